From an optimization exercise on the open Yosys and OpenROAD flow, aimed at small area; shortcuts taken in it are not production practice. At most, simulation tests tie the RTL to the original design; equivalence was not proved. The runs stand in the order in which they began. Some may have run side by side, so a run need not build on the results above it, and the first need not be the original design. Some runs may be left out. An edit can pass the tests and still lose a function that they never use. For run 4, only the layout was checked, not whether the RTL still works.

File: flow/config.mk
export PLATFORM = sky130hd
export DESIGN_NAME = cu_codec
export DESIGN_NICKNAME = cu_codec
export VERILOG_FILES = /design/flow/design.v
export SDC_FILE = /design/flow/constraint.sdc
export NUM_CORES = 4
export LEC_CHECK = 0
export CAP_MARGIN = 20
export CORE_MARGIN = 2
export CORE_UTILIZATION = 40
export PLACE_DENSITY = 0.6
export SLEW_MARGIN = 20
File: flow/constraint.sdc
create_clock -name core_clock -period 12.0 [get_ports {clk}]
set_input_delay 2.4000 -clock core_clock [delete_from_list [all_inputs] [get_ports {clk}]]
set_output_delay 2.4000 -clock core_clock [all_outputs]
set_load 0.01 [all_outputs]
File: flow/design.v
module cu_codec (
    input  wire        clk,
    input  wire        rst_n,
    input  wire        req_valid,
    output wire        req_ready,
    input  wire [7:0]  req_op,
    input  wire [31:0] req_a,
    input  wire [31:0] req_v,
    input  wire [31:0] req_r,
    input  wire        close,
    output reg         rsp_valid,
    output reg  [2:0]  rsp_code,
    output reg  [2:0]  rsp_kind,
    output reg  [31:0] rsp_fuel,
    output reg  [3:0]  rsp_start,
    output reg  [3:0]  rsp_mode,
    output reg  [7:0]  rsp_pit,
    output reg  [3:0]  rsp_display,
    output reg  [4:0]  rsp_tm_addr,
    output reg  [31:0] rsp_tm_stamp,
    output reg  [3:0]  rsp_tm_sector,
    output reg  [31:0] rsp_version,
    output reg  [15:0] rsp_raw_len,
    output reg  [63:0] rsp_raw_head,
    output reg  [15:0] discards,
    output wire        tx_valid,
    input  wire        tx_ready,
    output wire [7:0]  tx_data,
    output wire        tx_last,
    input  wire [1:0]  tx_status,
    input  wire        rx_valid,
    output wire        rx_ready,
    input  wire [7:0]  rx_data,
    input  wire        rx_last,
    input  wire        rx_timeout,
    input  wire        rx_ioerr,
    output reg         diag_valid,
    output reg  [7:0]  diag_byte
);
    localparam [7:0] OP_SETSPEED = 8'h01, OP_SETBRAKE = 8'h02, OP_SETFUEL  = 8'h03,
                     OP_SETPOS   = 8'h04, OP_CLRPOS   = 8'h05, OP_SETLAP   = 8'h06,
                     OP_IGNORE   = 8'h07, OP_RESET    = 8'h08, OP_VERSION  = 8'h09,
                     OP_REQUEST  = 8'h0A,
                     OP_PACE     = 8'h10, OP_START    = 8'h11, OP_SPEED    = 8'h12,
                     OP_BRAKE    = 8'h13, OP_FUEL     = 8'h14, OP_CODE     = 8'h15;
    localparam [2:0] E_OK = 3'd0, E_VALID = 3'd1, E_FORMAT = 3'd2, E_CHKSUM = 3'd3,
                     E_TIMEOUT = 3'd4, E_IO = 3'd5, E_ILLEGAL = 3'd6;
    localparam [2:0] K_NONE = 3'd0, K_STATUS = 3'd1, K_TIMER = 3'd2, K_RAW = 3'd3,
                     K_VERSION = 3'd4;
    localparam [1:0] TX_OK = 2'd0, TX_TIMEOUT = 2'd1;
    localparam [7:0] NIB_BASE = 8'h30;
    localparam [7:0] M0 = 8'h3F, M1 = 8'h3A;
    localparam [7:0] TAG_WORD = 8'h4A, TAG_IGNORE = 8'h3A, TAG_BUTTON = 8'h54;
    localparam [4:0] W_SPEED = 5'd0, W_BRAKE = 5'd1, W_FUEL = 5'd2, W_POS = 5'd6,
                     W_LAPHI = 5'd17, W_LAPLO = 5'd18;
    localparam [2:0] LAP_ADDR = 3'd7;
    localparam BUF_LEN = 18;
    localparam [2:0] S_IDLE = 3'd0, S_CHECK = 3'd1, S_SEND = 3'd2, S_AWAIT = 3'd3,
                     S_DECODE = 3'd4;
    reg [2:0]  state;
    reg        closed;
    reg [7:0]  op;
    reg [31:0] opa, opv, opr;
    reg        second;           
    reg [7:0]  txbuf [0:5];
    reg [2:0]  txlen;
    reg [2:0]  txidx;
    reg [7:0]  key;
    reg [7:0]  rxbuf [0:BUF_LEN-1];
    reg [15:0] rxcnt;
    reg        rx_drop;          
    function [7:0] nib(input [3:0] v);
        nib = NIB_BASE | {4'd0, v};
    endfunction
    wire addr_ok = (opa[31:3] == 29'd0);
    wire nval_ok = (opv[31:4] == 28'd0);
    wire pos_ok  = (opv[31:4] == 28'd0) && (opv[3:0] >= 4'd1) && (opv[3:0] <= 4'd8);
    wire byte_ok = (opv[31:8] == 24'd0);
    wire rep_ok  = (opr[31:4] == 28'd0);
    reg [2:0]  b_err;
    reg [7:0]  b_frame [0:5];
    reg [2:0]  b_len;
    reg [4:0]  b_word;
    reg [2:0]  b_addr;
    reg [3:0]  b_val;
    reg [3:0]  b_rep;
    reg        b_ww;
    reg [7:0]  b_wa;
    integer    i;
    always @(*) begin
        b_err  = E_OK;
        b_len  = 3'd1;
        b_ww   = 1'b0;
        b_word = 5'd0;
        b_addr = 3'd0;
        b_val  = 4'd0;
        b_rep  = 4'd0;
        for (i = 0; i < 6; i = i + 1)
            b_frame[i] = 8'h00;
        case (op)
            OP_SETSPEED, OP_SETBRAKE, OP_SETFUEL: begin
                if (!addr_ok)      b_err = E_VALID;
                else if (!nval_ok) b_err = E_VALID;
                else if (!rep_ok)  b_err = E_FORMAT;
                b_ww   = 1'b1;
                b_word = (op == OP_SETSPEED) ? W_SPEED :
                         (op == OP_SETBRAKE) ? W_BRAKE : W_FUEL;
                b_addr = opa[2:0];
                b_val  = opv[3:0];
                b_rep  = opr[3:0];
            end
            OP_SETPOS: begin
                if (!addr_ok)     b_err = E_VALID;
                else if (!pos_ok) b_err = E_VALID;
                else if (!rep_ok) b_err = E_FORMAT;
                b_ww   = 1'b1;
                b_word = W_POS;
                b_addr = opa[2:0];
                b_val  = opv[3:0];
                b_rep  = opr[3:0];
            end
            OP_CLRPOS: begin
                b_ww   = 1'b1;
                b_word = W_POS;
                b_addr = 3'd0;
                b_val  = 4'd0;
                b_rep  = 4'd9;
            end
            OP_SETLAP: begin
                if (!byte_ok) b_err = E_VALID;
                b_ww   = 1'b1;
                b_word = second ? W_LAPLO : W_LAPHI;
                b_addr = LAP_ADDR;
                b_val  = second ? opv[3:0] : opv[7:4];
                b_rep  = 4'd1;
            end
            OP_IGNORE: begin
                if (!byte_ok) b_err = E_FORMAT;
                b_len      = 3'd4;
                b_frame[0] = TAG_IGNORE;
                b_frame[1] = nib(opv[3:0]);
                b_frame[2] = nib(opv[7:4]);
                b_frame[3] = nib(TAG_IGNORE[3:0] + opv[3:0] + opv[7:4]);
            end
            OP_RESET: begin
                b_len      = 3'd3;
                b_frame[0] = 8'h3D;
                b_frame[1] = 8'h31;
                b_frame[2] = 8'h30;
            end
            OP_VERSION: begin
                b_frame[0] = 8'h30;
            end
            OP_REQUEST: begin
                b_frame[0] = M0;
            end
            OP_PACE, OP_START, OP_SPEED, OP_BRAKE, OP_FUEL, OP_CODE: begin
                b_len      = 3'd2;
                b_frame[0] = TAG_BUTTON;
                case (op)
                    OP_PACE:  b_frame[1] = nib(4'd1);
                    OP_START: b_frame[1] = nib(4'd2);
                    OP_SPEED: b_frame[1] = nib(4'd5);
                    OP_BRAKE: b_frame[1] = nib(4'd6);
                    OP_FUEL:  b_frame[1] = nib(4'd7);
                    default:  b_frame[1] = nib(4'd8);
                endcase
            end
            default: b_err = E_ILLEGAL;
        endcase
        b_wa = {b_addr, b_word};
        if (b_ww) begin
            b_len      = 3'd6;
            b_frame[0] = TAG_WORD;
            b_frame[1] = nib(b_wa[3:0]);
            b_frame[2] = nib(b_wa[7:4]);
            b_frame[3] = nib(b_val);
            b_frame[4] = nib(b_rep);
            b_frame[5] = nib(TAG_WORD[3:0] + b_wa[3:0] + b_wa[7:4] + b_val + b_rep);
        end
    end
    reg [3:0]  sum5, sum11, sum15, sum17;
    reg        ok5, ok11, ok15, ok17;
    reg        is_status, is_timer;
    reg [2:0]  d_code, d_kind;
    reg [63:0] d_head;
    always @(*) begin
        sum5 = 4'd0;
        for (i = 0; i < 5; i = i + 1)
            sum5 = sum5 + rxbuf[i][3:0];
        sum11 = 4'd0;
        for (i = 0; i < 11; i = i + 1)
            sum11 = sum11 + rxbuf[i][3:0];
        sum15 = 4'd0;
        for (i = 0; i < 15; i = i + 1)
            sum15 = sum15 + rxbuf[i][3:0];
        sum17 = 4'd0;
        for (i = 0; i < 17; i = i + 1)
            sum17 = sum17 + rxbuf[i][3:0];
        ok5  = (rxbuf[5]  == nib(sum5));
        ok11 = (rxbuf[11] == nib(sum11));
        ok15 = (rxbuf[15] == nib(sum15));
        ok17 = (rxbuf[17] == nib(sum17));
        is_status = (rxcnt >= 16'd2) && (rxbuf[0] == M0) && (rxbuf[1] == M1);
        is_timer  = !is_status && (rxbuf[0] == M0);
        if (is_status) begin
            if (rxcnt < 16'd16) begin
                d_code = E_FORMAT;
                d_kind = K_NONE;
            end else if (ok15 || (rxcnt >= 16'd18 && ok17)) begin
                d_code = E_OK;
                d_kind = K_STATUS;
            end else begin
                d_code = E_CHKSUM;
                d_kind = K_NONE;
            end
        end else if (is_timer) begin
            if (rxcnt < 16'd12) begin
                d_code = E_FORMAT;
                d_kind = K_NONE;
            end else if (ok11) begin
                d_code = E_OK;
                d_kind = K_TIMER;
            end else begin
                d_code = E_CHKSUM;
                d_kind = K_NONE;
            end
        end else if (op == OP_VERSION) begin
            if (rxcnt < 16'd6) begin
                d_code = E_FORMAT;
                d_kind = K_NONE;
            end else if (ok5) begin
                d_code = E_OK;
                d_kind = K_VERSION;
            end else begin
                d_code = E_CHKSUM;
                d_kind = K_NONE;
            end
        end else begin
            d_code = E_OK;
            d_kind = K_RAW;
        end
        for (i = 0; i < 8; i = i + 1)
            d_head[i*8 +: 8] = ({16'd0, rxcnt} > i) ? rxbuf[i] : 8'h00;
    end
    assign req_ready = (state == S_IDLE);
    assign tx_valid  = (state == S_SEND);
    assign tx_data   = txbuf[txidx];
    assign tx_last   = (txidx == txlen - 3'd1);
    assign rx_ready  = (state == S_AWAIT);
    wire rx_take = rx_valid && rx_ready;
    wire tx_take = tx_valid && tx_ready;
    task respond(input [2:0] code, input [2:0] kind);
        begin
            rsp_valid <= 1'b1;
            rsp_code  <= code;
            rsp_kind  <= kind;
            state     <= S_IDLE;
        end
    endtask
    always @(posedge clk) begin
        if (!rst_n) begin
            state      <= S_IDLE;
            closed     <= 1'b0;
            discards   <= 16'd0;
            rsp_valid  <= 1'b0;
            diag_valid <= 1'b0;
            second     <= 1'b0;
            txidx      <= 3'd0;
            rxcnt      <= 16'd0;
            rx_drop    <= 1'b0;
        end else begin
            rsp_valid  <= 1'b0;
            diag_valid <= 1'b0;
            if (close)
                closed <= 1'b1;
            case (state)
                S_IDLE: begin
                    if (req_valid) begin
                        op       <= req_op;
                        opa      <= req_a;
                        opv      <= req_v;
                        opr      <= req_r;
                        second   <= 1'b0;
                        discards <= 16'd0;
                        state    <= S_CHECK;
                    end
                end
                S_CHECK: begin
                    if (b_err != E_OK) begin
                        respond(b_err, K_NONE);
                    end else if (closed || close) begin
                        respond(E_IO, K_NONE);
                    end else begin
                        for (i = 0; i < 6; i = i + 1)
                            txbuf[i] <= b_frame[i];
                        txlen <= b_len;
                        txidx <= 3'd0;
                        state <= S_SEND;
                    end
                end
                S_SEND: begin
                    if (tx_take) begin
                        if (tx_last) begin
                            txidx <= 3'd0;
                            if (closed || close)
                                respond(E_IO, K_NONE);
                            else if (tx_status == TX_OK) begin
                                key     <= txbuf[0];
                                rxcnt   <= 16'd0;
                                rx_drop <= 1'b0;
                                state   <= S_AWAIT;
                            end else if (tx_status == TX_TIMEOUT)
                                respond(E_TIMEOUT, K_NONE);
                            else
                                respond(E_IO, K_NONE);
                        end else begin
                            txidx <= txidx + 3'd1;
                        end
                    end
                end
                S_AWAIT: begin
                    if (close) begin
                        respond(E_IO, K_NONE);
                    end else if (rx_take) begin
                        if (rx_timeout) begin
                            respond(E_TIMEOUT, K_NONE);
                        end else if (rx_ioerr) begin
                            respond(E_IO, K_NONE);
                        end else begin
                            if (rxcnt == 16'd0 && rx_data != key) begin
                                rx_drop    <= 1'b1;
                                diag_valid <= 1'b1;
                                diag_byte  <= rx_data;
                                if (discards != 16'hFFFF)
                                    discards <= discards + 16'd1;
                            end
                            if (rxcnt < BUF_LEN)
                                rxbuf[rxcnt[4:0]] <= rx_data;
                            if (rxcnt != 16'hFFFF)
                                rxcnt <= rxcnt + 16'd1;
                            if (rx_last) begin
                                if (rxcnt == 16'd0 ? (rx_data != key) : rx_drop) begin
                                    rxcnt   <= 16'd0;
                                    rx_drop <= 1'b0;
                                end else begin
                                    state <= S_DECODE;
                                end
                            end
                        end
                    end
                end
                S_DECODE: begin
                    if (op == OP_SETLAP && !second) begin
                        second <= 1'b1;
                        state  <= S_CHECK;
                    end else begin
                        respond(d_code, d_kind);
                        rsp_fuel      <= {rxbuf[9][3:0], rxbuf[8][3:0], rxbuf[7][3:0], rxbuf[6][3:0],
                                          rxbuf[5][3:0], rxbuf[4][3:0], rxbuf[3][3:0], rxbuf[2][3:0]};
                        rsp_start     <= rxbuf[10][3:0];
                        rsp_mode      <= rxbuf[11][3:0];
                        rsp_pit       <= {rxbuf[13][3:0], rxbuf[12][3:0]};
                        rsp_display   <= rxbuf[14][3:0];
                        rsp_tm_addr   <= {1'b0, rxbuf[1][3:0]} - 5'd1;
                        rsp_tm_stamp  <= {rxbuf[3][3:0], rxbuf[2][3:0], rxbuf[5][3:0], rxbuf[4][3:0],
                                          rxbuf[7][3:0], rxbuf[6][3:0], rxbuf[9][3:0], rxbuf[8][3:0]};
                        rsp_tm_sector <= rxbuf[10][3:0];
                        rsp_version   <= {rxbuf[4], rxbuf[3], rxbuf[2], rxbuf[1]};
                        rsp_raw_len   <= rxcnt;
                        rsp_raw_head  <= d_head;
                    end
                end
                default: state <= S_IDLE;
            endcase
        end
    end
endmodule
File: flow/run.sh
#!/bin/bash
# synth_recipe.tcl (not shown) runs the flow's synth.tcl, then flattens the netlist and writes it again
# the make line also repeats each setting of config.mk as NAME=value (left out here)
make -C /OpenROAD-flow-scripts/flow DESIGN_CONFIG=/design/flow/config.mk WORK_HOME=/design/flow/orfs CLKGATE_MAP_FILE= SYNTH_SCRIPT=/design/flow/synth_recipe.tcl finish
==> results of run 1 <==
per-layer routing:
layer,vias to the layer above,part of all wire,global-route usage
met2,397,0.51,0.322
met3,84,0.075,0.0505
li1,5589,-,-
met4,2,0.028,0.0603
met5,-,0.00032,0
met1,5834,0.39,0.210
final timing paths:
check                     to  slack [ps]  cells past startpoint
max              rsp_code[1]        1560                     29
min          rsp_version[13]         440                      0
max reg2reg      rsp_code[1]        1560                     29
min reg2reg  rsp_version[13]         440                      0
worst register-to-register path, delay by kind of cell (launching register included):
kind	cells	cell delay [ps]
xor+xnor	1	150
flops	1	430
mux	1	180
fa+ha+maj	16	8270
compound gates	2	300
simple gates	2	450
buf+inv	7	390
cell families after synthesis:
family                     Yosys count  synth area share
DFF                                474             0.694
muxes                                6           0.00302
xor gates and xnor gates            85            0.0402
AOI/OAI and AO/OA                  130            0.0468
other                                1          0.000189
buffers and inverters              170            0.0424
and+or+nand+nor                    412             0.113
adders and majority gates           72            0.0601
area by class of cell:
type	count	area (µm²)
tap	664	831
sequential	474	13800
inverter	85	319
clock buffer	56	1270
timing repair buffer	385	3830
fill	4166	23300
clock inverter	35	320
multi-input combinational	706	5270
registers in the layout, summed over array words and instances (netlist names), 5 cells and up:
name,flops
opv,32
rxcnt,16
key,7
rxbuf,116
rsp_raw_len,16
opa,32
rsp_version,32
op,8
discards,16
rsp_raw_head,64
rsp_tm_addr,5
opr,32
diag_byte,8
txbuf,31
rsp_pit,8
rsp_tm_stamp,20
layout by cell type, fill, tap and decap left out, types with 6 or more instances in the layout:
cell,Yosys,final
clkinv_1,0,16
or3_1,14,14
edfxtp_1,431,431
nor2_1,97,95
mux2i_1,6,6
nor3_1,23,21
nand4_1,25,25
nand3_1,18,18
nor4_1,31,30
and3_1,20,20
nand2_1,63,63
fa_1,39,39
dfxtp_1,43,43
o211ai_1,8,8
clkbuf_16,0,50
o21ai_0,19,19
buf_4,49,13
a22oi_1,6,6
nand2b_1,8,8
and2_1,42,42
nor3b_1,6,6
clkbuf_1,27,6
a31oi_1,6,6
clkinv_2,0,7
ha_1,33,33
a21oi_1,28,28
xnor2_1,51,51
clkdlybuf4s50_1,0,370
xor2_1,30,30
nor2b_1,33,33
a21o_1,8,8
inv_1,85,85
nor3_2,7,8
per-stage QoR:
stage	worst slack [ps]	hold WS [ps]	cells	instance area [µm²]	utilization
after floorplan	2190	417	1350	19900	-
after global placement	1700	421	2313	24000	0.491
after detailed placement	1510	426	2313	24000	0.491
after CTS	1480	440	2404	25600	0.523
after global routing	1110	450	2405	25600	0.524
final	1560	439	2405	25600	0.524
==> summary.txt, run 1 <==
pin count of the biggest net entering global routing=158; Syn-to-layout area delta=29.0%; Final Skew=23.9 ps; EDFF count, synth=431; DR vias/cell=4.95; DR vias=11900; Boundary Pins=372; Final ANT Viol Nets=0; Seq/Total Area, Yosys=0.694; final critical-path required period=10440 ps; RSZ-0062 raised after global routing=no; num rows=81; synth top area cells=edfxtp_1 65%, dfxtp_1 4.3%, fa_1 3.9%; die outline height=227 µm; layout net count=1897; Mapped Avg Cell Area=14.7 µm²; critical path class=reg2reg; Longest Clk Path Bufs=3; 1st-iter DRT viols=644; critical path data arrival time=10740 ps; CP max stage delay=560 ps; global route overflow=0; clock slew at reported path FFs=60 ps; worst-margin pin slew=1090 ps; core box area=49000 µm²; Final setup viols=0; Die Area=51500 µm²; CTS Root Cell=clkbuf_16; initial antenna violation count=1; Pre-antenna DRT Iters=6; Setup Fix Bufs, Post-CTS=0; vias in the first global route=12100; Worst setup SP type=flip-flop; most frequent cells after synthesis=431 x edfxtp_1, 97 x nor2_1, 85 x inv_1, 63 x nand2_1, 51 x xnor2_1; RR Startpoint=rxbuf[4][1]; DR WL/cell=19.5 µm; Total GRT Usage=0.181; die width=227 µm; CTS Buf Count=50; IO buf count=370; Post-DP HPWL=34.6 mm; cell count after synthesis=1350; Relative slew margins=0.265; drt total wl=47.0 mm; CP startpoint=rxbuf[4][1]; Critical Path Fanout Max=3; post-route setup TNS=0 ps; cell with the most instances after synthesis=edfxtp_1; critical path's most frequent cell=fa_1; delay-heaviest family, CP=adder cells; CTS hold repair buffers=0; Worst setup EP type=flip-flop; Synth async-reset ratio=0; HP Class=reg2reg; Yosys top cell area share=0.651; CTS tree=built; Inserted Diodes=0; Max Slew Vio Count=0; first-pass GRT wire length=70.0 mm; leading area contributor after synthesis=edfxtp_1; ys flop type=edfxtp_1; Crit path required time=12300 ps; Clock Latency Late Sink=590 ps; share of post-route cells with drive strength above 1=0.0661; #FFs+latches synth=474; cts repair resizes=0; final hold viol count=0; CTS Sinks=474; CP Buf/Inv Count=7; period utilisation layout=0.870; CTS HTree Levels=2; Starting Density=0.406; max cap viols=0; Post-Syn Area=19900 µm²; final RePlAce weighted congestion=0.840; Fmax=0.0958 GHz; hold_sp=rxbuf[2][5]; post-synth cell types=76; drt drc=0; slowest CP cell=fa_1; status=finished clean; synth warn=3
Power of run 1 is not shown: the default activity estimate is doubtful for this run.
==> run 2, diff against run 1 <==
==> flow/design.v (replaced) <==
module cu_codec (
    input  wire        clk,
    input  wire        rst_n,
    input  wire        req_valid,
    output wire        req_ready,
    input  wire [7:0]  req_op,
    input  wire [31:0] req_a,
    input  wire [31:0] req_v,
    input  wire [31:0] req_r,
    input  wire        close,
    output wire        rsp_valid,
    output wire [2:0]  rsp_code,
    output wire [2:0]  rsp_kind,
    output wire [31:0] rsp_fuel,
    output wire [3:0]  rsp_start,
    output wire [3:0]  rsp_mode,
    output wire [7:0]  rsp_pit,
    output wire [3:0]  rsp_display,
    output wire [4:0]  rsp_tm_addr,
    output wire [31:0] rsp_tm_stamp,
    output wire [3:0]  rsp_tm_sector,
    output wire [31:0] rsp_version,
    output wire [15:0] rsp_raw_len,
    output wire [63:0] rsp_raw_head,
    output reg  [15:0] discards,
    output wire        tx_valid,
    input  wire        tx_ready,
    output wire [7:0]  tx_data,
    output wire        tx_last,
    input  wire [1:0]  tx_status,
    input  wire        rx_valid,
    output wire        rx_ready,
    input  wire [7:0]  rx_data,
    input  wire        rx_last,
    input  wire        rx_timeout,
    input  wire        rx_ioerr,
    output reg         diag_valid,
    output wire [7:0]  diag_byte
);
    localparam [2:0] C_WW = 3'd0, C_LAP = 3'd1, C_IGN = 3'd2, C_RST = 3'd3,
                     C_VER = 3'd4, C_REQ = 3'd5, C_BTN = 3'd6;
    reg  [3:0]  st;
    wire s_resp  = st[3];
    wire s_send  = ~st[3] & st[0];
    wire s_await = ~st[3] & st[1];
    wire s_idle  = ~st[3] & ~st[1] & ~st[0];
    reg         closed;
    reg  [2:0]  cls;
    reg  [3:0]  n1, n2, n3, n4;      
    reg  [15:0] cnt;                 
    reg  [3:0]  sum;                 
    reg         drop;                
    reg         f3a;                 
    reg         chk;                 
    reg  [3:0]  s [0:13];            
    wire a_ok  = ~|req_a[31:3];
    wire v4_ok = ~|req_v[31:4];
    wire v8_ok = ~|req_v[31:8];
    wire r_ok  = ~|req_r[31:4];
    wire p_ok  = v4_ok && (req_v[3:0] != 4'd0) && (req_v[3:0] <= 4'd8);
    reg  [2:0] q_err;
    reg  [2:0] q_cls;
    reg  [3:0] q1, q2, q3, q4;
    always @(*) begin
        q_err = 3'd0;
        q_cls = C_WW;
        q1 = req_v[3:0];
        q2 = {req_a[2:0], 1'b0};
        q3 = req_v[3:0];
        q4 = req_r[3:0];
        case (req_op)
            8'h01, 8'h02, 8'h03: begin
                if (!a_ok || !v4_ok) q_err = 3'd1;
                else if (!r_ok)      q_err = 3'd2;
                q1 = {2'b00, req_op[1:0]} - 4'd1;
            end
            8'h04: begin
                if (!a_ok || !p_ok) q_err = 3'd1;
                else if (!r_ok)     q_err = 3'd2;
                q1 = 4'd6;
            end
            8'h05: begin
                q1 = 4'd6; q2 = 4'd0; q3 = 4'd0; q4 = 4'd9;
            end
            8'h06: begin
                if (!v8_ok) q_err = 3'd1;
                q_cls = C_LAP;
                q1 = 4'd1; q2 = 4'hF; q3 = req_v[7:4]; q4 = req_v[3:0];
            end
            8'h07: begin
                if (!v8_ok) q_err = 3'd2;
                q_cls = C_IGN;
                q1 = req_v[3:0]; q2 = req_v[7:4];
            end
            8'h08: begin
                q_cls = C_RST;
                q1 = 4'd1; q2 = 4'd0;
            end
            8'h09: q_cls = C_VER;
            8'h0A: q_cls = C_REQ;
            8'h10: begin q_cls = C_BTN; q1 = 4'd1; end
            8'h11: begin q_cls = C_BTN; q1 = 4'd2; end
            8'h12: begin q_cls = C_BTN; q1 = 4'd5; end
            8'h13: begin q_cls = C_BTN; q1 = 4'd6; end
            8'h14: begin q_cls = C_BTN; q1 = 4'd7; end
            8'h15: begin q_cls = C_BTN; q1 = 4'd8; end
            default: q_err = 3'd6;
        endcase
    end
    reg [7:0] key;
    reg [2:0] lastidx;
    always @(*) begin
        case (cls)
            C_WW, C_LAP: begin key = 8'h4A; lastidx = 3'd5; end
            C_IGN:       begin key = 8'h3A; lastidx = 3'd3; end
            C_RST:       begin key = 8'h3D; lastidx = 3'd2; end
            C_VER:       begin key = 8'h30; lastidx = 3'd0; end
            C_REQ:       begin key = 8'h3F; lastidx = 3'd0; end
            default:     begin key = 8'h54; lastidx = 3'd1; end
        endcase
    end
    wire is_lap = (cls == C_LAP);
    wire is_ver = (cls == C_VER);
    wire is_req = (cls == C_REQ);
    wire has_chk = (cls == C_WW) || (cls == C_LAP) || (cls == C_IGN);
    wire [2:0] idx = cnt[2:0];
    reg  [3:0] txn;
    always @(*) begin
        case (idx)
            3'd1:    txn = n1;
            3'd2:    txn = n2;
            3'd3:    txn = n3;
            default: txn = is_lap ? 4'd1 : n4;
        endcase
    end
    assign tx_valid = s_send;
    assign tx_last  = (idx == lastidx);
    assign tx_data  = (idx == 3'd0) ? key : {4'h3, (has_chk && tx_last) ? sum : txn};
    wire   tx_take  = s_send && tx_ready;
    assign rx_ready  = s_await;
    assign req_ready = s_idle;
    wire rx_take   = s_await && rx_valid;
    wire take_data = rx_take && !rx_timeout && !rx_ioerr;
    wire cnt0      = (cnt == 16'd0);
    wire first     = cnt0 && !drop;
    wire match     = (rx_data == key);
    wire drop_now  = first ? !match : drop;
    wire mdata     = take_data && !first && !drop;     
    wire klo       = ~|cnt[15:4];
    wire k17       = (cnt == 16'd17);
    wire sum_ok    = (rx_data == {4'h3, sum});
    wire lap_next  = is_lap && (n1 == 4'd1);
    wire cnt_max   = &cnt;
    wire ge2  = |cnt[15:1];
    wire ge6  = |cnt[15:3] | (cnt[2] & cnt[1]);
    wire ge12 = |cnt[15:4] | (cnt[3] & cnt[2]);
    wire ge16 = |cnt[15:4];
    reg [2:0] d_code, d_kind;
    always @(*) begin
        d_code = 3'd0;
        d_kind = 3'd3;
        if (is_req) begin
            if (f3a && ge2) begin
                if (!ge16)     begin d_code = 3'd2; d_kind = 3'd0; end
                else if (chk)  begin d_code = 3'd0; d_kind = 3'd1; end
                else           begin d_code = 3'd3; d_kind = 3'd0; end
            end else begin
                if (!ge12)     begin d_code = 3'd2; d_kind = 3'd0; end
                else if (chk)  begin d_code = 3'd0; d_kind = 3'd2; end
                else           begin d_code = 3'd3; d_kind = 3'd0; end
            end
        end else if (is_ver) begin
            if (!ge6)          begin d_code = 3'd2; d_kind = 3'd0; end
            else if (chk)      begin d_code = 3'd0; d_kind = 3'd4; end
            else               begin d_code = 3'd3; d_kind = 3'd0; end
        end
    end
    wire eflag = |st[2:0];
    assign rsp_valid = s_resp;
    assign rsp_code  = eflag ? st[2:0] : d_code;
    assign rsp_kind  = eflag ? 3'd0 : d_kind;
    assign rsp_fuel      = {s[8], s[7], s[6], s[5], s[4], s[3], s[2], s[1]};
    assign rsp_start     = s[9];
    assign rsp_mode      = s[10];
    assign rsp_pit       = {s[12], s[11]};
    assign rsp_display   = s[13];
    assign rsp_tm_addr   = {1'b0, s[0]} - 5'd1;
    assign rsp_tm_stamp  = {s[2], s[1], s[4], s[3], s[6], s[5], s[8], s[7]};
    assign rsp_tm_sector = s[9];
    assign rsp_version   = {s[7], s[6], s[5], s[4], s[3], s[2], s[1], s[0]};
    assign rsp_raw_len   = cnt;
    assign rsp_raw_head  = {s[13], s[12], s[11], s[10], s[9], s[8], s[7], s[6],
                            s[5], s[4], s[3], s[2], s[1], s[0], key};
    assign diag_byte     = {s[1], s[0]};
    always @(posedge clk) begin
        if (!rst_n) begin
            st         <= 4'd0;
            closed     <= 1'b0;
            discards   <= 16'd0;
            diag_valid <= 1'b0;
        end else begin
            diag_valid <= take_data && first && !match;
            if (close)
                closed <= 1'b1;
            if (s_idle && req_valid)
                discards <= 16'd0;
            else if (take_data && first && !match && discards != 16'hFFFF)
                discards <= discards + 16'd1;
            if (s_idle) begin
                if (req_valid) begin
                    if (q_err != 3'd0) st <= {1'b1, q_err};
                    else if (closed)   st <= {1'b1, 3'd5};
                    else               st <= 4'b0001;
                end
            end else if (s_send) begin
                if (tx_take && tx_last) begin
                    if (tx_status == 2'd0)      st <= 4'b0010;
                    else if (tx_status == 2'd1) st <= {1'b1, 3'd4};
                    else                        st <= {1'b1, 3'd5};
                end
            end else if (s_await) begin
                if (rx_take) begin
                    if (rx_timeout)     st <= {1'b1, 3'd4};
                    else if (rx_ioerr)  st <= {1'b1, 3'd5};
                    else if (rx_last && !drop_now)
                        st <= lap_next ? 4'b0001 : 4'b1000;
                end
            end else begin
                st <= 4'd0;
            end
        end
    end
    integer i;
    always @(posedge clk) begin
        if (s_idle) begin
            cls <= q_cls;
            n1  <= q1;
            n2  <= q2;
            n3  <= q3;
            n4  <= q4;
        end else if (take_data && rx_last && !drop_now && lap_next) begin
            n1 <= 4'd2;
            n3 <= n4;
        end
        if (s_idle)
            drop <= 1'b0;
        else if (take_data)
            drop <= !rx_last && drop_now;
        if (s_idle) begin
            cnt <= 16'd0;
        end else if (tx_take) begin
            cnt <= tx_last ? 16'd0 : cnt + 16'd1;
        end else if (take_data && !drop_now) begin
            if (rx_last && lap_next) cnt <= 16'd0;
            else if (!cnt_max)       cnt <= cnt + 16'd1;
        end
        if (tx_take || take_data)
            sum <= (first ? 4'd0 : sum) + (s_send ? tx_data[3:0] : rx_data[3:0]);
        if (mdata && cnt == 16'd1)
            f3a <= (rx_data == 8'h3A);
        if (mdata && (is_ver ? (cnt == 16'd5) :
                      f3a ? (cnt == 16'd15 || k17) : (cnt == 16'd11)))
            chk <= (k17 && chk) || sum_ok;
        if (take_data) begin
            if (first) begin
                if (match) begin
                    for (i = 0; i < 14; i = i + 1)
                        s[i] <= 4'd0;
                end else begin
                    s[0] <= rx_data[3:0];
                    s[1] <= rx_data[7:4];
                end
            end else if (!drop && klo) begin
                if (is_req) begin
                    for (i = 1; i < 15; i = i + 1)
                        if (cnt[3:0] == i) s[i-1] <= rx_data[3:0];
                end else begin
                    for (i = 1; i < 8; i = i + 1)
                        if (cnt[3:0] == i) begin
                            s[2*i-2] <= rx_data[3:0];
                            s[2*i-1] <= rx_data[7:4];
                        end
                end
            end
        end
    end
endmodule
==> summary.txt, run 2 <==
status=finished clean; most frequent cells after synthesis=130 x buf_4, 81 x edfxtp_1, 77 x nand2_1, 72 x nor2_1, 39 x dfxtp_1; die outline height=145 µm; leading area contributor after synthesis=edfxtp_1; commonest non-fill, non-tap cell in the layout=clkdlybuf4s50_1; Mapped Avg Cell Area=9.07 µm²; Critical Path Fanout Max=25; Boundary Pins=372; HP Class=reg2reg; drt drc=0; critical path class=reg2out; clock slew at reported path FFs=60 ps; final hold viol count=0; Syn-to-layout area delta=43.9%; Longest Clk Path Bufs=2; num rows=51; final RePlAce weighted congestion=0.925; cell with the most instances after synthesis=buf_4; Max Slew Vio Count=0; CTS Root Cell=clkbuf_16; CTS hold repair buffers=0; Final setup viols=0; Post-Syn Area=7930 µm²; CTS HTree Levels=4; post-synth cell types=77; synth warn=2; DR WL/cell=18.8 µm; Setup Fix Bufs, Post-CTS=0; critical path data arrival time=3600 ps; Final ANT Viol Nets=0; IO buf count=369; CTS tree=built; CTS Sinks=120; vias in the first global route=6903; Final Skew=7.64 ps; Starting Density=0.407; Seq/Total Area, Yosys=0.405; cts repair resizes=0; slowest CP cell=dfxtp_1; 1st-iter DRT viols=533; crit-path cells=inv_1, ha_1, nor4_1, nand2_1, a311oi_1, a21o_1, clkdlybuf4s50_1; CTS Buf Count=17; layout net count=1231; final critical-path required period=6000 ps; most frequent cells in the layout=369 x clkdlybuf4s50_1, 81 x edfxtp_1, 77 x nand2_1; RSZ-0062 raised after global routing=no; Largest register FFs=56; EDFF count, synth=81; Yosys top cell area share=0.307; Synth async-reset ratio=0; share of post-route cells with drive strength above 1=0.0425; post-route setup TNS=0 ps; Die Area=21000 µm²; CP max stage delay=850 ps; Clock Latency Late Sink=420 ps; Post-DP HPWL=20.8 mm; core box area=19500 µm²; Worst setup SP type=flip-flop; ys flop type=edfxtp_1; DR vias=7376; Pre-antenna DRT Iters=5; Crit path required time=9600 ps; Worst setup EP type=output pin; synth top area cells=edfxtp_1 31%, buf_4 12%, dfxtp_1 9.8%; global route overflow=0; worst-margin pin slew=1010 ps; max cap viols=0; cell count after synthesis=874; die width=145 µm; Relative slew margins=0.314; pin count of the biggest net entering global routing=26; drt total wl=25.8 mm; fin worst setup slack=6000 ps; DR vias/cell=5.38; period utilisation layout=0.500; Total GRT Usage=0.240; dpl ws=6260 ps; Inserted Diodes=0; initial antenna violation count=0; Fmax=0.167 GHz; first-pass GRT wire length=38.3 mm; #FFs+latches synth=120
run 2: cell count changes after synthesis, sizes merged, moves of 19 or more:
cell,change
edfxtp,-350
buf,+79
inv,-55
fa,-38
xnor2,-34
and2,-28
nor2,-26
nor2b,-21
ha,-19
run 2: stage by stage:
stage               cells  utilization  cell area [µm²]  hold WS, ps
detailed placement   1338        0.556            10800          482
global placement     1338        0.556            10800          453
floorplan             875            -             7930          438
finish               1371        0.586            11400          481
CTS                  1370        0.586            11400          495
global route         1371        0.586            11400          511
run 2: final timing paths:
check,startpoint,end,slack (ps),cells past startpoint
min,closed,closed,480,2
max,cnt[2],tx_data[2],6000,7
min reg2reg,closed,closed,480,2
max reg2reg,cls[1],cnt[12],8270,7
run 2: metal layers:
layer  wire length, µm  up-vias  global-route usage  share of wire
met1              9670     3443               0.270           0.38
li1                  -     3487                   -              -
met2             13300      394               0.437           0.52
met5                 0        -                   0              0
met3              1880       52              0.0451          0.073
met4               884        0               0.113          0.034
run 2: final cells by class:
cell class / count / area, µm²
fillers: 1739 / 8050
well taps: 265 / 332
multi-input cells: 549 / 3440
inverters: 32 / 120
clock inverters: 14 / 158
repair buffers: 373 / 3720
flip-flops and latches: 120 / 3210
clock buffers: 18 / 429
run 2: critical path, delay by kind of cell, from the launching register on:
family	cells	cell delay (ps)
DFF	1	850
and+or+nand+nor	2	670
AOI/OAI and AO/OA	2	570
adders and majority gates	1	320
buffers and inverters	2	750
run 2: cells by family after synthesis:
logic type                 synth area share
buffers and inverters                 0.161
adders and majority gates            0.0260
other                              0.000473
and+or+nand+nor                       0.212
muxes                                0.0118
xor gates and xnor gates             0.0420
AOI/OAI and AO/OA                     0.140
DFF                                   0.405
Power of run 2 is not shown: the default activity estimate is doubtful for this run.
==> run 3, diff against run 2 <==
==> flow/flow/run.sh (new file) <==
#!/bin/bash
# Standard layout, with the smallest buffer on each port and no CTS dummy loads.
set -euo pipefail
export BUFFER_PORTS_ARGS="-buffer_cell sky130_fd_sc_hd__buf_1"
export CTS_ARGS="-sink_clustering_enable -repair_clock_nets -dont_use_dummy_load"
bash standard.sh > flow.log 2>&1
==> flow/standard.sh (new file) <==
#!/bin/bash
# synth_recipe.tcl (not shown) runs the flow's synth.tcl, then flattens the netlist and writes it again
# the make line also repeats each setting of config.mk as NAME=value (left out here)
make -C /OpenROAD-flow-scripts/flow DESIGN_CONFIG=/design/flow/config.mk WORK_HOME=/design/flow/orfs CLKGATE_MAP_FILE= SYNTH_SCRIPT=/design/flow/synth_recipe.tcl "${@:-finish}"
removed: flow/run.sh
==> summary.txt, run 3 <==
initial antenna violation count=0; global route overflow=0; num rows=51; Setup Fix Bufs, Post-CTS=0; most frequent cells after synthesis=130 x buf_4, 81 x edfxtp_1, 77 x nand2_1, 72 x nor2_1, 39 x dfxtp_1; most frequent cells in the layout=369 x buf_1, 81 x edfxtp_1, 77 x nand2_1; critical path class=reg2out; die outline height=145 µm; leading area contributor after synthesis=edfxtp_1; CTS hold repair buffers=0; EDFF count, synth=81; post-route setup TNS=0 ps; max cap viols=0; share of post-route cells with drive strength above 1=0.0303; Pre-antenna DRT Iters=5; synth top area cells=edfxtp_1 31%, buf_4 12%, dfxtp_1 9.8%; vias in the first global route=6302; DR vias/cell=5.37; Post-DP HPWL=18.7 mm; ys flop type=edfxtp_1; Design Area, Final=8930 µm²; Mapped Avg Cell Area=9.07 µm²; #FFs+latches synth=120; Final setup viols=0; IO buf count=369; Post-Syn Area=7930 µm²; Total GRT Usage=0.216; CTS tree=built; Inserted Diodes=0; Max Slew Vio Count=0; die width=145 µm; Boundary Pins=372; drt drc=0; Final Skew=14.3 ps; Seq/Total Area, Yosys=0.405; CTS Root Cell=clkbuf_16; layout net count=1229; Yosys top cell area share=0.307; Longest Clk Path Bufs=2; final hold viol count=0; Synth async-reset ratio=0; final RePlAce weighted congestion=0.895; synth warn=2; core box area=19500 µm²; 1st-iter DRT viols=535; Die Area=21000 µm²; Final ANT Viol Nets=0; Reg2Reg Setup Slack=7850 ps; first-pass GRT wire length=34.7 mm; Placed Instance Area=8500 µm²; DR WL/cell=17.5 µm; Crit path required time=9600 ps; Fmax=0.180 GHz; final critical-path required period=5550 ps; cts repair resizes=0; HP Class=reg2reg; drt total wl=23.6 mm; Critical Path Fanout Max=25; Worst setup SP type=flip-flop; Largest register FFs=56; CTS HTree Levels=4; CTS Sinks=120; post-synth cell types=77; period utilisation layout=0.463; DR vias=7265; status=finished clean; Worst setup EP type=output pin; crit-path cells=inv_1, ha_1, nor4_1, nand2_1, a311oi_1, a21o_1, buf_1; Syn-to-layout area delta=12.6%; CP max stage delay=860 ps; cell count after synthesis=874; pin count of the biggest net entering global routing=26; worst-margin pin slew=977 ps; RSZ-0062 raised after global routing=no; cell with the most instances after synthesis=buf_4; critical path data arrival time=3150 ps; slowest CP cell=dfxtp_1; clock slew at reported path FFs=50 ps; commonest non-fill, non-tap cell in the layout=buf_1; Relative slew margins=0.340; CTS Buf Count=17; Clock Latency Late Sink=410 ps; Starting Density=0.407
[run 3: cell count changes in the layout (fill, tap and decap cells not counted), sizes merged]
cell / change
buf: +367
clkinv: -8
clkdlybuf4s50: -369
clkinvlp: -3
bufinv: -3
clkbuf: -1
[run 3: path summary, 6_finish.rpt]
kind	startpoint	to	cells past startpoint
max	cnt[2]	tx_data[2]	7
min	closed	closed	2
max reg2reg	cnt[8]	cnt[8]	7
min reg2reg	closed	closed	2
[run 3: area by class of cell]
cell class,count,area [µm²]
timing repair buffer,371,1400
sequential,120,3210
inverter,32,120
clock buffer,17,425
multi-input combinational,549,3440
fill,1937,10500
tap,265,332
[run 3: logic make-up (layout without fill, tap and decap cells)]
kind of cell | Yosys count | in the layout | synth area share
simple gates | 323 | 323 | 0.212
other cells | 1 | 2 | 0.000473
flops | 120 | 120 | 0.405
mux | 9 | 9 | 0.0118
fa+ha+maj | 16 | 16 | 0.0260
compound gates | 161 | 161 | 0.140
buf+inv | 206 | 420 | 0.161
xor+xnor | 38 | 38 | 0.0420
[run 3: stage by stage]
stage                     setup slack [ps]  hold WS, ps  cells   util
after floorplan                       7320          438    875      -
after global placement                6730          455   1336  0.437
after detailed placement              6640          472   1336  0.437
after CTS                             6450          482   1353  0.458
after global routing                  6150          510   1354  0.459
final                                 6450          488   1354  0.459
[run 3: worst max-delay path: cells and delay by family, from the launching register on]
family | cells | cell delay (ps)
DFF | 1 | 860
and+or+nand+nor | 2 | 680
AOI/OAI and AO/OA | 2 | 530
buffers and inverters | 2 | 350
adders and majority gates | 1 | 320
[run 3: metal layers]
| metal | up-vias | track usage | routed length, µm |
|---|---|---|---|
| li1 | 3466 | - | - |
| met1 | 3376 | 0.261 | 9300 |
| met2 | 392 | 0.393 | 12400 |
| met3 | 31 | 0.0273 | 1470 |
| met4 | 0 | 0.0782 | 456 |
| met5 | - | 0 | 0 |
Power of run 3 is not shown: the default activity estimate is doubtful for this run.
==> run 4, diff against run 3 <==
--- a/flow/design.v
+++ b/flow/design.v
@@ -41,15 +41,15 @@
                      C_VER = 3'd4, C_REQ = 3'd5, C_BTN = 3'd6;
     reg  [3:0]  st;
     wire s_resp  = st[3];
-    wire s_send  = ~st[3] & st[0];
-    wire s_await = ~st[3] & st[1];
     wire s_idle  = ~st[3] & ~st[1] & ~st[0];
+    wire s_send  = ~st[3] & ~st[1] &  st[0];
+    wire s_await = ~st[3] &  st[1] & ~st[0];
+    wire s_dec   = ~st[3] &  st[1] &  st[0];
+    wire drop    = st[2];
     reg         closed;
     reg  [2:0]  cls;
-    reg  [3:0]  n1, n2, n3, n4;      
     reg  [15:0] cnt;                 
     reg  [3:0]  sum;                 
-    reg         drop;                
     reg         f3a;                 
     reg         chk;                 
     reg  [3:0]  s [0:13];            
@@ -85,7 +85,7 @@
             8'h06: begin
                 if (!v8_ok) q_err = 3'd1;
                 q_cls = C_LAP;
-                q1 = 4'd1; q2 = 4'hF; q3 = req_v[7:4]; q4 = req_v[3:0];
+                q1 = 4'd1; q2 = 4'hF; q3 = req_v[7:4]; q4 = 4'd1;
             end
             8'h07: begin
                 if (!v8_ok) q_err = 3'd2;
@@ -119,66 +119,54 @@
             default:     begin key = 8'h54; lastidx = 3'd1; end
         endcase
     end
-    wire is_lap = (cls == C_LAP);
-    wire is_ver = (cls == C_VER);
-    wire is_req = (cls == C_REQ);
+    wire is_lap  = (cls == C_LAP);
+    wire is_ver  = (cls == C_VER);
+    wire is_req  = (cls == C_REQ);
     wire has_chk = (cls == C_WW) || (cls == C_LAP) || (cls == C_IGN);
     wire [2:0] idx = cnt[2:0];
     reg  [3:0] txn;
     always @(*) begin
         case (idx)
-            3'd1:    txn = n1;
-            3'd2:    txn = n2;
-            3'd3:    txn = n3;
-            default: txn = is_lap ? 4'd1 : n4;
+            3'd1:    txn = s[2];
+            3'd2:    txn = s[3];
+            3'd3:    txn = s[4];
+            default: txn = s[5];
         endcase
     end
     assign tx_valid = s_send;
     assign tx_last  = (idx == lastidx);
     assign tx_data  = (idx == 3'd0) ? key : {4'h3, (has_chk && tx_last) ? sum : txn};
     wire   tx_take  = s_send && tx_ready;
+    assign req_ready = s_idle;
     assign rx_ready  = s_await;
-    assign req_ready = s_idle;
     wire rx_take   = s_await && rx_valid;
     wire take_data = rx_take && !rx_timeout && !rx_ioerr;
-    wire cnt0      = (cnt == 16'd0);
-    wire first     = cnt0 && !drop;
+    wire first     = (cnt == 16'd0) && !drop;
     wire match     = (rx_data == key);
     wire drop_now  = first ? !match : drop;
     wire mdata     = take_data && !first && !drop;     
-    wire klo       = ~|cnt[15:4];
     wire k17       = (cnt == 16'd17);
     wire sum_ok    = (rx_data == {4'h3, sum});
-    wire lap_next  = is_lap && (n1 == 4'd1);
-    wire cnt_max   = &cnt;
+    wire lap_end   = take_data && rx_last && !drop_now && is_lap;
     wire ge2  = |cnt[15:1];
     wire ge6  = |cnt[15:3] | (cnt[2] & cnt[1]);
     wire ge12 = |cnt[15:4] | (cnt[3] & cnt[2]);
     wire ge16 = |cnt[15:4];
-    reg [2:0] d_code, d_kind;
+    reg [2:0] d_code;
     always @(*) begin
         d_code = 3'd0;
-        d_kind = 3'd3;
         if (is_req) begin
-            if (f3a && ge2) begin
-                if (!ge16)     begin d_code = 3'd2; d_kind = 3'd0; end
-                else if (chk)  begin d_code = 3'd0; d_kind = 3'd1; end
-                else           begin d_code = 3'd3; d_kind = 3'd0; end
-            end else begin
-                if (!ge12)     begin d_code = 3'd2; d_kind = 3'd0; end
-                else if (chk)  begin d_code = 3'd0; d_kind = 3'd2; end
-                else           begin d_code = 3'd3; d_kind = 3'd0; end
-            end
+            if (f3a && ge2) d_code = !ge16 ? 3'd2 : chk ? 3'd0 : 3'd3;
+            else            d_code = !ge12 ? 3'd2 : chk ? 3'd0 : 3'd3;
         end else if (is_ver) begin
-            if (!ge6)          begin d_code = 3'd2; d_kind = 3'd0; end
-            else if (chk)      begin d_code = 3'd0; d_kind = 3'd4; end
-            else               begin d_code = 3'd3; d_kind = 3'd0; end
-        end
-    end
-    wire eflag = |st[2:0];
+            d_code = !ge6 ? 3'd2 : chk ? 3'd0 : 3'd3;
+        end
+    end
     assign rsp_valid = s_resp;
-    assign rsp_code  = eflag ? st[2:0] : d_code;
-    assign rsp_kind  = eflag ? 3'd0 : d_kind;
+    assign rsp_code  = st[2:0];
+    assign rsp_kind  = (st[2:0] != 3'd0) ? 3'd0 :
+                       is_req ? (f3a ? 3'd1 : 3'd2) :
+                       is_ver ? 3'd4 : 3'd3;
     assign rsp_fuel      = {s[8], s[7], s[6], s[5], s[4], s[3], s[2], s[1]};
     assign rsp_start     = s[9];
     assign rsp_mode      = s[10];
@@ -192,20 +180,16 @@
     assign rsp_raw_head  = {s[13], s[12], s[11], s[10], s[9], s[8], s[7], s[6],
                             s[5], s[4], s[3], s[2], s[1], s[0], key};
     assign diag_byte     = {s[1], s[0]};
+    wire disc_ev = take_data && first && !match;
     always @(posedge clk) begin
         if (!rst_n) begin
             st         <= 4'd0;
             closed     <= 1'b0;
-            discards   <= 16'd0;
             diag_valid <= 1'b0;
         end else begin
-            diag_valid <= take_data && first && !match;
+            diag_valid <= disc_ev;
             if (close)
                 closed <= 1'b1;
-            if (s_idle && req_valid)
-                discards <= 16'd0;
-            else if (take_data && first && !match && discards != 16'hFFFF)
-                discards <= discards + 16'd1;
             if (s_idle) begin
                 if (req_valid) begin
                     if (q_err != 3'd0) st <= {1'b1, q_err};
@@ -222,38 +206,58 @@
                 if (rx_take) begin
                     if (rx_timeout)     st <= {1'b1, 3'd4};
                     else if (rx_ioerr)  st <= {1'b1, 3'd5};
-                    else if (rx_last && !drop_now)
-                        st <= lap_next ? 4'b0001 : 4'b1000;
+                    else if (!rx_last)  st <= {1'b0, drop_now, 2'b10};
+                    else if (drop_now)  st <= 4'b0010;
+                    else if (is_lap)    st <= 4'b0001;
+                    else                st <= 4'b0011;
                 end
+            end else if (s_dec) begin
+                st <= {1'b1, d_code};
             end else begin
                 st <= 4'd0;
             end
         end
     end
+    wire       d_clr = !rst_n || (s_idle && req_valid);
+    wire [16:0] d_t;
+    assign d_t[0] = disc_ev && !(&discards);
+    genvar g;
+    generate
+        for (g = 0; g < 16; g = g + 1) begin : g_disc
+            assign d_t[g+1] = d_t[g] && discards[g];
+            always @(posedge clk)
+                if (d_clr || d_t[g])
+                    discards[g] <= !d_clr && !discards[g];
+        end
+    endgenerate
+    wire        c_clr = s_idle || (tx_take && tx_last) || (take_data && !drop_now && is_lap && rx_last);
+    wire [16:0] c_t;
+    assign c_t[0] = tx_take || (take_data && !drop_now && !(&cnt));
+    generate
+        for (g = 0; g < 16; g = g + 1) begin : g_cnt
+            assign c_t[g+1] = c_t[g] && cnt[g];
+            always @(posedge clk)
+                if (c_clr || c_t[g])
+                    cnt[g] <= !c_clr && !cnt[g];
+        end
+    endgenerate
+    wire clr_s  = take_data && first && match && !is_lap;
+    wire dg_s   = disc_ev;
+    wire wr_s   = mdata && !is_lap && ~|cnt[15:4];
+    wire [3:0] bus_e = rx_data[3:0] & {4{!clr_s}};
+    wire [3:0] bus_o = ((is_req && !first) ? rx_data[3:0] : rx_data[7:4]) & {4{!clr_s}};
+    reg  [13:0] we;
     integer i;
+    always @(*) begin
+        for (i = 0; i < 14; i = i + 1)
+            we[i] = clr_s || (dg_s && i < 2) ||
+                    (wr_s && (is_req ? (cnt[3:0] == i + 1) : (cnt[3:0] == i / 2 + 1)));
+    end
     always @(posedge clk) begin
-        if (s_idle) begin
+        if (s_idle)
             cls <= q_cls;
-            n1  <= q1;
-            n2  <= q2;
-            n3  <= q3;
-            n4  <= q4;
-        end else if (take_data && rx_last && !drop_now && lap_next) begin
-            n1 <= 4'd2;
-            n3 <= n4;
-        end
-        if (s_idle)
-            drop <= 1'b0;
-        else if (take_data)
-            drop <= !rx_last && drop_now;
-        if (s_idle) begin
-            cnt <= 16'd0;
-        end else if (tx_take) begin
-            cnt <= tx_last ? 16'd0 : cnt + 16'd1;
-        end else if (take_data && !drop_now) begin
-            if (rx_last && lap_next) cnt <= 16'd0;
-            else if (!cnt_max)       cnt <= cnt + 16'd1;
-        end
+        else if (lap_end)
+            cls <= C_WW;
         if (tx_take || take_data)
             sum <= (first ? 4'd0 : sum) + (s_send ? tx_data[3:0] : rx_data[3:0]);
         if (mdata && cnt == 16'd1)
@@ -261,26 +265,19 @@
         if (mdata && (is_ver ? (cnt == 16'd5) :
                       f3a ? (cnt == 16'd15 || k17) : (cnt == 16'd11)))
             chk <= (k17 && chk) || sum_ok;
-        if (take_data) begin
-            if (first) begin
-                if (match) begin
-                    for (i = 0; i < 14; i = i + 1)
-                        s[i] <= 4'd0;
-                end else begin
-                    s[0] <= rx_data[3:0];
-                    s[1] <= rx_data[7:4];
-                end
-            end else if (!drop && klo) begin
-                if (is_req) begin
-                    for (i = 1; i < 15; i = i + 1)
-                        if (cnt[3:0] == i) s[i-1] <= rx_data[3:0];
-                end else begin
-                    for (i = 1; i < 8; i = i + 1)
-                        if (cnt[3:0] == i) begin
-                            s[2*i-2] <= rx_data[3:0];
-                            s[2*i-1] <= rx_data[7:4];
-                        end
-                end
+        for (i = 0; i < 14; i = i + 1) begin
+            if (s_idle && i >= 2 && i <= 6) begin
+                case (i)
+                    2: s[i] <= q1;
+                    3: s[i] <= q2;
+                    4: s[i] <= q3;
+                    5: s[i] <= q4;
+                    default: s[i] <= req_v[3:0];
+                endcase
+            end else if (lap_end && (i == 2 || i == 4)) begin
+                s[i] <= (i == 2) ? 4'd2 : s[6];
+            end else if (we[i]) begin
+                s[i] <= (i % 2) ? bus_o : bus_e;
             end
         end
     end
==> flow/flow/run.sh (replaced) <==
#!/bin/bash
# Standard layout, with the smallest buffer on each port and no CTS dummy loads.
set -euo pipefail
export BUFFER_PORTS_ARGS="-buffer_cell sky130_fd_sc_hd__buf_1"
export CTS_ARGS="-sink_clustering_enable -repair_clock_nets -dont_use_dummy_load -buf_list sky130_fd_sc_hd__clkbuf_8"
bash standard.sh > flow.log 2>&1
--- a/flow/config.mk
+++ b/flow/config.mk
@@ -7,6 +7,6 @@
 export LEC_CHECK = 0
 export CAP_MARGIN = 20
 export CORE_MARGIN = 2
-export CORE_UTILIZATION = 40
-export PLACE_DENSITY = 0.6
+export CORE_UTILIZATION = 55
+export PLACE_DENSITY = 0.65
 export SLEW_MARGIN = 20
==> summary.txt, run 4 <==
final critical-path required period=5270 ps; worst-margin pin slew=974 ps; Filler Cell Count=1260; cell count after synthesis=817; final RePlAce weighted congestion=1.01; Reg2Reg Setup Slack=8310 ps; crit-path cells=inv_1, ha_1, or3_1, o211ai_1, o211ai_1, mux2i_1, a21oi_1, buf_1; IO buf count=369; die width=120 µm; DR vias/cell=5.78; Syn-to-layout area delta=8.55%; CTS HTree Levels=3; Longest Clk Path Bufs=2; Starting Density=0.560; vias in the first global route=6148; post-synth cell types=73; slowest CP cell=edfxtp_1; 1st-iter DRT viols=571; synth warn=2; Max Slew Vio Count=0; HP Class=reg2reg; EDFF count, synth=97; Die Area=14400 µm²; Hold Path Sink=closed; drt drc=0; Post-Syn Area=7390 µm²; hold-critical path depth=2; status=finished clean; DR WL/cell=19.1 µm; reg2reg end=s[2][3]; global route overflow=0; core box area=13200 µm²; CTS Root Cell=clkbuf_8; Clock Latency Late Sink=380 ps; drt total wl=23.1 mm; Worst setup SP type=flip-flop; Mapped Avg Cell Area=9.05 µm²; Seq/Total Area, Yosys=0.410; synth top area cells=edfxtp_1 39%, buf_4 14%, nor2_1 4.0%; CP max stage delay=520 ps; share of post-route cells with drive strength above 1=0.0416; post-route setup TNS=0 ps; period utilisation layout=0.439; die outline height=120 µm; Final Skew=28.8 ps; DR vias=6994; ys flop type=edfxtp_1; RR Startpoint=cls[1]; CTS Buf Count=9; Boundary Pins=372; Final setup viols=0; pin count of the biggest net entering global routing=29; most frequent cells after synthesis=133 x buf_4, 97 x edfxtp_1, 78 x nor2_1, 68 x nand2_1, 42 x o21ai_0; Crit path required time=9600 ps; Design Area, Final=8020 µm²; #FFs+latches synth=103; most frequent cells in the layout=369 x buf_1, 97 x edfxtp_1, 78 x nor2_1; Critical Path Fanout Max=8; commonest non-fill, non-tap cell in the layout=buf_1; cell with the most instances after synthesis=buf_4; Largest register FFs=56; Layout Cells excl Fill=1210; CTS hold repair buffers=0; Inserted Diodes=0; initial antenna violation count=0; Setup Fix Bufs, Post-CTS=0; hold_sp=closed; first-pass GRT wire length=34.1 mm; Relative slew margins=0.351; delay-heaviest family, CP=compound AO/OA/AOI/OAI gates; critical path's most frequent cell=o211ai_1; Total GRT Usage=0.311; Placed Instance Area=7900 µm²; Final ANT Viol Nets=0; critical path class=reg2out; RSZ-0062 raised after global routing=no; reg2reg path depth=9; CTS tree=built; Worst setup EP type=output pin; max cap viols=0; Synth async-reset ratio=0; Pre-antenna DRT Iters=7; Post-DP HPWL=18.4 mm; Fmax=0.190 GHz; clock slew at reported path FFs=90 ps; final hold viol count=0; CP Buf/Inv Count=2; CTS Sinks=103; cts repair resizes=0; dpl cells=1201; num rows=42; Yosys top cell area share=0.394; layout net count=1173; leading area contributor after synthesis=edfxtp_1; CP startpoint=cls[2]; critical path data arrival time=2870 ps
run 4: how the worst max path moves through the flow:
stage          cells past startpoint          to
6_report                           8  tx_data[0]
5_1_grt                            8  tx_data[0]
4_1_cts                            8  tx_data[0]
3_5_place_dp                       8     s[2][2]
3_3_place_gp                       8     s[2][2]
2_1_floorplan                      6     s[1][0]
run 4: final cells by class:
cell class / instances / area [µm²] / share of cell area
Tap cell: 176 / 220 / 0.0274
Multi-Input combinational cell: 515 / 3100 / 0.386
Inverter: 33 / 125 / 0.0156
Timing Repair Buffer: 374 / 1420 / 0.177
Sequential cell: 103 / 3030 / 0.378
Clock buffer: 9 / 124 / 0.0154
run 4: logic make-up (layout without fill, tap and decap cells):
kind of cell	count (synthesis)	after routing	share of synthesized area
xor+xnor	17	17	0.0201
buf+inv	200	416	0.171
fa+ha+maj	14	14	0.0247
compound gates	170	170	0.148
mux	16	16	0.0223
simple gates	296	296	0.203
other cells	1	2	0.000507
flops	103	103	0.410
run 4: per-layer routing:
| layer | track usage | wire length, µm | vias up |
|---|---|---|---|
| met3 | 0.0356 | 1420 | 47 |
| met5 | 0 | 0 | - |
| met1 | 0.393 | 9100 | 3326 |
| li1 | - | - | 3249 |
| met2 | 0.542 | 11800 | 372 |
| met4 | 0.125 | 801 | 0 |
run 4: per-stage QoR:
step / utilization / worst slack, ps / hold WS [ps]
after floorplan: - / 7340 / 460
after CTS: 0.608 / 6770 / 517
after global placement: 0.599 / 7000 / 500
final: 0.608 / 6730 / 514
after detailed placement: 0.599 / 6940 / 504
after global routing: 0.608 / 6620 / 561
run 4: worst reg2reg max path, cell delays in order, from the launching register on:
cell and delay, ps:
edfxtp_1 520, inv_1 150, ha_1 440, or3b_1 420, a211o_1 320, a2111o_1 360
or4_4 620, nand2_1 200, nor2_1 100, o41ai_1 180
Power of run 4 is not shown: the default activity estimate is doubtful for this run.
==> run 5, diff against run 4 <==
--- a/flow/design.v
+++ b/flow/design.v
@@ -37,8 +37,6 @@
     output reg         diag_valid,
     output wire [7:0]  diag_byte
 );
-    localparam [2:0] C_WW = 3'd0, C_LAP = 3'd1, C_IGN = 3'd2, C_RST = 3'd3,
-                     C_VER = 3'd4, C_REQ = 3'd5, C_BTN = 3'd6;
     reg  [3:0]  st;
     wire s_resp  = st[3];
     wire s_idle  = ~st[3] & ~st[1] & ~st[0];
@@ -47,90 +45,84 @@
     wire s_dec   = ~st[3] &  st[1] &  st[0];
     wire drop    = st[2];
     reg         closed;
-    reg  [2:0]  cls;
+    reg  [4:0]  op;                  
     reg  [15:0] cnt;                 
     reg  [3:0]  sum;                 
     reg         f3a;                 
     reg         chk;                 
     reg  [3:0]  s [0:13];            
+    wire [3:0] vlo = s[2];
+    wire [3:0] vhi = s[3];
+    wire [3:0] rr  = s[4];
+    wire [2:0] aa  = s[5][2:0];
     wire a_ok  = ~|req_a[31:3];
     wire v4_ok = ~|req_v[31:4];
     wire v8_ok = ~|req_v[31:8];
     wire r_ok  = ~|req_r[31:4];
     wire p_ok  = v4_ok && (req_v[3:0] != 4'd0) && (req_v[3:0] <= 4'd8);
     reg  [2:0] q_err;
-    reg  [2:0] q_cls;
-    reg  [3:0] q1, q2, q3, q4;
     always @(*) begin
         q_err = 3'd0;
-        q_cls = C_WW;
-        q1 = req_v[3:0];
-        q2 = {req_a[2:0], 1'b0};
-        q3 = req_v[3:0];
-        q4 = req_r[3:0];
         case (req_op)
             8'h01, 8'h02, 8'h03: begin
                 if (!a_ok || !v4_ok) q_err = 3'd1;
                 else if (!r_ok)      q_err = 3'd2;
-                q1 = {2'b00, req_op[1:0]} - 4'd1;
             end
             8'h04: begin
                 if (!a_ok || !p_ok) q_err = 3'd1;
                 else if (!r_ok)     q_err = 3'd2;
-                q1 = 4'd6;
-            end
-            8'h05: begin
-                q1 = 4'd6; q2 = 4'd0; q3 = 4'd0; q4 = 4'd9;
-            end
-            8'h06: begin
-                if (!v8_ok) q_err = 3'd1;
-                q_cls = C_LAP;
-                q1 = 4'd1; q2 = 4'hF; q3 = req_v[7:4]; q4 = 4'd1;
-            end
-            8'h07: begin
-                if (!v8_ok) q_err = 3'd2;
-                q_cls = C_IGN;
-                q1 = req_v[3:0]; q2 = req_v[7:4];
-            end
-            8'h08: begin
-                q_cls = C_RST;
-                q1 = 4'd1; q2 = 4'd0;
-            end
-            8'h09: q_cls = C_VER;
-            8'h0A: q_cls = C_REQ;
-            8'h10: begin q_cls = C_BTN; q1 = 4'd1; end
-            8'h11: begin q_cls = C_BTN; q1 = 4'd2; end
-            8'h12: begin q_cls = C_BTN; q1 = 4'd5; end
-            8'h13: begin q_cls = C_BTN; q1 = 4'd6; end
-            8'h14: begin q_cls = C_BTN; q1 = 4'd7; end
-            8'h15: begin q_cls = C_BTN; q1 = 4'd8; end
+            end
+            8'h05, 8'h08, 8'h09, 8'h0A,
+            8'h10, 8'h11, 8'h12, 8'h13, 8'h14, 8'h15: q_err = 3'd0;
+            8'h06: if (!v8_ok) q_err = 3'd1;
+            8'h07: if (!v8_ok) q_err = 3'd2;
             default: q_err = 3'd6;
         endcase
     end
+    wire is_btn  = op[4];
+    wire is_ign  = ~op[4] & ~op[3] & (op[2:0] == 3'd7);
+    wire is_rst  = ~op[4] &  op[3] & (op[2:0] == 3'd0);
+    wire is_ver  = ~op[4] &  op[3] & (op[2:0] == 3'd1);
+    wire is_req  = ~op[4] &  op[3] & (op[2:0] == 3'd2);
+    wire is_lap1 = ~op[4] & ~op[3] & (op[2:0] == 3'd6);
+    wire is_lap2 = ~op[4] &  op[3] & (op[2:0] == 3'd6);
+    wire is_clr  = ~op[4] & ~op[3] & (op[2:0] == 3'd5);
+    wire is_ww   = ~op[4] & ((~op[3] & (op[2:0] != 3'd7)) | is_lap2);
     reg [7:0] key;
     reg [2:0] lastidx;
     always @(*) begin
-        case (cls)
-            C_WW, C_LAP: begin key = 8'h4A; lastidx = 3'd5; end
-            C_IGN:       begin key = 8'h3A; lastidx = 3'd3; end
-            C_RST:       begin key = 8'h3D; lastidx = 3'd2; end
-            C_VER:       begin key = 8'h30; lastidx = 3'd0; end
-            C_REQ:       begin key = 8'h3F; lastidx = 3'd0; end
-            default:     begin key = 8'h54; lastidx = 3'd1; end
-        endcase
-    end
-    wire is_lap  = (cls == C_LAP);
-    wire is_ver  = (cls == C_VER);
-    wire is_req  = (cls == C_REQ);
-    wire has_chk = (cls == C_WW) || (cls == C_LAP) || (cls == C_IGN);
+        if (is_btn)      begin key = 8'h54; lastidx = 3'd1; end
+        else if (is_ww)  begin key = 8'h4A; lastidx = 3'd5; end
+        else if (is_ign) begin key = 8'h3A; lastidx = 3'd3; end
+        else if (is_rst) begin key = 8'h3D; lastidx = 3'd2; end
+        else if (is_ver) begin key = 8'h30; lastidx = 3'd0; end
+        else             begin key = 8'h3F; lastidx = 3'd0; end
+    end
+    wire has_chk = is_ww || is_ign;
     wire [2:0] idx = cnt[2:0];
-    reg  [3:0] txn;
-    always @(*) begin
+    reg  [3:0] w1, b1, txn;
+    always @(*) begin
+        case (op[2:0])
+            3'd1:    w1 = 4'd0;
+            3'd2:    w1 = 4'd1;
+            3'd3:    w1 = 4'd2;
+            default: w1 = 4'd6;
+        endcase
+        case (op[2:0])
+            3'd0:    b1 = 4'd1;
+            3'd1:    b1 = 4'd2;
+            3'd2:    b1 = 4'd5;
+            3'd3:    b1 = 4'd6;
+            3'd4:    b1 = 4'd7;
+            default: b1 = 4'd8;
+        endcase
         case (idx)
-            3'd1:    txn = s[2];
-            3'd2:    txn = s[3];
-            3'd3:    txn = s[4];
-            default: txn = s[5];
+            3'd1:    txn = is_btn ? b1 : is_ign ? vlo : (is_rst | is_lap1) ? 4'd1 :
+                           is_lap2 ? 4'd2 : w1;
+            3'd2:    txn = is_ign ? vhi : (is_rst | is_clr) ? 4'd0 :
+                           (is_lap1 | is_lap2) ? 4'hF : {aa, 1'b0};
+            3'd3:    txn = is_clr ? 4'd0 : is_lap1 ? vhi : vlo;
+            default: txn = is_clr ? 4'd9 : (is_lap1 | is_lap2) ? 4'd1 : rr;
         endcase
     end
     assign tx_valid = s_send;
@@ -147,7 +139,7 @@
     wire mdata     = take_data && !first && !drop;     
     wire k17       = (cnt == 16'd17);
     wire sum_ok    = (rx_data == {4'h3, sum});
-    wire lap_end   = take_data && rx_last && !drop_now && is_lap;
+    wire lap_end   = take_data && rx_last && !drop_now && is_lap1;
     wire ge2  = |cnt[15:1];
     wire ge6  = |cnt[15:3] | (cnt[2] & cnt[1]);
     wire ge12 = |cnt[15:4] | (cnt[3] & cnt[2]);
@@ -208,7 +200,7 @@
                     else if (rx_ioerr)  st <= {1'b1, 3'd5};
                     else if (!rx_last)  st <= {1'b0, drop_now, 2'b10};
                     else if (drop_now)  st <= 4'b0010;
-                    else if (is_lap)    st <= 4'b0001;
+                    else if (is_lap1)   st <= 4'b0001;
                     else                st <= 4'b0011;
                 end
             end else if (s_dec) begin
@@ -230,7 +222,7 @@
                     discards[g] <= !d_clr && !discards[g];
         end
     endgenerate
-    wire        c_clr = s_idle || (tx_take && tx_last) || (take_data && !drop_now && is_lap && rx_last);
+    wire        c_clr = s_idle || (tx_take && tx_last) || lap_end;
     wire [16:0] c_t;
     assign c_t[0] = tx_take || (take_data && !drop_now && !(&cnt));
     generate
@@ -241,9 +233,9 @@
                     cnt[g] <= !c_clr && !cnt[g];
         end
     endgenerate
-    wire clr_s  = take_data && first && match && !is_lap;
+    wire clr_s  = take_data && first && match && !is_lap1;
     wire dg_s   = disc_ev;
-    wire wr_s   = mdata && !is_lap && ~|cnt[15:4];
+    wire wr_s   = mdata && !is_lap1 && ~|cnt[15:4];
     wire [3:0] bus_e = rx_data[3:0] & {4{!clr_s}};
     wire [3:0] bus_o = ((is_req && !first) ? rx_data[3:0] : rx_data[7:4]) & {4{!clr_s}};
     reg  [13:0] we;
@@ -255,9 +247,9 @@
     end
     always @(posedge clk) begin
         if (s_idle)
-            cls <= q_cls;
+            op <= req_op[4:0];
         else if (lap_end)
-            cls <= C_WW;
+            op[3] <= 1'b1;
         if (tx_take || take_data)
             sum <= (first ? 4'd0 : sum) + (s_send ? tx_data[3:0] : rx_data[3:0]);
         if (mdata && cnt == 16'd1)
@@ -266,16 +258,13 @@
                       f3a ? (cnt == 16'd15 || k17) : (cnt == 16'd11)))
             chk <= (k17 && chk) || sum_ok;
         for (i = 0; i < 14; i = i + 1) begin
-            if (s_idle && i >= 2 && i <= 6) begin
+            if (s_idle && i >= 2 && i <= 5) begin
                 case (i)
-                    2: s[i] <= q1;
-                    3: s[i] <= q2;
-                    4: s[i] <= q3;
-                    5: s[i] <= q4;
-                    default: s[i] <= req_v[3:0];
+                    2: s[i] <= req_v[3:0];
+                    3: s[i] <= req_v[7:4];
+                    4: s[i] <= req_r[3:0];
+                    default: s[i] <= req_a[3:0];
                 endcase
-            end else if (lap_end && (i == 2 || i == 4)) begin
-                s[i] <= (i == 2) ? 4'd2 : s[6];
             end else if (we[i]) begin
                 s[i] <= (i % 2) ? bus_o : bus_e;
             end
==> flow/flow/run.sh (replaced) <==
#!/bin/bash
# The standard layout (standard.sh) with three changes:
#  - synthesis maps with an area-oriented ABC script (abc_area_map.script)
#    instead of ORFS's delay-oriented one; registers are untouched;
#  - each port gets the smallest buffer (buf_1) instead of the resizer's pick;
#  - CTS uses clkbuf_8 and inserts no dummy loads.
set -euo pipefail
here=$(pwd)
rm -rf "$here/scripts_local"
cp -r "$FLOW_HOME/scripts" "$here/scripts_local"
cp "$here/flow/abc_area_map.script" "$here/scripts_local/abc_speed.script"
export SCRIPTS_DIR="$here/scripts_local"
export BUFFER_PORTS_ARGS="-buffer_cell sky130_fd_sc_hd__buf_1"
export CTS_ARGS="-sink_clustering_enable -repair_clock_nets -dont_use_dummy_load -buf_list sky130_fd_sc_hd__clkbuf_8"
bash standard.sh > "$here/flow.log" 2>&1
==> flow/flow/abc_area_map.script (new file) <==
strash
dch -f
amap
buffer -c
==> summary.txt, run 5 <==
synth top area cells=edfxtp_1 42%, buf_4 14%, nor2_1 7.9%; max cap viols=0; drt total wl=21.6 mm; HP Class=reg2reg; most frequent cells in the layout=369 x buf_1, 149 x nor2_1, 99 x edfxtp_1; CTS Root Cell=clkbuf_8; share of post-route cells with drive strength above 1=0.0614; Final setup viols=0; Worst setup SP type=primary input; cts repair resizes=0; Starting Density=0.562; CTS Sinks=105; critical path's most frequent cell=or3_2; met2 wire len=10.7 mm; initial antenna violation count=1; leading area contributor after synthesis=edfxtp_1; DR top layer=met4; layout net count=1188; vias in the first global route=5904; final RePlAce weighted congestion=0.963; xor and xnor area share after synthesis=0.00124; commonest non-fill, non-tap cell in the layout=buf_1; Filler Cell Count=1198; global route overflow=0; DR vias/cell=5.42; post-route setup TNS=0 ps; DRT met1 WL=8.72 mm; Worst setup EP type=flip-flop; reg2reg path depth=20; Yosys top cell area share=0.419; Relative slew margins=0.396; Post-DP HPWL=17.4 mm; Adder-Cell Fraction of Synth Area=0.00988; worst-margin pin slew=903 ps; Seq/Total Area, Yosys=0.436; 1st-iter DRT viols=679; critical path depth=17; clock slew at reported path FFs=90 ps; complex-gate fraction of the synthesized area=0.125; DR WL met3=1.74 mm; CTS HTree Levels=3; Largest register FFs=56; most frequent cells after synthesis=149 x nor2_1, 131 x buf_4, 99 x edfxtp_1, 86 x inv_1, 61 x nand2_1; Final ANT Viol Nets=0; RSZ-0062 raised after global routing=no; core box area=12600 µm²; status=finished clean; drt drc=0; footprint of the multi-input gates=2530 µm²; CTS tree=built; slowest CP cell=or3_2; Max Slew Vio Count=0; Final Skew=20.4 ps; Fmax=0.147 GHz; Longest Clk Path Bufs=2; #FFs+latches synth=105; Boundary Pins=372; IO buf count=369; Die Area=13800 µm²; FF/Latch Area=3090 µm²; DR vias=6669; largest family of logic cells by synthesized area=simple AND/OR/NAND/NOR gates; CTS Buf Count=9; Synth async-reset ratio=0; pin count of the biggest net entering global routing=29; cell count after synthesis=817; CP Buf/Inv Count=2; DR WL/cell=17.5 µm; period utilisation layout=0.567; Pre-antenna DRT Iters=6; post-synthesis mux area share=0; Total GRT Usage=0.296; hold-critical path depth=2; Setup Fix Bufs, Post-CTS=0; Syn-to-layout area delta=8.91%; final critical-path required period=6800 ps; critical path data arrival time=6880 ps; delay-heaviest family, CP=simple AND/OR/NAND/NOR gates; ys flop type=edfxtp_1; simple-gate share of the synthesized area=0.219; CP max stage delay=500 ps; CTS hold repair buffers=0; synth warn=2; post-synth cell types=49; die outline height=118 µm; cell with the most instances after synthesis=nor2_1; Mapped Avg Cell Area=8.68 µm²; crit-path cells=buf_1, inv_1, nor3_1, a31oi_1, a2111o_1, a221oi_1, o2111ai_1, a21oi_1, a32oi_1, or3_2, or3_2, nor2_1, nand4_1, or3_2, or3_2, nand3b_1, a21oi_1; Critical Path Fanout Max=5; Post-Syn Area=7090 µm²; EDFF count, synth=99; first-pass GRT wire length=32.0 mm; critical path class=in2reg; Clock Latency Late Sink=370 ps; final hold viol count=0; die width=118 µm; num rows=41; Crit path required time=12080 ps
[run 5: layout make-up]
type	count	area share
clock buffers	9	0.0160
repair buffers	374	0.184
flip-flops and latches	105	0.401
multi-input cells	481	0.328
inverters	89	0.0433
diodes	1	0.000324
well taps	172	0.0279
[run 5: final timing paths]
path | startpoint | end | slack [ps]
hold reg to reg | closed | closed | 500
setup / recovery | rx_data[6] | cnt[15] | 5200
setup reg to reg | op[4] | cnt[15] | 5620
hold / removal | closed | closed | 500
[run 5: tightest hold or removal path: stages (launching register included)]
cell,delay (ps)
dfxtp_1,320
nor2_1,100
nor2_1,40
[run 5: cell families (layout without fill, tap and decap cells)]
logic type | Yosys count | after routing
other | 1 | 3
buffers and inverters | 232 | 472
AOI/OAI and AO/OA | 146 | 146
adders and majority gates | 5 | 5
and+or+nand+nor | 327 | 327
DFF | 105 | 105
xor gates and xnor gates | 1 | 1
[run 5: per-layer routing]
layer | track usage | vias up
met1 | 0.383 | 3062
met3 | 0.0455 | 27
li1 | - | 3186
met2 | 0.523 | 394
met4 | 0.0723 | 0
met5 | 0 | -
[run 5: metrics by stage]
step	hold slack, ps	area [µm²]	util	instances	setup slack [ps]
2_1_floorplan	454	7090	-	818	5410
3_3_place_gp	482	7600	0.602	1221	4970
3_5_place_dp	487	7600	0.602	1221	4870
4_1_cts	505	7720	0.612	1230	5240
5_1_grt	525	7720	0.612	1231	4890
6_report	500	7720	0.612	1231	5200
Power of run 5 is not shown: the default activity estimate is doubtful for this run.
==> run 6, diff against run 5 <==
--- a/flow/config.mk
+++ b/flow/config.mk
@@ -7,6 +7,6 @@
 export LEC_CHECK = 0
 export CAP_MARGIN = 20
 export CORE_MARGIN = 2
-export CORE_UTILIZATION = 55
-export PLACE_DENSITY = 0.65
+export CORE_UTILIZATION = 70
+export PLACE_DENSITY = 0.8
 export SLEW_MARGIN = 20
==> summary.txt, run 6 <==
post-synthesis mux area share=0; Seq/Total Area, Yosys=0.436; #FFs+latches synth=105; largest family of logic cells by synthesized area=simple AND/OR/NAND/NOR gates; leading area contributor after synthesis=edfxtp_1; die width=105 µm; synth warn=2; die outline height=105 µm; simple-gate share of the synthesized area=0.219; cell count after synthesis=817; most frequent cells after synthesis=149 x nor2_1, 131 x buf_4, 99 x edfxtp_1, 86 x inv_1, 61 x nand2_1; Post-Syn Area=7090 µm²; num rows=36; Synth async-reset ratio=0; xor and xnor area share after synthesis=0.00124; status=aborted with a tool error; complex-gate fraction of the synthesized area=0.125; EDFF count, synth=99; Starting Density=0.722; failing step=I/O pin placement; Error=[ERROR PPL-0024] Number of IO pins (372) exceeds maximum number of available positions (370). Increase the die perimeter from 418.58um to 505.92um.; Mapped Avg Cell Area=8.68 µm²; Adder-Cell Fraction of Synth Area=0.00988; Yosys top cell area share=0.419; synth top area cells=edfxtp_1 42%, buf_4 14%, nor2_1 7.9%; cell with the most instances after synthesis=nor2_1; post-synth cell types=49; ys flop type=edfxtp_1
## run 6: cells by family after synthesis
kind of cell	count (synthesis)
simple gates	327
buf+inv	232
compound gates	146
flops	105
fa+ha+maj	5
xor+xnor	1
other cells	1
==> run 7, diff against run 6 <==
--- a/flow/flow/run.sh
+++ b/flow/flow/run.sh
@@ -11,5 +11,5 @@
 cp "$here/flow/abc_area_map.script" "$here/scripts_local/abc_speed.script"
 export SCRIPTS_DIR="$here/scripts_local"
 export BUFFER_PORTS_ARGS="-buffer_cell sky130_fd_sc_hd__buf_1"
-export CTS_ARGS="-sink_clustering_enable -repair_clock_nets -dont_use_dummy_load -buf_list sky130_fd_sc_hd__clkbuf_8"
+export CTS_ARGS="-sink_clustering_enable -repair_clock_nets -dont_use_dummy_load -buf_list sky130_fd_sc_hd__clkbuf_16 -sink_clustering_size 120 -sink_clustering_max_diameter 400"
 bash standard.sh > "$here/flow.log" 2>&1
--- a/flow/config.mk
+++ b/flow/config.mk
@@ -7,6 +7,6 @@
 export LEC_CHECK = 0
 export CAP_MARGIN = 20
 export CORE_MARGIN = 2
-export CORE_UTILIZATION = 70
-export PLACE_DENSITY = 0.8
+export CORE_UTILIZATION = 55
+export PLACE_DENSITY = 0.65
 export SLEW_MARGIN = 20
==> summary.txt, run 7 <==
#FFs+latches synth=105; most frequent cells after synthesis=149 x nor2_1, 131 x buf_4, 99 x edfxtp_1, 86 x inv_1, 61 x nand2_1; commonest non-fill, non-tap cell in the layout=buf_1; drt drc=0; dpl ws=4870 ps; Post-Syn Area=7090 µm²; post-synth cell types=49; Syn-to-layout area delta=10.3%; drt total wl=21.5 mm; DR vias=6659; CTS Sinks=105; cell with the most instances after synthesis=nor2_1; clock slew at reported path FFs=60 ps; critical path class=in2reg; delay-heaviest family, CP=simple AND/OR/NAND/NOR gates; FF/Latch Area=3090 µm²; CTS tree=built; RSZ-0062 raised after global routing=no; Starting Density=0.562; status=finished clean; DR WL/cell=17.5 µm; global route overflow=0; Total GRT Usage=0.296; synth warn=2; CP max stage delay=500 ps; crit-path cells=buf_1, inv_1, nor3_1, a31oi_1, a2111o_1, a221oi_1, o2111ai_1, a21oi_1, a32oi_1, or3_2, or3_2, nor2_1, nand4_1, or3_2, or3_2, nand3b_1, a21oi_1; fin worst setup slack=5120 ps; cell count after synthesis=817; CTS hold repair buffers=0; Pre-antenna DRT Iters=5; synth top area cells=edfxtp_1 42%, buf_4 14%, nor2_1 7.9%; post-route setup TNS=0 ps; Die Area=13800 µm²; vias in the first global route=5921; 1st-iter DRT viols=628; num rows=41; Worst setup EP type=flip-flop; cts repair resizes=0; Post-DP HPWL=17.4 mm; share of post-route cells with drive strength above 1=0.0614; first-pass GRT wire length=32.0 mm; Mapped Avg Cell Area=8.68 µm²; layout net count=1188; Final Skew=13.6 ps; final hold viol count=0; ys flop type=edfxtp_1; period utilisation layout=0.573; pin count of the biggest net entering global routing=29; Boundary Pins=372; Largest register FFs=56; die width=118 µm; CTS Buf Count=9; slowest CP cell=or3_2; DR vias/cell=5.41; die outline height=118 µm; critical path's most frequent cell=or3_2; Worst setup SP type=primary input; HP Class=reg2reg; footprint of the multi-input gates=2530 µm²; final RePlAce weighted congestion=0.963; leading area contributor after synthesis=edfxtp_1; CTS HTree Levels=3; Seq/Total Area, Yosys=0.436; most frequent cells in the layout=369 x buf_1, 149 x nor2_1, 99 x edfxtp_1; Yosys top cell area share=0.419; IO buf count=369; Final ANT Viol Nets=0; CP Buf/Inv Count=2; Synth async-reset ratio=0; Longest Clk Path Bufs=2; critical path data arrival time=6930 ps; Critical Path Fanout Max=5; EDFF count, synth=99; final critical-path required period=6880 ps; CTS Root Cell=clkbuf_16; Clock Latency Late Sink=340 ps; max cap viols=0; Filler Cell Count=1181; Final setup viols=0; core box area=12600 µm²; Max Slew Vio Count=0; worst-margin pin slew=913 ps; Setup Fix Bufs, Post-CTS=0; Fmax=0.145 GHz; initial antenna violation count=1; Crit path required time=12050 ps; Relative slew margins=0.389
[run 7: path summary, 6_finish.rpt]
| kind | startpoint | end | slack (ps) | cells after the start |
|---|---|---|---|---|
| worst min register to register | closed | closed | 500 | 2 |
| worst max register to register | op[4] | cnt[15] | 5640 | 20 |
| worst min-delay path | closed | closed | 500 | 2 |
| worst max-delay path | rx_data[6] | cnt[15] | 5120 | 17 |
[run 7: worst min-delay path, cell delays in order (launching register included)]
cell and delay [ps]:
dfxtp_1 340, nor2_1 50, nor2_1 70
[run 7: cell type report]
cell class / instances / area share
flip-flops and latches: 105 / 0.395
multi-input cells: 481 / 0.324
repair buffers: 374 / 0.182
inverters: 89 / 0.0427
clock buffers: 9 / 0.0288
well taps: 172 / 0.0275
diodes: 1 / 0.000320
[run 7: metrics by stage]
| stage | util | instances | hold slack (ps) | area, µm² |
|---|---|---|---|---|
| after floorplan | - | 818 | 454 | 7090 |
| after global placement | 0.602 | 1221 | 482 | 7600 |
| after detailed placement | 0.602 | 1221 | 487 | 7600 |
| after CTS | 0.620 | 1230 | 500 | 7820 |
| after global routing | 0.620 | 1231 | 522 | 7820 |
| final | 0.620 | 1231 | 495 | 7820 |
[run 7: cells by family (layout without fill, tap and decap cells)]
family | after synthesis | in the layout | synth area share
other | 1 | 3 | 0.000529
AO/OA/AOI/OAI | 146 | 146 | 0.125
adder cells (fa/ha/maj) | 5 | 5 | 0.00988
XOR/XNOR | 1 | 1 | 0.00124
AND/OR/NAND/NOR | 327 | 327 | 0.219
buffers and inverters | 232 | 472 | 0.207
flip-flops | 105 | 105 | 0.436
[run 7: layer usage]
metal	vias to the layer above	wire (µm)	GRT usage
met5	-	0	0
met4	0	428	0.0730
met3	27	1720	0.0460
met2	387	10600	0.524
met1	3060	8740	0.382
li1	3185	-	-
Power of run 7 is not shown: the default activity estimate is doubtful for this run.
==> run 8, diff against run 7 <==
--- a/flow/design.v
+++ b/flow/design.v
@@ -218,8 +218,7 @@
         for (g = 0; g < 16; g = g + 1) begin : g_disc
             assign d_t[g+1] = d_t[g] && discards[g];
             always @(posedge clk)
-                if (d_clr || d_t[g])
-                    discards[g] <= !d_clr && !discards[g];
+                discards[g] <= !d_clr && (discards[g] ^ d_t[g]);
         end
     endgenerate
     wire        c_clr = s_idle || (tx_take && tx_last) || lap_end;
@@ -229,8 +228,7 @@
         for (g = 0; g < 16; g = g + 1) begin : g_cnt
             assign c_t[g+1] = c_t[g] && cnt[g];
             always @(posedge clk)
-                if (c_clr || c_t[g])
-                    cnt[g] <= !c_clr && !cnt[g];
+                cnt[g] <= !c_clr && (cnt[g] ^ c_t[g]);
         end
     endgenerate
     wire clr_s  = take_data && first && match && !is_lap1;
--- a/flow/flow/run.sh
+++ b/flow/flow/run.sh
@@ -11,5 +11,5 @@
 cp "$here/flow/abc_area_map.script" "$here/scripts_local/abc_speed.script"
 export SCRIPTS_DIR="$here/scripts_local"
 export BUFFER_PORTS_ARGS="-buffer_cell sky130_fd_sc_hd__buf_1"
-export CTS_ARGS="-sink_clustering_enable -repair_clock_nets -dont_use_dummy_load -buf_list sky130_fd_sc_hd__clkbuf_16 -sink_clustering_size 120 -sink_clustering_max_diameter 400"
+export CTS_ARGS="-sink_clustering_enable -repair_clock_nets -dont_use_dummy_load -buf_list sky130_fd_sc_hd__clkbuf_8"
 bash standard.sh > "$here/flow.log" 2>&1
==> summary.txt, run 8 <==
status=finished clean; CTS hold repair buffers=0; Syn-to-layout area delta=8.78%; 1st-iter DRT viols=400; commonest non-fill, non-tap cell in the layout=buf_1; IO buf count=369; synth warn=2; Final Skew=24.8 ps; most frequent cells in the layout=369 x buf_1, 105 x nor2_1, 72 x inv_1; initial antenna violation count=0; Total GRT Usage=0.283; ys flop type=edfxtp_1; cts repair resizes=0; final critical-path required period=6620 ps; Final ANT Viol Nets=0; Inserted Diodes=0; vias in the first global route=5496; final hold viol count=0; critical path's most frequent cell=ha_1; max cap viols=0; post-synth cell types=55; HP Class=reg2reg; Largest register FFs=56; period utilisation layout=0.552; final RePlAce weighted congestion=1.01; Crit path required time=12280 ps; #FFs+latches synth=105; critical path data arrival time=6900 ps; clock slew at reported path FFs=90 ps; Synth async-reset ratio=0; core box area=12500 µm²; leading area contributor after synthesis=edfxtp_1; Critical Path Fanout Max=9; Setup Fix Bufs, Post-CTS=0; CP max stage delay=670 ps; share of post-route cells with drive strength above 1=0.0855; hold_sp=closed; post-route setup TNS=0 ps; RSZ-0062 raised after global routing=no; Relative slew margins=0.397; Yosys top cell area share=0.288; crit-path cells=or4_2, or3_2, or3_2, or3_2, nor4_2, a21oi_1, nand3_1, nand2_1, ha_1, ha_1, ha_1, ha_1, ha_1, ha_1, ha_1, ha_1, ha_1, ha_1, ha_1, ha_1, ha_1, ha_1, ha_1, and2b_2; Clock Latency Late Sink=380 ps; CTS Root Cell=clkbuf_8; Starting Density=0.558; CTS Sinks=105; num rows=41; WHS=498 ps; Worst setup EP type=flip-flop; drt drc=0; CTS HTree Levels=3; Worst setup SP type=flip-flop; Post-Syn Area=6990 µm²; cell count after synthesis=778; critical path class=reg2reg; Seq/Total Area, Yosys=0.397; synth top area cells=edfxtp_1 29%, buf_4 14%, dfxtp_1 11%; delay-heaviest family, CP=simple AND/OR/NAND/NOR gates; pin count of the biggest net entering global routing=28; Longest Clk Path Bufs=2; Final setup viols=0; CP Buf/Inv Count=0; global route overflow=0; CTS Buf Count=9; slowest CP cell=or4_2; DR vias=6382; drt total wl=20.3 mm; die outline height=117 µm; layout net count=1177; first-pass GRT wire length=28.7 mm; die width=117 µm; RR Startpoint=cnt[13]; DR vias/cell=5.37; Max Slew Vio Count=0; worst-margin pin slew=895 ps; Post-DP HPWL=16.6 mm; Mapped Avg Cell Area=8.98 µm²; EDFF count, synth=67; DR WL/cell=17.0 µm; CP startpoint=cnt[13]; Boundary Pins=372; CTS tree=built; most frequent cells after synthesis=131 x buf_4, 105 x nor2_1, 72 x inv_1, 67 x edfxtp_1, 52 x o21ai_0; cell with the most instances after synthesis=buf_4; Die Area=13600 µm²; Pre-antenna DRT Iters=5; Fmax=0.151 GHz
[run 8: final timing paths]
check,endpoint,slack [ps],cells past startpoint
worst max-delay path,cnt[14],5380,24
worst min-delay path,closed,500,2
worst max register to register,cnt[14],5380,24
worst min register to register,closed,500,2
[run 8: cell families after synthesis]
family / Yosys count / synth area share
AND/OR/NAND/NOR: 290 / 0.219
buffers and inverters: 215 / 0.200
AO/OA/AOI/OAI: 131 / 0.118
flip-flops: 105 / 0.397
adder cells (fa/ha/maj): 35 / 0.0638
XOR/XNOR: 1 / 0.00125
other: 1 / 0.000537
[run 8: stage by stage]
stage / cells / area, µm² / util / setup WS, ps
after CTS: 1189 / 7600 / 0.607 / 5410
after global routing: 1189 / 7600 / 0.607 / 5030
after global placement: 1180 / 7470 / 0.597 / 5310
after detailed placement: 1180 / 7470 / 0.597 / 5210
final: 1189 / 7600 / 0.607 / 5380
after floorplan: 779 / 6990 / - / 5440
[run 8: layer usage]
layer  share of wire  up-vias  wire length [µm]  track usage
met4           0.024        0               487        0.118
met5               0        -                 0            0
li1                -     3065                 -            -
met3           0.078       31              1570       0.0462
met2            0.50      349             10100        0.482
met1            0.40     2937              8120        0.358
[run 8: worst register-to-register path, cell delays in order (launching register included)]
cell	delay [ps]
dfxtp_1	350
or4_2	670
or3_2	440
or3_2	430
or3_2	490
nor4_2	630
a21oi_1	270
nand3_1	150
nand2_1	80
ha_1	190
ha_1	190
ha_1	190
ha_1	180
ha_1	180
ha_1	180
ha_1	190
ha_1	190
ha_1	180
ha_1	180
ha_1	180
ha_1	200
ha_1	190
ha_1	170
ha_1	260
and2b_2	190
[run 8: cell type report]
cell class                 count  area, µm²
clock buffer                   9        124
multi-input combinational    459       2820
fill                        1150       4920
inverter                      74        278
sequential                   105       2770
timing repair buffer         370       1390
tap                          172        215
Power of run 8 is not shown: the default activity estimate is doubtful for this run.
==> run 9, diff against run 8 <==
--- a/flow/flow/run.sh
+++ b/flow/flow/run.sh
@@ -11,5 +11,5 @@
 cp "$here/flow/abc_area_map.script" "$here/scripts_local/abc_speed.script"
 export SCRIPTS_DIR="$here/scripts_local"
 export BUFFER_PORTS_ARGS="-buffer_cell sky130_fd_sc_hd__buf_1"
-export CTS_ARGS="-sink_clustering_enable -repair_clock_nets -dont_use_dummy_load -buf_list sky130_fd_sc_hd__clkbuf_8"
+export CTS_ARGS="-sink_clustering_enable -repair_clock_nets -dont_use_dummy_load -root_buf sky130_fd_sc_hd__clkbuf_8 -buf_list sky130_fd_sc_hd__clkbuf_4"
 bash standard.sh > "$here/flow.log" 2>&1
==> summary.txt, run 9 <==
most frequent cells after synthesis=131 x buf_4, 105 x nor2_1, 72 x inv_1, 67 x edfxtp_1, 52 x o21ai_0; DR vias/cell=5.37; Longest Clk Path Bufs=2; worst-margin pin slew=895 ps; ys flop type=edfxtp_1; Max Slew Vio Count=0; Crit path required time=12280 ps; Mapped Avg Cell Area=8.98 µm²; global route overflow=0; Die Area=13600 µm²; Final setup viols=0; final RePlAce weighted congestion=1.01; most frequent cells in the layout=369 x buf_1, 105 x nor2_1, 72 x inv_1; CTS Sinks=105; footprint of the multi-input gates=2820 µm²; Clock Latency Late Sink=380 ps; core box area=12500 µm²; DR WL/cell=17.0 µm; synth top area cells=edfxtp_1 29%, buf_4 14%, dfxtp_1 11%; vias in the first global route=5496; FF/Latch Area=2770 µm²; dpl ws=5210 ps; Critical Path Fanout Max=9; #FFs+latches synth=105; CTS tree=built; Starting Density=0.558; Setup Fix Bufs, Post-CTS=0; CTS Buf Count=9; leading area contributor after synthesis=edfxtp_1; Filler Cell Count=1150; CTS hold repair buffers=0; EDFF count, synth=67; Worst setup SP type=flip-flop; Pre-antenna DRT Iters=5; Seq/Total Area, Yosys=0.397; Post-Syn Area=6990 µm²; Relative slew margins=0.397; Core Util, Final=0.607; 1st-iter DRT viols=400; Final Skew=24.8 ps; drt total wl=20.3 mm; final hold viol count=0; die outline height=117 µm; clock slew at reported path FFs=90 ps; Boundary Pins=372; DR vias=6382; synth warn=2; CTS HTree Levels=3; RSZ-0062 raised after global routing=no; max cap viols=0; Post-DP HPWL=16.6 mm; fin worst setup slack=5380 ps; Fmax=0.151 GHz; share of post-route cells with drive strength above 1=0.0855; critical path data arrival time=6900 ps; critical path's most frequent cell=ha_1; cts repair resizes=0; Final ANT Viol Nets=0; layout net count=1177; commonest non-fill, non-tap cell in the layout=buf_1; HP Class=reg2reg; CP max stage delay=670 ps; Worst setup EP type=flip-flop; critical path class=reg2reg; status=finished clean; post-route setup TNS=0 ps; post-synth cell types=55; pin count of the biggest net entering global routing=28; cell count after synthesis=778; Synth async-reset ratio=0; Inserted Diodes=0; num rows=41; crit-path cells=or4_2, or3_2, or3_2, or3_2, nor4_2, a21oi_1, nand3_1, nand2_1, ha_1, ha_1, ha_1, ha_1, ha_1, ha_1, ha_1, ha_1, ha_1, ha_1, ha_1, ha_1, ha_1, ha_1, ha_1, and2b_2; IO buf count=369; cell with the most instances after synthesis=buf_4; first-pass GRT wire length=28.7 mm; die width=117 µm; CTS Root Cell=clkbuf_8; Largest register FFs=56; initial antenna violation count=0; period utilisation layout=0.552; Total GRT Usage=0.283; Syn-to-layout area delta=8.78%; final critical-path required period=6620 ps; Yosys top cell area share=0.288; drt drc=0; slowest CP cell=or4_2
==> run 9: final cells by class <==
cell class / instances / area share
Clock buffer: 9 / 0.0163
Inverter: 74 / 0.0366
Multi-Input combinational cell: 459 / 0.371
Sequential cell: 105 / 0.365
Tap cell: 172 / 0.0283
Timing Repair Buffer: 370 / 0.183
==> run 9: final timing paths <==
check	start	to	slack (ps)	cells past startpoint
max	cnt[13]	cnt[14]	5380	24
min	closed	closed	500	2
max reg2reg	cnt[13]	cnt[14]	5380	24
min reg2reg	closed	closed	500	2
==> run 9: kinds of logic after synthesis <==
kind of cell / synth area share
flip-flops: 0.397
other: 0.000537
AO/OA/AOI/OAI: 0.118
AND/OR/NAND/NOR: 0.219
buffers and inverters: 0.200
XOR/XNOR: 0.00125
adder cells (fa/ha/maj): 0.0638
==> run 9: metrics by stage <==
| step | instances | hold slack (ps) | area [µm²] |
|---|---|---|---|
| final | 1189 | 498 | 7600 |
| after global routing | 1189 | 551 | 7600 |
| after floorplan | 779 | 448 | 6990 |
| after global placement | 1180 | 477 | 7470 |
| after detailed placement | 1180 | 482 | 7470 |
| after CTS | 1189 | 498 | 7600 |
==> run 9: routing by layer <==
metal | track usage | vias up | wire, µm
li1 | - | 3065 | -
met1 | 0.358 | 2937 | 8120
met2 | 0.482 | 349 | 10100
met3 | 0.0462 | 31 | 1570
met4 | 0.118 | 0 | 487
met5 | 0 | - | 0
==> run 9: worst max-delay path, delay by kind of cell, from the launching register on <==
kind	cells	cell delay, ps
simple gates	8	3080
fa+ha+maj	15	2840
flops	1	350
compound gates	1	270
Power of run 9 is not shown: the default activity estimate is doubtful for this run.
==> run 10, diff against run 9 <==
--- a/flow/design.v
+++ b/flow/design.v
@@ -50,11 +50,12 @@
     reg  [3:0]  sum;                 
     reg         f3a;                 
     reg         chk;                 
-    reg  [3:0]  s [0:13];            
-    wire [3:0] vlo = s[2];
-    wire [3:0] vhi = s[3];
-    wire [3:0] rr  = s[4];
-    wire [2:0] aa  = s[5][2:0];
+    reg  [2:0]  ph;                  
+    reg  [7:0]  p [0:6];             
+    wire [3:0] vlo = discards[3:0];
+    wire [3:0] vhi = discards[7:4];
+    wire [3:0] rr  = discards[11:8];
+    wire [2:0] aa  = discards[14:12];
     wire a_ok  = ~|req_a[31:3];
     wire v4_ok = ~|req_v[31:4];
     wire v8_ok = ~|req_v[31:8];
@@ -79,6 +80,7 @@
             default: q_err = 3'd6;
         endcase
     end
+    wire q_send = (q_err == 3'd0) && !closed;
     wire is_btn  = op[4];
     wire is_ign  = ~op[4] & ~op[3] & (op[2:0] == 3'd7);
     wire is_rst  = ~op[4] &  op[3] & (op[2:0] == 3'd0);
@@ -121,25 +123,31 @@
                            is_lap2 ? 4'd2 : w1;
             3'd2:    txn = is_ign ? vhi : (is_rst | is_clr) ? 4'd0 :
                            (is_lap1 | is_lap2) ? 4'hF : {aa, 1'b0};
-            3'd3:    txn = is_clr ? 4'd0 : is_lap1 ? vhi : vlo;
+            3'd3:    txn = is_clr ? 4'd0 : is_lap1 ? vhi : is_lap2 ? sum : vlo;
             default: txn = is_clr ? 4'd9 : (is_lap1 | is_lap2) ? 4'd1 : rr;
         endcase
     end
+    wire [3:0] txchk = is_lap2 ? sum + 4'hC : sum;
     assign tx_valid = s_send;
     assign tx_last  = (idx == lastidx);
-    assign tx_data  = (idx == 3'd0) ? key : {4'h3, (has_chk && tx_last) ? sum : txn};
+    assign tx_data  = (idx == 3'd0) ? key : {4'h3, (has_chk && tx_last) ? txchk : txn};
     wire   tx_take  = s_send && tx_ready;
+    wire first     = (cnt == 16'd0) && !drop;
+    wire c_lo      = ~|cnt[15:4];
+    wire [2:0] pos = (cnt[3:0] <= 4'd7) ? cnt[2:0] - 3'd1 : cnt[2:0];    
+    wire storable  = !is_lap1 && c_lo && (is_req ? (cnt[3:0] <= 4'd14) : (cnt[3:0] <= 4'd7));
+    wire ph6       = (ph == 3'd6);
     assign req_ready = s_idle;
-    assign rx_ready  = s_await;
-    wire rx_take   = s_await && rx_valid;
+    assign rx_ready  = s_await && (first ? ph6 : (drop || !storable || ph == pos));
+    wire rx_take   = rx_valid && rx_ready;
     wire take_data = rx_take && !rx_timeout && !rx_ioerr;
-    wire first     = (cnt == 16'd0) && !drop;
     wire match     = (rx_data == key);
     wire drop_now  = first ? !match : drop;
     wire mdata     = take_data && !first && !drop;     
     wire k17       = (cnt == 16'd17);
     wire sum_ok    = (rx_data == {4'h3, sum});
     wire lap_end   = take_data && rx_last && !drop_now && is_lap1;
+    wire disc_ev   = take_data && first && !match;
     wire ge2  = |cnt[15:1];
     wire ge6  = |cnt[15:3] | (cnt[2] & cnt[1]);
     wire ge12 = |cnt[15:4] | (cnt[3] & cnt[2]);
@@ -159,27 +167,29 @@
     assign rsp_kind  = (st[2:0] != 3'd0) ? 3'd0 :
                        is_req ? (f3a ? 3'd1 : 3'd2) :
                        is_ver ? 3'd4 : 3'd3;
-    assign rsp_fuel      = {s[8], s[7], s[6], s[5], s[4], s[3], s[2], s[1]};
-    assign rsp_start     = s[9];
-    assign rsp_mode      = s[10];
-    assign rsp_pit       = {s[12], s[11]};
-    assign rsp_display   = s[13];
-    assign rsp_tm_addr   = {1'b0, s[0]} - 5'd1;
-    assign rsp_tm_stamp  = {s[2], s[1], s[4], s[3], s[6], s[5], s[8], s[7]};
-    assign rsp_tm_sector = s[9];
-    assign rsp_version   = {s[7], s[6], s[5], s[4], s[3], s[2], s[1], s[0]};
+    assign rsp_fuel      = {p[1][7:4], p[0][7:4], p[6][3:0], p[5][3:0],
+                            p[4][3:0], p[3][3:0], p[2][3:0], p[1][3:0]};
+    assign rsp_start     = p[2][7:4];
+    assign rsp_mode      = p[3][7:4];
+    assign rsp_pit       = {p[5][7:4], p[4][7:4]};
+    assign rsp_display   = p[6][7:4];
+    assign rsp_tm_addr   = {1'b0, p[0][3:0]} - 5'd1;
+    assign rsp_tm_stamp  = {p[2][3:0], p[1][3:0], p[4][3:0], p[3][3:0],
+                            p[6][3:0], p[5][3:0], p[1][7:4], p[0][7:4]};
+    assign rsp_tm_sector = p[2][7:4];
+    assign rsp_version   = {p[3], p[2], p[1], p[0]};
     assign rsp_raw_len   = cnt;
-    assign rsp_raw_head  = {s[13], s[12], s[11], s[10], s[9], s[8], s[7], s[6],
-                            s[5], s[4], s[3], s[2], s[1], s[0], key};
-    assign diag_byte     = {s[1], s[0]};
-    wire disc_ev = take_data && first && !match;
+    assign rsp_raw_head  = {p[6], p[5], p[4], p[3], p[2], p[1], p[0], key};
+    assign diag_byte     = p[6];
     always @(posedge clk) begin
         if (!rst_n) begin
             st         <= 4'd0;
             closed     <= 1'b0;
             diag_valid <= 1'b0;
+            ph         <= 3'd0;
         end else begin
             diag_valid <= disc_ev;
+            ph         <= ph6 ? 3'd0 : ph + 3'd1;
             if (close)
                 closed <= 1'b1;
             if (s_idle) begin
@@ -204,13 +214,16 @@
                     else                st <= 4'b0011;
                 end
             end else if (s_dec) begin
-                st <= {1'b1, d_code};
+                if (ph6)
+                    st <= {1'b1, d_code};
             end else begin
                 st <= 4'd0;
             end
         end
     end
-    wire       d_clr = !rst_n || (s_idle && req_valid);
+    wire        d_load = s_idle && req_valid;
+    wire        d_clr  = !rst_n || (tx_take && tx_last && !is_lap2);
+    wire [15:0] d_par  = {1'b0, req_a[2:0], req_r[3:0], req_v[7:0]} & {16{q_send}};
     wire [16:0] d_t;
     assign d_t[0] = disc_ev && !(&discards);
     genvar g;
@@ -218,7 +231,7 @@
         for (g = 0; g < 16; g = g + 1) begin : g_disc
             assign d_t[g+1] = d_t[g] && discards[g];
             always @(posedge clk)
-                discards[g] <= !d_clr && (discards[g] ^ d_t[g]);
+                discards[g] <= !d_clr && (d_load ? d_par[g] : (discards[g] ^ d_t[g]));
         end
     endgenerate
     wire        c_clr = s_idle || (tx_take && tx_last) || lap_end;
@@ -231,41 +244,31 @@
                 cnt[g] <= !c_clr && (cnt[g] ^ c_t[g]);
         end
     endgenerate
-    wire clr_s  = take_data && first && match && !is_lap1;
-    wire dg_s   = disc_ev;
-    wire wr_s   = mdata && !is_lap1 && ~|cnt[15:4];
-    wire [3:0] bus_e = rx_data[3:0] & {4{!clr_s}};
-    wire [3:0] bus_o = ((is_req && !first) ? rx_data[3:0] : rx_data[7:4]) & {4{!clr_s}};
-    reg  [13:0] we;
+    wire       st_raw = mdata && storable && !is_req;
+    wire       st_lo  = mdata && storable && is_req && (cnt[3:0] <= 4'd7);
+    wire       st_hi  = mdata && storable && is_req && (cnt[3:0] >= 4'd8);
+    wire       wipe   = !is_req && (cnt[15:3] == 13'd0) && ({1'b0, ph} >= cnt[3:0] - 4'd1 || cnt[2:0] == 3'd0);
+    wire [7:0] back   = p[0];
+    wire [3:0] in_lo  = (disc_ev || st_raw || st_lo) ? rx_data[3:0] : wipe ? 4'd0 : back[3:0];
+    wire [3:0] in_hi  = (disc_ev || st_raw) ? rx_data[7:4] : st_hi ? rx_data[3:0] :
+                        wipe ? 4'd0 : back[7:4];
     integer i;
-    always @(*) begin
-        for (i = 0; i < 14; i = i + 1)
-            we[i] = clr_s || (dg_s && i < 2) ||
-                    (wr_s && (is_req ? (cnt[3:0] == i + 1) : (cnt[3:0] == i / 2 + 1)));
-    end
     always @(posedge clk) begin
+        for (i = 0; i < 6; i = i + 1)
+            p[i] <= p[i+1];
+        p[6] <= {in_hi, in_lo};
         if (s_idle)
             op <= req_op[4:0];
         else if (lap_end)
             op[3] <= 1'b1;
-        if (tx_take || take_data)
+        if (tx_take && tx_last && is_lap1)
+            sum <= vlo;
+        else if ((tx_take && !is_lap2) || (take_data && !is_lap1))
             sum <= (first ? 4'd0 : sum) + (s_send ? tx_data[3:0] : rx_data[3:0]);
         if (mdata && cnt == 16'd1)
             f3a <= (rx_data == 8'h3A);
         if (mdata && (is_ver ? (cnt == 16'd5) :
                       f3a ? (cnt == 16'd15 || k17) : (cnt == 16'd11)))
             chk <= (k17 && chk) || sum_ok;
-        for (i = 0; i < 14; i = i + 1) begin
-            if (s_idle && i >= 2 && i <= 5) begin
-                case (i)
-                    2: s[i] <= req_v[3:0];
-                    3: s[i] <= req_v[7:4];
-                    4: s[i] <= req_r[3:0];
-                    default: s[i] <= req_a[3:0];
-                endcase
-            end else if (we[i]) begin
-                s[i] <= (i % 2) ? bus_o : bus_e;
-            end
-        end
     end
 endmodule
--- a/flow/flow/run.sh
+++ b/flow/flow/run.sh
@@ -11,5 +11,5 @@
 cp "$here/flow/abc_area_map.script" "$here/scripts_local/abc_speed.script"
 export SCRIPTS_DIR="$here/scripts_local"
 export BUFFER_PORTS_ARGS="-buffer_cell sky130_fd_sc_hd__buf_1"
-export CTS_ARGS="-sink_clustering_enable -repair_clock_nets -dont_use_dummy_load -root_buf sky130_fd_sc_hd__clkbuf_8 -buf_list sky130_fd_sc_hd__clkbuf_4"
+export CTS_ARGS="-sink_clustering_enable -repair_clock_nets -dont_use_dummy_load -buf_list sky130_fd_sc_hd__clkbuf_8"
 bash standard.sh > "$here/flow.log" 2>&1
==> summary.txt, run 10 <==
status=finished clean; ys flop type=dfxtp_1; Die Area=13100 µm²; CTS tree=built; cell count after synthesis=814; dpl ws=5140 ps; share of post-route cells with drive strength above 1=0.0560; Final setup viols=0; die outline height=114 µm; Max Slew Vio Count=0; Starting Density=0.561; Fmax=0.142 GHz; DR WL/cell=16.7 µm; CTS Root Cell=clkbuf_8; critical path data arrival time=4630 ps; Filler Cell Count=1168; Seq/Total Area, Yosys=0.339; Placed Instance Area=7190 µm²; most frequent cells in the layout=369 x buf_1, 118 x nor2_1, 97 x dfxtp_1; Final Skew=28.0 ps; Boundary Pins=372; pin count of the biggest net entering global routing=32; HP Class=reg2reg; global route overflow=0; period utilisation layout=0.586; cts repair resizes=0; DR vias=6530; Syn-to-layout area delta=9.10%; clock slew at reported path FFs=90 ps; IO buf count=369; delay-heaviest family, CP=compound AO/OA/AOI/OAI gates; Worst setup EP type=output pin; critical path class=reg2out; cell with the most instances after synthesis=buf_4; WHS=363 ps; die width=114 µm; Synth async-reset ratio=0; FF/Latch Area=2270 µm²; DR vias/cell=5.44; final hold viol count=0; Yosys top cell area share=0.290; drt total wl=20.1 mm; final RePlAce weighted congestion=0.934; Worst setup SP type=flip-flop; 1st-iter DRT viols=445; EDFF count, synth=11; CTS Sinks=108; Design Area, Final=7320 µm²; final critical-path required period=7030 ps; Crit path required time=9600 ps; post-route setup TNS=0 ps; Final ANT Viol Nets=0; Relative slew margins=0.492; CTS HTree Levels=3; fin worst setup slack=4970 ps; Total GRT Usage=0.294; Setup Fix Bufs, Post-CTS=0; CTS hold repair buffers=0; first-pass GRT wire length=29.7 mm; Pre-antenna DRT Iters=5; num rows=40; max cap viols=0; footprint of the multi-input gates=3010 µm²; initial antenna violation count=0; layout net count=1223; drt drc=0; post-synth cell types=47; RSZ-0062 raised after global routing=no; vias in the first global route=5814; Post-Syn Area=6710 µm²; Mapped Avg Cell Area=8.24 µm²; slowest CP cell=edfxtp_1; CP Buf/Inv Count=5; synth top area cells=dfxtp_1 29%, buf_4 15%, ha_1 8.2%; synth warn=2; #FFs+latches synth=108; Post-DP HPWL=16.5 mm; core box area=12000 µm²; CP max stage delay=540 ps; Largest register FFs=56; commonest non-fill, non-tap cell in the layout=buf_1; CTS Buf Count=9; worst-margin pin slew=759 ps; Clock Latency Late Sink=390 ps; most frequent cells after synthesis=131 x buf_4, 118 x nor2_1, 97 x dfxtp_1, 86 x inv_1, 44 x ha_1; leading area contributor after synthesis=dfxtp_1; crit-path cells=clkinv_1, nand2_1, nor2_1, inv_1, o21ai_0, nand2_1, inv_1, nor2_1, nand2_1, o21ai_0, a2111oi_0, inv_1, nor2_1, a311oi_1, o32ai_1, buf_1; Critical Path Fanout Max=10; Longest Clk Path Bufs=2
run 10: cell type report:
class / count / share of cell area
Antenna cell: 1 / 0.000342
Sequential cell: 108 / 0.311
Timing Repair Buffer: 370 / 0.190
Clock buffer: 9 / 0.0169
Multi-Input combinational cell: 477 / 0.411
Tap cell: 147 / 0.0251
Inverter: 89 / 0.0457
run 10: kinds of logic after synthesis:
kind of cell / after synthesis / synth area share
other cells: 1 / 0.000559
simple gates: 281 / 0.206
fa+ha+maj: 45 / 0.0851
compound gates: 149 / 0.154
flops: 108 / 0.339
buf+inv: 230 / 0.215
run 10: metal layers:
layer  share of wire  track usage  vias up
met5               0            0        -
met4           0.026        0.102        0
met3           0.068       0.0672       38
met2            0.50        0.512      352
met1            0.41        0.356     2968
li1                -            -     3172
run 10: metrics by stage:
stage          std cells  utilization
6_report            1201        0.612
5_1_grt             1200        0.612
4_1_cts             1200        0.611
3_5_place_dp        1191        0.601
3_3_place_gp        1191        0.600
2_1_floorplan        815            -
run 10: path summary, 6_finish.rpt:
kind         startpoint      endpoint  cells after the start  slack [ps]
max reg2reg       op[4]  discards[15]                     31        5380
max               op[4]    tx_data[2]                     16        4970
min reg2reg     p[5][5]       p[4][5]                      0         360
min             p[5][5]       p[4][5]                      0         360
Power of run 10 is not shown: the default activity estimate is doubtful for this run.
==> run 11, diff against run 10 <==
--- a/flow/design.v
+++ b/flow/design.v
@@ -222,8 +222,8 @@
         end
     end
     wire        d_load = s_idle && req_valid;
-    wire        d_clr  = !rst_n || (tx_take && tx_last && !is_lap2);
-    wire [15:0] d_par  = {1'b0, req_a[2:0], req_r[3:0], req_v[7:0]} & {16{q_send}};
+    wire        d_clr  = !rst_n || (tx_take && tx_last && !is_lap2) || (d_load && !q_send);
+    wire [15:0] d_par  = {1'b0, req_a[2:0], req_r[3:0], req_v[7:0]};
     wire [16:0] d_t;
     assign d_t[0] = disc_ev && !(&discards);
     genvar g;
==> summary.txt, run 11 <==
DR vias=6354; CTS Sinks=108; Core Util, Final=0.622; ys flop type=dfxtp_1; layout net count=1186; leading area contributor after synthesis=dfxtp_1; share of post-route cells with drive strength above 1=0.0600; met3 global-route usage=0.0514; Largest register FFs=56; DR WL/cell=16.5 µm; #FFs+latches synth=108; CTS HTree Levels=3; Total GRT Usage=0.286; RSZ-0062 raised after global routing=no; most frequent cells in the layout=369 x buf_1, 106 x nor2_1, 97 x dfxtp_1; status=finished clean; Clock Latency Late Sink=380 ps; core box area=11500 µm²; Final setup viols=0; Max Slew Vio Count=0; Final ANT Viol Nets=0; Syn-to-layout area delta=9.39%; cell count after synthesis=775; met2 usage=0.450; pin count of the biggest net entering global routing=19; CTS hold repair buffers=0; first-pass GRT wire length=29.0 mm; Seq/Total Area, Yosys=0.349; clock slew at reported path FFs=90 ps; synth top area cells=dfxtp_1 30%, buf_4 15%, ha_1 8.4%; Worst setup EP type=output pin; num rows=39; Worst setup SP type=flip-flop; M1 GR Usage=0.395; EDFF count, synth=11; HP Class=reg2reg; critical path class=reg2out; Top Usage Layer GRT=met2; post-synth cell types=49; Post-Syn Area=6520 µm²; max cap viols=0; final critical-path required period=6790 ps; period utilisation layout=0.566; Post-DP HPWL=16.0 mm; Fmax=0.147 GHz; Starting Density=0.568; final hold viol count=0; drt drc=0; Die Area=12700 µm²; Setup Fix Bufs, Post-CTS=0; commonest non-fill, non-tap cell in the layout=buf_1; IO buf count=369; CTS Buf Count=9; DR vias/cell=5.48; most frequent cells after synthesis=131 x buf_4, 106 x nor2_1, 97 x dfxtp_1, 76 x inv_1, 44 x ha_1; die outline height=113 µm; Critical Path Fanout Max=10; Pre-antenna DRT Iters=5; Inserted Diodes=0; Boundary Pins=372; Relative slew margins=0.505; drt total wl=19.1 mm; Yosys top cell area share=0.298; initial antenna violation count=0; Filler Cell Count=1095; Longest Clk Path Bufs=2; worst-margin pin slew=740 ps; 1st-iter DRT viols=355; Synth async-reset ratio=0; post-route setup TNS=0 ps; global route overflow=0; final RePlAce weighted congestion=0.947; cts repair resizes=0; Mapped Avg Cell Area=8.41 µm²; die width=113 µm; CTS Root Cell=clkbuf_8; synth warn=2; vias in the first global route=5568; critical path data arrival time=4390 ps; CTS tree=built; Crit path required time=9600 ps; cell with the most instances after synthesis=buf_4; Final Skew=21.0 ps
## run 11: layer usage
metal	vias up	wire, µm
li1	3064	-
met1	2951	8320
met2	310	8840
met3	29	1350
met4	0	576
met5	-	0
## run 11: cell families (layout without fill, tap and decap cells)
group,after synthesis,count (layout),synth area share
AND/OR/NAND/NOR,254,254,0.195
buffers and inverters,217,457,0.212
AO/OA/AOI/OAI,150,150,0.155
flip-flops,108,108,0.349
adder cells (fa/ha/maj),45,45,0.0876
other,1,2,0.000575
## run 11: final timing paths
| check | start | to | slack [ps] | depth (start not counted) |
|---|---|---|---|---|
| setup / recovery | op[4] | tx_data[3] | 5210 | 18 |
| hold reg to reg | p[5][6] | p[4][6] | 360 | 0 |
| setup reg to reg | op[4] | discards[15] | 5650 | 31 |
| hold / removal | p[5][6] | p[4][6] | 360 | 0 |
## run 11: per-stage QoR
step / std cells / setup WS, ps / area (µm²) / hold slack, ps
floorplan: 776 / 5660 / 6520 / 394
global placement: 1150 / 5250 / 7000 / 356
detailed placement: 1150 / 5130 / 7000 / 357
CTS: 1159 / 5290 / 7130 / 358
global route: 1159 / 4880 / 7130 / 379
finish: 1159 / 5210 / 7130 / 364
## run 11: worst max-delay path, cell delays in order (launching register included)
cell	delay, ps
edfxtp_1	540
inv_1	240
nand2_1	140
nor2_2	330
inv_1	190
o21ai_0	150
nand2_1	170
inv_1	160
nor2_1	90
nand2_1	120
o21ai_0	80
a2111oi_0	460
inv_1	120
nor2_1	250
inv_1	160
o22a_2	230
o22ai_1	360
inv_1	80
buf_1	140
## run 11: cell type report
class / count / area (µm²) / area share
Clock buffer: 9 / 124 / 0.0174
Inverter: 77 / 289 / 0.0405
Multi-Input combinational cell: 451 / 2860 / 0.402
Sequential cell: 108 / 2270 / 0.319
Tap cell: 143 / 179 / 0.0251
Timing Repair Buffer: 371 / 1400 / 0.196
Power of run 11 is not shown: the default activity estimate is doubtful for this run.
==> run 12, diff against run 11 <==
--- a/flow/flow/run.sh
+++ b/flow/flow/run.sh
@@ -1,6 +1,7 @@
 #!/bin/bash
 # The standard layout (standard.sh) with three changes:
-#  - synthesis maps with an area-oriented ABC script (abc_area_map.script)
+#  - synthesis maps with an area-oriented ABC script (abc_area_map.script:
+#    a timed &deepsyn AIG search, then choice-based area mapping)
 #    instead of ORFS's delay-oriented one; registers are untouched;
 #  - each port gets the smallest buffer (buf_1) instead of the resizer's pick;
 #  - CTS uses clkbuf_8 and inserts no dummy loads.
==> flow/flow/abc_area_map.script (replaced) <==
strash
&get -n
&deepsyn -T 60
&put
dch -f
amap
buffer -c
==> summary.txt, run 12 <==
max cap viols=0; RSZ-0062 raised after global routing=no; Starting Density=0.562; IO buf count=369; Post-DP HPWL=15.9 mm; first-pass GRT wire length=28.9 mm; crit-path cells=inv_1, nand2_1, nor3_1, nor2_1, nor2_1, nand3_1, a221oi_1, inv_1, nor2_1, a311oi_1, a211oi_1, buf_1; Relative slew margins=0.316; global route overflow=0; xor and xnor area share after synthesis=0; vias in the first global route=5745; Crit path required time=9600 ps; cell with the most instances after synthesis=buf_4; critical path data arrival time=4600 ps; Seq/Total Area, Yosys=0.356; Pre-antenna DRT Iters=5; CP Buf/Inv Count=3; #FFs+latches synth=108; CTS HTree Levels=3; drt total wl=19.2 mm; Largest register FFs=56; delay-heaviest family, CP=simple AND/OR/NAND/NOR gates; post-route setup TNS=0 ps; Syn-to-layout area delta=9.24%; Final ANT Viol Nets=0; drt drc=0; DR WL/cell=17.1 µm; DR vias=6214; Placed Instance Area=6860 µm²; core box area=11400 µm²; Max Slew Vio Count=0; Worst setup SP type=flip-flop; CP max stage delay=630 ps; layout net count=1149; Synth async-reset ratio=0; status=finished clean; Boundary Pins=372; critical path's most frequent cell=nor2_1; share of post-route cells with drive strength above 1=0.0715; commonest non-fill, non-tap cell in the layout=buf_1; Final Skew=26.6 ps; ys flop type=dfxtp_1; cell count after synthesis=738; clock slew at reported path FFs=100 ps; period utilisation layout=0.583; synth top area cells=dfxtp_1 30%, buf_4 15%, ha_1 8.6%; Die Area=12500 µm²; slowest CP cell=a221oi_1; Design Area, Final=6980 µm²; num rows=39; CTS tree=built; final hold viol count=0; post-synth cell types=52; 1st-iter DRT viols=473; Clock Latency Late Sink=390 ps; synth warn=2; die outline height=112 µm; Final setup viols=0; most frequent cells after synthesis=131 x buf_4, 97 x dfxtp_1, 86 x nor2_1, 74 x inv_1, 44 x ha_1; leading area contributor after synthesis=dfxtp_1; most frequent cells in the layout=369 x buf_1, 97 x dfxtp_1, 86 x nor2_1; die width=112 µm; Longest Clk Path Bufs=2; Post-Syn Area=6390 µm²; Mapped Avg Cell Area=8.66 µm²; Yosys top cell area share=0.304; cts repair resizes=0; EDFF count, synth=11; final critical-path required period=7000 ps; final RePlAce weighted congestion=1.06; Adder-Cell Fraction of Synth Area=0.0893; CTS hold repair buffers=0; DR vias/cell=5.54; CTS Root Cell=clkbuf_8; largest family of logic cells by synthesized area=buffers and inverters; Critical Path Fanout Max=9; worst-margin pin slew=1020 ps; CTS Sinks=108; HP Class=reg2reg; Inserted Diodes=0; pin count of the biggest net entering global routing=19; Worst setup EP type=output pin; simple-gate share of the synthesized area=0.189; initial antenna violation count=0; CTS Buf Count=9; Fmax=0.143 GHz; Total GRT Usage=0.291; complex-gate fraction of the synthesized area=0.148; critical path class=reg2out; post-synthesis mux area share=0; Setup Fix Bufs, Post-CTS=0
run 12: final timing paths:
check	from	endpoint	slack (ps)	cells past startpoint
max	op[4]	tx_data[1]	5000	12
min	p[4][5]	p[3][5]	350	0
max reg2reg	op[4]	discards[14]	5400	29
min reg2reg	p[4][5]	p[3][5]	350	0
run 12: worst register-to-register path: cells and delay by family (launching register included):
family,cells,cell delay [ps]
DFF,1,520
adders and majority gates,15,2260
buffers and inverters,2,580
and+or+nand+nor,8,2310
AOI/OAI and AO/OA,4,830
run 12: area by class of cell:
type	count	area, µm²
Fill cell	1034	4390
Multi-Input combinational cell	417	2730
Sequential cell	108	2270
Timing Repair Buffer	370	1390
Inverter	75	282
Tap cell	143	179
Clock buffer	9	124
run 12: cell families (layout without fill, tap and decap cells):
| group | Yosys count | count (layout) |
|---|---|---|
| other cells | 1 | 2 |
| flops | 108 | 108 |
| fa+ha+maj | 45 | 45 |
| compound gates | 133 | 133 |
| simple gates | 237 | 237 |
| buf+inv | 214 | 454 |
run 12: layer usage:
metal,track usage,vias up,share of wire
li1,-,2933,-
met1,0.350,2874,0.39
met2,0.520,369,0.51
met3,0.0392,38,0.071
met4,0.125,0,0.028
met5,0,-,0
run 12: stage by stage:
| stage | std cells | hold slack (ps) | setup slack (ps) | util |
|---|---|---|---|---|
| after floorplan | 739 | 394 | 5690 | - |
| after global placement | 1113 | 355 | 5180 | 0.603 |
| after detailed placement | 1113 | 357 | 5110 | 0.603 |
| after CTS | 1122 | 348 | 5290 | 0.614 |
| after global routing | 1122 | 356 | 4930 | 0.614 |
| final | 1122 | 351 | 5000 | 0.614 |
Power of run 12 is not shown: the default activity estimate is doubtful for this run.
==> run 13, diff against run 12 <==
--- a/flow/design.v
+++ b/flow/design.v
@@ -34,15 +34,15 @@
     input  wire        rx_last,
     input  wire        rx_timeout,
     input  wire        rx_ioerr,
-    output reg         diag_valid,
+    output wire        diag_valid,
     output wire [7:0]  diag_byte
 );
     reg  [3:0]  st;
     wire s_resp  = st[3];
-    wire s_idle  = ~st[3] & ~st[1] & ~st[0];
-    wire s_send  = ~st[3] & ~st[1] &  st[0];
-    wire s_await = ~st[3] &  st[1] & ~st[0];
-    wire s_dec   = ~st[3] &  st[1] &  st[0];
+    wire s_idle  = ~st[3] & ~st[2] & ~st[1] & ~st[0];
+    wire s_send  = ~st[3] & ~st[2] & ~st[1] &  st[0];
+    wire s_await = ~st[3] &  st[1];
+    wire s_dec   = ~st[3] &  st[2] & ~st[1];
     wire drop    = st[2];
     reg         closed;
     reg  [4:0]  op;                  
@@ -181,14 +181,13 @@
     assign rsp_raw_len   = cnt;
     assign rsp_raw_head  = {p[6], p[5], p[4], p[3], p[2], p[1], p[0], key};
     assign diag_byte     = p[6];
+    assign diag_valid    = s_await & st[0];
     always @(posedge clk) begin
         if (!rst_n) begin
             st         <= 4'd0;
             closed     <= 1'b0;
-            diag_valid <= 1'b0;
             ph         <= 3'd0;
         end else begin
-            diag_valid <= disc_ev;
             ph         <= ph6 ? 3'd0 : ph + 3'd1;
             if (close)
                 closed <= 1'b1;
@@ -208,10 +207,12 @@
                 if (rx_take) begin
                     if (rx_timeout)     st <= {1'b1, 3'd4};
                     else if (rx_ioerr)  st <= {1'b1, 3'd5};
-                    else if (!rx_last)  st <= {1'b0, drop_now, 2'b10};
-                    else if (drop_now)  st <= 4'b0010;
+                    else if (!rx_last)  st <= {1'b0, drop_now, 1'b1, disc_ev};
+                    else if (drop_now)  st <= {3'b001, disc_ev};
                     else if (is_lap1)   st <= 4'b0001;
-                    else                st <= 4'b0011;
+                    else                st <= 4'b0100;
+                end else begin
+                    st[0] <= 1'b0;
                 end
             end else if (s_dec) begin
                 if (ph6)
==> summary.txt, run 13 <==
Post-Syn Area=6360 µm²; Final Skew=22.8 ps; worst-margin pin slew=941 ps; Final setup viols=0; Worst setup SP type=flip-flop; Seq/Total Area, Yosys=0.354; dpl ws=4980 ps; share of post-route cells with drive strength above 1=0.0578; core box area=11400 µm²; Total GRT Usage=0.305; Boundary Pins=372; layout net count=1156; 1st-iter DRT viols=542; Setup Fix Bufs, Post-CTS=0; vias in the first global route=5625; num rows=39; Die Area=12400 µm²; Worst setup EP type=output pin; Post-DP HPWL=16.3 mm; final RePlAce weighted congestion=0.996; Longest Clk Path Bufs=2; Max Slew Vio Count=0; commonest non-fill, non-tap cell in the layout=buf_1; DR WL/cell=17.5 µm; status=finished clean; drt drc=0; leading area contributor after synthesis=dfxtp_1; Yosys top cell area share=0.302; initial antenna violation count=0; DR vias=6215; synth top area cells=dfxtp_1 30%, buf_4 15%, ha_1 8.7%; cell count after synthesis=743; cts repair resizes=0; CTS tree=built; Syn-to-layout area delta=9.99%; Filler Cell Count=1093; die width=112 µm; pin count of the biggest net entering global routing=18; CTS Buf Count=9; Critical Path Fanout Max=7; Starting Density=0.559; post-synth cell types=46; Pre-antenna DRT Iters=5; RSZ-0062 raised after global routing=no; max cap viols=0; CTS hold repair buffers=0; EDFF count, synth=11; clock slew at reported path FFs=90 ps; drt total wl=19.7 mm; Final ANT Viol Nets=0; Relative slew margins=0.370; Fmax=0.142 GHz; final critical-path required period=7060 ps; period utilisation layout=0.588; Mapped Avg Cell Area=8.56 µm²; #FFs+latches synth=107; critical path class=reg2out; global route overflow=0; DR vias/cell=5.50; most frequent cells after synthesis=131 x buf_4, 96 x dfxtp_1, 89 x inv_1, 79 x nor2_1, 44 x ha_1; fin worst setup slack=4940 ps; Inserted Diodes=0; critical path data arrival time=4660 ps; most frequent cells in the layout=369 x buf_1, 96 x dfxtp_1, 89 x inv_1; Crit path required time=9600 ps; synth warn=2; IO buf count=369; CTS HTree Levels=3; post-route setup TNS=0 ps; Synth async-reset ratio=0; die outline height=112 µm; Clock Latency Late Sink=390 ps; first-pass GRT wire length=29.8 mm; ys flop type=dfxtp_1; final hold viol count=0; CTS Sinks=107; HP Class=reg2reg; CTS Root Cell=clkbuf_8; cell with the most instances after synthesis=buf_4; Largest register FFs=56
==> run 13: cell count changes in the layout (fill, tap and decap cells not counted), sizes merged, moves of 4 or more <==
cell	delta
inv	+15
a32o	+15
a31oi	+5
a22o	-13
nor2	-7
o41ai	-4
nand2	-8
==> run 13: metal layers <==
layer	global-route usage	up-vias	share of wire
li1	-	2947	-
met4	0.132	0	0.031
met3	0.0561	36	0.075
met2	0.521	358	0.50
met5	0	-	0
met1	0.379	2874	0.40
==> run 13: final cells by class <==
| type | instances | area [µm²] | share of cell area |
|---|---|---|---|
| flip-flops and latches | 107 | 2250 | 0.322 |
| clock buffers | 9 | 124 | 0.0177 |
| repair buffers | 373 | 1420 | 0.202 |
| inverters | 89 | 334 | 0.0477 |
| multi-input cells | 408 | 2690 | 0.385 |
| well taps | 143 | 179 | 0.0256 |
==> run 13: critical path, stage by stage (launching register included) <==
cell and delay [ps]:
edfxtp_1 500, inv_1 190, nor2_1 90, inv_1 80, nor2_1 50, inv_1 100
nor2_1 60, nand2_1 120, inv_1 110, nor2_1 230, inv_1 140, nor3_1 510
nor3_1 140, inv_1 150, nor2_1 70, inv_1 160, nor2_1 90, or3_2 500
o21a_1 190, o32ai_1 600, buf_1 210
==> run 13: path summary, 6_finish.rpt <==
| check | startpoint | end | slack, ps | depth (start not counted) |
|---|---|---|---|---|
| worst min-delay path | p[5][5] | p[4][5] | 360 | 0 |
| worst max register to register | op[3] | discards[15] | 5550 | 34 |
| worst min register to register | p[5][5] | p[4][5] | 360 | 0 |
| worst max-delay path | op[3] | tx_data[0] | 4940 | 20 |
==> run 13: metrics by stage <==
| step | area, µm² | hold slack, ps | util | cells |
|---|---|---|---|---|
| 4_1_cts | 6990 | 361 | 0.615 | 1129 |
| 5_1_grt | 7000 | 369 | 0.615 | 1129 |
| 3_5_place_dp | 6870 | 356 | 0.604 | 1120 |
| 6_report | 7000 | 360 | 0.615 | 1129 |
| 3_3_place_gp | 6870 | 354 | 0.604 | 1120 |
| 2_1_floorplan | 6360 | 394 | - | 744 |
==> run 13: cell families after synthesis <==
| group | Yosys count | share of synthesized area |
|---|---|---|
| buffers and inverters | 229 | 0.224 |
| and+or+nand+nor | 225 | 0.183 |
| AOI/OAI and AO/OA | 136 | 0.149 |
| DFF | 107 | 0.354 |
| adders and majority gates | 45 | 0.0897 |
| other | 1 | 0.000590 |
Power of run 13 is not shown: the default activity estimate is doubtful for this run.
==> run 14, diff against run 13 <==
--- a/flow/design.v
+++ b/flow/design.v
@@ -34,15 +34,15 @@
     input  wire        rx_last,
     input  wire        rx_timeout,
     input  wire        rx_ioerr,
-    output wire        diag_valid,
+    output reg         diag_valid,
     output wire [7:0]  diag_byte
 );
     reg  [3:0]  st;
     wire s_resp  = st[3];
-    wire s_idle  = ~st[3] & ~st[2] & ~st[1] & ~st[0];
-    wire s_send  = ~st[3] & ~st[2] & ~st[1] &  st[0];
-    wire s_await = ~st[3] &  st[1];
-    wire s_dec   = ~st[3] &  st[2] & ~st[1];
+    wire s_idle  = ~st[3] & ~st[1] & ~st[0];
+    wire s_send  = ~st[3] & ~st[1] &  st[0];
+    wire s_await = ~st[3] &  st[1] & ~st[0];
+    wire s_dec   = ~st[3] &  st[1] &  st[0];
     wire drop    = st[2];
     reg         closed;
     reg  [4:0]  op;                  
@@ -181,13 +181,14 @@
     assign rsp_raw_len   = cnt;
     assign rsp_raw_head  = {p[6], p[5], p[4], p[3], p[2], p[1], p[0], key};
     assign diag_byte     = p[6];
-    assign diag_valid    = s_await & st[0];
     always @(posedge clk) begin
         if (!rst_n) begin
             st         <= 4'd0;
             closed     <= 1'b0;
+            diag_valid <= 1'b0;
             ph         <= 3'd0;
         end else begin
+            diag_valid <= disc_ev;
             ph         <= ph6 ? 3'd0 : ph + 3'd1;
             if (close)
                 closed <= 1'b1;
@@ -207,12 +208,10 @@
                 if (rx_take) begin
                     if (rx_timeout)     st <= {1'b1, 3'd4};
                     else if (rx_ioerr)  st <= {1'b1, 3'd5};
-                    else if (!rx_last)  st <= {1'b0, drop_now, 1'b1, disc_ev};
-                    else if (drop_now)  st <= {3'b001, disc_ev};
+                    else if (!rx_last)  st <= {1'b0, drop_now, 2'b10};
+                    else if (drop_now)  st <= 4'b0010;
                     else if (is_lap1)   st <= 4'b0001;
-                    else                st <= 4'b0100;
-                end else begin
-                    st[0] <= 1'b0;
+                    else                st <= 4'b0011;
                 end
             end else if (s_dec) begin
                 if (ph6)
--- a/flow/config.mk
+++ b/flow/config.mk
@@ -7,6 +7,6 @@
 export LEC_CHECK = 0
 export CAP_MARGIN = 20
 export CORE_MARGIN = 2
-export CORE_UTILIZATION = 55
-export PLACE_DENSITY = 0.65
+export CORE_UTILIZATION = 62
+export PLACE_DENSITY = 0.72
 export SLEW_MARGIN = 20
==> summary.txt, run 14 <==
status=aborted with a tool error; failing step=I/O pin placement; Error=[ERROR PPL-0024] Number of IO pins (372) exceeds maximum number of available positions (370). Increase the die perimeter from 418.44um to 505.92um.; cell with the most instances after synthesis=buf_4; Starting Density=0.639; Seq/Total Area, Yosys=0.362; Mapped Avg Cell Area=8.57 µm²; leading area contributor after synthesis=dfxtp_1; most frequent cells after synthesis=131 x buf_4, 97 x dfxtp_1, 77 x nor2_1, 75 x inv_1; synth top area cells=dfxtp_1 31%, buf_4 16%, ha_1 8.8%; num rows=36; Post-Syn Area=6280 µm²; synth warn=2; cell count after synthesis=732; die outline height=105 µm; Yosys top cell area share=0.309; ys flop type=dfxtp_1; Synth async-reset ratio=0; #FFs+latches synth=108; EDFF count, synth=11; post-synth cell types=46; die width=105 µm
[run 14: changes by cell type after synthesis, moves of 4 or more]
cell      change
inv_1        -14
nor4_1        -4
nand3_1       +8
o221ai_1      -4
nand2_1       +9
or2b_2        -4
[run 14: cells by family after synthesis]
kind of cell	after synthesis	synth area share
compound gates	131	0.145
fa+ha+maj	45	0.0909
simple gates	233	0.187
buf+inv	214	0.214
other cells	1	0.000598
flops	108	0.362
==> run 15, diff against run 14 <==
--- a/flow/design.v
+++ b/flow/design.v
@@ -34,15 +34,15 @@
     input  wire        rx_last,
     input  wire        rx_timeout,
     input  wire        rx_ioerr,
-    output reg         diag_valid,
+    output wire        diag_valid,
     output wire [7:0]  diag_byte
 );
     reg  [3:0]  st;
     wire s_resp  = st[3];
-    wire s_idle  = ~st[3] & ~st[1] & ~st[0];
-    wire s_send  = ~st[3] & ~st[1] &  st[0];
-    wire s_await = ~st[3] &  st[1] & ~st[0];
-    wire s_dec   = ~st[3] &  st[1] &  st[0];
+    wire s_idle  = ~st[3] & ~st[2] & ~st[1] & ~st[0];
+    wire s_send  = ~st[3] & ~st[2] & ~st[1] &  st[0];
+    wire s_await = ~st[3] &  st[1];
+    wire s_dec   = ~st[3] &  st[2] & ~st[1];
     wire drop    = st[2];
     reg         closed;
     reg  [4:0]  op;                  
@@ -181,14 +181,13 @@
     assign rsp_raw_len   = cnt;
     assign rsp_raw_head  = {p[6], p[5], p[4], p[3], p[2], p[1], p[0], key};
     assign diag_byte     = p[6];
+    assign diag_valid    = s_await & st[0];
     always @(posedge clk) begin
         if (!rst_n) begin
             st         <= 4'd0;
             closed     <= 1'b0;
-            diag_valid <= 1'b0;
             ph         <= 3'd0;
         end else begin
-            diag_valid <= disc_ev;
             ph         <= ph6 ? 3'd0 : ph + 3'd1;
             if (close)
                 closed <= 1'b1;
@@ -208,10 +207,12 @@
                 if (rx_take) begin
                     if (rx_timeout)     st <= {1'b1, 3'd4};
                     else if (rx_ioerr)  st <= {1'b1, 3'd5};
-                    else if (!rx_last)  st <= {1'b0, drop_now, 2'b10};
-                    else if (drop_now)  st <= 4'b0010;
+                    else if (!rx_last)  st <= {1'b0, drop_now, 1'b1, disc_ev};
+                    else if (drop_now)  st <= {3'b001, disc_ev};
                     else if (is_lap1)   st <= 4'b0001;
-                    else                st <= 4'b0011;
+                    else                st <= 4'b0100;
+                end else begin
+                    st[0] <= 1'b0;
                 end
             end else if (s_dec) begin
                 if (ph6)
==> flow/flow/run.sh (replaced) <==
#!/bin/bash
# The standard layout (standard.sh) with these changes:
#  - synthesis maps with an area-oriented ABC script (abc_area_map.script:
#    a timed &deepsyn AIG search, then choice-based area mapping) instead of
#    ORFS's delay-oriented one, and may not pick the larger-drive variants of
#    logic cells (synth_dont_use.txt, added to the platform's don't-use list
#    for synthesis only); registers are untouched;
#  - each port gets the smallest buffer (buf_1) instead of the resizer's pick;
#  - CTS uses clkbuf_8 and inserts no dummy loads.
set -euo pipefail
here=$(pwd)
rm -rf "$here/scripts_local"
cp -r "$FLOW_HOME/scripts" "$here/scripts_local"
cp "$here/flow/abc_area_map.script" "$here/scripts_local/abc_speed.script"
export SCRIPTS_DIR="$here/scripts_local"
export BUFFER_PORTS_ARGS="-buffer_cell sky130_fd_sc_hd__buf_1"
export CTS_ARGS="-sink_clustering_enable -repair_clock_nets -dont_use_dummy_load -buf_list sky130_fd_sc_hd__clkbuf_8"
base=$(make -s -C "$FLOW_HOME" DESIGN_CONFIG="$here/config.mk" WORK_HOME="$here/orfs" print-DONT_USE_CELLS 2> "$here/print.log" | sed -n 's/^DONT_USE_CELLS: //p')
[[ "$base" == *sky130_fd_sc_hd__lpflow* ]] || { echo "could not read the platform's DONT_USE_CELLS" >&2; exit 1; }
bash standard.sh synth "DONT_USE_CELLS=$base $(cat "$here/flow/synth_dont_use.txt")" > "$here/synth.log" 2>&1
bash standard.sh > "$here/flow.log" 2>&1
==> flow/flow/synth_dont_use.txt (new file) <==
sky130_fd_sc_hd__a2111o_2 sky130_fd_sc_hd__a2111o_4 sky130_fd_sc_hd__a2111oi_2 sky130_fd_sc_hd__a2111oi_4 sky130_fd_sc_hd__a211o_2 sky130_fd_sc_hd__a211o_4 sky130_fd_sc_hd__a211oi_2 sky130_fd_sc_hd__a211oi_4 sky130_fd_sc_hd__a21bo_2 sky130_fd_sc_hd__a21bo_4 sky130_fd_sc_hd__a21boi_2 sky130_fd_sc_hd__a21boi_4 sky130_fd_sc_hd__a21o_2 sky130_fd_sc_hd__a21o_4 sky130_fd_sc_hd__a21oi_2 sky130_fd_sc_hd__a21oi_4 sky130_fd_sc_hd__a221o_2 sky130_fd_sc_hd__a221o_4 sky130_fd_sc_hd__a221oi_2 sky130_fd_sc_hd__a221oi_4 sky130_fd_sc_hd__a22o_2 sky130_fd_sc_hd__a22o_4 sky130_fd_sc_hd__a22oi_2 sky130_fd_sc_hd__a22oi_4 sky130_fd_sc_hd__a311o_2 sky130_fd_sc_hd__a311o_4 sky130_fd_sc_hd__a311oi_2 sky130_fd_sc_hd__a311oi_4 sky130_fd_sc_hd__a31o_2 sky130_fd_sc_hd__a31o_4 sky130_fd_sc_hd__a31oi_2 sky130_fd_sc_hd__a31oi_4 sky130_fd_sc_hd__a32o_2 sky130_fd_sc_hd__a32o_4 sky130_fd_sc_hd__a32oi_2 sky130_fd_sc_hd__a32oi_4 sky130_fd_sc_hd__a41o_2 sky130_fd_sc_hd__a41o_4 sky130_fd_sc_hd__a41oi_2 sky130_fd_sc_hd__a41oi_4 sky130_fd_sc_hd__and2_2 sky130_fd_sc_hd__and2_4 sky130_fd_sc_hd__and2b_2 sky130_fd_sc_hd__and2b_4 sky130_fd_sc_hd__and3_2 sky130_fd_sc_hd__and3_4 sky130_fd_sc_hd__and3b_2 sky130_fd_sc_hd__and3b_4 sky130_fd_sc_hd__and4_2 sky130_fd_sc_hd__and4_4 sky130_fd_sc_hd__and4b_2 sky130_fd_sc_hd__and4b_4 sky130_fd_sc_hd__and4bb_2 sky130_fd_sc_hd__and4bb_4 sky130_fd_sc_hd__dfbbn_2 sky130_fd_sc_hd__fa_2 sky130_fd_sc_hd__fa_4 sky130_fd_sc_hd__ha_2 sky130_fd_sc_hd__ha_4 sky130_fd_sc_hd__maj3_2 sky130_fd_sc_hd__maj3_4 sky130_fd_sc_hd__mux2_2 sky130_fd_sc_hd__mux2_4 sky130_fd_sc_hd__mux2_8 sky130_fd_sc_hd__mux4_2 sky130_fd_sc_hd__mux4_4 sky130_fd_sc_hd__nand2_2 sky130_fd_sc_hd__nand2_4 sky130_fd_sc_hd__nand2_8 sky130_fd_sc_hd__nand2b_2 sky130_fd_sc_hd__nand2b_4 sky130_fd_sc_hd__nand3_2 sky130_fd_sc_hd__nand3_4 sky130_fd_sc_hd__nand3b_2 sky130_fd_sc_hd__nand3b_4 sky130_fd_sc_hd__nand4_2 sky130_fd_sc_hd__nand4_4 sky130_fd_sc_hd__nand4b_2 sky130_fd_sc_hd__nand4b_4 sky130_fd_sc_hd__nand4bb_2 sky130_fd_sc_hd__nand4bb_4 sky130_fd_sc_hd__nor2_2 sky130_fd_sc_hd__nor2_4 sky130_fd_sc_hd__nor2_8 sky130_fd_sc_hd__nor2b_2 sky130_fd_sc_hd__nor2b_4 sky130_fd_sc_hd__nor3_2 sky130_fd_sc_hd__nor3_4 sky130_fd_sc_hd__nor3b_2 sky130_fd_sc_hd__nor3b_4 sky130_fd_sc_hd__nor4_2 sky130_fd_sc_hd__nor4_4 sky130_fd_sc_hd__nor4b_2 sky130_fd_sc_hd__nor4b_4 sky130_fd_sc_hd__nor4bb_2 sky130_fd_sc_hd__nor4bb_4 sky130_fd_sc_hd__o2111a_2 sky130_fd_sc_hd__o2111a_4 sky130_fd_sc_hd__o2111ai_2 sky130_fd_sc_hd__o2111ai_4 sky130_fd_sc_hd__o211a_2 sky130_fd_sc_hd__o211a_4 sky130_fd_sc_hd__o211ai_2 sky130_fd_sc_hd__o211ai_4 sky130_fd_sc_hd__o21a_2 sky130_fd_sc_hd__o21a_4 sky130_fd_sc_hd__o21ai_2 sky130_fd_sc_hd__o21ai_4 sky130_fd_sc_hd__o21ba_2 sky130_fd_sc_hd__o21ba_4 sky130_fd_sc_hd__o21bai_2 sky130_fd_sc_hd__o21bai_4 sky130_fd_sc_hd__o221a_2 sky130_fd_sc_hd__o221a_4 sky130_fd_sc_hd__o221ai_2 sky130_fd_sc_hd__o221ai_4 sky130_fd_sc_hd__o22a_2 sky130_fd_sc_hd__o22a_4 sky130_fd_sc_hd__o22ai_2 sky130_fd_sc_hd__o22ai_4 sky130_fd_sc_hd__o311a_2 sky130_fd_sc_hd__o311a_4 sky130_fd_sc_hd__o311ai_2 sky130_fd_sc_hd__o311ai_4 sky130_fd_sc_hd__o31a_2 sky130_fd_sc_hd__o31a_4 sky130_fd_sc_hd__o31ai_2 sky130_fd_sc_hd__o31ai_4 sky130_fd_sc_hd__o32a_2 sky130_fd_sc_hd__o32a_4 sky130_fd_sc_hd__o32ai_2 sky130_fd_sc_hd__o32ai_4 sky130_fd_sc_hd__o41a_2 sky130_fd_sc_hd__o41a_4 sky130_fd_sc_hd__o41ai_2 sky130_fd_sc_hd__o41ai_4 sky130_fd_sc_hd__or2_2 sky130_fd_sc_hd__or2_4 sky130_fd_sc_hd__or2b_2 sky130_fd_sc_hd__or2b_4 sky130_fd_sc_hd__or3_2 sky130_fd_sc_hd__or3_4 sky130_fd_sc_hd__or3b_2 sky130_fd_sc_hd__or3b_4 sky130_fd_sc_hd__or4_2 sky130_fd_sc_hd__or4_4 sky130_fd_sc_hd__or4b_2 sky130_fd_sc_hd__or4b_4 sky130_fd_sc_hd__or4bb_2 sky130_fd_sc_hd__or4bb_4 sky130_fd_sc_hd__xnor2_2 sky130_fd_sc_hd__xnor2_4 sky130_fd_sc_hd__xnor3_2 sky130_fd_sc_hd__xnor3_4 sky130_fd_sc_hd__xor2_2 sky130_fd_sc_hd__xor2_4 sky130_fd_sc_hd__xor3_2 sky130_fd_sc_hd__xor3_4
--- a/flow/config.mk
+++ b/flow/config.mk
@@ -7,6 +7,6 @@
 export LEC_CHECK = 0
 export CAP_MARGIN = 20
 export CORE_MARGIN = 2
-export CORE_UTILIZATION = 62
-export PLACE_DENSITY = 0.72
+export CORE_UTILIZATION = 55
+export PLACE_DENSITY = 0.65
 export SLEW_MARGIN = 20
==> summary.txt, run 15 <==
hold-critical path depth=0; share of post-route cells with drive strength above 1=0.0122; dpl cells=1119; cell count after synthesis=743; final RePlAce weighted congestion=1.06; layout net count=1155; reg2reg end=cnt[15]; core box area=11300 µm²; synth warn=2; Filler Cell Count=1051; Adder-Cell Fraction of Synth Area=0.0903; Crit path required time=9600 ps; Worst setup EP type=output pin; CTS tree=built; hold_sp=p[4][6]; Pre-antenna DRT Iters=7; critical path data arrival time=4590 ps; DR WL/cell=18.4 µm; Post-Syn Area=6320 µm²; Longest Clk Path Bufs=2; DR vias/cell=5.62; post-synthesis mux area share=0; #FFs+latches synth=107; cts repair resizes=0; final hold viol count=0; Largest register FFs=56; CTS HTree Levels=3; die outline height=111 µm; RSZ-0062 raised after global routing=no; status=finished clean; Final setup viols=0; met2 usage=0.570; FF/Latch Area=2250 µm²; RR Startpoint=op[3]; drt drc=0; M1 GR Usage=0.382; Yosys top cell area share=0.304; num rows=39; ys flop type=dfxtp_1; Reg2Reg Setup Slack=5560 ps; Top Usage Layer GRT=met2; leading area contributor after synthesis=dfxtp_1; CTS Buf Count=9; DR vias=6338; 1st-iter DRT viols=459; xor and xnor area share after synthesis=0; most frequent cells in the layout=369 x buf_1, 96 x dfxtp_1, 89 x inv_1; Worst setup SP type=flip-flop; CTS Sinks=107; global route overflow=0; post-route setup TNS=0 ps; clock slew at reported path FFs=100 ps; Starting Density=0.558; simple-gate share of the synthesized area=0.178; Final ANT Viol Nets=0; post-synth cell types=45; footprint of the multi-input gates=2650 µm²; reg2reg path depth=35; first-pass GRT wire length=30.9 mm; Layout Cells excl Fill=1128; Hold Path Sink=p[3][6]; Inserted Diodes=0; initial antenna violation count=0; synth top area cells=dfxtp_1 30%, buf_4 16%, ha_1 8.7%; Relative slew margins=0.322; largest family of logic cells by synthesized area=buffers and inverters; Final Skew=27.6 ps; Syn-to-layout area delta=9.84%; cell with the most instances after synthesis=buf_4; Max Slew Vio Count=0; Die Area=12400 µm²; Setup Fix Bufs, Post-CTS=0; vias in the first global route=5892; Post-DP HPWL=17.2 mm; Boundary Pins=372; IO buf count=369; complex-gate fraction of the synthesized area=0.149; max cap viols=0; pin count of the biggest net entering global routing=21; EDFF count, synth=11; commonest non-fill, non-tap cell in the layout=buf_1; period utilisation layout=0.582; critical path class=reg2out; die width=111 µm; Clock Latency Late Sink=390 ps; drt total wl=20.7 mm; Synth async-reset ratio=0; HP Class=reg2reg; worst-margin pin slew=1010 ps; final critical-path required period=6990 ps; CTS hold repair buffers=0; Mapped Avg Cell Area=8.51 µm²; Fmax=0.143 GHz; CTS Root Cell=clkbuf_8; most frequent cells after synthesis=131 x buf_4, 96 x dfxtp_1, 89 x inv_1, 79 x nor2_1, 44 x ha_1; Critical Path Fanout Max=7; Seq/Total Area, Yosys=0.356; Total GRT Usage=0.317; met3 global-route usage=0.0448
## run 15: how the worst max path moves through the flow
stage	from	endpoint	slack, ps	cells past startpoint
2_1_floorplan	rx_data[0]	discards[15]	5640	23
3_3_place_gp	rx_data[0]	discards[15]	5080	24
3_5_place_dp	rx_data[0]	discards[15]	4930	24
4_1_cts	op[3]	tx_data[1]	5170	25
5_1_grt	op[3]	tx_data[0]	4610	25
6_report	op[3]	tx_data[1]	5010	25
## run 15: cell type report
cell class | count | share of cell area
Timing Repair Buffer | 372 | 0.203
Multi-Input combinational cell | 408 | 0.381
Tap cell | 143 | 0.0258
Sequential cell | 107 | 0.324
Clock buffer | 9 | 0.0178
Inverter | 89 | 0.0481
## run 15: through the flow
stage	instance area, µm²	utilization	hold slack (ps)	worst slack [ps]
CTS	6940	0.613	364	5170
global route	6940	0.613	378	4610
detailed placement	6820	0.602	357	4930
finish	6940	0.613	366	5010
global placement	6820	0.602	352	5080
floorplan	6320	-	394	5640
## run 15: cell families after synthesis
kind of cell | Yosys count
AO/OA/AOI/OAI | 136
adder cells (fa/ha/maj) | 45
buffers and inverters | 229
flip-flops | 107
other | 1
AND/OR/NAND/NOR | 225
## run 15: per-layer routing
layer	vias to the layer above	wire (µm)
met5	-	0
met4	0	702
met3	59	1460
met2	377	10400
met1	2955	8140
li1	2947	-
## run 15: worst max-delay path, stage by stage, from the launching register on
cell      delay, ps
edfxtp_1        490
inv_1           120
nor2_1          150
inv_1            80
nor2_1          130
inv_1            90
nor2_1          150
nand2_1         120
inv_1           160
nor2_1           90
inv_1           130
nor3_1          120
nor3_1          260
inv_1           150
nor2_1          140
inv_1           110
nor2_1          180
or3_1           190
inv_1            70
a221oi_1        290
nor2_1           80
a31oi_1         190
nor2_1           70
a221oi_1        390
inv_1            80
buf_1           140
Power of run 15 is not shown: the default activity estimate is doubtful for this run.
==> run 16, diff against run 15 <==
--- a/flow/design.v
+++ b/flow/design.v
@@ -34,15 +34,15 @@
     input  wire        rx_last,
     input  wire        rx_timeout,
     input  wire        rx_ioerr,
-    output wire        diag_valid,
+    output reg         diag_valid,
     output wire [7:0]  diag_byte
 );
     reg  [3:0]  st;
     wire s_resp  = st[3];
-    wire s_idle  = ~st[3] & ~st[2] & ~st[1] & ~st[0];
-    wire s_send  = ~st[3] & ~st[2] & ~st[1] &  st[0];
-    wire s_await = ~st[3] &  st[1];
-    wire s_dec   = ~st[3] &  st[2] & ~st[1];
+    wire s_idle  = ~st[3] & ~st[1] & ~st[0];
+    wire s_send  = ~st[3] & ~st[1] &  st[0];
+    wire s_await = ~st[3] &  st[1] & ~st[0];
+    wire s_dec   = ~st[3] &  st[1] &  st[0];
     wire drop    = st[2];
     reg         closed;
     reg  [4:0]  op;                  
@@ -181,13 +181,14 @@
     assign rsp_raw_len   = cnt;
     assign rsp_raw_head  = {p[6], p[5], p[4], p[3], p[2], p[1], p[0], key};
     assign diag_byte     = p[6];
-    assign diag_valid    = s_await & st[0];
     always @(posedge clk) begin
         if (!rst_n) begin
             st         <= 4'd0;
             closed     <= 1'b0;
+            diag_valid <= 1'b0;
             ph         <= 3'd0;
         end else begin
+            diag_valid <= disc_ev;
             ph         <= ph6 ? 3'd0 : ph + 3'd1;
             if (close)
                 closed <= 1'b1;
@@ -207,12 +208,10 @@
                 if (rx_take) begin
                     if (rx_timeout)     st <= {1'b1, 3'd4};
                     else if (rx_ioerr)  st <= {1'b1, 3'd5};
-                    else if (!rx_last)  st <= {1'b0, drop_now, 1'b1, disc_ev};
-                    else if (drop_now)  st <= {3'b001, disc_ev};
+                    else if (!rx_last)  st <= {1'b0, drop_now, 2'b10};
+                    else if (drop_now)  st <= 4'b0010;
                     else if (is_lap1)   st <= 4'b0001;
-                    else                st <= 4'b0100;
-                end else begin
-                    st[0] <= 1'b0;
+                    else                st <= 4'b0011;
                 end
             end else if (s_dec) begin
                 if (ph6)
==> summary.txt, run 16 <==
Critical Path Fanout Max=5; global route overflow=0; Final ANT Viol Nets=0; final hold viol count=0; Worst setup EP type=flip-flop; Relative slew margins=0.334; CTS tree=built; max cap viols=0; layout net count=1145; complex-gate fraction of the synthesized area=0.145; drt drc=0; final RePlAce weighted congestion=0.988; commonest non-fill, non-tap cell in the layout=buf_1; cell count after synthesis=732; Post-DP HPWL=16.2 mm; drt total wl=19.5 mm; Boundary Pins=372; Final setup viols=0; IO buf count=369; DR WL/cell=17.5 µm; Adder-Cell Fraction of Synth Area=0.0915; synth warn=2; Syn-to-layout area delta=10.3%; Filler Cell Count=963; CTS Sinks=108; Crit path required time=12300 ps; cell with the most instances after synthesis=buf_4; vias in the first global route=5676; cts repair resizes=0; Largest register FFs=56; most frequent cells after synthesis=131 x buf_4, 97 x dfxtp_1, 77 x nor2_1, 75 x inv_1; Mapped Avg Cell Area=8.52 µm²; critical path data arrival time=6730 ps; Total GRT Usage=0.306; pin count of the biggest net entering global routing=17; Seq/Total Area, Yosys=0.364; post-route setup TNS=0 ps; DR vias=6123; clock slew at reported path FFs=90 ps; die width=110 µm; CTS Root Cell=clkbuf_8; Worst setup SP type=primary input; post-synth cell types=46; post-synthesis mux area share=0; critical path class=in2reg; Longest Clk Path Bufs=2; #FFs+latches synth=108; core box area=10900 µm²; Setup Fix Bufs, Post-CTS=0; first-pass GRT wire length=29.8 mm; Clock Latency Late Sink=390 ps; Die Area=12200 µm²; Yosys top cell area share=0.311; HP Class=reg2reg; initial antenna violation count=0; simple-gate share of the synthesized area=0.182; period utilisation layout=0.536; share of post-route cells with drive strength above 1=0.0113; Post-Syn Area=6240 µm²; Synth async-reset ratio=0; largest family of logic cells by synthesized area=buffers and inverters; Pre-antenna DRT Iters=5; Inserted Diodes=0; 1st-iter DRT viols=518; CTS Buf Count=9; synth top area cells=dfxtp_1 31%, buf_4 16%, ha_1 8.8%; final critical-path required period=6430 ps; die outline height=110 µm; Fmax=0.156 GHz; Reg2Reg Setup Slack=5740 ps; Max Slew Vio Count=0; DR vias/cell=5.49; xor and xnor area share after synthesis=0; ys flop type=dfxtp_1; Starting Density=0.570; CTS HTree Levels=3; num rows=38; CTS hold repair buffers=0; worst-margin pin slew=991 ps; most frequent cells in the layout=369 x buf_1, 97 x dfxtp_1, 77 x nor2_1; EDFF count, synth=11; status=finished clean; leading area contributor after synthesis=dfxtp_1; Final Skew=13.7 ps; RSZ-0062 raised after global routing=no
## run 16: changes by cell type after synthesis, sizes merged, moves of 4 or more
cell / previous run / this run
inv: 89 / 75
nand2: 35 / 44
nand3: 5 / 13
nor4: 26 / 22
o221ai: 9 / 5
or2b: 4 / 0
## run 16: layout make-up
class	count	area, µm²	area share
Sequential cell	108	2270	0.330
Tap cell	140	175	0.0255
Clock buffer	9	124	0.0180
Timing Repair Buffer	370	1390	0.202
Multi-Input combinational cell	411	2630	0.382
Inverter	77	289	0.0420
## run 16: per-layer routing
| layer | routed length, µm | vias to the layer above | share of wire | GRT usage |
|---|---|---|---|---|
| met5 | 0 | - | 0 | 0 |
| met4 | 467 | 0 | 0.024 | 0.106 |
| met3 | 1300 | 44 | 0.067 | 0.0554 |
| met1 | 7640 | 2830 | 0.39 | 0.356 |
| li1 | - | 2915 | - | - |
| met2 | 10100 | 334 | 0.52 | 0.562 |
## run 16: critical path, cell delays in order
cell and delay [ps]:
buf_1 100, inv_1 160, nand2_1 110, nor2_1 100
nor2_1 40, nor2_1 80, nor2_1 60, a31oi_1 300
nor2_1 160, o31ai_1 100, o21ai_0 110, ha_1 200
ha_1 180, ha_1 190, ha_1 190, ha_1 180
ha_1 190, ha_1 190, ha_1 180, ha_1 180
ha_1 180, ha_1 180, ha_1 180, ha_1 180
ha_1 180, ha_1 190, a211oi_1 240
## run 16: kinds of logic after synthesis
group / after synthesis
other cells: 1
fa+ha+maj: 45
simple gates: 233
compound gates: 131
buf+inv: 214
flops: 108
## run 16: per-stage QoR
step | cell area, µm² | hold slack, ps | setup slack, ps | std cells | util
2_1_floorplan | 6240 | 394 | 5840 | 733 | -
3_3_place_gp | 6750 | 354 | 5290 | 1106 | 0.617
3_5_place_dp | 6750 | 358 | 5240 | 1106 | 0.617
4_1_cts | 6880 | 363 | 5620 | 1115 | 0.629
5_1_grt | 6880 | 377 | 5300 | 1115 | 0.629
6_report | 6880 | 368 | 5570 | 1115 | 0.629
## run 16: final timing paths
kind               from      end  cells after the start
min             p[4][5]  p[3][5]                      0
max          rx_data[0]  cnt[15]                     27
max reg2reg       op[4]  cnt[15]                     29
min reg2reg     p[4][5]  p[3][5]                      0
Power of run 16 is not shown: the default activity estimate is doubtful for this run.
==> run 17, diff against run 16 <==
--- a/flow/flow/run.sh
+++ b/flow/flow/run.sh
@@ -14,7 +14,7 @@
 cp "$here/flow/abc_area_map.script" "$here/scripts_local/abc_speed.script"
 export SCRIPTS_DIR="$here/scripts_local"
 export BUFFER_PORTS_ARGS="-buffer_cell sky130_fd_sc_hd__buf_1"
-export CTS_ARGS="-sink_clustering_enable -repair_clock_nets -dont_use_dummy_load -buf_list sky130_fd_sc_hd__clkbuf_8"
+export CTS_ARGS="-sink_clustering_enable -repair_clock_nets -dont_use_dummy_load -buf_list sky130_fd_sc_hd__clkbuf_8 -sink_clustering_size 30 -sink_clustering_max_diameter 150"
 base=$(make -s -C "$FLOW_HOME" DESIGN_CONFIG="$here/config.mk" WORK_HOME="$here/orfs" print-DONT_USE_CELLS 2> "$here/print.log" | sed -n 's/^DONT_USE_CELLS: //p')
 [[ "$base" == *sky130_fd_sc_hd__lpflow* ]] || { echo "could not read the platform's DONT_USE_CELLS" >&2; exit 1; }
 bash standard.sh synth "DONT_USE_CELLS=$base $(cat "$here/flow/synth_dont_use.txt")" > "$here/synth.log" 2>&1
==> summary.txt, run 17 <==
Final Skew=35.5 ps; critical path's most frequent cell=nor2_1; Synth async-reset ratio=0; Worst setup EP type=output pin; CTS Sinks=108; pin count of the biggest net entering global routing=19; Setup Fix Bufs, Post-CTS=0; Final ANT Viol Nets=0; Post-Syn Area=6320 µm²; period utilisation layout=0.573; drt drc=0; worst-margin pin slew=968 ps; vias in the first global route=5650; Largest register FFs=56; share of post-route cells with drive strength above 1=0.0102; Seq/Total Area, Yosys=0.359; cts repair resizes=0; Longest Clk Path Bufs=2; DR vias/cell=5.50; 1st-iter DRT viols=418; #FFs+latches synth=108; post-synth cell types=52; WHS=368 ps; Die Area=12400 µm²; CTS Root Cell=clkbuf_8; final hold viol count=0; ys flop type=dfxtp_1; Mapped Avg Cell Area=8.57 µm²; CTS Buf Count=9; slowest CP cell=a221oi_1; Pre-antenna DRT Iters=6; crit-path cells=inv_1, nand2_1, nor3_1, nor2_1, nor2_1, nand3_1, a221oi_1, inv_1, nor2_1, a311oi_1, a211oi_1, buf_1; critical path class=reg2out; synth top area cells=dfxtp_1 31%, buf_4 16%, ha_1 8.7%; Boundary Pins=372; initial antenna violation count=0; drt total wl=19.6 mm; core box area=11300 µm²; max cap viols=0; Starting Density=0.558; CTS hold repair buffers=0; Worst setup SP type=flip-flop; dpl ws=5020 ps; RSZ-0062 raised after global routing=no; critical path data arrival time=4470 ps; IO buf count=369; Filler Cell Count=1041; reg2reg path depth=29; die outline height=111 µm; Total GRT Usage=0.300; die width=111 µm; final critical-path required period=6870 ps; layout net count=1149; Core Util, Final=0.611; cell with the most instances after synthesis=buf_4; hold-critical path depth=0; Inserted Diodes=0; synth warn=2; CTS tree=built; first-pass GRT wire length=29.3 mm; leading area contributor after synthesis=dfxtp_1; cell count after synthesis=738; commonest non-fill, non-tap cell in the layout=buf_1; clock slew at reported path FFs=100 ps; global route overflow=0; final RePlAce weighted congestion=0.997; EDFF count, synth=11; CTS HTree Levels=3; Final setup viols=0; DR vias=6171; DR WL/cell=17.4 µm; Fmax=0.145 GHz; Syn-to-layout area delta=9.34%; Crit path required time=9600 ps; most frequent cells after synthesis=131 x buf_4, 97 x dfxtp_1, 86 x nor2_1, 74 x inv_1, 44 x ha_1; fin worst setup slack=5130 ps; HP Class=reg2reg; Yosys top cell area share=0.307; Post-DP HPWL=16.3 mm; Critical Path Fanout Max=9; Clock Latency Late Sink=390 ps; post-route setup TNS=0 ps; most frequent cells in the layout=369 x buf_1, 97 x dfxtp_1, 86 x nor2_1; num rows=39; Relative slew margins=0.349; CP max stage delay=640 ps; status=finished clean; Max Slew Vio Count=0
[run 17: cell types whose count changed in the layout (fill, tap and decap cells not counted), sizes merged, moves of 4 or more]
cell / before / now
a22o: 1 / 13
a31oi: 12 / 6
a32o: 15 / 0
nand3: 13 / 8
nor2: 77 / 86
o221ai: 5 / 9
[run 17: layout make-up]
class,instances,area (µm²),share of cell area
multi-input combinational,417,2660,0.385
sequential,108,2270,0.329
timing repair buffer,370,1390,0.201
inverter,75,282,0.0407
tap,143,179,0.0259
clock buffer,9,124,0.0179
[run 17: metal layers]
metal | share of wire | up-vias | GRT usage
li1 | - | 2918 | -
met1 | 0.39 | 2865 | 0.361
met2 | 0.51 | 343 | 0.535
met3 | 0.068 | 45 | 0.0487
met4 | 0.031 | 0 | 0.114
met5 | 0 | - | 0
[run 17: metrics by stage]
stage	instances	area [µm²]
6_report	1122	6910
5_1_grt	1122	6910
4_1_cts	1122	6910
3_5_place_dp	1113	6790
3_3_place_gp	1113	6790
2_1_floorplan	739	6330
[run 17: path summary, 6_finish.rpt]
path                              start           end  slack [ps]
worst max-delay path              op[4]    tx_data[1]        5130
worst min-delay path            p[5][7]       p[4][7]         370
worst max register to register    op[4]  discards[14]        5320
worst min register to register  p[5][7]       p[4][7]         370
[run 17: cell families after synthesis]
kind of cell | count (synthesis) | synth area share
DFF | 108 | 0.359
and+or+nand+nor | 237 | 0.183
other | 1 | 0.000593
buffers and inverters | 214 | 0.220
adders and majority gates | 45 | 0.0902
AOI/OAI and AO/OA | 133 | 0.146
[run 17: worst max-delay path: cells and delay by family (launching register included)]
kind                   cells  cell delay [ps]
AOI/OAI and AO/OA          3             1130
buffers and inverters      3              700
DFF                        1              520
and+or+nand+nor            6             1750
Power of run 17 is not shown: the default activity estimate is doubtful for this run.
==> run 18, diff against run 17 <==
--- a/flow/flow/run.sh
+++ b/flow/flow/run.sh
@@ -14,7 +14,7 @@
 cp "$here/flow/abc_area_map.script" "$here/scripts_local/abc_speed.script"
 export SCRIPTS_DIR="$here/scripts_local"
 export BUFFER_PORTS_ARGS="-buffer_cell sky130_fd_sc_hd__buf_1"
-export CTS_ARGS="-sink_clustering_enable -repair_clock_nets -dont_use_dummy_load -buf_list sky130_fd_sc_hd__clkbuf_8 -sink_clustering_size 30 -sink_clustering_max_diameter 150"
+export CTS_ARGS="-sink_clustering_enable -repair_clock_nets -dont_use_dummy_load -buf_list sky130_fd_sc_hd__clkbuf_16 -sink_clustering_size 40 -sink_clustering_max_diameter 200 -sink_buffer_max_cap_derate 1.0"
 base=$(make -s -C "$FLOW_HOME" DESIGN_CONFIG="$here/config.mk" WORK_HOME="$here/orfs" print-DONT_USE_CELLS 2> "$here/print.log" | sed -n 's/^DONT_USE_CELLS: //p')
 [[ "$base" == *sky130_fd_sc_hd__lpflow* ]] || { echo "could not read the platform's DONT_USE_CELLS" >&2; exit 1; }
 bash standard.sh synth "DONT_USE_CELLS=$base $(cat "$here/flow/synth_dont_use.txt")" > "$here/synth.log" 2>&1
==> summary.txt, run 18 <==
critical path depth=12; CTS HTree Levels=3; drt drc=0; clock slew at reported path FFs=70 ps; most frequent cells after synthesis=131 x buf_4, 97 x dfxtp_1, 86 x nor2_1, 74 x inv_1, 44 x ha_1; num rows=39; DR vias=6239; share of post-route cells with drive strength above 1=0.0102; hold-critical path depth=0; die width=111 µm; most frequent cells in the layout=369 x buf_1, 97 x dfxtp_1, 86 x nor2_1; Worst setup EP type=output pin; Die Area=12400 µm²; Final ANT Viol Nets=0; DR WL/cell=17.4 µm; final RePlAce weighted congestion=0.997; post-route setup TNS=0 ps; final critical-path required period=6750 ps; Pre-antenna DRT Iters=6; Post-Syn Area=6320 µm²; Synth async-reset ratio=0; Syn-to-layout area delta=10.9%; status=finished clean; cts repair resizes=0; CTS Sinks=108; commonest non-fill, non-tap cell in the layout=buf_1; reg2reg path depth=29; Longest Clk Path Bufs=2; Clock Latency Late Sink=350 ps; CTS Buf Count=9; Yosys top cell area share=0.307; core box area=11300 µm²; footprint of the multi-input gates=2660 µm²; WHS=363 ps; dpl ws=5020 ps; die outline height=111 µm; Core Util, Final=0.620; pin count of the biggest net entering global routing=19; period utilisation layout=0.563; vias in the first global route=5689; final hold viol count=0; Starting Density=0.558; synth warn=2; first-pass GRT wire length=29.3 mm; DR vias/cell=5.56; Setup Fix Bufs, Post-CTS=0; HP Class=reg2reg; Seq/Total Area, Yosys=0.359; layout net count=1149; global route overflow=0; CP max stage delay=610 ps; CP Buf/Inv Count=3; worst-margin pin slew=965 ps; CTS hold repair buffers=0; drt total wl=19.6 mm; Inserted Diodes=0; Crit path required time=9600 ps; Total GRT Usage=0.301; #FFs+latches synth=108; Final Skew=21.3 ps; cell with the most instances after synthesis=buf_4; critical path's most frequent cell=nor2_1; Mapped Avg Cell Area=8.57 µm²; Worst setup SP type=flip-flop; post-synth cell types=52; Final setup viols=0; Filler Cell Count=1027; RSZ-0062 raised after global routing=no; 1st-iter DRT viols=416; max cap viols=0; delay-heaviest family, CP=simple AND/OR/NAND/NOR gates; synth top area cells=dfxtp_1 31%, buf_4 16%, ha_1 8.7%; Post-DP HPWL=16.3 mm; FF/Latch Area=2270 µm²; ys flop type=dfxtp_1; Critical Path Fanout Max=9; Boundary Pins=372; initial antenna violation count=0; Reg2Reg Setup Slack=5370 ps; critical path class=reg2out; EDFF count, synth=11; IO buf count=369; CTS Root Cell=clkbuf_16; fin worst setup slack=5250 ps; Relative slew margins=0.352; Fmax=0.148 GHz; crit-path cells=inv_1, nand2_1, nor3_1, nor2_1, nor2_1, nand3_1, a221oi_1, inv_1, nor2_1, a311oi_1, a211oi_1, buf_1; leading area contributor after synthesis=dfxtp_1; cell count after synthesis=738; CTS tree=built; Max Slew Vio Count=0; critical path data arrival time=4350 ps; Largest register FFs=56; slowest CP cell=a221oi_1
## run 18: cell types whose count changed in the layout (fill, tap and decap cells not counted)
cell       delta
clkbuf_8      -9
clkbuf_16     +9
## run 18: final timing paths
path / from / end
max: op[4] / tx_data[1]
min: p[5][7] / p[4][7]
max reg2reg: op[4] / discards[14]
min reg2reg: p[5][7] / p[4][7]
## run 18: worst reg2reg max path, delay by kind of cell, from the launching register on
family / cells / cell delay, ps
adder cells (fa/ha/maj): 15 / 2290
AND/OR/NAND/NOR: 8 / 2220
AO/OA/AOI/OAI: 4 / 930
buffers and inverters: 2 / 570
flip-flops: 1 / 510
## run 18: per-stage QoR
| step | cells | area [µm²] |
|---|---|---|
| 3_3_place_gp | 1113 | 6790 |
| 4_1_cts | 1122 | 7010 |
| 2_1_floorplan | 739 | 6330 |
| 3_5_place_dp | 1113 | 6790 |
| 6_report | 1122 | 7010 |
| 5_1_grt | 1122 | 7010 |
## run 18: layer usage
metal / up-vias / GRT usage / routed length, µm
li1: 2931 / - / -
met1: 2903 / 0.360 / 7630
met2: 358 / 0.530 / 9890
met3: 47 / 0.0530 / 1410
met4: 0 / 0.128 / 646
met5: - / 0 / 0
## run 18: cell type report
| class | instances | area share |
|---|---|---|
| clock buffers | 9 | 0.0321 |
| inverters | 75 | 0.0401 |
| multi-input cells | 417 | 0.380 |
| flip-flops and latches | 108 | 0.324 |
| well taps | 143 | 0.0255 |
| repair buffers | 370 | 0.199 |
## run 18: kinds of logic (layout without fill, tap and decap cells)
logic type	after synthesis	count (layout)	share of synthesized area
and+or+nand+nor	237	237	0.183
buffers and inverters	214	454	0.220
AOI/OAI and AO/OA	133	133	0.146
DFF	108	108	0.359
adders and majority gates	45	45	0.0902
other	1	2	0.000593
Power of run 18 is not shown: the default activity estimate is doubtful for this run.

==> static timing again, ports no longer ideal <==
In the flow no input, the clock included, has a driving cell. The finished layouts below were timed again as built, in two steps. Step 1 sets driving cells, clkbuf_16 on the clock port and buf_2 on the other inputs (assumed; they add their load-dependent delay and slew). Step 2, shift: input delay + t, output delay - t, t = (earliest + latest rising clock arrival at the registers) / 2. This alone moves slack from input paths to output paths. Slacks: no drivers / after step 1 / after step 2; pairs: no drivers / after step 1.
run	t, ns	setup WS [ns]	clock arrival spread, ns	worst register clock-pin slew, ns	worst data-port slew with drivers (ns)
run 1	0.633	1.558 / 1.558 / 1.558	0.024 / 0.025	0.06 / 0.06	0.07
run 2	0.459	6.004 / 5.962 / 6.236	0.010 / 0.010	0.06 / 0.06	0.06
run 3	0.449	6.449 / 6.405 / 6.588	0.015 / 0.015	0.06 / 0.06	0.05
run 4	0.404	6.733 / 6.696 / 6.912	0.029 / 0.029	0.10 / 0.10	0.09
run 5	0.395	5.196 / 5.209 / 4.814	0.024 / 0.023	0.10 / 0.10	0.07
run 7	0.374	5.121 / 5.138 / 4.764	0.015 / 0.014	0.07 / 0.07	0.07
run 8	0.402	5.376 / 5.376 / 5.147	0.025 / 0.025	0.10 / 0.10	0.09
run 9	0.402	5.376 / 5.376 / 5.147	0.025 / 0.025	0.10 / 0.10	0.09
run 10	0.418	4.970 / 4.930 / 5.102	0.028 / 0.028	0.10 / 0.10	0.11
run 11	0.401	5.207 / 5.172 / 5.096	0.021 / 0.021	0.09 / 0.09	0.07
run 12	0.415	5.003 / 4.965 / 5.088	0.026 / 0.026	0.10 / 0.10	0.06
run 13	0.416	4.942 / 4.904 / 4.953	0.023 / 0.023	0.10 / 0.10	0.05
run 15	0.414	5.013 / 4.978 / 4.837	0.038 / 0.038	0.11 / 0.11	0.05
run 16	0.422	5.569 / 5.578 / 5.156	0.014 / 0.014	0.09 / 0.09	0.05
run 17	0.407	5.125 / 5.090 / 5.003	0.036 / 0.035	0.10 / 0.10	0.06
run 18	0.391	5.248 / 5.202 / 5.004	0.023 / 0.023	0.07 / 0.07	0.06
After both steps every run listed still meets setup and hold. For run 16, which loses most, drivers alone change the setup slack by +0.009 ns; drivers and shift together by -0.413 ns.
